Context: an optimization exercise on an open-source flow, tuned for small area, a short achievable clock period and few clock cycles per item. The choices shown serve that exercise and are no tape-out recipe.
At most, simulation tests tie the RTL to the original design; equivalence was not proved.
Runs are listed by start time; runs that overlapped did not see each other's results, and the first one shown may already differ from the original design.
The series may have gaps, and a smaller design here may also do less where the tests do not look.
No functional check of the RTL was part of runs 4 to 9, 20 to 22 and 25.
Power and IR drop assume default switching activity.

==> design/flow/design.v <==
module idt_frame_decoder (
    input  wire        clk,
    input  wire        rst,         
    input  wire        tailoff,     
    input  wire        in_valid,
    input  wire [7:0]  in_data,
    input  wire        in_last,
    output wire        in_ready,
    output reg         res_valid,
    output reg  [31:0] res_info,    
    output reg  [31:0] res_crc,     
    output reg  [31:0] res_len,     
    output reg  [31:0] res_addr,    
    output wire [8:0]  rx_track,    
    output wire [15:0] rx_cnt       
);
    localparam [3:0] C_OK = 4'd0, C_NO_DELIM = 4'd1, C_BAD_LEN = 4'd2,
                     C_BAD_CRC = 4'd3, C_BAD_COMPL = 4'd4, C_SEQ_ERR = 4'd5;
    localparam [1:0] T_NONE = 2'd0, T_HEAD = 2'd1, T_DATA = 2'd2, T_TAIL = 2'd3;
    localparam [1:0] S_RX = 2'd0, S_FLUSH1 = 2'd1, S_FLUSH2 = 2'd2, S_RESULT = 2'd3;
    function [15:0] crc_table;
        input [7:0] i;
        integer k;
        reg [15:0] r;
        begin
            r = {i, 8'h00};
            for (k = 0; k < 8; k = k + 1)
                r = r[15] ? ((r << 1) ^ 16'h1021) : (r << 1);
            crc_table = r;
        end
    endfunction
    function [15:0] crc_step;
        input [15:0] a;
        input [7:0]  b;
        begin
            crc_step = {a[7:0], b} ^ crc_table(a[15:8]);
        end
    endfunction
    reg [1:0]  state;
    reg [10:0] count;           
    reg [7:0]  hdr [0:11];      
    reg [7:0]  d1, d2;          
    reg [15:0] acc;             
    reg [7:0]  rx_exp;
    reg        rx_inxfer;
    reg [15:0] rx_count;
    assign in_ready = (state == S_RX);
    assign rx_track = {rx_inxfer, rx_exp};
    assign rx_cnt   = rx_count;
    wire accept = in_valid && in_ready;
    wire is_head = (count >= 11'd4) && (hdr[0] == 8'hFE) && (hdr[1] == 8'h00) &&
                   (hdr[2] == 8'hFF) && (hdr[3] == 8'h01);
    wire is_data = (hdr[0] == 8'hDA);
    wire is_tail = (hdr[0] == 8'hED);
    wire [1:0] ftype = is_head ? T_HEAD : is_data ? T_DATA : is_tail ? T_TAIL : T_NONE;
    wire len_ok = is_head ? (count == 11'd14) :
                  is_data ? (count >= 11'd5 && count <= 11'd1029) :
                  is_tail ? (count == 11'd5) : 1'b0;
    wire [15:0] recv    = {d2, d1};
    wire        crc_ok  = (recv == acc);
    wire        compl_ok = (hdr[2] == ~hdr[1]);
    wire [7:0]  n       = hdr[1];
    wire [7:0]  tail_expect = rx_count[7:0] + {7'd0, tailoff};
    wire        seq_ok  = is_head ? 1'b1 :
                          is_data ? (rx_inxfer && n == rx_exp) :
                                    (rx_inxfer && n == tail_expect);
    reg [3:0]  v_code;
    reg [1:0]  v_type;
    reg        v_crc;       
    reg        v_fields;    
    reg        v_update;    
    always @(*) begin
        v_type   = T_NONE;
        v_crc    = 1'b0;
        v_fields = 1'b0;
        v_update = 1'b0;
        if (count > 11'd1029) begin
            v_code = C_BAD_LEN;
        end else if (ftype == T_NONE) begin
            v_code = C_NO_DELIM;
        end else begin
            v_type = ftype;
            if (!len_ok) begin
                v_code = C_BAD_LEN;
            end else begin
                v_crc = 1'b1;
                if (!crc_ok) begin
                    v_code = C_BAD_CRC;
                end else if (ftype != T_HEAD && !compl_ok) begin
                    v_code = C_BAD_COMPL;
                end else begin
                    v_fields = 1'b1;
                    if (seq_ok) begin
                        v_code   = C_OK;
                        v_update = 1'b1;
                    end else begin
                        v_code = C_SEQ_ERR;
                    end
                end
            end
        end
    end
    wire [7:0]  f_n      = (v_fields && ftype != T_HEAD) ? n : 8'd0;
    wire [10:0] f_chunk  = (v_fields && ftype == T_DATA) ? (count - 11'd5) : 11'd0;
    integer j;
    always @(posedge clk) begin
        if (rst) begin
            state     <= S_RX;
            count     <= 11'd0;
            acc       <= 16'h0000;
            d1        <= 8'h00;
            d2        <= 8'h00;
            for (j = 0; j < 12; j = j + 1)
                hdr[j] <= 8'h00;
            rx_exp    <= 8'd1;
            rx_inxfer <= 1'b0;
            rx_count  <= 16'd0;
            res_valid <= 1'b0;
            res_info  <= 32'h000000F0;
            res_crc   <= 32'd0;
            res_len   <= 32'd0;
            res_addr  <= 32'd0;
        end else begin
            res_valid <= 1'b0;
            case (state)
                S_RX: begin
                    if (accept) begin
                        if (count < 11'd12)
                            hdr[count[3:0]] <= in_data;
                        if (count >= 11'd2)
                            acc <= crc_step(acc, d2);
                        d2    <= d1;
                        d1    <= in_data;
                        count <= count + 11'd1;
                        if (in_last)
                            state <= S_FLUSH1;
                    end
                end
                S_FLUSH1: begin
                    acc   <= crc_step(acc, 8'h00);
                    state <= S_FLUSH2;
                end
                S_FLUSH2: begin
                    acc   <= crc_step(acc, 8'h00);
                    state <= S_RESULT;
                end
                S_RESULT: begin
                    res_valid <= 1'b1;
                    res_info  <= {5'd0, f_chunk, f_n, v_code, 2'b00, v_type};
                    res_crc   <= v_crc ? {acc, recv} : 32'd0;
                    res_len   <= (v_fields && ftype == T_HEAD) ?
                                 {hdr[4], hdr[5], hdr[6], hdr[7]} : 32'd0;
                    res_addr  <= (v_fields && ftype == T_HEAD) ?
                                 {hdr[8], hdr[9], hdr[10], hdr[11]} : 32'd0;
                    if (v_update) begin
                        case (ftype)
                            T_HEAD: begin
                                rx_exp    <= 8'd1;
                                rx_count  <= 16'd0;
                                rx_inxfer <= 1'b1;
                            end
                            T_DATA: begin
                                rx_exp   <= rx_exp + 8'd1;
                                rx_count <= rx_count + 16'd1;
                            end
                            default: begin
                                rx_inxfer <= 1'b0;
                            end
                        endcase
                    end
                    count <= 11'd0;
                    acc   <= 16'h0000;
                    d1    <= 8'h00;
                    d2    <= 8'h00;
                    state <= S_RX;
                end
            endcase
        end
    end
endmodule
==> design/flow/run.sh <==
#!/bin/bash
# synth_recipe.tcl (not shown) runs the flow's synth.tcl, then flattens the netlist and writes it again
# the make line also repeats each setting of config.mk as NAME=value (left out here)
make -C /OpenROAD-flow-scripts/flow DESIGN_CONFIG=/design/flow/config.mk WORK_HOME=/design/flow/orfs CLKGATE_MAP_FILE= SYNTH_SCRIPT=/design/flow/synth_recipe.tcl finish
==> design/flow/config.mk <==
export PLATFORM = sky130hd
export DESIGN_NAME = idt_frame_decoder
export DESIGN_NICKNAME = idt_frame_decoder
export VERILOG_FILES = /design/flow/design.v
export SDC_FILE = /design/flow/constraint.sdc
export NUM_CORES = 4
export LEC_CHECK = 0
export CAP_MARGIN = 20
export CORE_MARGIN = 2
export CORE_UTILIZATION = 40
export SLEW_MARGIN = 20
==> design/flow/constraint.sdc <==
create_clock -name core_clock -period 4.0 [get_ports {clk}]
set_input_delay 0.8000 -clock core_clock [delete_from_list [all_inputs] [get_ports {clk}]]
set_output_delay 0.8000 -clock core_clock [all_outputs]
set_load 0.01 [all_outputs]
==> impl_metrics.json, run 1 <==
{
  "synth_ff_type": "dfxtp_1",
  "num_vias": 9539,
  "clockBufferDepth": 3,
  "io_pins": 168,
  "dr.pass1.iters": 5,
  "synth_simple_gate_area_share_pct": 18.6,
  "ys_warn_count": 1,
  "hold_class": "reg -> reg",
  "clk_pin_slew_ns": 0.05,
  "rsz0062_at_grt": "false",
  "synth_cell_types": 76,
  "p_leak_nw": 5.83,
  "syn_avg_cell_area_um2": 10.4,
  "initial_core_util_pct": 40.4,
  "crit_slowest_cell": "or4_1",
  "clock-root-buffer": "clkbuf_16",
  "pwr-share-clk_pct": 40.6,
  "cts_buffers": 34,
  "timing.final.crit_share_pct": 83.8,
  "std_cell_rows": 64,
  "die_area_mm2": 0.0321,
  "antenna_found_initial": 0,
  "grt_usage_pct": 20.3,
  "layout-drive-gt1-share_pct": 7.47,
  "clock-sinks": 288,
  "crit_required_ns": 4.43,
  "area_delta_synth_final_pct": 24.6,
  "drt-vias-per-instance": 5.53,
  "dp_hpwl_um": 21300,
  "ir_drop_mv": 0.299,
  "powerDensity_mw_per_mm2": 508,
  "ys_seq_elements": 288,
  "p_switching_mw": 2.18,
  "drcViolationCount": 0,
  "core_mm2": 0.0304,
  "htree_levels": 2,
  "die_h_um": 179,
  "place_area_mm2": 0.0141,
  "cp-start-kind": "input port",
  "drt_iter0_markers": 765,
  "grt_pass1_vias": 9087,
  "cts_hold_buf": 0,
  "ys_seq_area_share_pct": 54.7,
  "synth_cells": 1184,
  "status": "finished clean",
  "antenna_left": 0,
  "wl_um": 33200,
  "die_x_um": 179,
  "criticalPathCategory": "in -> reg",
  "nNetsFinal": 1325,
  "finalMaxSlewViolations": 0,
  "slew_headroom_pct": 46.1,
  "worstMarginPinSlew_ns": 0.806,
  "path_cells": "clkdlybuf4s50_1, ha_1, ha_1, inv_1, or3_1, and4_1, nor4_2, a41oi_2, buf_4, or4_1, a21oi_1",
  "synth-edff-count": 96,
  "crit_top_cell": "ha_1",
  "cap_viol_max_count": 0,
  "synth_comb_area_leader": "simple AND/OR/NAND/NOR gates",
  "nFillCells": 2815,
  "wl_per_cell_um": 19.3,
  "synth_mux_area_share_pct": 0.489,
  "post-cts-setup-buffers": 0,
  "setup.worst_path.end_class": "flop",
  "synth-xor-area-share_pct": 4.49,
  "period_needed_ns": 3.35,
  "gr-total-overflow": 0,
  "fin_setup_tns_ns": 0,
  "cts_resized": 0,
  "seqPwrFrac_pct": 43.3,
  "final_hold_viol_count": 0,
  "final_area_mm2": 0.0153,
  "switching_share_pct": 28.0,
  "p_int_mw": 5.60,
  "finalSetupViolations": 0,
  "cts_tree": "done",
  "grt_max_degree": 51,
  "synthAdderAreaFrac_pct": 1.22,
  "async_reset_ff_share_pct": 0,
  "syn-cell-area_mm2": 0.0123,
  "port_buffers": 160,
  "place_congestion": 0.904,
  "worst-path-max-fanout": 36,
  "cp_slowest_stage_delay_ns": 0.52,
  "grt_pass1_wl_um": 51100,
  "clkLatencyLatePin_ns": 0.50,
  "fmax_ghz": 0.298,
  "skew_ns": 0.0100,
  "crit_arrival_ns": 3.78,
  "power_frac_comb_pct": 16.0,
  "synth_compound_area_share_pct": 15.8,
  "final_util_pct": 50.3
}
[power by group through the flow]
stage                     registers, mW  clock network, mW  logic [mW]
after floorplan                    3.33                  0       0.972
after global placement             3.44                  0        1.22
after detailed placement           3.43                  0        1.25
after CTS                          3.37               3.24        1.26
after global routing               3.40               3.34        1.40
final                              3.37               3.16        1.25
[cells by family after synthesis]
kind of cell | Yosys count
buffers and inverters | 126
and+or+nand+nor | 425
other | 1
DFF | 288
muxes | 6
xor gates and xnor gates | 63
AOI/OAI and AO/OA | 263
adders and majority gates | 12
[metrics by stage]
step | setup slack, ns | cells | power (mW) | hold slack, ns
after floorplan | 0.907 | 1190 | 4.30 | 0.436
after global placement | 0.229 | 1660 | 4.66 | 0.440
after detailed placement | 0.178 | 1660 | 4.68 | 0.440
after CTS | 0.701 | 1722 | 7.87 | 0.453
after global routing | 0.456 | 1722 | 8.14 | 0.471
final | 0.649 | 1724 | 7.78 | 0.447
[flip-flops by register name, indices dropped and copies added (netlist names)]
name,cells
acc,16
count,11
d1,8
d2,8
hdr,96
res_addr,32
res_crc,32
res_info,25
res_len,32
res_valid,1
rx_count,16
rx_exp,8
rx_inxfer,1
state,2
[cell usage in the layout, fill, tap and decap left out, drive strengths merged, types with 32 or more instances in the layout]
cell type | Yosys | routed
dfxtp | 192 | 192
clkdlybuf4s50 | 0 | 159
nor2 | 109 | 109
and3 | 107 | 107
edfxtp | 96 | 96
nand2 | 71 | 71
a22oi | 62 | 62
a22o | 59 | 59
clkbuf | 73 | 54
xnor2 | 38 | 38
o21ai | 34 | 34
a21oi | 32 | 32
[worst max-delay path, delay by kind of cell]
kind / cells / cell delay, ns
AOI/OAI and AO/OA: 2 / 0.30
adders and majority gates: 2 / 0.45
buffers and inverters: 3 / 0.79
and+or+nand+nor: 4 / 1.42
[Yosys cell counts (5+ instances only)]
master,instances,area [um^2]
dfxtp_1,192,3840
and3_1,107,669
nor2_1,107,402
edfxtp_1,96,2880
clkbuf_1,73,274
nand2_1,70,263
a22oi_1,62,465
a22o_1,59,517
xnor2_1,38,333
o21ai_0,34,170
a21oi_1,32,160
xor2_1,25,219
nand3_1,21,105
nor3_1,21,105
buf_2,19,95.1
inv_1,16,60.1
nand2b_1,15,93.8
nand4_1,14,87.6
o31ai_1,14,105
or4_1,13,97.6
ha_1,12,150
buf_4,11,82.6
nor4_1,11,68.8
a21o_1,10,75.1
a211oi_1,9,67.6
a311oi_1,6,52.6
mux2i_1,6,60.1
or3_1,6,37.5
a221oi_1,5,43.8
and2_1,5,31.3
[layer usage]
layer	part of all wire [%]	up-vias	wire length (um)	GRT usage [%]
li1	-	4595	-	-
met1	45	4621	15000	27.7
met2	47	280	15700	33.0
met3	6.1	43	2020	4.05
met4	1.6	0	523	4.84
met5	0	-	0	0
[final cells by class]
class	instances	area, um^2	share of cell area [%]
sequential	288	6730	43.9
clock inverter	8	62.6	0.409
tap	396	495	3.24
multi-input combinational	776	5060	33.0
clock buffer	54	1110	7.27
antenna	2	5.00	0.0327
inverter	17	63.8	0.417
timing repair buffer	183	1780	11.7
[final timing paths]
check,startpoint,to,cells after the start,slack (ns)
hold reg to reg,res_info[16],res_info[16],2,0.45
setup reg to reg,rx_count[0],rx_count[12],10,0.85
hold / removal,res_info[16],res_info[16],2,0.45
setup / recovery,tailoff,rx_count[12],11,0.65
Testbench counts, summed over its fixed seeds: cycles 136,146, bytes 135,489.
==> inputs of run 2 (changes only) <==
==> design/flow/design.v (replaced) <==
module idt_frame_decoder (
    input  wire        clk,
    input  wire        rst,         
    input  wire        tailoff,     
    input  wire        in_valid,
    input  wire [7:0]  in_data,
    input  wire        in_last,
    output wire        in_ready,
    output reg         res_valid,
    output wire [31:0] res_info,    
    output wire [31:0] res_crc,     
    output wire [31:0] res_len,     
    output wire [31:0] res_addr,    
    output wire [8:0]  rx_track,    
    output wire [15:0] rx_cnt       
);
    localparam [2:0] C_OK = 3'd0, C_NO_DELIM = 3'd1, C_BAD_LEN = 3'd2,
                     C_BAD_CRC = 3'd3, C_BAD_COMPL = 3'd4, C_SEQ_ERR = 3'd5;
    localparam [1:0] T_NONE = 2'd0, T_HEAD = 2'd1, T_DATA = 2'd2, T_TAIL = 2'd3;
    function [15:0] crc_table;
        input [7:0] i;
        integer k;
        reg [15:0] r;
        begin
            r = {i, 8'h00};
            for (k = 0; k < 8; k = k + 1)
                r = r[15] ? ((r << 1) ^ 16'h1021) : (r << 1);
            crc_table = r;
        end
    endfunction
    function [15:0] crc_step;
        input [15:0] c;
        input [7:0]  b;
        begin
            crc_step = {c[7:0], 8'h00} ^ crc_table(c[15:8] ^ b);
        end
    endfunction
    reg         fresh;           
    reg  [10:0] q;
    reg         hd;              
    reg         da, ed;          
    reg  [7:0]  n;               
    reg         co;              
    reg  [15:0] acc;             
    reg  [7:0]  d1, d2;          
    reg  [7:0]  hl [4:11];       
    reg  [7:0]  rx_exp;
    reg         rx_inxfer;
    reg  [15:0] rx_count;
    reg         pend;            
    reg  [2:0]  r_code;
    reg  [1:0]  r_type;
    reg         k_crc, k_n, k_chk, k_hl;    
    reg         k_upd;           
    assign in_ready = !pend;
    assign rx_track = {rx_inxfer, rx_exp};
    assign rx_cnt   = rx_count;
    assign res_info = {5'd0, q, n, 1'b0, r_code, 2'b00, r_type};
    assign res_crc  = {acc, d2, d1};
    assign res_len  = {hl[4], hl[5], hl[6], hl[7]};
    assign res_addr = {hl[8], hl[9], hl[10], hl[11]};
    wire       accept = in_valid && !pend;
    wire       last   = in_last;
    wire [7:0] b  = in_data;
    wire [7:0] bz = pend ? 8'h00 : in_data;    
    wire q_lo0 = (q[10:3] == 8'h00);             
    wire q_hi1 = (q[10:2] == 9'h1FF);            
    wire p1    = !fresh && q_hi1 && q[1:0] == 2'd0;
    wire p2    = !fresh && q_hi1 && q[1:0] == 2'd1;
    wire p3    = !fresh && q_hi1 && q[1:0] == 2'd2;
    wire p4    = !fresh && q_hi1 && q[1:0] == 2'd3;    
    wire p13   = !fresh && q == 11'd8;                 
    wire pdat  = p4 || (!fresh && !q[10]);             
    wire over  = !fresh && q[10] && !q_hi1;            
    wire crc_shown = !over && (hd ? p13 : da ? pdat : ed ? p4 : 1'b0);
    wire compl_ok  = hd || co;
    wire data_ok   = rx_inxfer && (n == rx_exp);
    wire tail_ok   = rx_inxfer && (tailoff ? (n == rx_exp) : (n == rx_count[7:0]));
    wire seq_ok    = hd || (da ? data_ok : tail_ok);
    wire crc_ok    = (acc == {d1, b});
    wire hd_n = fresh ? (b == 8'hFE) :
                p1    ? (hd && b == 8'h00) :
                p2    ? (hd && b == 8'hFF) :
                p3    ? (hd && b == 8'h01) : hd;
    wire da_n = fresh ? (b == 8'hDA) : da;
    wire ed_n = fresh ? (b == 8'hED) : ed;
    wire is_head = hd_n && !fresh && !p1 && !p2;       
    wire [1:0] v_type = over    ? T_NONE :
                        is_head ? T_HEAD : da_n ? T_DATA : ed_n ? T_TAIL : T_NONE;
    wire [2:0] v_code = !crc_shown ? ((v_type == T_NONE && !over) ? C_NO_DELIM : C_BAD_LEN) :
                        !crc_ok    ? C_BAD_CRC :
                        !compl_ok  ? C_BAD_COMPL :
                        seq_ok     ? C_OK : C_SEQ_ERR;
    wire v_fld = crc_shown && crc_ok && compl_ok;
    wire [11:4] p_hl;
    assign p_hl[4] = p4;
    genvar g;
    generate
        for (g = 5; g <= 11; g = g + 1) begin : g_phl
            assign p_hl[g] = !fresh && q_lo0 && q[2:0] == (g - 5);
        end
    endgenerate
    integer j;
    always @(posedge clk) begin
        if (accept && last) begin
            r_code <= v_code;
            r_type <= v_type;
            k_crc  <= crc_shown;
            k_n    <= v_fld && !hd;
            k_chk  <= v_fld && da;
            k_hl   <= v_fld && hd;
            k_upd  <= v_fld && seq_ok;
        end
        if (accept) begin
            d2 <= d1;
            q  <= fresh ? 11'd2044 : q + 11'd1;
            hd <= hd_n;
            da <= da_n;
            ed <= ed_n;
            if (p2)
                co <= (b == ~n);
            if (fresh || !last)
                acc <= fresh ? 16'h0000 : crc_step(acc, d1);
        end else if (pend) begin
            if (!k_crc) begin
                d2  <= 8'h00;
                acc <= 16'h0000;
            end
            if (!k_chk)
                q <= 11'd0;
        end
        if ((accept) || (pend && !k_crc))
            d1 <= bz;
        if ((accept && p1) || (pend && !k_n))
            n <= bz;
        for (j = 4; j <= 11; j = j + 1)
            if ((accept && p_hl[j]) || (pend && !k_hl))
                hl[j] <= bz;
        if (rst) begin
            fresh     <= 1'b1;
            pend      <= 1'b0;
            res_valid <= 1'b0;
            rx_exp    <= 8'd1;
            rx_inxfer <= 1'b0;
            rx_count  <= 16'd0;
        end else begin
            pend      <= accept && last;
            res_valid <= pend;
            if (accept)
                fresh <= last;
            if (pend && k_upd) begin
                if (r_type == T_HEAD) begin
                    rx_exp    <= 8'd1;
                    rx_count  <= 16'd0;
                    rx_inxfer <= 1'b1;
                end else if (r_type == T_DATA) begin
                    rx_exp   <= rx_exp + 8'd1;
                    rx_count <= {rx_count[15:8] + {7'd0, rx_exp == 8'd0}, rx_exp};
                end else begin
                    rx_inxfer <= 1'b0;
                end
            end
        end
    end
endmodule
==> design/flow/flow/run.sh (new file) <==
#!/bin/bash
set -euo pipefail
bash standard.sh BUFFER_PORTS_ARGS="-buffer_cell sky130_fd_sc_hd__buf_1" finish > flow_make.log 2>&1
==> design/flow/standard.sh (new file) <==
#!/bin/bash
# synth_recipe.tcl (not shown) runs the flow's synth.tcl, then flattens the netlist and writes it again
# the make line also repeats each setting of config.mk as NAME=value (left out here)
make -C /OpenROAD-flow-scripts/flow DESIGN_CONFIG=/design/flow/config.mk WORK_HOME=/design/flow/orfs CLKGATE_MAP_FILE= SYNTH_SCRIPT=/design/flow/synth_recipe.tcl "${@:-finish}"
--- a/design/flow/config.mk
+++ b/design/flow/config.mk
@@ -9,3 +9,5 @@
 export CORE_MARGIN = 2
 export CORE_UTILIZATION = 40
+export CTS_BUF_LIST = sky130_fd_sc_hd__clkbuf_8
+export SETUP_SLACK_MARGIN = 2.3
 export SLEW_MARGIN = 20
removed: design/flow/run.sh
==> run 2 against run 1 <==
Effect of this change: maximum frequency is 51% higher; combinational power is 59% lower; first-iteration DRC count is 63% lower; clock power is 66% lower; global-route usage is 0.17 points higher; via count is 46% lower; sequential share of layout area is 1.4 points higher; sequential cell count is 131 lower; largest power group unchanged.
==> impl_metrics.json, run 2 <==
{
  "antenna_found_initial": 0,
  "cp_num_buf_inv": 0,
  "synth_compound_area_share_pct": 4.32,
  "r2r-end": "k_hl",
  "antenna_cells": 0,
  "synth_commonest_cells": "129 x edfxtp_1, 50 x nor2_1, 49 x nand2_1, 43 x xor2_1, 33 x xnor2_1",
  "powerDensity_mw_per_mm2": 350,
  "setup.worst_path.end_class": "flop",
  "die_area_mm2": 0.0176,
  "grt_usage_pct": 20.5,
  "r2r_cells": 6,
  "top_register": "hl",
  "die_h_um": 133,
  "final_hold_viol_count": 0,
  "wl_per_cell_um": 18.8,
  "finalSetupViolations": 0,
  "crit_arrival_ns": 2.52,
  "cp_slowest_stage_delay_ns": 0.46,
  "port_buffers": 159,
  "cts_tree": "done",
  "final_cell_mix": "129 x edfxtp_1, 83 x buf_4, 81 x clkbuf_2",
  "synth_ff_type": "edfxtp_1",
  "largest_register_ffs": 64,
  "path_delay_family": "simple AND/OR/NAND/NOR gates",
  "r2r_setup_slack_ns": 1.79,
  "period_needed_ns": 2.21,
  "hold-path-endpoint": "rx_count[5]",
  "cap_viol_max_count": 0,
  "cts_buffers": 17,
  "place_inst": 882,
  "worstMarginPinSlew_ns": 0.904,
  "nNetsFinal": 826,
  "drcViolationCount": 0,
  "grt_max_degree": 23,
  "grt_pass1_vias": 4920,
  "worstHoldStart": "rx_count[5]",
  "status": "finished clean",
  "synth_area_leader_cell": "edfxtp_1",
  "wl_um": 19400,
  "clockBufferDepth": 2,
  "grt_pass1_wl_um": 27500,
  "synth_simple_gate_area_share_pct": 13.5,
  "pwr-share-clk_pct": 30.8,
  "skew_ns": 0.0191,
  "p_int_mw": 2.50,
  "antenna_left": 0,
  "async_reset_ff_share_pct": 0,
  "clock-root-buffer": "clkbuf_8",
  "syn_avg_cell_area_um2": 12.7,
  "cts_hold_buf": 0,
  "synth-edff-count": 129,
  "htree_levels": 4,
  "finalMaxSlewViolations": 0,
  "dr.pass1.iters": 4,
  "layout-drive-gt1-share_pct": 49.8,
  "synth_mux_area_share_pct": 0.151,
  "synth_cell_types": 44,
  "r2r_start": "q[7]",
  "cp-start-kind": "flop",
  "synthTopCellsByArea": "edfxtp_1 58%, dfxtp_1 8.5%, xor2_1 5.7%, xnor2_1 4.4%, nor2_1 2.8%",
  "seqPwrFrac_pct": 54.4,
  "power_frac_comb_pct": 14.8,
  "synthAdderAreaFrac_pct": 2.08,
  "synth.top_cell.area_share_pct": 58.4,
  "hold_class": "reg -> reg",
  "synth-xor-area-share_pct": 10.0,
  "p_leak_nw": 3.94,
  "dp_hpwl_um": 11500,
  "clkLatencyLatePin_ns": 0.46,
  "final_util_pct": 60.5,
  "syn-cell-area_mm2": 0.00663,
  "ir_drop_mv": 0.209,
  "slew_headroom_pct": 39.7,
  "synth_comb_area_leader": "simple AND/OR/NAND/NOR gates",
  "die_x_um": 133,
  "clock-sinks": 157,
  "path_cells": "nor4_2, nand2_1, or3_4, a221o_1, or2_4, nor2_2",
  "std_cell_rows": 47,
  "ys_warn_count": 2,
  "core_mm2": 0.0164,
  "place_area_mm2": 0.00761,
  "timing.final.crit_share_pct": 55.3,
  "fin_setup_tns_ns": 0,
  "fmax_ghz": 0.452,
  "area_delta_synth_final_pct": 49.7,
  "criticalPathCategory": "reg -> reg",
  "io_pins": 168,
  "clk_pin_slew_ns": 0.10,
  "ys_seq_area_share_pct": 66.9,
  "yosysMostFrequentCell": "edfxtp_1",
  "worst-path-max-fanout": 4,
  "fin_cells": 1034,
  "final_common_cell": "edfxtp_1",
  "place_congestion": 0.818,
  "synth_cells": 522,
  "ys_seq_elements": 157,
  "final_area_mm2": 0.00993,
  "p_switching_mw": 0.969,
  "crit_slowest_cell": "edfxtp_1",
  "num_vias": 5194,
  "drt_iter0_markers": 286,
  "reg_top3": "hl (64), acc (16), rx_count (16)",
  "switching_share_pct": 27.9,
  "drt-vias-per-instance": 5.02,
  "rsz0062_at_grt": "true",
  "initial_core_util_pct": 40.4,
  "whs_ns": 0.486,
  "gr-total-overflow": 0,
  "crit_required_ns": 4.31,
  "holdPathStages": 2
}
run 2: changes by cell type after synthesis, sizes merged, moves of 57 or more:
cell / delta
a22o: -59
a22oi: -62
and3: -101
clkbuf: -57
dfxtp: -164
nor2: -59
run 2: repair_timing:
item / in CTS / in global routing
setup buffers: 86 / 31
gates resized for setup: 153 / 180
cloned: 0 / 4
endpoints found under the setup margin: 380 / 306
pin swaps: 25 / 47
run 2: how the worst max path moves through the flow:
stage                           from         to  slack (ns)  cells past startpoint
after detailed placement  in_data[6]  r_code[0]        1.47                      6
after global routing            q[7]      k_chk        1.71                      6
after global placement      in_valid  r_code[2]        1.51                      5
after CTS                       q[1]      k_chk        1.87                      8
after floorplan           in_data[4]  r_code[0]        1.81                      5
final                           q[7]       k_hl        1.79                      6
run 2: final cells by class:
type | instances | area [um^2]
multi-input cells | 332 | 2750
inverters | 18 | 81.3
fillers | 1292 | 6480
well taps | 220 | 275
repair buffers | 276 | 1970
clock inverters | 14 | 114
clock buffers | 17 | 234
flip-flops and latches | 157 | 4500
run 2: through the flow:
stage / worst slack, ns / power [mW]
after floorplan: 1.81 / 2.16
after global placement: 1.51 / 2.27
after detailed placement: 1.47 / 2.27
after CTS: 1.87 / 3.40
after global routing: 1.71 / 3.58
final: 1.79 / 3.47
run 2: routing by layer:
layer  wire length (um)  vias to the layer above  GRT usage [%]
met5                  0                        -              0
met4                490                        0           7.53
met3                988                       37           4.14
met2               9950                      228           35.0
met1               8010                     2539           25.8
li1                   -                     2390              -
run 2: tightest hold or removal path, stage by stage, from the launching register on:
cell,delay (ns)
dfxtp_2,0.35
nand2_1,0.07
a21oi_2,0.04
run 2: cell families (layout without fill, tap and decap cells):
logic type,after synthesis,after routing
DFF,157,157
muxes,1,1
xor gates and xnor gates,76,76
other,1,8
buffers and inverters,44,325
AOI/OAI and AO/OA,49,53
and+or+nand+nor,183,183
adders and majority gates,11,11
run 2: power by group through the flow:
| stage | clock network, mW | logic [mW] | registers (mW) |
|---|---|---|---|
| after floorplan | 0 | 0.215 | 1.95 |
| after global placement | 0 | 0.330 | 1.94 |
| after detailed placement | 0 | 0.332 | 1.94 |
| after CTS | 1.08 | 0.438 | 1.88 |
| after global routing | 1.14 | 0.547 | 1.89 |
| final | 1.07 | 0.515 | 1.89 |
Testbench counts for the RTL of run 2, summed over its fixed seeds: cycles 135,708, bytes 135,489.
==> inputs of run 3 (changes only) <==
--- a/design/flow/config.mk
+++ b/design/flow/config.mk
@@ -9,5 +9,4 @@
 export CORE_MARGIN = 2
 export CORE_UTILIZATION = 40
-export CTS_BUF_LIST = sky130_fd_sc_hd__clkbuf_8
-export SETUP_SLACK_MARGIN = 2.3
+export SETUP_SLACK_MARGIN = 2.0
 export SLEW_MARGIN = 20
==> run 3 against run 2 <==
Effect of this change: maximum frequency rose by 2.6%; largest cell class unchanged; routed wire length fell by 8.9%; setup slack improved by 0.056 ns; via count fell by 7.2%; total power rose by 12%; first-iteration DRC count rose by 23%; utilization fell by 7.3 points; still clean on timing, DRC and antenna.
==> impl_metrics.json, run 3 <==
{
  "status": "finished clean",
  "clock-root-buffer": "clkbuf_16",
  "ys_seq_area_share_pct": 66.9,
  "powerDensity_mw_per_mm2": 446,
  "top_register": "hl",
  "antenna_cells": 0,
  "die_h_um": 133,
  "final_hold_viol_count": 0,
  "cp_num_buf_inv": 0,
  "syn_avg_cell_area_um2": 12.7,
  "io_pins": 168,
  "cp_slowest_stage_delay_ns": 0.48,
  "synth_area_leader_cell": "edfxtp_1",
  "dr.pass1.iters": 5,
  "num_vias": 4820,
  "cap_viol_max_count": 0,
  "grt_max_degree": 23,
  "period_needed_ns": 2.16,
  "synth_cells": 522,
  "initial_core_util_pct": 40.4,
  "drcViolationCount": 0,
  "layout-drive-gt1-share_pct": 19.8,
  "yosysMostFrequentCell": "edfxtp_1",
  "synthTopCellsByArea": "edfxtp_1 58%, dfxtp_1 8.5%, xor2_1 5.7%, xnor2_1 4.4%, nor2_1 2.8%",
  "path_delay_family": "simple AND/OR/NAND/NOR gates",
  "gr-total-overflow": 0,
  "worstMarginPinSlew_ns": 0.946,
  "rsz0062_at_grt": "true",
  "hold_class": "reg -> reg",
  "fmax_ghz": 0.464,
  "cts_buffers": 17,
  "antenna_found_initial": 0,
  "synth_ff_type": "edfxtp_1",
  "std_cell_rows": 47,
  "skew_ns": 0.0114,
  "final_cell_mix": "152 x buf_1, 129 x edfxtp_1, 46 x nor2_1",
  "clock-sinks": 157,
  "syn-cell-area_mm2": 0.00663,
  "nNetsFinal": 749,
  "cp-start-kind": "flop",
  "cts_hold_buf": 0,
  "drt-vias-per-instance": 5.03,
  "grt_usage_pct": 20.1,
  "die_area_mm2": 0.0176,
  "place_congestion": 0.890,
  "timing.final.crit_share_pct": 53.9,
  "finalMaxSlewViolations": 0,
  "largest_register_ffs": 64,
  "path_cells": "nor4_1, nand2_1, or3_1, a221o_1, or2_4, nor2_2",
  "ir_drop_mv": 0.304,
  "synth_cell_types": 44,
  "setup.worst_path.end_class": "flop",
  "grt_pass1_vias": 4607,
  "clockBufferDepth": 2,
  "place_inst": 884,
  "fin_cells": 958,
  "cts_tree": "done",
  "area_delta_synth_final_pct": 31.7,
  "p_leak_nw": 3.06,
  "whs_ns": 0.487,
  "synth.top_cell.area_share_pct": 58.4,
  "wl_per_cell_um": 18.5,
  "grt_pass1_wl_um": 26800,
  "wl_um": 17700,
  "die_x_um": 133,
  "drt_iter0_markers": 351,
  "core_mm2": 0.0164,
  "crit_required_ns": 4.29,
  "async_reset_ff_share_pct": 0,
  "port_buffers": 159,
  "worst-path-max-fanout": 4,
  "finalSetupViolations": 0,
  "final_common_cell": "buf_1",
  "ys_warn_count": 2,
  "synth-edff-count": 129,
  "synth_commonest_cells": "129 x edfxtp_1, 50 x nor2_1, 49 x nand2_1, 43 x xor2_1, 33 x xnor2_1",
  "clk_pin_slew_ns": 0.06,
  "fin_setup_tns_ns": 0,
  "criticalPathCategory": "reg -> reg",
  "reg_top3": "hl (64), acc (16), rx_count (16)",
  "crit_arrival_ns": 2.44,
  "crit_slowest_cell": "edfxtp_1",
  "htree_levels": 4,
  "antenna_left": 0,
  "ys_seq_elements": 157,
  "slew_headroom_pct": 36.8,
  "clkLatencyLatePin_ns": 0.43,
  "dp_hpwl_um": 11900
}
-- run 3: repair_timing --
action	4_1_cts	5_1_grt
pin swaps	23	8
gates resized for setup	54	35
setup buffers	28	14
setup endpoints to repair	163	118
-- run 3: kinds of logic after synthesis --
kind of cell,Yosys count,synth area share [%]
simple gates,183,13.5
flops,157,66.9
xor+xnor,76,10.0
compound gates,49,4.32
buf+inv,44,3.02
fa+ha+maj,11,2.08
other cells,1,0.0565
mux,1,0.151
-- run 3: final cells by class --
cell class / count / area (um^2)
Fill cell: 1411 / 7670
Sequential cell: 157 / 4450
Multi-Input combinational cell: 328 / 2350
Clock buffer: 18 / 429
Clock inverter: 14 / 150
Inverter: 18 / 80.1
Timing Repair Buffer: 203 / 1010
Tap cell: 220 / 275
-- run 3: routing by layer --
metal	vias up	track usage, %	share of wire, %
li1	2233	-	-
met1	2369	26.9	43
met2	196	32.5	50
met3	22	4.25	6.0
met4	0	7.17	1.5
met5	-	0	0
-- run 3: worst paths after layout --
| path | from | to | slack, ns | depth (start not counted) |
|---|---|---|---|---|
| min reg2reg | rx_count[6] | rx_count[6] | 0.49 | 2 |
| max | q[8] | k_n | 1.84 | 6 |
| max reg2reg | q[8] | k_n | 1.84 | 6 |
| min | rx_count[6] | rx_count[6] | 0.49 | 2 |
-- run 3: where the power goes --
group / switching, mW / internal (mW) / total (mW)
registers: 0.0566 / 1.84 / 1.90
logic: 0.251 / 0.169 / 0.420
clock network: 0.694 / 0.882 / 1.58
total: 1.00 / 2.89 / 3.90
-- run 3: through the flow --
stage / setup WS, ns / power, mW / instance area, um^2 / util, %
global placement: 1.38 / 2.26 / 7500 / 45.7
detailed placement: 1.33 / 2.27 / 7500 / 45.7
global route: 1.81 / 4.04 / 8740 / 53.3
floorplan: 1.80 / 2.15 / 6780 / -
CTS: 1.92 / 3.89 / 8500 / 51.8
finish: 1.84 / 3.90 / 8740 / 53.3
-- run 3: tightest hold or removal path, delay by kind of cell, from the launching register on --
family             cells  cell delay, ns
AOI/OAI and AO/OA      1            0.05
DFF                    1            0.33
and+or+nand+nor        1            0.06
==> inputs of run 4 (changes only) <==
--- a/design/flow/design.v
+++ b/design/flow/design.v
@@ -40,9 +40,10 @@
     reg         hd;              
     reg         da, ed;          
+    reg         cs;              
     reg  [7:0]  n;               
     reg         co;              
     reg  [15:0] acc;             
     reg  [7:0]  d1, d2;          
-    reg  [7:0]  hl [4:11];       
+    reg  [63:0] hl;              
     reg  [7:0]  rx_exp;
     reg         rx_inxfer;
@@ -58,8 +59,8 @@
     assign res_info = {5'd0, q, n, 1'b0, r_code, 2'b00, r_type};
     assign res_crc  = {acc, d2, d1};
-    assign res_len  = {hl[4], hl[5], hl[6], hl[7]};
-    assign res_addr = {hl[8], hl[9], hl[10], hl[11]};
+    assign res_len  = hl[63:32];
+    assign res_addr = hl[31:0];
     wire       accept = in_valid && !pend;
-    wire       last   = in_last;
+    wire       done   = accept && in_last;
     wire [7:0] b  = in_data;
     wire [7:0] bz = pend ? 8'h00 : in_data;    
@@ -70,8 +71,5 @@
     wire p3    = !fresh && q_hi1 && q[1:0] == 2'd2;
     wire p4    = !fresh && q_hi1 && q[1:0] == 2'd3;    
-    wire p13   = !fresh && q == 11'd8;                 
-    wire pdat  = p4 || (!fresh && !q[10]);             
     wire over  = !fresh && q[10] && !q_hi1;            
-    wire crc_shown = !over && (hd ? p13 : da ? pdat : ed ? p4 : 1'b0);
     wire compl_ok  = hd || co;
     wire data_ok   = rx_inxfer && (n == rx_exp);
@@ -88,9 +86,14 @@
     wire [1:0] v_type = over    ? T_NONE :
                         is_head ? T_HEAD : da_n ? T_DATA : ed_n ? T_TAIL : T_NONE;
-    wire [2:0] v_code = !crc_shown ? ((v_type == T_NONE && !over) ? C_NO_DELIM : C_BAD_LEN) :
+    wire csx = cs && !fresh;                           
+    wire [2:0] v_code = !csx       ? ((v_type == T_NONE && !over) ? C_NO_DELIM : C_BAD_LEN) :
                         !crc_ok    ? C_BAD_CRC :
                         !compl_ok  ? C_BAD_COMPL :
                         seq_ok     ? C_OK : C_SEQ_ERR;
-    wire v_fld = crc_shown && crc_ok && compl_ok;
+    wire v_fld = csx && crc_ok && compl_ok;
+    wire n13   = !fresh && q == 11'd7;                           
+    wire n4    = p3;                                             
+    wire ndat  = !fresh && (q_hi1 ? q[1] : !(q[10:0] >= 11'd1023));   
+    wire cs_n  = hd_n ? n13 : da_n ? ndat : ed_n ? n4 : 1'b0;
     wire [11:4] p_hl;
     assign p_hl[4] = p4;
@@ -101,10 +104,40 @@
         end
     endgenerate
+    wire        clr_crc = pend && !k_crc;
+    wire        clr_chk = pend && !k_chk;
+    wire        en_acc  = (accept && (fresh || !in_last)) || clr_crc;
+    wire [15:0] acc_d   = (fresh || pend) ? 16'h0000 : crc_step(acc, d1);
+    wire        en_d    = accept || clr_crc;
+    wire [7:0]  d2_d    = pend ? 8'h00 : d1;
+    wire        en_q    = accept || clr_chk;
+    wire [10:0] q_d     = pend ? 11'd0 : fresh ? 11'd2044 : q + 11'd1;
+    wire        en_n    = (accept && p1) || (pend && !k_n);
+    wire [63:0] en_hl;
+    generate
+        for (g = 4; g <= 11; g = g + 1) begin : g_enhl
+            assign en_hl[(11-g)*8 +: 8] = {8{(accept && p_hl[g]) || (pend && !k_hl)}};
+        end
+    endgenerate
     integer j;
     always @(posedge clk) begin
-        if (accept && last) begin
+        if (en_acc)
+            acc <= acc_d;
+        if (en_d) begin
+            d1 <= bz;
+            d2 <= d2_d;
+        end
+        if (en_q)
+            q <= q_d;
+        if (en_n)
+            n <= bz;
+        for (j = 0; j < 8; j = j + 1)
+            if (en_hl[j*8])
+                hl[j*8 +: 8] <= bz;
+        if (done) begin
             r_code <= v_code;
             r_type <= v_type;
-            k_crc  <= crc_shown;
+        end
+        if (done) begin
+            k_crc  <= csx;
             k_n    <= v_fld && !hd;
             k_chk  <= v_fld && da;
@@ -113,28 +146,11 @@
         end
         if (accept) begin
-            d2 <= d1;
-            q  <= fresh ? 11'd2044 : q + 11'd1;
             hd <= hd_n;
             da <= da_n;
             ed <= ed_n;
+            cs <= cs_n;
             if (p2)
                 co <= (b == ~n);
-            if (fresh || !last)
-                acc <= fresh ? 16'h0000 : crc_step(acc, d1);
-        end else if (pend) begin
-            if (!k_crc) begin
-                d2  <= 8'h00;
-                acc <= 16'h0000;
-            end
-            if (!k_chk)
-                q <= 11'd0;
         end
-        if ((accept) || (pend && !k_crc))
-            d1 <= bz;
-        if ((accept && p1) || (pend && !k_n))
-            n <= bz;
-        for (j = 4; j <= 11; j = j + 1)
-            if ((accept && p_hl[j]) || (pend && !k_hl))
-                hl[j] <= bz;
         if (rst) begin
             fresh     <= 1'b1;
@@ -145,8 +161,8 @@
             rx_count  <= 16'd0;
         end else begin
-            pend      <= accept && last;
+            pend      <= done;
             res_valid <= pend;
             if (accept)
-                fresh <= last;
+                fresh <= in_last;
             if (pend && k_upd) begin
                 if (r_type == T_HEAD) begin
--- a/design/flow/config.mk
+++ b/design/flow/config.mk
@@ -9,4 +9,5 @@
 export CORE_MARGIN = 2
 export CORE_UTILIZATION = 40
+export CTS_BUF_LIST = sky130_fd_sc_hd__clkbuf_8
 export SETUP_SLACK_MARGIN = 2.0
 export SLEW_MARGIN = 20
==> run 4 against run 3 <==
Effect of this change: via count up 3.9%; sequential power hardly changed; critical path depth down 1; die area up 2.1%; combinational power up 8.8%; global-route usage down 0.78 points; first-iteration DRC count rose by 20%; critical path type unchanged; highest routed layer unchanged.
==> impl_metrics.json, run 4 <==
{
  "worst_slack_ns": 1.91,
  "p_switching_mw": 0.966,
  "cp_slowest_stage_delay_ns": 0.57,
  "crit_slowest_cell": "or4_4",
  "synth_cells": 523,
  "die_h_um": 134,
  "p_int_mw": 2.56,
  "htree_levels": 4,
  "dp_hpwl_um": 12100,
  "power_frac_comb_pct": 12.9,
  "post-place-ws_ns": 1.58,
  "cap_viol_max_count": 0,
  "powerDensity_mw_per_mm2": 399,
  "final_common_cell": "buf_1",
  "grt_usage_pct": 19.3,
  "pwr-share-clk_pct": 32.8,
  "final_hold_viol_count": 0,
  "cts_tree": "done",
  "cts_buffers": 17,
  "gr-total-overflow": 0,
  "drt-vias-per-instance": 5.07,
  "slew_headroom_pct": 27.5,
  "grt_max_degree": 31,
  "clk_pin_slew_ns": 0.09,
  "ys_seq_area_share_pct": 65.9,
  "area_delta_synth_final_pct": 30.7,
  "timing.critical_path.from": "q[4]",
  "switching_share_pct": 27.4,
  "synth_area_leader_cell": "edfxtp_1",
  "syn_avg_cell_area_um2": 13.0,
  "synth.top_cell.area_share_pct": 57.6,
  "final_cell_mix": "152 x buf_1, 130 x edfxtp_1, 65 x buf_4",
  "fin_setup_tns_ns": 0,
  "reg_top3": "hl (64), acc (16), rx_count (16)",
  "ys_warn_count": 1,
  "setup.worst_path.end_class": "flop",
  "final_area_mm2": 0.00886,
  "fmax_ghz": 0.478,
  "initial_core_util_pct": 40.9,
  "worst-path-max-fanout": 8,
  "crit_required_ns": 4.18,
  "path_delay_family": "simple AND/OR/NAND/NOR gates",
  "seqPwrFrac_pct": 54.3,
  "ir_drop_mv": 0.208,
  "die_x_um": 134,
  "dr.pass1.iters": 5,
  "grt_pass1_vias": 4585,
  "yosysMostFrequentCell": "edfxtp_1",
  "clkLatencyLatePin_ns": 0.46,
  "drcViolationCount": 0,
  "r2r_start": "q[4]",
  "worstMarginPinSlew_ns": 1.09,
  "nNetsFinal": 779,
  "drt_iter0_markers": 420,
  "grt_pass1_wl_um": 26200,
  "synth_cell_types": 56,
  "synthTopCellsByArea": "edfxtp_1 58%, dfxtp_1 8.3%, xnor2_1 5.3%, xor2_1 3.2%, a21oi_1 2.4%",
  "path_cells": "or4_4, nor4_4, nand2_2, nor2_4, a21o_4",
  "synth_commonest_cells": "130 x edfxtp_1, 44 x nand2_1, 41 x xnor2_1, 40 x nor2_1, 33 x a21oi_1",
  "rsz0062_at_grt": "true",
  "worstHoldStart": "rx_count[7]",
  "syn-cell-area_mm2": 0.00678,
  "period_needed_ns": 2.09,
  "clockBufferDepth": 2,
  "skew_ns": 0.00921,
  "criticalPathCategory": "reg -> reg",
  "io_pins": 168,
  "ys_seq_elements": 158,
  "place_area_mm2": 0.00759,
  "clock-root-buffer": "clkbuf_8",
  "finalSetupViolations": 0,
  "timing.final.crit_share_pct": 52.3,
  "num_vias": 5007,
  "status": "finished clean",
  "top_register": "hl",
  "antenna_left": 0,
  "port_buffers": 159,
  "layout-drive-gt1-share_pct": 22.4,
  "clock-sinks": 158,
  "cp_num_buf_inv": 0,
  "async_reset_ff_share_pct": 0,
  "p_leak_nw": 3.11,
  "final_util_pct": 53.4,
  "core_mm2": 0.0166,
  "largest_register_ffs": 64,
  "finalMaxSlewViolations": 0,
  "place_congestion": 0.893,
  "synth-edff-count": 130,
  "hold_class": "reg -> reg",
  "cp-start-kind": "flop",
  "wl_per_cell_um": 18.1,
  "synth_ff_type": "edfxtp_1",
  "wl_um": 17900,
  "die_area_mm2": 0.0180,
  "std_cell_rows": 47,
  "crit_arrival_ns": 2.27,
  "antenna_found_initial": 0,
  "antenna_cells": 0
}
-- run 4: cells by family after synthesis --
kind of cell               count (synthesis)  share of synthesized area [%]
AOI/OAI and AO/OA                         62                           5.71
xor gates and xnor gates                  69                           9.25
adders and majority gates                 11                           2.03
buffers and inverters                     41                           2.94
DFF                                      158                           65.9
muxes                                      2                          0.295
other                                      1                         0.0553
and+or+nand+nor                          179                           13.8
-- run 4: worst paths after layout --
check / to / slack, ns / cells past startpoint
worst max-delay path: hl[38] / 1.91 / 5
worst min-delay path: rx_count[7] / 0.50 / 2
worst max register to register: hl[38] / 1.91 / 5
worst min register to register: rx_count[7] / 0.50 / 2
-- run 4: worst min-delay path, delay by kind of cell (launching register included) --
kind / cells / cell delay, ns
flops: 1 / 0.34
compound gates: 1 / 0.05
simple gates: 1 / 0.06
-- run 4: timing repair --
item / CTS / global route
endpoints found under the setup margin: 122 / 93
resized for setup: 46 / 48
pin swaps: 7 / 14
gates cloned: 0 / 1
setup buffers: 20 / 47
hold buffers: 0 / 0
-- run 4: per-layer routing --
layer	up-vias	GRT usage (%)	wire, um
li1	2324	-	-
met3	33	4.08	1150
met4	0	7.02	407
met5	-	0	0
met1	2436	26.5	7500
met2	214	30.6	8860
-- run 4: layout make-up --
class / count / area, um^2
Fill cell: 1476 / 7730
Sequential cell: 158 / 4480
Multi-Input combinational cell: 331 / 2410
Timing Repair Buffer: 231 / 1230
Tap cell: 220 / 275
Clock buffer: 17 / 234
Clock inverter: 15 / 153
Inverter: 16 / 77.6
-- run 4: through the flow --
step                      total power, mW  std cells  hold slack [ns]
after floorplan                      2.18        530            0.496
after global placement               2.30        888            0.473
after detailed placement             2.31        888            0.485
after CTS                            3.48        940            0.497
after global routing                 3.67        988            0.525
final                                3.53        988            0.496
-- run 4: power by group through the flow --
stage / clock, mW / combinational [mW] / sequential, mW
floorplan: 0 / 0.219 / 1.96
global placement: 0 / 0.344 / 1.96
detailed placement: 0 / 0.349 / 1.96
CTS: 1.18 / 0.389 / 1.92
global route: 1.25 / 0.497 / 1.92
finish: 1.16 / 0.457 / 1.92
==> inputs of run 5 (changes only) <==
--- a/design/flow/config.mk
+++ b/design/flow/config.mk
@@ -9,5 +9,4 @@
 export CORE_MARGIN = 2
 export CORE_UTILIZATION = 40
-export CTS_BUF_LIST = sky130_fd_sc_hd__clkbuf_8
-export SETUP_SLACK_MARGIN = 2.0
+export SETUP_SLACK_MARGIN = 2.2
 export SLEW_MARGIN = 20
==> run 5 against run 4 <==
Effect of this change: setup slack gained 0.026 ns; global-route usage rose by 1.3 points; sequential cell count is the same; largest cell class unchanged; still clean; sequential share of layout area is 5.3 points lower; critical path type unchanged; clock power rose by 38%; worst hold slack got worse by 0.012 ns.
==> impl_metrics.json, run 5 <==
{
  "r2r-end": "hl[43]",
  "hold_class": "reg -> reg",
  "skew_ns": 0.0138,
  "place_congestion": 0.877,
  "power_frac_comb_pct": 14.4,
  "highest_layer": "met4",
  "nNetsFinal": 827,
  "gr-total-overflow": 0,
  "drt-met1-wl_um": 7980,
  "async_reset_ff_share_pct": 0,
  "seqPwrFrac_pct": 46.6,
  "final_cell_mix": "130 x edfxtp_1, 95 x buf_1, 95 x buf_4",
  "die_x_um": 134,
  "antenna_found_initial": 1,
  "final_common_cell": "edfxtp_1",
  "std_cell_rows": 47,
  "ys_seq_area_share_pct": 65.9,
  "cts_tree": "done",
  "crit_required_ns": 4.13,
  "wl_um": 19600,
  "slew_headroom_pct": 30.3,
  "whs_ns": 0.484,
  "syn-cell-area_mm2": 0.00678,
  "die_area_mm2": 0.0180,
  "die_h_um": 134,
  "nFillCells": 1321,
  "wl_per_cell_um": 18.9,
  "multiInputGateArea_mm2": 0.00270,
  "synth_cells": 523,
  "final_hold_viol_count": 0,
  "timing.critical_path.from": "q[3]",
  "setup.worst_path.end_class": "flop",
  "cap_viol_max_count": 0,
  "fin_total_pwr_mw": 4.09,
  "fin_cells": 1037,
  "io_pins": 168,
  "crit_arrival_ns": 2.19,
  "cts_hold_buf": 0,
  "timing.final.crit_share_pct": 51.6,
  "grt_pass1_wl_um": 27900,
  "switching_share_pct": 27.4,
  "r2r_cells": 5,
  "worstMarginPinSlew_ns": 1.04,
  "cts_buffers": 17,
  "grt_usage_pct": 20.6,
  "r2r_setup_slack_ns": 1.94,
  "initial_core_util_pct": 40.9,
  "crit_end": "hl[43]",
  "synth_ff_type": "edfxtp_1",
  "worst-path-max-fanout": 8,
  "post-place-ws_ns": 1.58,
  "yosysMostFrequentCell": "edfxtp_1",
  "finalMaxSlewViolations": 0,
  "drt-vias-per-instance": 5.11,
  "worst_slack_ns": 1.94,
  "fin_setup_tns_ns": 0,
  "synth_commonest_cells": "130 x edfxtp_1, 44 x nand2_1, 41 x xnor2_1, 40 x nor2_1, 33 x a21oi_1",
  "crit_slowest_cell": "or4_4",
  "wl_met3_um": 1020,
  "synth.top_cell.area_share_pct": 57.6,
  "port_buffers": 159,
  "powerDensity_mw_per_mm2": 412,
  "drcViolationCount": 0,
  "cp_num_buf_inv": 0,
  "top_register": "hl",
  "dp_hpwl_um": 12000,
  "core_mm2": 0.0166,
  "synth_area_leader_cell": "edfxtp_1",
  "dr.pass1.iters": 5,
  "clockBufferDepth": 2,
  "reg_top3": "hl (64), acc (16), rx_count (16)",
  "cp_slowest_stage_delay_ns": 0.56,
  "clk_pin_slew_ns": 0.07,
  "fmax_ghz": 0.484,
  "synth_cell_types": 56,
  "p_leak_nw": 3.73,
  "path_delay_family": "simple AND/OR/NAND/NOR gates",
  "criticalPathCategory": "reg -> reg",
  "dr_wl_met2_um": 10000,
  "rsz0062_at_grt": "true",
  "r2r_start": "q[3]",
  "cp-start-kind": "flop",
  "pwr-share-clk_pct": 39.0,
  "clkLatencyLatePin_ns": 0.43,
  "area_delta_synth_final_pct": 46.6,
  "largest_register_ffs": 64,
  "synthTopCellsByArea": "edfxtp_1 58%, dfxtp_1 8.3%, xnor2_1 5.3%, xor2_1 3.2%, a21oi_1 2.4%",
  "clock-root-buffer": "clkbuf_16",
  "htree_levels": 4,
  "synth-edff-count": 130,
  "antenna_left": 0,
  "period_needed_ns": 2.06,
  "num_vias": 5299,
  "grt_max_degree": 25,
  "ir_drop_mv": 0.301,
  "path_depth": 5,
  "place_inst": 887,
  "p_int_mw": 2.97,
  "drt_iter0_markers": 374,
  "status": "finished clean",
  "ys_warn_count": 1,
  "ys_seq_elements": 158,
  "path_cells": "or4_4, nor4_4, nand2_2, nor2_4, a21o_4",
  "syn_avg_cell_area_um2": 13.0,
  "seqCellArea_mm2": 0.00450,
  "layout-drive-gt1-share_pct": 38.5,
  "p_switching_mw": 1.12,
  "finalSetupViolations": 0,
  "clock-sinks": 158,
  "grt_pass1_vias": 4909
}
run 5: cell counts after synthesis:
No cell type changed its count.
run 5: kinds of logic after synthesis:
group / share of synthesized area [%]
mux: 0.295
fa+ha+maj: 2.03
other cells: 0.0553
simple gates: 13.8
flops: 65.9
xor+xnor: 9.25
compound gates: 5.71
buf+inv: 2.94
run 5: layout make-up:
type                    instances  share of cell area (%)
multi-input cells             331                    27.2
flip-flops and latches        158                    45.3
inverters                      16                   0.819
clock buffers                  17                    4.28
diodes                          1                  0.0252
well taps                     220                    2.77
clock inverters                15                    1.65
repair buffers                279                    17.9
run 5: metrics by stage:
step	cell area [um^2]	utilization [%]
final	9930	59.9
after global routing	9930	59.9
after CTS	9220	55.6
after detailed placement	7640	46.0
after global placement	7640	46.0
after floorplan	6890	-
run 5: power by group through the flow:
| stage | logic, mW | registers, mW | clock network [mW] |
|---|---|---|---|
| 6_report | 0.588 | 1.90 | 1.60 |
| 5_1_grt | 0.626 | 1.91 | 1.69 |
| 4_1_cts | 0.485 | 1.90 | 1.62 |
| 3_5_place_dp | 0.346 | 1.96 | 0 |
| 3_3_place_gp | 0.342 | 1.96 | 0 |
| 2_1_floorplan | 0.222 | 1.96 | 0 |
run 5: worst min path at each step:
stage,from,to,cells after the start
floorplan,rx_count[8],rx_count[8],2
global placement,rx_count[6],rx_count[6],2
detailed placement,rx_count[4],rx_count[4],2
CTS,rx_count[4],rx_count[4],2
global route,rx_count[3],rx_count[3],2
finish,rx_count[4],rx_count[4],2
run 5: worst register-to-register path, stage by stage, from the launching register on:
cell,delay [ns]
edfxtp_1,0.46
or4_4,0.56
nor4_4,0.22
nand2_2,0.16
nor2_4,0.16
a21o_4,0.21
run 5: metal layers:
metal  vias up  global-route usage [%]
met5         -                       0
met4         0                    7.49
met3        42                    3.97
met2       190                    34.9
met1      2636                    26.5
li1       2431                       -
run 5: repair_timing:
item | in CTS | in global routing
pin swaps | 23 | 39
gates resized for setup | 108 | 108
setup buffers | 75 | 41
cloned | 0 | 1
setup endpoints to repair | 293 | 198
==> inputs of run 6 (changes only) <==
==> design/flow/design.v (replaced) <==
module idt_frame_decoder (
    input  wire        clk,
    input  wire        rst,         
    input  wire        tailoff,     
    input  wire        in_valid,
    input  wire [7:0]  in_data,
    input  wire        in_last,
    output wire        in_ready,
    output reg         res_valid,
    output wire [31:0] res_info,    
    output wire [31:0] res_crc,     
    output wire [31:0] res_len,     
    output wire [31:0] res_addr,    
    output wire [8:0]  rx_track,    
    output wire [15:0] rx_cnt       
);
    localparam [2:0] C_OK = 3'd0, C_NO_DELIM = 3'd1, C_BAD_LEN = 3'd2,
                     C_BAD_CRC = 3'd3, C_BAD_COMPL = 3'd4, C_SEQ_ERR = 3'd5;
    localparam [1:0] T_NONE = 2'd0, T_HEAD = 2'd1, T_DATA = 2'd2, T_TAIL = 2'd3;
    function [15:0] crc_table;
        input [7:0] i;
        integer k;
        reg [15:0] r;
        begin
            r = {i, 8'h00};
            for (k = 0; k < 8; k = k + 1)
                r = r[15] ? ((r << 1) ^ 16'h1021) : (r << 1);
            crc_table = r;
        end
    endfunction
    function [15:0] crc_step;
        input [15:0] c;
        input [7:0]  b;
        begin
            crc_step = {c[7:0], 8'h00} ^ crc_table(c[15:8] ^ b);
        end
    endfunction
    reg         fresh;           
    reg  [10:0] q;
    reg         hd;              
    reg         da, ed;          
    reg  [7:0]  n;               
    reg         co;              
    reg  [15:0] acc;             
    reg  [7:0]  d1, d2;          
    reg  [7:0]  hl [4:11];       
    reg         crc_ok;          
    reg  [7:0]  rx_exp;
    reg         rx_inxfer;
    reg  [15:0] rx_count;
    reg         pend;
    reg  [2:0]  r_code;
    reg  [1:0]  r_type;
    assign in_ready = !pend;
    assign rx_track = {rx_inxfer, rx_exp};
    assign rx_cnt   = rx_count;
    assign res_info = {5'd0, q, n, 1'b0, r_code, 2'b00, r_type};
    assign res_crc  = {acc, d2, d1};
    assign res_len  = {hl[4], hl[5], hl[6], hl[7]};
    assign res_addr = {hl[8], hl[9], hl[10], hl[11]};
    wire       accept = in_valid && !pend;
    wire [7:0] b  = in_data;
    wire [7:0] bz = pend ? 8'h00 : in_data;    
    wire q_lo0 = (q[10:3] == 8'h00);             
    wire q_hi1 = (q[10:2] == 9'h1FF);            
    wire p1    = !fresh && q_hi1 && q[1:0] == 2'd0;
    wire p2    = !fresh && q_hi1 && q[1:0] == 2'd1;
    wire p3    = !fresh && q_hi1 && q[1:0] == 2'd2;
    wire p4    = !fresh && q_hi1 && q[1:0] == 2'd3;
    wire l_ge4 = !(q_hi1 && !(q[1] && q[0]));               
    wire l_over = q[10] && (q[9:0] != 10'd0) && !q_hi1;     
    wire l_14  = (q == 11'd9);
    wire l_5   = (q == 11'd0);
    wire l_dat = !q[10] || (q[9:0] == 10'd0);               
    wire hd_n = fresh ? (b == 8'hFE) :
                p1    ? (hd && b == 8'h00) :
                p2    ? (hd && b == 8'hFF) :
                p3    ? (hd && b == 8'h01) : hd;
    wire da_n = fresh ? (b == 8'hDA) : da;
    wire ed_n = fresh ? (b == 8'hED) : ed;
    wire [11:4] p_hl;
    assign p_hl[4] = p4;
    genvar g;
    generate
        for (g = 5; g <= 11; g = g + 1) begin : g_phl
            assign p_hl[g] = !fresh && q_lo0 && q[2:0] == (g - 5);
        end
    endgenerate
    wire is_head = hd && l_ge4;
    wire [1:0] ftype = is_head ? T_HEAD : da ? T_DATA : ed ? T_TAIL : T_NONE;
    wire len_ok  = is_head ? l_14 : da ? l_dat : ed ? l_5 : 1'b0;
    wire reach   = !l_over && len_ok;                    
    wire data_ok = rx_inxfer && (n == rx_exp);
    wire tail_ok = rx_inxfer && (tailoff ? (n == rx_exp) : (n == rx_count[7:0]));
    wire seq_ok  = is_head || (da ? data_ok : tail_ok);
    wire fld     = reach && crc_ok && (is_head || co);   
    wire upd     = fld && seq_ok;
    wire [2:0] v_code = l_over             ? C_BAD_LEN :
                        ftype == T_NONE    ? C_NO_DELIM :
                        !len_ok            ? C_BAD_LEN :
                        !crc_ok            ? C_BAD_CRC :
                        !(is_head || co)   ? C_BAD_COMPL :
                        seq_ok             ? C_OK : C_SEQ_ERR;
    wire [1:0] v_type = l_over ? T_NONE : ftype;
    wire clr_crc = pend && !reach;
    wire clr_n   = pend && !(fld && !is_head);
    wire clr_chk = pend && !(fld && da);
    wire clr_hl  = pend && !(fld && is_head);
    integer j;
    always @(posedge clk) begin
        r_code <= v_code;
        r_type <= v_type;
        crc_ok <= (acc == {d1, b});
        if (accept || clr_crc) begin
            d1 <= bz;
            d2 <= pend ? 8'h00 : d1;
        end
        if ((accept && (fresh || !in_last)) || clr_crc)
            acc <= (fresh || pend) ? 16'h0000 : crc_step(acc, d1);
        if (accept || clr_chk)
            q <= pend ? 11'd0 : fresh ? 11'd2044 : q + 11'd1;
        if ((accept && p1) || clr_n)
            n <= bz;
        for (j = 4; j <= 11; j = j + 1)
            if ((accept && p_hl[j]) || clr_hl)
                hl[j] <= bz;
        if (accept) begin
            hd <= hd_n;
            da <= da_n;
            ed <= ed_n;
            if (p2)
                co <= (b == ~n);
        end
        if (rst) begin
            fresh     <= 1'b1;
            pend      <= 1'b0;
            res_valid <= 1'b0;
            rx_exp    <= 8'd1;
            rx_inxfer <= 1'b0;
            rx_count  <= 16'd0;
        end else begin
            pend      <= accept && in_last;
            res_valid <= pend;
            if (accept)
                fresh <= in_last;
            if (pend && upd) begin
                if (is_head) begin
                    rx_exp    <= 8'd1;
                    rx_count  <= 16'd0;
                    rx_inxfer <= 1'b1;
                end else if (da) begin
                    rx_exp   <= rx_exp + 8'd1;
                    rx_count <= {rx_count[15:8] + {7'd0, rx_exp == 8'd0}, rx_exp};
                end else begin
                    rx_inxfer <= 1'b0;
                end
            end
        end
    end
endmodule
--- a/design/flow/config.mk
+++ b/design/flow/config.mk
@@ -9,4 +9,5 @@
 export CORE_MARGIN = 2
 export CORE_UTILIZATION = 40
-export SETUP_SLACK_MARGIN = 2.2
+export CTS_BUF_LIST = sky130_fd_sc_hd__clkbuf_8
+export SETUP_SLACK_MARGIN = 1.85
 export SLEW_MARGIN = 20
==> run 6 against run 5 <==
Effect of this change: critical endpoint is now q[2]; setup slack got worse by 0.32 ns; still clean on timing, DRC and antenna; clock power decreased by 25%; sequential cell count decreased by 5; first-iteration DRC count increased by 38%; largest cell class unchanged; highest routed layer unchanged; largest power group unchanged; via count increased by 2.3%; count of clock-buffer cells in the layout unchanged.
==> impl_metrics.json, run 6 <==
{
  "die_x_um": 134,
  "final_hold_viol_count": 0,
  "crit_arrival_ns": 2.59,
  "antenna_cells": 0,
  "synth_cells": 534,
  "ys_warn_count": 2,
  "clk_pin_slew_ns": 0.09,
  "criticalPathCategory": "reg -> reg",
  "area_delta_synth_final_pct": 36.5,
  "slew_headroom_pct": 31.0,
  "port_buffers": 159,
  "initial_core_util_pct": 40.7,
  "drt_iter0_markers": 516,
  "clock-root-buffer": "clkbuf_8",
  "crit_required_ns": 4.21,
  "grt_usage_pct": 21.5,
  "layout-drive-gt1-share_pct": 23.9,
  "switching_share_pct": 29.3,
  "grt_pass1_wl_um": 29000,
  "num_vias": 5423,
  "nNetsFinal": 796,
  "drcViolationCount": 0,
  "whs_ns": 0.478,
  "synth.top_cell.area_share_pct": 53.2,
  "top_register": "hl",
  "dr.pass1.iters": 5,
  "final_area_mm2": 0.00917,
  "pwr-share-clk_pct": 33.5,
  "synth_commonest_cells": "119 x edfxtp_1, 43 x nand2_1, 40 x nor2_1, 38 x xor2_1, 34 x dfxtp_1",
  "cp-start-kind": "flop",
  "wl_per_cell_um": 19.8,
  "yosysMostFrequentCell": "edfxtp_1",
  "core_mm2": 0.0165,
  "std_cell_rows": 47,
  "place_inst": 895,
  "setup.worst_path.end_class": "flop",
  "p_leak_nw": 3.19,
  "largest_register_ffs": 64,
  "die_area_mm2": 0.0179,
  "cts_tree": "done",
  "ys_seq_elements": 153,
  "cts_hold_buf": 0,
  "fmax_ghz": 0.420,
  "htree_levels": 4,
  "antenna_left": 0,
  "timing.final.crit_share_pct": 59.5,
  "synthTopCellsByArea": "edfxtp_1 53%, dfxtp_1 10%, xor2_1 5.0%, xnor2_1 3.4%, nand2_1 2.4%",
  "die_h_um": 134,
  "nFillCells": 1416,
  "seqPwrFrac_pct": 51.7,
  "async_reset_ff_share_pct": 0,
  "power_frac_comb_pct": 14.9,
  "status": "finished clean",
  "finalSetupViolations": 0,
  "clock-sinks": 153,
  "worst-path-max-fanout": 7,
  "fin_cells": 1007,
  "synth_cell_types": 56,
  "skew_ns": 0.0129,
  "antenna_found_initial": 0,
  "place_area_mm2": 0.00754,
  "synth-edff-count": 119,
  "wl_um": 19900,
  "clkLatencyLatePin_ns": 0.47,
  "syn_avg_cell_area_um2": 12.6,
  "period_needed_ns": 2.38,
  "worstMarginPinSlew_ns": 1.03,
  "gr-total-overflow": 0,
  "ir_drop_mv": 0.224,
  "grt_pass1_vias": 5104,
  "multiInputGateArea_mm2": 0.00280,
  "synth_ff_type": "edfxtp_1",
  "rsz0062_at_grt": "true",
  "fin_setup_tns_ns": 0,
  "dp_hpwl_um": 12500,
  "p_int_mw": 2.54,
  "final_common_cell": "buf_1",
  "cap_viol_max_count": 0,
  "powerDensity_mw_per_mm2": 392,
  "seqCellArea_mm2": 0.00427,
  "synth_area_leader_cell": "edfxtp_1",
  "final_util_pct": 55.5,
  "drt-vias-per-instance": 5.39,
  "cts_buffers": 17,
  "io_pins": 168,
  "grt_max_degree": 18,
  "reg_top3": "hl (64), acc (16), rx_count (16)",
  "place_congestion": 0.822,
  "final_cell_mix": "156 x buf_1, 119 x edfxtp_1, 54 x buf_4",
  "clockBufferDepth": 2,
  "p_switching_mw": 1.05,
  "hold_class": "reg -> reg",
  "ys_seq_area_share_pct": 63.3,
  "finalMaxSlewViolations": 0,
  "syn-cell-area_mm2": 0.00672
}
==> run 6: cell types whose count changed after synthesis, sizes merged, moves of 8 or more <==
cell    delta
a21oi     -15
a22o      +11
nand4     -16
o211ai     +8
xnor2     -18
xor2      +13
nand3     +15
edfxtp    -11
==> run 6: path summary, 6_finish.rpt <==
check	slack, ns	cells after the start	end	startpoint
max reg2reg	1.62	9	q[2]	q[1]
min reg2reg	0.48	2	rx_count[15]	rx_count[15]
max	1.62	9	q[2]	q[1]
min	0.48	2	rx_count[15]	rx_count[15]
==> run 6: power groups by stage <==
stage | Sequential [mW] | Clock, mW | Combinational, mW
floorplan | 1.92 | 0 | 0.248
global route | 1.87 | 1.29 | 0.576
finish | 1.86 | 1.20 | 0.535
global placement | 1.91 | 0 | 0.391
detailed placement | 1.91 | 0 | 0.394
CTS | 1.86 | 1.22 | 0.495
==> run 6: final cells by class <==
cell class	count	share of cell area, %
inverters	17	0.696
well taps	220	3.00
multi-input cells	349	30.6
clock inverters	15	1.99
flip-flops and latches	153	46.6
clock buffers	17	2.55
repair buffers	236	14.6
==> run 6: critical path, stage by stage, from the launching register on <==
cell	delay, ns
edfxtp_1	0.45
inv_2	0.10
ha_4	0.14
nor3b_4	0.31
nand3_2	0.15
o221ai_4	0.25
buf_12	0.17
nand3_4	0.12
o21ai_4	0.27
nand2_4	0.15
==> run 6: cells by family after synthesis <==
family                     after synthesis  synth area share, %
AOI/OAI and AO/OA                       74                 8.72
xor gates and xnor gates                64                 8.34
adders and majority gates                9                 1.68
buffers and inverters                   44                 3.18
DFF                                    153                 63.3
other                                    1               0.0558
and+or+nand+nor                        189                 14.7
==> run 6: what timing repair did <==
item                                    in CTS  in global routing
pin swaps                                   38                 16
endpoints found under the setup margin     161                147
gates cloned                                 6                  1
resized for setup                           79                 44
setup buffers                               55                 18
==> run 6: through the flow <==
stage | power (mW) | setup slack (ns)
global route | 3.73 | 1.51
detailed placement | 2.31 | 1.03
finish | 3.60 | 1.62
floorplan | 2.17 | 1.76
global placement | 2.30 | 1.16
CTS | 3.58 | 1.74
==> run 6: per-layer routing <==
layer	up-vias	part of all wire, %	wire (um)	GRT usage (%)
met4	0	2.8	566	8.51
met5	-	0	0	0
li1	2425	-	-	-
met2	291	47	9410	34.6
met3	55	7.0	1400	4.03
met1	2652	43	8520	28.9
==> inputs of run 7 (changes only) <==
--- a/design/flow/config.mk
+++ b/design/flow/config.mk
@@ -10,4 +10,4 @@
 export CORE_UTILIZATION = 40
 export CTS_BUF_LIST = sky130_fd_sc_hd__clkbuf_8
-export SETUP_SLACK_MARGIN = 1.85
+export SETUP_SLACK_MARGIN = 2.0
 export SLEW_MARGIN = 20
==> run 7 against run 6 <==
Effect of this change: still clean on timing, DRC and antenna; die area unchanged; total power down 2.0%; via count is 1.4% lower; register-to-register slack barely moved; maximum frequency decreased by 0.25%; worst hold slack gained 0.011 ns; synthesized cell count did not move; count of clock-buffer cells in the layout unchanged; final cell count grew 2.1%; clock skew about the same.
==> impl_metrics.json, run 7 <==
{
  "syn-cell-area_mm2": 0.00672,
  "r2r_setup_slack_ns": 1.61,
  "fmax_ghz": 0.419,
  "largest_register_ffs": 64,
  "slew_headroom_pct": 38.3,
  "hold_class": "reg -> reg",
  "ys_seq_area_share_pct": 63.3,
  "final_cell_mix": "146 x buf_1, 119 x edfxtp_1, 67 x buf_4",
  "power_frac_comb_pct": 15.9,
  "wl_per_cell_um": 19.0,
  "final_util_pct": 57.3,
  "synth.top_cell.area_share_pct": 53.2,
  "top_register": "hl",
  "initial_core_util_pct": 40.7,
  "antenna_found_initial": 0,
  "powerDensity_mw_per_mm2": 372,
  "std_cell_rows": 47,
  "cts_buffers": 17,
  "crit_arrival_ns": 2.60,
  "async_reset_ff_share_pct": 0,
  "seqCellArea_mm2": 0.00427,
  "antenna_cells": 0,
  "clockBufferDepth": 2,
  "setup.worst_path.end_class": "flop",
  "die_x_um": 134,
  "synth_area_leader_cell": "edfxtp_1",
  "clock-sinks": 153,
  "clk_pin_slew_ns": 0.09,
  "drt-vias-per-instance": 5.20,
  "num_vias": 5345,
  "rsz0062_at_grt": "true",
  "p_leak_nw": 3.38,
  "core_mm2": 0.0165,
  "synth_cell_types": 56,
  "antenna_left": 0,
  "final_common_cell": "buf_1",
  "timing.final.crit_share_pct": 59.7,
  "synthTopCellsByArea": "edfxtp_1 53%, dfxtp_1 10%, xor2_1 5.0%, xnor2_1 3.4%, nand2_1 2.4%",
  "drt_iter0_markers": 372,
  "multiInputGateArea_mm2": 0.00296,
  "grt_usage_pct": 21.5,
  "criticalPathCategory": "reg -> reg",
  "fin_setup_tns_ns": 0,
  "place_congestion": 0.828,
  "cap_viol_max_count": 0,
  "dp_hpwl_um": 12400,
  "synth_cells": 534,
  "yosysMostFrequentCell": "edfxtp_1",
  "io_pins": 168,
  "synth_commonest_cells": "119 x edfxtp_1, 43 x nand2_1, 40 x nor2_1, 38 x xor2_1, 34 x dfxtp_1",
  "seqPwrFrac_pct": 52.6,
  "grt_max_degree": 22,
  "worst-path-max-fanout": 8,
  "dr.pass1.iters": 5,
  "p_switching_mw": 1.04,
  "grt_pass1_vias": 5079,
  "finalSetupViolations": 0,
  "pwr-share-clk_pct": 31.5,
  "drcViolationCount": 0,
  "syn_avg_cell_area_um2": 12.6,
  "synth-edff-count": 119,
  "port_buffers": 159,
  "gr-total-overflow": 0,
  "crit_required_ns": 4.21,
  "final_hold_viol_count": 0,
  "layout-drive-gt1-share_pct": 29.1,
  "finalMaxSlewViolations": 0,
  "wl_um": 19600,
  "grt_pass1_wl_um": 28900,
  "synth_ff_type": "edfxtp_1",
  "clock-root-buffer": "clkbuf_8",
  "nFillCells": 1348,
  "switching_share_pct": 29.4,
  "die_h_um": 134,
  "htree_levels": 4,
  "reg_top3": "hl (64), acc (16), rx_count (16)",
  "worstMarginPinSlew_ns": 0.924,
  "period_needed_ns": 2.39,
  "die_area_mm2": 0.0179,
  "nNetsFinal": 817,
  "skew_ns": 0.0133,
  "cp-start-kind": "flop",
  "area_delta_synth_final_pct": 41.0,
  "p_int_mw": 2.49,
  "ys_warn_count": 2,
  "ys_seq_elements": 153,
  "cts_tree": "done",
  "clkLatencyLatePin_ns": 0.47,
  "status": "finished clean",
  "ir_drop_mv": 0.204
}
run 7: changes by cell type in the layout (fill, tap and decap cells not counted), sizes merged:
| cell | delta |
|---|---|
| bufinv | -1 |
| clkinv | +2 |
| clkbuf | +2 |
| buf | +19 |
| clkinvlp | -1 |
run 7: metal layers:
layer  wire length (um)  vias up  global-route usage [%]
met2               9810      205                    35.1
met1               8190     2642                    28.6
met4                462        0                    7.92
met5                  0        -                       0
met3               1090       30                    4.30
li1                   -     2468                       -
run 7: power by group through the flow:
stage | clock network, mW | logic [mW] | registers (mW)
2_1_floorplan | 0 | 0.256 | 1.92
3_3_place_gp | 0 | 0.400 | 1.91
3_5_place_dp | 0 | 0.403 | 1.91
4_1_cts | 1.12 | 0.516 | 1.86
5_1_grt | 1.18 | 0.605 | 1.86
6_report | 1.11 | 0.560 | 1.86
run 7: per-stage QoR:
step	instances	power [mW]	cell area, um^2	setup slack [ns]	hold slack (ns)
after global placement	896	2.31	7680	1.41	0.465
after CTS	1001	3.49	9030	1.64	0.498
after global routing	1028	3.65	9470	1.51	0.525
after floorplan	541	2.18	6950	1.77	0.469
final	1028	3.53	9470	1.61	0.490
after detailed placement	896	2.31	7680	1.33	0.481
run 7: cells by family after synthesis:
family / Yosys count / synth area share (%)
AO/OA/AOI/OAI: 74 / 8.72
XOR/XNOR: 64 / 8.34
adder cells (fa/ha/maj): 9 / 1.68
buffers and inverters: 44 / 3.18
flip-flops: 153 / 63.3
other: 1 / 0.0558
AND/OR/NAND/NOR: 189 / 14.7
run 7: worst paths after layout:
path / to / depth (start not counted) / startpoint
max: n[5] / 11 / q[1]
min: rx_count[15] / 2 / rx_count[15]
max reg2reg: n[5] / 11 / q[1]
min reg2reg: rx_count[15] / 2 / rx_count[15]
run 7: repair_timing:
| action | in CTS | in global routing |
|---|---|---|
| hold buffers | 0 | 0 |
| setup buffers | 69 | 25 |
| gates resized for setup | 95 | 64 |
| cloned | 4 | 2 |
| endpoints found under the hold margin | 0 | 0 |
| endpoints found under the setup margin | 157 | 162 |
| pin swaps | 31 | 37 |
run 7: worst max-delay path, stage by stage (launching register included):
cell      delay, ns
edfxtp_1       0.47
inv_2          0.12
ha_4           0.14
nor3b_4        0.22
buf_4          0.18
nand3_4        0.08
o221ai_4       0.25
buf_6          0.14
nand3_4        0.09
buf_6          0.15
nor3_4         0.20
a21oi_4        0.09
run 7: layout make-up:
cell class | instances | share of cell area, %
inverter | 17 | 0.713
clock buffer | 17 | 2.47
sequential | 153 | 45.1
tap | 220 | 2.91
clock inverter | 15 | 1.43
timing repair buffer | 257 | 16.1
multi-input combinational | 349 | 31.2
==> inputs of run 8 (changes only) <==
==> design/flow/design.v (replaced) <==
module idt_frame_decoder (
    input  wire        clk,
    input  wire        rst,         
    input  wire        tailoff,     
    input  wire        in_valid,
    input  wire [7:0]  in_data,
    input  wire        in_last,
    output wire        in_ready,
    output reg         res_valid,
    output wire [31:0] res_info,    
    output wire [31:0] res_crc,     
    output wire [31:0] res_len,     
    output wire [31:0] res_addr,    
    output wire [8:0]  rx_track,    
    output wire [15:0] rx_cnt       
);
    localparam [2:0] C_OK = 3'd0, C_NO_DELIM = 3'd1, C_BAD_LEN = 3'd2,
                     C_BAD_CRC = 3'd3, C_BAD_COMPL = 3'd4, C_SEQ_ERR = 3'd5;
    localparam [1:0] T_NONE = 2'd0, T_HEAD = 2'd1, T_DATA = 2'd2, T_TAIL = 2'd3;
    function [15:0] crc_table;
        input [7:0] i;
        integer k;
        reg [15:0] r;
        begin
            r = {i, 8'h00};
            for (k = 0; k < 8; k = k + 1)
                r = r[15] ? ((r << 1) ^ 16'h1021) : (r << 1);
            crc_table = r;
        end
    endfunction
    function [15:0] crc_step;
        input [15:0] c;
        input [7:0]  b;
        begin
            crc_step = {c[7:0], 8'h00} ^ crc_table(c[15:8] ^ b);
        end
    endfunction
    reg         fresh;           
    reg  [10:0] q;
    reg         qz, qh;          
    reg         hd;              
    reg         da, ed;          
    reg         cs;              
    reg  [7:0]  n;               
    reg         co;              
    reg  [15:0] acc;             
    reg  [7:0]  d1, d2;          
    reg  [63:0] hl;              
    reg  [7:0]  rx_exp;
    reg         rx_inxfer;
    reg  [15:0] rx_count;
    reg         pend;            
    reg  [2:0]  r_code;
    reg  [1:0]  r_type;
    reg         k_crc, k_n, k_chk, k_hl;    
    reg         k_upd;           
    assign in_ready = !pend;
    assign rx_track = {rx_inxfer, rx_exp};
    assign rx_cnt   = rx_count;
    assign res_info = {5'd0, q, n, 1'b0, r_code, 2'b00, r_type};
    assign res_crc  = {acc, d2, d1};
    assign res_len  = hl[63:32];
    assign res_addr = hl[31:0];
    wire       accept = in_valid && !pend;
    wire       done   = accept && in_last;
    wire [7:0] b  = in_data;
    wire [7:0] bz = pend ? 8'h00 : in_data;    
    wire q_lo0 = qz;
    wire q_hi1 = qh;
    wire p1    = !fresh && q_hi1 && q[1:0] == 2'd0;
    wire p2    = !fresh && q_hi1 && q[1:0] == 2'd1;
    wire p3    = !fresh && q_hi1 && q[1:0] == 2'd2;
    wire p4    = !fresh && q_hi1 && q[1:0] == 2'd3;    
    wire over  = !fresh && q[10] && !q_hi1;            
    wire compl_ok  = hd || co;
    wire data_ok   = rx_inxfer && (n == rx_exp);
    wire tail_ok   = rx_inxfer && (tailoff ? (n == rx_exp) : (n == rx_count[7:0]));
    wire seq_ok    = hd || (da ? data_ok : tail_ok);
    wire crc_ok    = (acc == {d1, b});
    wire hd_n = fresh ? (b == 8'hFE) :
                p1    ? (hd && b == 8'h00) :
                p2    ? (hd && b == 8'hFF) :
                p3    ? (hd && b == 8'h01) : hd;
    wire da_n = fresh ? (b == 8'hDA) : da;
    wire ed_n = fresh ? (b == 8'hED) : ed;
    wire is_head = hd_n && !fresh && !p1 && !p2;       
    wire [1:0] v_type = over    ? T_NONE :
                        is_head ? T_HEAD : da_n ? T_DATA : ed_n ? T_TAIL : T_NONE;
    wire csx = cs && !fresh;                           
    wire [2:0] v_code = !csx       ? ((v_type == T_NONE && !over) ? C_NO_DELIM : C_BAD_LEN) :
                        !crc_ok    ? C_BAD_CRC :
                        !compl_ok  ? C_BAD_COMPL :
                        seq_ok     ? C_OK : C_SEQ_ERR;
    wire v_fld = csx && crc_ok && compl_ok;
    wire n13   = !fresh && q == 11'd7;                           
    wire n4    = p3;                                             
    wire ndat  = !fresh && (q_hi1 ? q[1] : !(q[10:0] >= 11'd1023));   
    wire cs_n  = hd_n ? n13 : da_n ? ndat : ed_n ? n4 : 1'b0;
    wire [11:4] p_hl;
    assign p_hl[4] = p4;
    genvar g;
    generate
        for (g = 5; g <= 11; g = g + 1) begin : g_phl
            assign p_hl[g] = !fresh && q_lo0 && q[2:0] == (g - 5);
        end
    endgenerate
    wire        clr_crc = pend && !k_crc;
    wire        clr_chk = pend && !k_chk;
    wire        en_acc  = (accept && (fresh || !in_last)) || clr_crc;
    wire [15:0] acc_d   = (fresh || pend) ? 16'h0000 : crc_step(acc, d1);
    wire        en_d    = accept || clr_crc;
    wire [7:0]  d2_d    = pend ? 8'h00 : d1;
    wire        en_q    = accept || clr_chk;
    wire [10:0] q_d     = pend ? 11'd0 : fresh ? 11'd2044 : q + 11'd1;
    wire        en_n    = (accept && p1) || (pend && !k_n);
    wire [63:0] en_hl;
    generate
        for (g = 4; g <= 11; g = g + 1) begin : g_enhl
            assign en_hl[(11-g)*8 +: 8] = {8{(accept && p_hl[g]) || (pend && !k_hl)}};
        end
    endgenerate
    integer j;
    always @(posedge clk) begin
        if (en_acc)
            acc <= acc_d;
        if (en_d) begin
            d1 <= bz;
            d2 <= d2_d;
        end
        if (en_q) begin
            q  <= q_d;
            qz <= pend || (!fresh && ((qh && q[1:0] == 2'd3) || (qz && q[2:0] != 3'd7)));
            qh <= !pend && (fresh || (qh && q[1:0] != 2'd3));
        end
        if (en_n)
            n <= bz;
        for (j = 0; j < 8; j = j + 1)
            if (en_hl[j*8])
                hl[j*8 +: 8] <= bz;
        if (done) begin
            r_code <= v_code;
            r_type <= v_type;
        end
        k_crc  <= csx;
        k_n    <= v_fld && !hd;
        k_chk  <= v_fld && da;
        k_hl   <= v_fld && hd;
        k_upd  <= v_fld && seq_ok;
        if (accept) begin
            hd <= hd_n;
            da <= da_n;
            ed <= ed_n;
            cs <= cs_n;
            if (p2)
                co <= (b == ~n);
        end
        if (rst) begin
            fresh     <= 1'b1;
            pend      <= 1'b0;
            res_valid <= 1'b0;
            rx_exp    <= 8'd1;
            rx_inxfer <= 1'b0;
            rx_count  <= 16'd0;
        end else begin
            pend      <= done;
            res_valid <= pend;
            if (accept)
                fresh <= in_last;
            if (pend && k_upd) begin
                if (r_type == T_HEAD) begin
                    rx_exp    <= 8'd1;
                    rx_count  <= 16'd0;
                    rx_inxfer <= 1'b1;
                end else if (r_type == T_DATA) begin
                    rx_exp   <= rx_exp + 8'd1;
                    rx_count <= {rx_count[15:8] + {7'd0, rx_exp == 8'd0}, rx_exp};
                end else begin
                    rx_inxfer <= 1'b0;
                end
            end
        end
    end
endmodule
==> run 8 against run 7 <==
Effect of this change: still clean on timing, DRC and antenna; routed wire length down 7.7%; count of clock-buffer cells in the layout unchanged; utilization down 5.2 points; synthesized cell count up 2.2%; sequential cell count up 7; clock skew down 0.00077 ns; setup slack better by 0.32 ns; first-iteration DRC count down 38%; die area up 1.9%; critical endpoint is now rx_count[13]; largest cell class unchanged; largest power group unchanged; highest routed layer unchanged.
==> impl_metrics.json, run 8 <==
{
  "syn_avg_cell_area_um2": 12.5,
  "multiInputGateArea_mm2": 0.00243,
  "status": "finished clean",
  "drcViolationCount": 0,
  "synth_area_leader_cell": "edfxtp_1",
  "initial_core_util_pct": 41.2,
  "std_cell_rows": 47,
  "io_pins": 168,
  "clkLatencyLatePin_ns": 0.46,
  "nFillCells": 1497,
  "fin_setup_tns_ns": 0,
  "pwr-share-clk_pct": 30.4,
  "p_switching_mw": 0.967,
  "syn-cell-area_mm2": 0.00685,
  "ys_seq_area_share_pct": 65.3,
  "gr-total-overflow": 0,
  "timing.final.crit_share_pct": 51.7,
  "clockBufferDepth": 2,
  "die_x_um": 135,
  "largest_register_ffs": 64,
  "num_vias": 4935,
  "criticalPathCategory": "reg -> reg",
  "drt-vias-per-instance": 5.00,
  "worst-path-max-fanout": 3,
  "cap_viol_max_count": 0,
  "rsz0062_at_grt": "true",
  "synth_cells": 546,
  "area_delta_synth_final_pct": 26.7,
  "dp_hpwl_um": 12500,
  "finalMaxSlewViolations": 0,
  "p_leak_nw": 3.09,
  "hold_class": "reg -> reg",
  "seqCellArea_mm2": 0.00449,
  "synth_ff_type": "edfxtp_1",
  "synth_commonest_cells": "127 x edfxtp_1, 59 x nand2_1, 47 x nor2_1, 34 x a21oi_1, 33 x dfxtp_1",
  "antenna_left": 0,
  "place_inst": 911,
  "worstHoldStart": "rx_count[2]",
  "reg_top3": "hl (64), acc (16), rx_count (16)",
  "ys_warn_count": 1,
  "clk_pin_slew_ns": 0.08,
  "layout-drive-gt1-share_pct": 20.2,
  "synth-edff-count": 127,
  "async_reset_ff_share_pct": 0,
  "fin_cells": 987,
  "antenna_cells": 0,
  "grt_max_degree": 25,
  "post-place-ws_ns": 1.43,
  "worst_slack_ns": 1.93,
  "port_buffers": 159,
  "dr.pass1.iters": 4,
  "die_h_um": 135,
  "htree_levels": 4,
  "clock-sinks": 160,
  "cp-start-kind": "flop",
  "fmax_ghz": 0.483,
  "wl_per_cell_um": 18.3,
  "skew_ns": 0.0125,
  "antenna_found_initial": 0,
  "r2r_start": "rx_exp[0]",
  "seqPwrFrac_pct": 56.5,
  "yosysMostFrequentCell": "edfxtp_1",
  "synthTopCellsByArea": "edfxtp_1 56%, dfxtp_1 9.6%, xor2_1 4.1%, xnor2_1 3.8%, nand2_1 3.2%",
  "slew_headroom_pct": 38.0,
  "grt_pass1_vias": 4662,
  "power_frac_comb_pct": 13.1,
  "die_area_mm2": 0.0182,
  "clock-root-buffer": "clkbuf_8",
  "nNetsFinal": 779,
  "final_cell_mix": "148 x buf_1, 127 x edfxtp_1, 55 x nand2_1",
  "core_mm2": 0.0166,
  "synth.top_cell.area_share_pct": 55.7,
  "grt_usage_pct": 19.9,
  "powerDensity_mw_per_mm2": 401,
  "p_int_mw": 2.51,
  "whs_ns": 0.483,
  "ys_seq_elements": 160,
  "switching_share_pct": 27.8,
  "final_hold_viol_count": 0,
  "ir_drop_mv": 0.189,
  "grt_pass1_wl_um": 27100,
  "timing.critical_path.from": "rx_exp[0]",
  "worstMarginPinSlew_ns": 0.928,
  "finalSetupViolations": 0,
  "cts_tree": "done",
  "final_common_cell": "buf_1",
  "drt_iter0_markers": 230,
  "period_needed_ns": 2.07,
  "synth_cell_types": 49,
  "crit_arrival_ns": 2.40,
  "place_congestion": 0.846,
  "cts_buffers": 17,
  "setup.worst_path.end_class": "flop",
  "top_register": "hl",
  "wl_um": 18100,
  "crit_required_ns": 4.33
}
-- run 8: changes by cell type after synthesis, moves of 8 or more --
cell,delta
nand2_1,+16
a22o_1,-11
nand3_1,-16
nand4_1,+14
edfxtp_1,+8
a21oi_1,+17
-- run 8: power by group through the flow --
stage / Clock (mW) / Sequential [mW] / Combinational, mW
floorplan: 0 / 2.01 / 0.239
global route: 1.16 / 1.98 / 0.499
finish: 1.06 / 1.97 / 0.458
CTS: 1.08 / 1.97 / 0.425
detailed placement: 0 / 2.01 / 0.384
global placement: 0 / 2.01 / 0.380
-- run 8: area by class of cell --
cell class	count	share of cell area [%]
Sequential cell	160	51.8
Tap cell	220	3.17
Clock inverter	15	1.25
Timing Repair Buffer	209	12.1
Inverter	20	1.01
Multi-Input combinational cell	346	28.0
Clock buffer	17	2.70
-- run 8: routing by layer --
metal / part of all wire (%) / GRT usage, %
met1: 43 / 26.7
met5: 0 / 0
met2: 49 / 31.6
met3: 5.1 / 4.05
met4: 2.4 / 8.36
-- run 8: path summary, 6_finish.rpt --
kind                                      to  slack [ns]  cells past startpoint
worst max-delay path            rx_count[13]        1.93                     10
worst min-delay path             rx_count[2]        0.48                      2
worst min register to register   rx_count[2]        0.48                      2
worst max register to register  rx_count[13]        1.93                     10
-- run 8: stage by stage --
step / power (mW) / utilization, % / instance area [um^2]
final: 3.48 / 52.2 / 8680
after global routing: 3.63 / 52.2 / 8680
after CTS: 3.47 / 50.6 / 8420
after detailed placement: 2.39 / 46.5 / 7750
after global placement: 2.39 / 46.5 / 7750
after floorplan: 2.25 / - / 6990
-- run 8: timing repair --
action / 4_1_cts / 5_1_grt
gates resized for setup: 30 / 40
pin swaps: 13 / 11
hold buffers: 0 / 0
setup endpoints to repair: 160 / 67
setup buffers: 26 / 18
-- run 8: worst max-delay path, stage by stage, from the launching register on --
cell     delay (ns)
dfxtp_4        0.36
inv_4          0.06
ha_4           0.11
or4b_4         0.46
nor4_4         0.17
ha_2           0.26
nand3_2        0.10
nor2_4         0.15
nand3_2        0.09
xor2_1         0.16
nor2_1         0.06
-- run 8: cell families after synthesis --
family / share of synthesized area, %
adder cells (fa/ha/maj): 2.19
flip-flops: 65.3
multiplexers: 0.292
buffers and inverters: 3.36
other: 0.0547
AND/OR/NAND/NOR: 14.4
XOR/XNOR: 9.35
AO/OA/AOI/OAI: 5.04
==> inputs of run 9 (changes only) <==
--- a/design/flow/config.mk
+++ b/design/flow/config.mk
@@ -10,4 +10,5 @@
 export CORE_UTILIZATION = 40
 export CTS_BUF_LIST = sky130_fd_sc_hd__clkbuf_8
+export CTS_CLUSTER_SIZE = 30
 export SETUP_SLACK_MARGIN = 2.0
 export SLEW_MARGIN = 20
==> run 9 against run 8 <==
Effect of this change: sequential power barely moved; clock skew is the same; synthesized cell count unchanged; combinational power about the same; largest cell class unchanged.
==> impl_metrics.json, run 9 <==
{
  "status": "finished clean",
  "finalSetupViolations": 0,
  "synth_cells": 546,
  "r2r_setup_slack_ns": 1.93,
  "synth-edff-count": 127,
  "crit_required_ns": 4.33,
  "fin_total_pwr_mw": 3.48,
  "timing.final.crit_share_pct": 51.7,
  "p_int_mw": 2.51,
  "final_common_cell": "buf_1",
  "num_vias": 4935,
  "synth_area_leader_cell": "edfxtp_1",
  "nFillCells": 1497,
  "synthAdderAreaFrac_pct": 2.19,
  "power_frac_comb_pct": 13.1,
  "layout-drive-gt1-share_pct": 20.2,
  "holdPathStages": 2,
  "ir_drop_mv": 0.189,
  "std_cell_rows": 47,
  "switching_share_pct": 27.8,
  "criticalPathCategory": "reg -> reg",
  "r2r-end": "rx_count[13]",
  "area_delta_synth_final_pct": 26.7,
  "syn_avg_cell_area_um2": 12.5,
  "grt_pass1_wl_um": 27100,
  "antenna_left": 0,
  "synth_mux_area_share_pct": 0.292,
  "dr.pass1.iters": 4,
  "synth_ff_type": "edfxtp_1",
  "clock-sinks": 160,
  "rsz0062_at_grt": "true",
  "ys_warn_count": 1,
  "synth_cell_types": 49,
  "wl_per_cell_um": 18.3,
  "worstHoldStart": "rx_count[2]",
  "die_h_um": 135,
  "clkLatencyLatePin_ns": 0.46,
  "fin_setup_tns_ns": 0,
  "worst-path-max-fanout": 3,
  "io_pins": 168,
  "synth.top_cell.area_share_pct": 55.7,
  "drcViolationCount": 0,
  "clock-root-buffer": "clkbuf_8",
  "dp_hpwl_um": 12500,
  "skew_ns": 0.0125,
  "fmax_ghz": 0.483,
  "powerDensity_mw_per_mm2": 401,
  "synth_simple_gate_area_share_pct": 14.4,
  "grt_max_degree": 25,
  "final_hold_viol_count": 0,
  "cp-start-kind": "flop",
  "pwr-share-clk_pct": 30.4,
  "slew_headroom_pct": 38.0,
  "antenna_found_initial": 0,
  "grt_pass1_vias": 4662,
  "seqPwrFrac_pct": 56.5,
  "reg_top3": "hl (64), acc (16), rx_count (16)",
  "clockBufferDepth": 2,
  "final_cell_mix": "148 x buf_1, 127 x edfxtp_1, 55 x nand2_1",
  "synth_comb_area_leader": "simple AND/OR/NAND/NOR gates",
  "gr-total-overflow": 0,
  "p_switching_mw": 0.967,
  "yosysMostFrequentCell": "edfxtp_1",
  "p_leak_nw": 3.09,
  "top_register": "hl",
  "synth-xor-area-share_pct": 9.35,
  "drt-vias-per-instance": 5.00,
  "synth_compound_area_share_pct": 5.04,
  "crit_arrival_ns": 2.40,
  "initial_core_util_pct": 41.2,
  "cap_viol_max_count": 0,
  "core_mm2": 0.0166,
  "port_buffers": 159,
  "cts_buffers": 17,
  "drt_iter0_markers": 230,
  "antenna_cells": 0,
  "syn-cell-area_mm2": 0.00685,
  "r2r_start": "rx_exp[0]",
  "synthTopCellsByArea": "edfxtp_1 56%, dfxtp_1 9.6%, xor2_1 4.1%, xnor2_1 3.8%, nand2_1 3.2%",
  "die_area_mm2": 0.0182,
  "setup.worst_path.end_class": "flop",
  "ys_seq_elements": 160,
  "clk_pin_slew_ns": 0.08,
  "worstMarginPinSlew_ns": 0.928,
  "grt_usage_pct": 19.9,
  "die_x_um": 135,
  "cts_tree": "done",
  "r2r_cells": 10,
  "nNetsFinal": 779,
  "hold-path-endpoint": "rx_count[2]",
  "largest_register_ffs": 64,
  "finalMaxSlewViolations": 0,
  "place_congestion": 0.846,
  "ys_seq_area_share_pct": 65.3,
  "wl_um": 18100,
  "htree_levels": 4,
  "hold_class": "reg -> reg",
  "async_reset_ff_share_pct": 0,
  "synth_commonest_cells": "127 x edfxtp_1, 59 x nand2_1, 47 x nor2_1, 34 x a21oi_1, 33 x dfxtp_1",
  "period_needed_ns": 2.07,
  "cts_hold_buf": 0
}
==> run 9: worst max-delay path by stage <==
stage	from	to	cells after the start
final	rx_exp[0]	rx_count[13]	10
after global routing	rx_exp[0]	rx_count[13]	10
after CTS	pend	in_ready	2
after detailed placement	in_data[7]	r_code[1]	6
after global placement	in_data[7]	r_code[1]	6
after floorplan	in_data[7]	r_code[1]	5
==> run 9: per-stage QoR <==
step | setup WS (ns) | cell area, um^2 | hold WS [ns] | util, % | std cells
after floorplan | 1.89 | 6990 | 0.496 | - | 553
after global placement | 1.46 | 7750 | 0.465 | 46.5 | 911
after detailed placement | 1.43 | 7750 | 0.472 | 46.5 | 911
after CTS | 1.84 | 8420 | 0.484 | 50.6 | 969
after global routing | 1.85 | 8680 | 0.518 | 52.2 | 987
final | 1.93 | 8680 | 0.483 | 52.2 | 987
==> run 9: power by group through the flow <==
stage / sequential [mW] / combinational [mW] / clock (mW)
3_3_place_gp: 2.01 / 0.380 / 0
6_report: 1.97 / 0.458 / 1.06
2_1_floorplan: 2.01 / 0.239 / 0
5_1_grt: 1.98 / 0.499 / 1.16
4_1_cts: 1.97 / 0.425 / 1.08
3_5_place_dp: 2.01 / 0.384 / 0
==> run 9: routing by layer <==
metal	vias to the layer above	GRT usage, %	wire length [um]
li1	2324	-	-
met4	0	8.36	429
met5	-	0	0
met1	2433	26.7	7810
met2	153	31.6	8890
met3	25	4.05	918
==> run 9: repair_timing <==
action,4_1_cts,5_1_grt
setup buffers,26,18
gates resized for setup,30,40
pin swaps,13,11
setup endpoints to repair,160,67
==> run 9: layout make-up <==
type                            count  area, um^2  area share [%]
Sequential cell                   160        4490            51.8
Multi-Input combinational cell    346        2430            28.0
Timing Repair Buffer              209        1050            12.1
Tap cell                          220         275            3.17
Clock buffer                       17         234            2.70
Clock inverter                     15         109            1.25
Inverter                           20        87.6            1.01
==> run 9: kinds of logic after synthesis <==
family	count (synthesis)
other	1
adder cells (fa/ha/maj)	12
multiplexers	2
AO/OA/AOI/OAI	60
XOR/XNOR	68
AND/OR/NAND/NOR	196
buffers and inverters	47
flip-flops	160
==> run 9: critical path, cell delays in order, from the launching register on <==
cell	delay, ns
dfxtp_4	0.36
inv_4	0.06
ha_4	0.11
or4b_4	0.46
nor4_4	0.17
ha_2	0.26
nand3_2	0.10
nor2_4	0.15
nand3_2	0.09
xor2_1	0.16
nor2_1	0.06
==> inputs of run 10 (changes only) <==
--- a/design/flow/design.v
+++ b/design/flow/design.v
@@ -120,4 +120,5 @@
         end
     endgenerate
+    wire [7:0] cnt_hi_inc = rx_count[15:8] + 8'd1;
     integer j;
     always @(posedge clk) begin
@@ -174,5 +175,5 @@
                 end else if (r_type == T_DATA) begin
                     rx_exp   <= rx_exp + 8'd1;
-                    rx_count <= {rx_count[15:8] + {7'd0, rx_exp == 8'd0}, rx_exp};
+                    rx_count <= {(rx_exp == 8'd0) ? cnt_hi_inc : rx_count[15:8], rx_exp};
                 end else begin
                     rx_inxfer <= 1'b0;
--- a/design/flow/config.mk
+++ b/design/flow/config.mk
@@ -10,5 +10,4 @@
 export CORE_UTILIZATION = 40
 export CTS_BUF_LIST = sky130_fd_sc_hd__clkbuf_8
-export CTS_CLUSTER_SIZE = 30
-export SETUP_SLACK_MARGIN = 2.0
+export SETUP_SLACK_MARGIN = 1.85
 export SLEW_MARGIN = 20
==> run 10 against run 9 <==
Effect of this change: sequential power about the same; design area is 4.3% lower; highest routed layer unchanged; via count fell by 1.3%; non-clock buffer count decreased by 31.
==> impl_metrics.json, run 10 <==
{
  "worst-path-max-fanout": 34,
  "worstMarginPinSlew_ns": 0.922,
  "htree_levels": 4,
  "num_vias": 4872,
  "skew_ns": 0.0118,
  "yosysMostFrequentCell": "edfxtp_1",
  "syn-cell-area_mm2": 0.00684,
  "ir_drop_mv": 0.193,
  "dr.pass1.iters": 6,
  "synthTopCellsByArea": "edfxtp_1 56%, dfxtp_1 9.7%, xnor2_1 4.6%, xor2_1 3.6%, nand2_1 3.1%",
  "fin_setup_tns_ns": 0,
  "die_x_um": 135,
  "met1_usage_pct": 28.2,
  "crit_required_ns": 3.20,
  "whs_ns": 0.496,
  "ys_warn_count": 1,
  "use_met2_pct": 29.6,
  "drt_iter0_markers": 318,
  "grt_usage_pct": 19.5,
  "ys_seq_elements": 160,
  "final_util_pct": 49.9,
  "die_h_um": 135,
  "reg_top3": "hl (64), acc (16), rx_count (16)",
  "cts_hold_buf": 0,
  "fmax_ghz": 0.457,
  "grt_max_degree": 35,
  "async_reset_ff_share_pct": 0,
  "area_delta_synth_final_pct": 21.4,
  "hold_class": "reg -> reg",
  "synth-edff-count": 127,
  "top_register": "hl",
  "synth_cell_types": 49,
  "rsz0062_at_grt": "true",
  "fin_total_pwr_mw": 3.47,
  "fin_cells": 956,
  "nNetsFinal": 748,
  "final_cell_mix": "157 x buf_1, 127 x edfxtp_1, 52 x nand2_1",
  "antenna_found_initial": 0,
  "met3_usage_pct": 3.98,
  "antenna_left": 0,
  "std_cell_rows": 47,
  "clock-root-buffer": "clkbuf_8",
  "crit_arrival_ns": 1.39,
  "cts_buffers": 17,
  "timing.final.crit_share_pct": 54.7,
  "cts_tree": "done",
  "core_mm2": 0.0166,
  "synth.top_cell.area_share_pct": 55.8,
  "wl_per_cell_um": 18.4,
  "layout-drive-gt1-share_pct": 12.2,
  "wl_um": 17600,
  "setup.worst_path.end_class": "output port",
  "ys_seq_area_share_pct": 65.4,
  "final_hold_viol_count": 0,
  "clock-sinks": 160,
  "clk_pin_slew_ns": 0.08,
  "synth_area_leader_cell": "edfxtp_1",
  "dp_hpwl_um": 12400,
  "cp-start-kind": "flop",
  "period_needed_ns": 2.19,
  "synth_commonest_cells": "127 x edfxtp_1, 56 x nand2_1, 44 x nor2_1, 36 x xnor2_1, 33 x dfxtp_1",
  "synth_cells": 546,
  "p_leak_nw": 2.86,
  "drcViolationCount": 0,
  "clkLatencyLatePin_ns": 0.45,
  "post-place-ws_ns": 1.34,
  "finalSetupViolations": 0,
  "criticalPathCategory": "reg -> out",
  "syn_avg_cell_area_um2": 12.5,
  "final_common_cell": "buf_1",
  "status": "finished clean",
  "die_area_mm2": 0.0182,
  "antenna_cells": 0,
  "top_usage_layer": "met2",
  "place_area_mm2": 0.00766,
  "initial_core_util_pct": 41.1,
  "largest_register_ffs": 64,
  "clockBufferDepth": 2,
  "finalMaxSlewViolations": 0,
  "grt_pass1_wl_um": 26600,
  "synth_ff_type": "edfxtp_1",
  "powerDensity_mw_per_mm2": 418,
  "worst_slack_ns": 1.81,
  "io_pins": 168,
  "port_buffers": 159,
  "final_area_mm2": 0.00831,
  "place_inst": 911,
  "drt-vias-per-instance": 5.10,
  "slew_headroom_pct": 38.4,
  "grt_pass1_vias": 4495,
  "place_congestion": 0.889,
  "gr-total-overflow": 0,
  "cap_viol_max_count": 0
}
-- run 10: cell types whose count changed after synthesis, moves of 3 or more --
cell      previous run  this run
buf_2                4         1
nor2_1              47        44
nor2b_1             21        18
nand2_1             59        56
a21oi_1             34        31
clkbuf_1            11        16
xnor2_1             30        36
xor2_1              32        28
-- run 10: final timing paths --
check	from	end	slack (ns)	cells past startpoint
max	pend	in_ready	1.81	3
max reg2reg	q[0]	n[0]	1.87	4
min	rx_count[0]	rx_count[0]	0.50	2
min reg2reg	rx_count[0]	rx_count[0]	0.50	2
-- run 10: per-layer routing --
metal / share of wire, % / wire [um]
met5: 0 / 0
met3: 6.7 / 1170
met4: 1.1 / 201
met1: 45 / 7920
met2: 47 / 8260
-- run 10: layout make-up --
cell class | instances | area [um^2]
Clock buffer | 17 | 234
Clock inverter | 14 | 120
Fill cell | 1540 | 8340
Inverter | 21 | 80.1
Multi-Input combinational cell | 346 | 2370
Sequential cell | 160 | 4480
Tap cell | 220 | 275
Timing Repair Buffer | 178 | 753
-- run 10: power breakdown --
part           internal, mW  total (mW)  switching [mW]
logic                 0.163       0.415           0.251
clock network         0.486        1.09           0.601
registers              1.89        1.97          0.0796
total                  2.54        3.47           0.932
-- run 10: repair_timing --
action	CTS	global route
pin swaps	5	3
resized for setup	15	20
setup endpoints to repair	74	66
setup buffers	5	9
-- run 10: worst max-delay path, stage by stage (launching register included) --
cell and delay (ns):
dfxtp_1 0.34, buf_8 0.24, clkinv_2 0.18, buf_1 0.17
-- run 10: cells by family after synthesis --
logic type,after synthesis,synth area share (%)
AND/OR/NAND/NOR,194,14.4
flip-flops,160,65.4
buffers and inverters,47,3.09
AO/OA/AOI/OAI,62,5.42
multiplexers,3,0.457
adder cells (fa/ha/maj),11,2.01
other,1,0.0548
XOR/XNOR,68,9.15
Testbench counts for the RTL of run 10, summed over its fixed seeds: cycles 135,708, bytes 135,489.
==> inputs of run 11 (changes only) <==
--- a/design/flow/config.mk
+++ b/design/flow/config.mk
@@ -10,4 +10,4 @@
 export CORE_UTILIZATION = 40
 export CTS_BUF_LIST = sky130_fd_sc_hd__clkbuf_8
-export SETUP_SLACK_MARGIN = 1.85
+export SETUP_SLACK_MARGIN = 2.0
 export SLEW_MARGIN = 20
==> run 11 against run 10 <==
Effect of this change: critical endpoint unchanged; die area did not move; clock power barely moved; largest cell class unchanged; worst hold slack lost 0.0033 ns; sequential power is essentially flat; sequential share of layout area fell by 2.3 points.
==> impl_metrics.json, run 11 <==
{
  "status": "finished clean",
  "r2r_setup_slack_ns": 1.96,
  "largest_register_ffs": 64,
  "crit_required_ns": 3.20,
  "r2r-end": "r_code[1]",
  "area_delta_synth_final_pct": 27.0,
  "cts_buffers": 17,
  "htree_levels": 4,
  "pwr-share-clk_pct": 31.1,
  "syn_avg_cell_area_um2": 12.5,
  "cp_num_buf_inv": 3,
  "num_vias": 5064,
  "syn-cell-area_mm2": 0.00684,
  "synth_area_leader_cell": "edfxtp_1",
  "std_cell_rows": 47,
  "die_x_um": 135,
  "synth-edff-count": 127,
  "hold-path-endpoint": "rx_count[5]",
  "powerDensity_mw_per_mm2": 406,
  "cts_tree": "done",
  "p_switching_mw": 0.991,
  "grt_pass1_wl_um": 26800,
  "grt_pass1_vias": 4671,
  "synth_ff_type": "edfxtp_1",
  "switching_share_pct": 28.1,
  "seqPwrFrac_pct": 55.7,
  "synth.top_cell.area_share_pct": 55.8,
  "synthTopCellsByArea": "edfxtp_1 56%, dfxtp_1 9.7%, xnor2_1 4.6%, xor2_1 3.6%, nand2_1 3.1%",
  "antenna_left": 0,
  "io_pins": 168,
  "ir_drop_mv": 0.225,
  "slew_headroom_pct": 32.8,
  "final_common_cell": "buf_1",
  "rsz0062_at_grt": "true",
  "ys_seq_elements": 160,
  "fin_cells": 994,
  "drcViolationCount": 0,
  "antenna_cells": 0,
  "clockBufferDepth": 2,
  "async_reset_ff_share_pct": 0,
  "port_buffers": 159,
  "holdPathStages": 2,
  "final_hold_viol_count": 0,
  "core_mm2": 0.0166,
  "final_cell_mix": "149 x buf_1, 127 x edfxtp_1, 54 x nand2_1",
  "place_area_mm2": 0.00767,
  "hold_class": "reg -> reg",
  "ys_seq_area_share_pct": 65.4,
  "cp_slowest_stage_delay_ns": 0.37,
  "cp-start-kind": "flop",
  "path_delay_family": "buffers and inverters",
  "ys_warn_count": 1,
  "crit_slowest_cell": "dfxtp_1",
  "finalMaxSlewViolations": 0,
  "fmax_ghz": 0.482,
  "finalSetupViolations": 0,
  "worstHoldStart": "rx_count[5]",
  "clock-sinks": 160,
  "synth_cell_types": 49,
  "clk_pin_slew_ns": 0.09,
  "period_needed_ns": 2.07,
  "worst-path-max-fanout": 34,
  "r2r_cells": 5,
  "clkLatencyLatePin_ns": 0.45,
  "cap_viol_max_count": 0,
  "gr-total-overflow": 0,
  "yosysMostFrequentCell": "edfxtp_1",
  "layout-drive-gt1-share_pct": 19.6,
  "fin_total_pwr_mw": 3.53,
  "initial_core_util_pct": 41.1,
  "grt_max_degree": 35,
  "setup.worst_path.end_class": "output port",
  "antenna_found_initial": 0,
  "nNetsFinal": 785,
  "crit_arrival_ns": 1.27,
  "final_area_mm2": 0.00869,
  "grt_usage_pct": 19.4,
  "p_leak_nw": 3.13,
  "post-place-ws_ns": 1.36,
  "dr.pass1.iters": 5,
  "place_inst": 910,
  "power_frac_comb_pct": 13.2,
  "drt_iter0_markers": 391,
  "top_register": "hl",
  "criticalPathCategory": "reg -> out",
  "r2r_start": "d1[1]",
  "path_cells": "buf_12, inv_4, buf_1",
  "p_int_mw": 2.54,
  "wl_per_cell_um": 18.1,
  "synth_cells": 546,
  "dp_hpwl_um": 12500,
  "timing.final.crit_share_pct": 51.9,
  "synth_commonest_cells": "127 x edfxtp_1, 56 x nand2_1, 44 x nor2_1, 36 x xnor2_1, 33 x dfxtp_1",
  "worst_slack_ns": 1.93,
  "reg_top3": "hl (64), acc (16), rx_count (16)",
  "die_area_mm2": 0.0182,
  "clock-root-buffer": "clkbuf_8",
  "drt-vias-per-instance": 5.09,
  "nFillCells": 1494,
  "skew_ns": 0.0155,
  "place_congestion": 0.912,
  "wl_um": 18000,
  "fin_setup_tns_ns": 0,
  "die_h_um": 135,
  "worstMarginPinSlew_ns": 1.01
}
-- run 11: routing by layer --
metal / share of wire (%) / GRT usage [%]
met2: 48 / 30.8
met1: 44 / 26.9
met4: 1.8 / 6.14
met3: 6.9 / 4.13
met5: 0 / 0
-- run 11: what timing repair did --
action | in CTS | in global routing
endpoints found under the setup margin | 90 | 84
gates resized for setup | 35 | 28
setup buffers | 18 | 34
hold buffers | 0 | 0
pin swaps | 15 | 10
-- run 11: cell type report --
| type | instances | area (um^2) | share of cell area (%) |
|---|---|---|---|
| Clock buffer | 17 | 234 | 2.69 |
| Clock inverter | 15 | 124 | 1.43 |
| Inverter | 21 | 85.1 | 0.980 |
| Multi-Input combinational cell | 346 | 2410 | 27.8 |
| Sequential cell | 160 | 4480 | 51.6 |
| Tap cell | 220 | 275 | 3.17 |
| Timing Repair Buffer | 215 | 1070 | 12.3 |
-- run 11: logic make-up (layout without fill, tap and decap cells) --
kind of cell	after synthesis	after routing	synth area share, %
XOR/XNOR	68	68	9.15
flip-flops	160	160	65.4
other	1	8	0.0548
AND/OR/NAND/NOR	194	194	14.4
buffers and inverters	47	268	3.09
AO/OA/AOI/OAI	62	62	5.42
multiplexers	3	3	0.457
adder cells (fa/ha/maj)	11	11	2.01
-- run 11: how the worst max path moves through the flow --
stage                     startpoint   endpoint  slack (ns)  cells after the start
final                           pend   in_ready        1.93                      3
after global routing            pend   in_ready        1.87                      3
after CTS                       pend   in_ready        1.81                      3
after detailed placement  in_data[1]  r_code[1]        1.36                      6
after global placement    in_data[1]  r_code[1]        1.40                      6
after floorplan           in_data[2]  r_code[1]        1.73                      6
-- run 11: worst reg2reg max path, stage by stage, from the launching register on --
cell and delay (ns):
edfxtp_1 0.48, xnor2_2 0.23, nand4_1 0.10, or4_4 0.57
or2_4 0.30, and2_4 0.14
-- run 11: stage by stage --
step,hold WS [ns],util (%)
floorplan,0.479,-
global placement,0.471,46.1
detailed placement,0.481,46.1
CTS,0.494,50.0
global route,0.510,52.2
finish,0.492,52.2
-- run 11: power groups by stage --
stage / Combinational, mW / Sequential [mW] / Clock [mW]
after global routing: 0.510 / 1.97 / 1.18
after CTS: 0.419 / 1.97 / 1.11
after floorplan: 0.230 / 2.01 / 0
after detailed placement: 0.373 / 2.00 / 0
final: 0.466 / 1.97 / 1.10
after global placement: 0.368 / 2.00 / 0
==> inputs of run 12 (changes only) <==
--- a/design/flow/config.mk
+++ b/design/flow/config.mk
@@ -8,5 +8,5 @@
 export CAP_MARGIN = 20
 export CORE_MARGIN = 2
-export CORE_UTILIZATION = 40
+export CORE_UTILIZATION = 65
 export CTS_BUF_LIST = sky130_fd_sc_hd__clkbuf_8
 export SETUP_SLACK_MARGIN = 2.0
==> run 12 against run 11 <==
Effect of this change: routed wire length decreased by 6.2%; clock skew grew 0.0016 ns; synthesized area unchanged; combinational power shrank 2%; count of clock-buffer cells in the layout unchanged; total power grew 1.4%; design area down 2.9%; global-route usage rose by 9.5 points; final cell count fell by 10%; largest power group unchanged.
==> impl_metrics.json, run 12 <==
{
  "status": "finished clean",
  "wl_per_cell_um": 18.9,
  "async_reset_ff_share_pct": 0,
  "dp_hpwl_um": 11400,
  "power_frac_comb_pct": 12.7,
  "worstMarginPinSlew_ns": 1.04,
  "drt_iter0_markers": 453,
  "port_buffers": 159,
  "top_usage_layer": "met2",
  "synth_commonest_cells": "127 x edfxtp_1, 56 x nand2_1, 44 x nor2_1, 36 x xnor2_1, 33 x dfxtp_1",
  "largest_register_ffs": 64,
  "cts_hold_buf": 0,
  "io_pins": 168,
  "met3_usage_pct": 6.38,
  "synthTopCellsByArea": "edfxtp_1 56%, dfxtp_1 9.7%, xnor2_1 4.6%, xor2_1 3.6%, nand2_1 3.1%",
  "holdPathStages": 2,
  "r2r_cells": 5,
  "ir_drop_mv": 0.281,
  "slew_headroom_pct": 30.5,
  "area_delta_synth_final_pct": 23.4,
  "place_area_mm2": 0.00756,
  "clockBufferDepth": 2,
  "skew_ns": 0.0170,
  "final_common_cell": "buf_1",
  "gr-total-overflow": 0,
  "final_hold_viol_count": 0,
  "synth-edff-count": 127,
  "r2r_setup_slack_ns": 1.93,
  "reg_top3": "hl (64), acc (16), rx_count (16)",
  "worst-path-max-fanout": 5,
  "rsz0062_at_grt": "true",
  "ys_warn_count": 1,
  "r2r_start": "acc[13]",
  "clock-sinks": 160,
  "antenna_left": 0,
  "finalSetupViolations": 0,
  "dr.pass1.iters": 5,
  "synth.top_cell.area_share_pct": 55.8,
  "grt_usage_pct": 28.9,
  "die_h_um": 107,
  "place_inst": 825,
  "yosysMostFrequentCell": "edfxtp_1",
  "r2r-end": "r_code[1]",
  "synth_cell_types": 49,
  "p_switching_mw": 1.03,
  "syn_avg_cell_area_um2": 12.5,
  "layout-drive-gt1-share_pct": 17.7,
  "p_leak_nw": 2.99,
  "hold-path-endpoint": "rx_count[3]",
  "die_area_mm2": 0.0114,
  "clock-root-buffer": "clkbuf_8",
  "initial_core_util_pct": 66.5,
  "hold_class": "reg -> reg",
  "syn-cell-area_mm2": 0.00684,
  "p_int_mw": 2.55,
  "cts_buffers": 17,
  "top_register": "hl",
  "cp-start-kind": "flop",
  "seqPwrFrac_pct": 54.8,
  "fmax_ghz": 0.483,
  "grt_max_degree": 23,
  "powerDensity_mw_per_mm2": 424,
  "std_cell_rows": 37,
  "drcViolationCount": 0,
  "finalMaxSlewViolations": 0,
  "antenna_cells": 0,
  "fin_setup_tns_ns": 0,
  "nFillCells": 583,
  "ys_seq_elements": 160,
  "htree_levels": 4,
  "die_x_um": 107,
  "final_area_mm2": 0.00844,
  "nNetsFinal": 767,
  "fin_cells": 892,
  "antenna_found_initial": 0,
  "use_met2_pct": 47.2,
  "criticalPathCategory": "reg -> reg",
  "clk_pin_slew_ns": 0.10,
  "synth_ff_type": "edfxtp_1",
  "pwr-share-clk_pct": 32.5,
  "place_congestion": 0.958,
  "switching_share_pct": 28.7,
  "crit_required_ns": 4.20,
  "period_needed_ns": 2.07,
  "setup.worst_path.end_class": "flop",
  "timing.final.crit_share_pct": 51.8,
  "clkLatencyLatePin_ns": 0.46,
  "core_mm2": 0.0103,
  "ys_seq_area_share_pct": 65.4,
  "drt-vias-per-instance": 5.73,
  "met1_usage_pct": 38.4,
  "cap_viol_max_count": 0,
  "wl_um": 16800,
  "synth_cells": 546,
  "grt_pass1_vias": 4686,
  "num_vias": 5107,
  "crit_arrival_ns": 2.27,
  "grt_pass1_wl_um": 24500,
  "whs_ns": 0.495,
  "worstHoldStart": "rx_count[3]",
  "synth_area_leader_cell": "edfxtp_1",
  "final_cell_mix": "148 x buf_1, 127 x edfxtp_1, 53 x nand2_1",
  "cts_tree": "done"
}
[run 12: final cells by class]
class                      count  area, um^2  share of cell area (%)
sequential                   160        4480                    53.1
tap                          136         170                    2.02
multi-input combinational    346        2370                    28.1
clock buffer                  17         234                    2.77
timing repair buffer         197         935                    11.1
clock inverter                15         161                    1.91
inverter                      21        83.8                   0.993
[run 12: timing repair]
action                     in CTS  in global routing
setup endpoints to repair     138                 82
pin swaps                      12                  8
resized for setup              28                 30
setup buffers                  15                 20
[run 12: layer usage]
layer  up-vias  part of all wire, %
met5         -                    0
met3        22                  8.2
met2       293                   51
met1      2468                   39
met4         0                  1.6
li1       2324                    -
[run 12: logic make-up after synthesis]
logic type / Yosys count / share of synthesized area, %
buffers and inverters: 47 / 3.09
muxes: 3 / 0.457
adders and majority gates: 11 / 2.01
AOI/OAI and AO/OA: 62 / 5.42
xor gates and xnor gates: 68 / 9.15
other: 1 / 0.0548
and+or+nand+nor: 194 / 14.4
DFF: 160 / 65.4
[run 12: worst max-delay path: stages (launching register included)]
cell	delay, ns
edfxtp_1	0.49
xnor2_4	0.23
nand4_1	0.13
or4_4	0.56
or2_4	0.27
and2_1	0.14
[run 12: worst max path at each step]
stage / from / end / slack [ns] / cells after the start
2_1_floorplan: in_data[2] / r_code[1] / 1.73 / 6
3_3_place_gp: in_data[1] / r_code[1] / 1.41 / 6
3_5_place_dp: in_data[1] / r_code[1] / 1.36 / 6
4_1_cts: fresh / hl[0] / 1.93 / 3
5_1_grt: q[1] / res_info[17] / 1.91 / 2
6_report: acc[13] / r_code[1] / 1.93 / 5
[run 12: per-stage QoR]
step           power [mW]  setup slack [ns]  utilization, %
6_report             3.58              1.93            82.1
5_1_grt              3.70              1.91            82.1
4_1_cts              3.54              1.93            79.6
3_5_place_dp         2.37              1.36            73.5
3_3_place_gp         2.35              1.41            73.5
2_1_floorplan        2.24              1.73               -
[run 12: power groups by stage]
stage                     Sequential [mW]  Combinational, mW  Clock [mW]
after CTS                            1.96              0.412        1.17
after global routing                 1.97              0.487        1.24
after global placement               2.00              0.358           0
after detailed placement             2.00              0.370           0
final                                1.96              0.455        1.16
after floorplan                      2.01              0.230           0
==> inputs of run 13 (changes only) <==
--- a/design/flow/config.mk
+++ b/design/flow/config.mk
@@ -12,2 +12,3 @@
 export SETUP_SLACK_MARGIN = 2.0
 export SLEW_MARGIN = 20
+export TNS_END_PERCENT = 5
==> run 13 against run 12 <==
Effect of this change: clock skew about the same; sequential cell count did not move; non-clock buffer count down 17; clock power about the same; total power decreased by 1.0%; count of clock-buffer cells in the layout unchanged; maximum frequency rose by 0.32%; critical path type is now reg -> out; largest power group unchanged.
==> impl_metrics.json, run 13 <==
{
  "seqCellArea_mm2": 0.00448,
  "cts_tree": "done",
  "finalSetupViolations": 0,
  "die_x_um": 107,
  "synth_area_leader_cell": "edfxtp_1",
  "r2r_start": "acc[11]",
  "drt-met1-wl_um": 6760,
  "drt-vias-per-instance": 5.75,
  "powerDensity_mw_per_mm2": 432,
  "synth_ff_type": "edfxtp_1",
  "nFillCells": 678,
  "pwr-share-clk_pct": 32.9,
  "p_switching_mw": 0.972,
  "antenna_left": 0,
  "worstHoldStart": "rx_count[5]",
  "place_congestion": 0.959,
  "syn-cell-area_mm2": 0.00684,
  "rsz0062_at_grt": "true",
  "die_h_um": 107,
  "highest_layer": "met4",
  "ys_warn_count": 1,
  "synth_cell_types": 49,
  "multiInputGateArea_mm2": 0.00233,
  "period_needed_ns": 2.06,
  "hold-path-endpoint": "rx_count[5]",
  "cp-start-kind": "flop",
  "finalMaxSlewViolations": 0,
  "drcViolationCount": 0,
  "r2r_cells": 5,
  "core_mm2": 0.0103,
  "clock-root-buffer": "clkbuf_8",
  "gr-total-overflow": 0,
  "layout-drive-gt1-share_pct": 13.1,
  "fmax_ghz": 0.485,
  "antenna_found_initial": 0,
  "initial_core_util_pct": 66.5,
  "slew_headroom_pct": 41.6,
  "dp_hpwl_um": 11300,
  "timing.final.crit_share_pct": 51.6,
  "port_buffers": 159,
  "grt_max_degree": 23,
  "clkLatencyLatePin_ns": 0.45,
  "io_pins": 168,
  "ys_seq_area_share_pct": 65.4,
  "holdPathStages": 2,
  "synth_commonest_cells": "127 x edfxtp_1, 56 x nand2_1, 44 x nor2_1, 36 x xnor2_1, 33 x dfxtp_1",
  "top_register": "hl",
  "dr.pass1.iters": 4,
  "fin_total_pwr_mw": 3.54,
  "status": "finished clean",
  "r2r-end": "r_code[1]",
  "yosysMostFrequentCell": "edfxtp_1",
  "skew_ns": 0.0169,
  "wl_per_cell_um": 19.2,
  "worstMarginPinSlew_ns": 0.874,
  "reg_top3": "hl (64), acc (16), rx_count (16)",
  "p_leak_nw": 2.91,
  "clock-sinks": 160,
  "nNetsFinal": 750,
  "clockBufferDepth": 2,
  "crit_required_ns": 3.20,
  "syn_avg_cell_area_um2": 12.5,
  "ys_seq_elements": 160,
  "grt_pass1_vias": 4709,
  "final_cell_mix": "151 x buf_1, 127 x edfxtp_1, 55 x nand2_1",
  "antenna_cells": 0,
  "hold_class": "reg -> reg",
  "ir_drop_mv": 0.259,
  "setup.worst_path.end_class": "output port",
  "clk_pin_slew_ns": 0.09,
  "drt_iter0_markers": 394,
  "dr_wl_met2_um": 8320,
  "worst-path-max-fanout": 16,
  "std_cell_rows": 37,
  "grt_pass1_wl_um": 25500,
  "cts_buffers": 17,
  "area_delta_synth_final_pct": 20.0,
  "p_int_mw": 2.57,
  "crit_arrival_ns": 1.26,
  "die_area_mm2": 0.0114,
  "async_reset_ff_share_pct": 0,
  "final_common_cell": "buf_1",
  "r2r_setup_slack_ns": 1.94,
  "synth_cells": 546,
  "num_vias": 5025,
  "synth.top_cell.area_share_pct": 55.8,
  "seqPwrFrac_pct": 55.5,
  "switching_share_pct": 27.4,
  "largest_register_ffs": 64,
  "whs_ns": 0.495,
  "cap_viol_max_count": 0,
  "grt_usage_pct": 29.8,
  "power_frac_comb_pct": 11.7,
  "criticalPathCategory": "reg -> out",
  "final_hold_viol_count": 0,
  "htree_levels": 4,
  "wl_met3_um": 1360,
  "wl_um": 16700,
  "fin_setup_tns_ns": 0,
  "synthTopCellsByArea": "edfxtp_1 56%, dfxtp_1 9.7%, xnor2_1 4.6%, xor2_1 3.6%, nand2_1 3.1%",
  "synth-edff-count": 127
}
==> run 13: cell counts after synthesis <==
No cell type changed its count.
==> run 13: layer usage <==
layer  global-route usage, %  vias up
met5                       0        -
met4                    8.72        0
met3                    7.42       27
met2                    47.6      283
met1                    41.0     2422
li1                        -     2293
==> run 13: worst max-delay path: stages, from the launching register on <==
cell and delay, ns:
dfxtp_4 0.48, clkinv_2 0.17, buf_1 0.17
==> run 13: worst max path at each step <==
| stage | to | cells past startpoint | startpoint |
|---|---|---|---|
| 2_1_floorplan | r_code[1] | 6 | in_data[2] |
| 3_5_place_dp | r_code[1] | 6 | in_data[1] |
| 4_1_cts | r_code[1] | 6 | in_data[6] |
| 5_1_grt | r_code[2] | 5 | n[1] |
| 6_report | in_ready | 2 | pend |
| 3_3_place_gp | r_code[1] | 6 | in_data[2] |
==> run 13: kinds of logic (layout without fill, tap and decap cells) <==
group	count (synthesis)	count (layout)	share of synthesized area [%]
other	1	8	0.0548
multiplexers	3	3	0.457
XOR/XNOR	68	68	9.15
adder cells (fa/ha/maj)	11	11	2.01
flip-flops	160	160	65.4
buffers and inverters	47	232	3.09
AO/OA/AOI/OAI	62	62	5.42
AND/OR/NAND/NOR	194	194	14.4
==> run 13: metrics by stage <==
| step | instances | util [%] | area [um^2] | setup slack, ns |
|---|---|---|---|---|
| floorplan | 553 | - | 6900 | 1.73 |
| global placement | 829 | 73.6 | 7570 | 1.43 |
| detailed placement | 829 | 73.6 | 7570 | 1.38 |
| CTS | 869 | 78.7 | 8090 | 1.89 |
| global route | 874 | 79.8 | 8210 | 1.85 |
| finish | 874 | 79.8 | 8210 | 1.94 |
==> run 13: layout make-up <==
type | instances | area share [%]
clock buffers | 17 | 2.85
clock inverters | 14 | 1.81
inverters | 21 | 0.976
multi-input cells | 346 | 28.4
flip-flops and latches | 160 | 54.6
well taps | 136 | 2.07
repair buffers | 180 | 9.32
==> run 13: timing repair <==
item                                    CTS  global route
cloned                                    0             0
pin swaps                                 4             7
resized for setup                        15            19
endpoints found under the setup margin  103           105
setup buffers                             9             5
hold buffers                              0             0
==> run 13: power groups by stage <==
stage | Combinational, mW | Sequential, mW | Clock (mW)
floorplan | 0.227 | 2.01 | 0
global placement | 0.360 | 1.99 | 0
detailed placement | 0.368 | 2.00 | 0
CTS | 0.392 | 1.96 | 1.18
global route | 0.451 | 1.97 | 1.24
finish | 0.414 | 1.97 | 1.16
==> inputs of run 14 (changes only) <==
--- a/design/flow/design.v
+++ b/design/flow/design.v
@@ -65,5 +65,4 @@
     wire       done   = accept && in_last;
     wire [7:0] b  = in_data;
-    wire [7:0] bz = pend ? 8'h00 : in_data;    
     wire q_lo0 = qz;
     wire q_hi1 = qh;
@@ -107,36 +106,26 @@
     wire        clr_crc = pend && !k_crc;
     wire        clr_chk = pend && !k_chk;
-    wire        en_acc  = (accept && (fresh || !in_last)) || clr_crc;
-    wire [15:0] acc_d   = (fresh || pend) ? 16'h0000 : crc_step(acc, d1);
-    wire        en_d    = accept || clr_crc;
-    wire [7:0]  d2_d    = pend ? 8'h00 : d1;
-    wire        en_q    = accept || clr_chk;
-    wire [10:0] q_d     = pend ? 11'd0 : fresh ? 11'd2044 : q + 11'd1;
-    wire        en_n    = (accept && p1) || (pend && !k_n);
-    wire [63:0] en_hl;
-    generate
-        for (g = 4; g <= 11; g = g + 1) begin : g_enhl
-            assign en_hl[(11-g)*8 +: 8] = {8{(accept && p_hl[g]) || (pend && !k_hl)}};
-        end
-    endgenerate
+    wire        clr_n   = pend && !k_n;
+    wire        clr_hl  = pend && !k_hl;
+    wire        wr_acc  = accept && (fresh || !in_last);
+    wire [15:0] acc_d   = fresh ? 16'h0000 : crc_step(acc, d1);
+    wire [10:0] q_d     = fresh ? 11'd2044 : q + 11'd1;
     wire [7:0] cnt_hi_inc = rx_count[15:8] + 8'd1;
     integer j;
     always @(posedge clk) begin
-        if (en_acc)
-            acc <= acc_d;
-        if (en_d) begin
-            d1 <= bz;
-            d2 <= d2_d;
+        acc <= wr_acc ? acc_d : (acc & {16{!clr_crc}});
+        d1  <= accept ? b  : (d1 & {8{!clr_crc}});
+        d2  <= accept ? d1 : (d2 & {8{!clr_crc}});
+        if (accept) begin
+            qz <= !fresh && ((qh && q[1:0] == 2'd3) || (qz && q[2:0] != 3'd7));
+            qh <= fresh || (qh && q[1:0] != 2'd3);
+        end else if (clr_chk) begin
+            qz <= 1'b1;
+            qh <= 1'b0;
         end
-        if (en_q) begin
-            q  <= q_d;
-            qz <= pend || (!fresh && ((qh && q[1:0] == 2'd3) || (qz && q[2:0] != 3'd7)));
-            qh <= !pend && (fresh || (qh && q[1:0] != 2'd3));
-        end
-        if (en_n)
-            n <= bz;
-        for (j = 0; j < 8; j = j + 1)
-            if (en_hl[j*8])
-                hl[j*8 +: 8] <= bz;
+        q   <= accept ? q_d : (q & {11{!clr_chk}});
+        n   <= (accept && p1) ? b : (n & {8{!clr_n}});
+        for (j = 4; j <= 11; j = j + 1)
+            hl[(11-j)*8 +: 8] <= (accept && p_hl[j]) ? b : (hl[(11-j)*8 +: 8] & {8{!clr_hl}});
         if (done) begin
             r_code <= v_code;
--- a/design/flow/config.mk
+++ b/design/flow/config.mk
@@ -10,5 +10,4 @@
 export CORE_UTILIZATION = 65
 export CTS_BUF_LIST = sky130_fd_sc_hd__clkbuf_8
-export SETUP_SLACK_MARGIN = 2.0
+export SETUP_SLACK_MARGIN = 2.2
 export SLEW_MARGIN = 20
-export TNS_END_PERCENT = 5
==> run 14 against run 13 <==
Effect of this change: still clean on timing, DRC and antenna; synthesized cell count increased by 43%; first-iteration DRC count increased to 2.7 times the previous value; maximum frequency increased by 0.94%; critical endpoint is now r_code[0].
==> impl_metrics.json, run 14 <==
{
  "final_cell_mix": "99 x nand2_1, 98 x o21ai_0, 76 x nand3_1",
  "highest_layer": "met4",
  "place_congestion": 0.914,
  "core_mm2": 0.0103,
  "path_cells": "buf_2, nor4bb_1, a41o_1, nor2_1, o211ai_1, nand3_2",
  "top_register": "hl",
  "criticalPathCategory": "in -> reg",
  "ys_seq_area_share_pct": 48.4,
  "synth_commonest_cells": "148 x dfxtp_1, 101 x nand2_1, 99 x o21ai_0, 81 x nand3_1, 35 x xor2_1",
  "status": "finished clean",
  "ys_seq_elements": 160,
  "die_x_um": 107,
  "setup.worst_path.end_class": "flop",
  "synth-edff-count": 12,
  "whs_ns": 0.473,
  "rsz0062_at_grt": "true",
  "powerDensity_mw_per_mm2": 400,
  "timing.final.crit_share_pct": 51.1,
  "layout-drive-gt1-share_pct": 40.6,
  "dr.pass1.iters": 8,
  "finalSetupViolations": 0,
  "io_pins": 168,
  "die_area_mm2": 0.0114,
  "ys_warn_count": 1,
  "reg_top3": "hl (64), acc (16), rx_count (16)",
  "syn-cell-area_mm2": 0.00686,
  "std_cell_rows": 37,
  "cp-start-kind": "input port",
  "drt-met1-wl_um": 9070,
  "final_area_mm2": 0.00949,
  "wl_per_cell_um": 22.5,
  "slew_headroom_pct": 55.0,
  "grt_pass1_vias": 6040,
  "antenna_found_initial": 0,
  "port_buffers": 159,
  "grt_pass1_wl_um": 31200,
  "period_needed_ns": 2.04,
  "die_h_um": 107,
  "hold_class": "reg -> reg",
  "area_delta_synth_final_pct": 38.3,
  "yosysMostFrequentCell": "dfxtp_1",
  "synth_cells": 780,
  "synth_cell_types": 61,
  "syn_avg_cell_area_um2": 8.80,
  "antenna_left": 0,
  "cap_viol_max_count": 0,
  "place_area_mm2": 0.00750,
  "antenna_cells": 0,
  "gr-total-overflow": 0,
  "crit_arrival_ns": 2.26,
  "initial_core_util_pct": 66.8,
  "clock-sinks": 160,
  "crit_required_ns": 4.21,
  "worstMarginPinSlew_ns": 0.675,
  "clock-root-buffer": "clkbuf_8",
  "cts_hold_buf": 0,
  "finalMaxSlewViolations": 0,
  "p_leak_nw": 4.04,
  "synth_area_leader_cell": "dfxtp_1",
  "synth_ff_type": "dfxtp_1",
  "wl_um": 25700,
  "async_reset_ff_share_pct": 0,
  "wl_met3_um": 2910,
  "grt_usage_pct": 35.0,
  "dp_hpwl_um": 12200,
  "drcViolationCount": 0,
  "cts_buffers": 17,
  "worst-path-max-fanout": 10,
  "clockBufferDepth": 2,
  "drt_iter0_markers": 1070,
  "dr_wl_met2_um": 12000,
  "fin_setup_tns_ns": 0,
  "synth.top_cell.area_share_pct": 43.2,
  "grt_max_degree": 65,
  "final_hold_viol_count": 0,
  "cp_slowest_stage_delay_ns": 0.41,
  "drt-vias-per-instance": 6.50,
  "cts_tree": "done",
  "nNetsFinal": 1018,
  "clkLatencyLatePin_ns": 0.48,
  "r2r_setup_slack_ns": 2.01,
  "skew_ns": 0.0234,
  "ir_drop_mv": 0.321,
  "num_vias": 7431,
  "final_common_cell": "nand2_1",
  "largest_register_ffs": 64,
  "crit_slowest_cell": "nor4bb_1",
  "fmax_ghz": 0.489,
  "htree_levels": 4,
  "synthTopCellsByArea": "dfxtp_1 43%, o21ai_0 7.2%, nand3_1 5.9%, nand2_1 5.5%, edfxtp_1 5.2%",
  "clk_pin_slew_ns": 0.10
}
==> run 14: cell types whose count changed in the layout (fill, tap and decap cells not counted), sizes merged, moves of 46 or more <==
cell    before  now
clkbuf      22   77
edfxtp     127   12
nand3       10   81
o21ai       11   99
nand2       56  102
dfxtp       33  148
==> run 14: worst paths after layout <==
path,from,end,cells after the start
min,hl[40],hl[40],2
min reg2reg,hl[40],hl[40],2
max reg2reg,r_type[0],rx_exp[7],7
max,in_data[0],r_code[0],6
==> run 14: power by group <==
group	switching (mW)	leakage (nW)	internal, mW
sequential	0.127	1.37	1.71
clock	0.733	0.204	0.474
combinational	0.426	2.47	0.328
total	1.29	4.04	2.51
==> run 14: what timing repair did <==
item                       in CTS  in global routing
setup endpoints to repair     210                237
setup buffers                  37                 46
pin swaps                      18                 18
resized for setup             213                164
==> run 14: worst max-delay path, delay by kind of cell <==
family / cells / cell delay, ns
AOI/OAI and AO/OA: 2 / 0.55
buffers and inverters: 1 / 0.26
and+or+nand+nor: 3 / 0.63
==> run 14: cell families (layout without fill, tap and decap cells) <==
| group | after synthesis | count (layout) | share of synthesized area [%] |
|---|---|---|---|
| flip-flops | 160 | 160 | 48.4 |
| AND/OR/NAND/NOR | 292 | 292 | 21.3 |
| other | 1 | 8 | 0.0546 |
| XOR/XNOR | 68 | 68 | 8.68 |
| buffers and inverters | 80 | 300 | 5.21 |
| AO/OA/AOI/OAI | 164 | 164 | 13.7 |
| multiplexers | 4 | 4 | 0.620 |
| adder cells (fa/ha/maj) | 11 | 11 | 2.01 |
==> run 14: area by class of cell <==
cell class | count | area (um^2)
Sequential cell | 160 | 3570
Fill cell | 390 | 787
Timing Repair Buffer | 244 | 1640
Tap cell | 136 | 170
Clock buffer | 17 | 234
Clock inverter | 15 | 166
Multi-Input combinational cell | 547 | 3600
Inverter | 24 | 108
==> run 14: through the flow <==
step | total power [mW] | setup slack [ns] | instances | util, %
final | 3.80 | 1.96 | 1143 | 92.3
after global routing | 3.90 | 1.93 | 1143 | 92.3
after CTS | 3.57 | 2.13 | 1097 | 83.9
after detailed placement | 2.34 | 1.42 | 1028 | 73.0
after global placement | 2.33 | 1.56 | 1028 | 73.0
after floorplan | 2.20 | 2.00 | 787 | -
==> run 14: metal layers <==
| metal | track usage [%] | vias up |
|---|---|---|
| met5 | 0 | - |
| met4 | 12.5 | 0 |
| met3 | 5.90 | 181 |
| met2 | 57.6 | 667 |
| met1 | 46.5 | 3471 |
| li1 | - | 3112 |
Testbench counts for the RTL of run 14, summed over its fixed seeds: cycles 135,708, bytes 135,489.
==> inputs of run 15 (changes only) <==
--- a/design/flow/design.v
+++ b/design/flow/design.v
@@ -51,9 +51,14 @@
     reg  [15:0] rx_count;
     reg         pend;            
+    reg         rdy;             
+    reg         s_cs;            
+    reg         s_hi, s_lo;      
+    reg         s_co;            
+    reg         s_seq;           
+    reg         s_nd;            
+    reg  [1:0]  s_type;
     reg  [2:0]  r_code;
     reg  [1:0]  r_type;
-    reg         k_crc, k_n, k_chk, k_hl;    
-    reg         k_upd;           
-    assign in_ready = !pend;
+    assign in_ready = rdy;
     assign rx_track = {rx_inxfer, rx_exp};
     assign rx_cnt   = rx_count;
@@ -62,5 +67,5 @@
     assign res_len  = hl[63:32];
     assign res_addr = hl[31:0];
-    wire       accept = in_valid && !pend;
+    wire       accept = in_valid && rdy;
     wire       done   = accept && in_last;
     wire [7:0] b  = in_data;
@@ -76,5 +81,4 @@
     wire tail_ok   = rx_inxfer && (tailoff ? (n == rx_exp) : (n == rx_count[7:0]));
     wire seq_ok    = hd || (da ? data_ok : tail_ok);
-    wire crc_ok    = (acc == {d1, b});
     wire hd_n = fresh ? (b == 8'hFE) :
                 p1    ? (hd && b == 8'h00) :
@@ -87,13 +91,13 @@
                         is_head ? T_HEAD : da_n ? T_DATA : ed_n ? T_TAIL : T_NONE;
     wire csx = cs && !fresh;                           
-    wire [2:0] v_code = !csx       ? ((v_type == T_NONE && !over) ? C_NO_DELIM : C_BAD_LEN) :
-                        !crc_ok    ? C_BAD_CRC :
-                        !compl_ok  ? C_BAD_COMPL :
-                        seq_ok     ? C_OK : C_SEQ_ERR;
-    wire v_fld = csx && crc_ok && compl_ok;
+    wire v_fld = s_cs && s_hi && s_lo && s_co;           
+    wire [2:0] v_code = !s_cs            ? (s_nd ? C_NO_DELIM : C_BAD_LEN) :
+                        !(s_hi && s_lo)  ? C_BAD_CRC :
+                        !s_co            ? C_BAD_COMPL :
+                        s_seq            ? C_OK : C_SEQ_ERR;
     wire n13   = !fresh && q == 11'd7;                           
     wire n4    = p3;                                             
     wire ndat  = !fresh && (q_hi1 ? q[1] : !(q[10:0] >= 11'd1023));   
-    wire cs_n  = hd_n ? n13 : da_n ? ndat : ed_n ? n4 : 1'b0;
+    wire cs_n  = hd ? n13 : da ? ndat : ed ? n4 : 1'b0;    
     wire [11:4] p_hl;
     assign p_hl[4] = p4;
@@ -104,8 +108,8 @@
         end
     endgenerate
-    wire        clr_crc = pend && !k_crc;
-    wire        clr_chk = pend && !k_chk;
-    wire        clr_n   = pend && !k_n;
-    wire        clr_hl  = pend && !k_hl;
+    wire        clr_crc = pend && !s_cs;
+    wire        clr_chk = pend && !(v_fld && da);
+    wire        clr_n   = pend && !(v_fld && !hd);
+    wire        clr_hl  = pend && !(v_fld && hd);
     wire        wr_acc  = accept && (fresh || !in_last);
     wire [15:0] acc_d   = fresh ? 16'h0000 : crc_step(acc, d1);
@@ -128,13 +132,13 @@
         for (j = 4; j <= 11; j = j + 1)
             hl[(11-j)*8 +: 8] <= (accept && p_hl[j]) ? b : (hl[(11-j)*8 +: 8] & {8{!clr_hl}});
-        if (done) begin
-            r_code <= v_code;
-            r_type <= v_type;
-        end
-        k_crc  <= csx;
-        k_n    <= v_fld && !hd;
-        k_chk  <= v_fld && da;
-        k_hl   <= v_fld && hd;
-        k_upd  <= v_fld && seq_ok;
+        s_cs   <= csx;
+        s_hi   <= (acc[15:8] == d1);
+        s_lo   <= (acc[7:0] == b);
+        s_co   <= compl_ok;
+        s_seq  <= seq_ok;
+        s_nd   <= (v_type == T_NONE) && !over;
+        s_type <= v_type;
+        r_code <= v_code;
+        r_type <= s_type;
         if (accept) begin
             hd <= hd_n;
@@ -148,4 +152,5 @@
             fresh     <= 1'b1;
             pend      <= 1'b0;
+            rdy       <= 1'b1;
             res_valid <= 1'b0;
             rx_exp    <= 8'd1;
@@ -154,13 +159,14 @@
         end else begin
             pend      <= done;
+            rdy       <= !done;
             res_valid <= pend;
             if (accept)
                 fresh <= in_last;
-            if (pend && k_upd) begin
-                if (r_type == T_HEAD) begin
+            if (pend && v_fld && s_seq) begin
+                if (hd) begin
                     rx_exp    <= 8'd1;
                     rx_count  <= 16'd0;
                     rx_inxfer <= 1'b1;
-                end else if (r_type == T_DATA) begin
+                end else if (da) begin
                     rx_exp   <= rx_exp + 8'd1;
                     rx_count <= {(rx_exp == 8'd0) ? cnt_hi_inc : rx_count[15:8], rx_exp};
--- a/design/flow/config.mk
+++ b/design/flow/config.mk
@@ -10,4 +10,5 @@
 export CORE_UTILIZATION = 65
 export CTS_BUF_LIST = sky130_fd_sc_hd__clkbuf_8
-export SETUP_SLACK_MARGIN = 2.2
+export SETUP_SLACK_MARGIN = 2.1
 export SLEW_MARGIN = 20
+export TNS_END_PERCENT = 5
==> run 15 against run 14 <==
Effect of this change: clock skew is 0.010 ns lower; setup slack better by 0.0041 ns; critical endpoint is now cs; die area grew 1.4%; still clean; final cell count decreased by 5.2%; sequential cell count increased by 4; critical path type is now reg -> reg.
==> impl_metrics.json, run 15 <==
{
  "status": "finished clean",
  "finalSetupViolations": 0,
  "ys_seq_area_share_pct": 48.2,
  "skew_ns": 0.0130,
  "synth_cells": 796,
  "dp_hpwl_um": 12800,
  "layout-drive-gt1-share_pct": 7.59,
  "power_frac_comb_pct": 13.2,
  "grt_pass1_wl_um": 30000,
  "worstMarginPinSlew_ns": 0.922,
  "place_inst": 1043,
  "ys_seq_elements": 164,
  "synth-edff-count": 7,
  "core_mm2": 0.0104,
  "fmax_ghz": 0.490,
  "reg_top3": "hl (64), acc (16), rx_count (16)",
  "std_cell_rows": 37,
  "path_cells": "ha_4, nand2_1, a211o_1, a221oi_1, a21oi_1",
  "clock-root-buffer": "clkbuf_8",
  "initial_core_util_pct": 67.1,
  "pwr-share-clk_pct": 38.4,
  "num_vias": 6468,
  "worst-path-max-fanout": 8,
  "seqCellArea_mm2": 0.00336,
  "clock-sinks": 164,
  "htree_levels": 4,
  "drcViolationCount": 0,
  "dr.pass1.iters": 6,
  "antenna_found_initial": 0,
  "r2r-end": "cs",
  "p_leak_nw": 3.03,
  "wl_per_cell_um": 17.8,
  "clockBufferDepth": 2,
  "final_hold_viol_count": 0,
  "synthTopCellsByArea": "dfxtp_1 45%, nand2_1 7.8%, o21ai_0 6.8%, xnor2_1 4.0%, a22o_1 3.4%",
  "die_x_um": 107,
  "switching_share_pct": 26.6,
  "synth_cell_types": 57,
  "yosysMostFrequentCell": "dfxtp_1",
  "synth_ff_type": "dfxtp_1",
  "finalMaxSlewViolations": 0,
  "cts_tree": "done",
  "syn-cell-area_mm2": 0.00696,
  "cap_viol_max_count": 0,
  "cts_buffers": 17,
  "nFillCells": 740,
  "ys_warn_count": 1,
  "r2r_cells": 5,
  "p_int_mw": 2.87,
  "hold-path-endpoint": "r_type[0]",
  "slew_headroom_pct": 38.5,
  "grt_pass1_vias": 5868,
  "top_register": "hl",
  "crit_arrival_ns": 2.24,
  "wl_um": 19300,
  "hold_class": "reg -> reg",
  "grt_usage_pct": 33.3,
  "largest_register_ffs": 64,
  "syn_avg_cell_area_um2": 8.75,
  "fin_total_pwr_mw": 3.90,
  "cts_hold_buf": 0,
  "multiInputGateArea_mm2": 0.00336,
  "async_reset_ff_share_pct": 0,
  "setup.worst_path.end_class": "flop",
  "io_pins": 168,
  "gr-total-overflow": 0,
  "worst_slack_ns": 1.96,
  "worstHoldStart": "s_type[0]",
  "cp-start-kind": "flop",
  "powerDensity_mw_per_mm2": 477,
  "rsz0062_at_grt": "true",
  "ir_drop_mv": 0.308,
  "grt_max_degree": 28,
  "synth_area_leader_cell": "dfxtp_1",
  "drt_iter0_markers": 640,
  "port_buffers": 159,
  "drt-vias-per-instance": 5.97,
  "fin_setup_tns_ns": 0,
  "r2r_start": "q[1]",
  "post-place-ws_ns": 0.977,
  "final_cell_mix": "153 x dfxtp_1, 153 x buf_1, 143 x nand2_1",
  "area_delta_synth_final_pct": 17.6,
  "crit_required_ns": 4.20,
  "criticalPathCategory": "reg -> reg",
  "r2r_setup_slack_ns": 1.96,
  "die_h_um": 107,
  "nNetsFinal": 958,
  "antenna_left": 0,
  "timing.final.crit_share_pct": 51.0,
  "p_switching_mw": 1.04,
  "place_congestion": 0.879,
  "holdPathStages": 0,
  "seqPwrFrac_pct": 48.3,
  "die_area_mm2": 0.0116,
  "antenna_cells": 0,
  "fin_cells": 1084,
  "clkLatencyLatePin_ns": 0.46,
  "clk_pin_slew_ns": 0.09,
  "period_needed_ns": 2.04,
  "cp_slowest_stage_delay_ns": 0.51,
  "synth.top_cell.area_share_pct": 45.1,
  "crit_slowest_cell": "dfxtp_1",
  "synth_commonest_cells": "157 x dfxtp_1, 144 x nand2_1, 95 x o21ai_0, 35 x clkbuf_1, 32 x xnor2_1"
}
==> run 15: cells by family (layout without fill, tap and decap cells) <==
kind of cell    Yosys count  in the layout  share of synthesized area [%]
simple gates            277            277                           19.0
compound gates          193            195                           17.3
flops                   164            164                           48.2
buf+inv                  85            228                           5.34
xor+xnor                 58             58                           7.30
fa+ha+maj                 9              9                           1.62
mux                       9              9                           1.31
other cells               1              8                         0.0539
==> run 15: cell type report <==
type / count / share of cell area [%]
sequential: 164 / 41.0
inverter: 26 / 1.24
tap: 136 / 2.08
timing repair buffer: 170 / 8.43
clock inverter: 11 / 2.81
timing repair inverter: 1 / 0.0611
multi-input combinational: 556 / 41.0
clock buffer: 20 / 3.36
==> run 15: what timing repair did <==
action / CTS / global route
pin swaps: 2 / 0
endpoints found under the setup margin: 148 / 148
setup buffers: 2 / 5
hold endpoints to repair: 0 / 0
gates resized for setup: 7 / 20
gates cloned: 3 / 0
==> run 15: routing by layer <==
layer	global-route usage [%]	vias to the layer above	wire length [um]
met5	0	-	0
met3	8.17	58	1610
met4	14.0	0	534
li1	-	3040	-
met2	52.6	340	9210
met1	43.6	3030	7920
==> run 15: stage by stage <==
step | utilization (%) | instance area (um^2) | hold slack [ns]
6_report | 79.0 | 8190 | 0.342
3_3_place_gp | 72.6 | 7530 | 0.318
5_1_grt | 79.0 | 8190 | 0.346
3_5_place_dp | 72.6 | 7530 | 0.322
4_1_cts | 78.1 | 8100 | 0.343
2_1_floorplan | - | 6990 | 0.310
==> run 15: critical path, delay by kind of cell (launching register included) <==
kind,cells,cell delay [ns]
AO/OA/AOI/OAI,3,0.84
flip-flops,1,0.51
adder cells (fa/ha/maj),1,0.24
AND/OR/NAND/NOR,1,0.20
==> run 15: worst max-delay path by stage <==
stage,startpoint,end,slack [ns]
2_1_floorplan,in_valid,qz,2.07
3_3_place_gp,in_valid,acc[8],1.10
3_5_place_dp,in_valid,acc[13],0.98
4_1_cts,in_valid,n[5],1.96
5_1_grt,q[1],cs,1.88
6_report,q[1],cs,1.96
==> run 15: power by group through the flow <==
stage | registers, mW | logic (mW) | clock network [mW]
final | 1.89 | 0.517 | 1.50
after CTS | 1.88 | 0.505 | 1.50
after global routing | 1.90 | 0.565 | 1.57
after global placement | 1.91 | 0.473 | 0
after detailed placement | 1.92 | 0.490 | 0
after floorplan | 1.93 | 0.306 | 0
Testbench counts for the RTL of run 15, summed over its fixed seeds: cycles 135,708, bytes 135,489.
==> inputs of run 16 (changes only) <==
--- a/design/flow/config.mk
+++ b/design/flow/config.mk
@@ -10,5 +10,5 @@
 export CORE_UTILIZATION = 65
 export CTS_BUF_LIST = sky130_fd_sc_hd__clkbuf_8
-export SETUP_SLACK_MARGIN = 2.1
+export SETUP_SLACK_MARGIN = 2.0
 export SLEW_MARGIN = 20
 export TNS_END_PERCENT = 5
==> run 16 against run 15 <==
Effect of this change: still clean on timing, DRC and antenna; via count about the same; sequential power is essentially flat; design area fell by 0.82%; critical path type is now in -> reg.
==> impl_metrics.json, run 16 <==
{
  "status": "finished clean",
  "wl_um": 19500,
  "wl_per_cell_um": 17.9,
  "htree_levels": 4,
  "grt_pass1_vias": 5946,
  "num_vias": 6471,
  "area_delta_synth_final_pct": 16.7,
  "powerDensity_mw_per_mm2": 457,
  "worstMarginPinSlew_ns": 0.919,
  "worst-path-max-fanout": 13,
  "r2r_setup_slack_ns": 2.00,
  "syn_avg_cell_area_um2": 8.75,
  "yosysMostFrequentCell": "dfxtp_1",
  "place_congestion": 0.922,
  "r2r_start": "q[1]",
  "clkLatencyLatePin_ns": 0.46,
  "dp_hpwl_um": 13100,
  "p_switching_mw": 1.12,
  "holdPathStages": 0,
  "io_pins": 168,
  "pwr-share-clk_pct": 35.2,
  "slew_headroom_pct": 38.7,
  "clk_pin_slew_ns": 0.09,
  "post-place-ws_ns": 1.06,
  "synth_cell_types": 57,
  "core_mm2": 0.0104,
  "final_common_cell": "dfxtp_1",
  "nNetsFinal": 960,
  "synthTopCellsByArea": "dfxtp_1 45%, nand2_1 7.8%, o21ai_0 6.8%, xnor2_1 4.0%, a22o_1 3.4%",
  "final_hold_viol_count": 0,
  "p_int_mw": 2.59,
  "antenna_left": 0,
  "crit_arrival_ns": 2.47,
  "dr.pass1.iters": 6,
  "fmax_ghz": 0.479,
  "largest_register_ffs": 64,
  "final_cell_mix": "155 x dfxtp_1, 153 x buf_1, 144 x nand2_1",
  "clock-root-buffer": "clkbuf_8",
  "multiInputGateArea_mm2": 0.00334,
  "rsz0062_at_grt": "true",
  "cts_tree": "done",
  "finalMaxSlewViolations": 0,
  "setup.worst_path.end_class": "flop",
  "crit_required_ns": 4.39,
  "ir_drop_mv": 0.300,
  "seqPwrFrac_pct": 51.0,
  "antenna_cells": 0,
  "ys_seq_elements": 164,
  "synth_comb_area_leader": "simple AND/OR/NAND/NOR gates",
  "power_frac_comb_pct": 13.9,
  "synth_mux_area_share_pct": 1.31,
  "switching_share_pct": 30.1,
  "clockBufferDepth": 2,
  "drcViolationCount": 0,
  "finalSetupViolations": 0,
  "ys_seq_area_share_pct": 48.2,
  "r2r-end": "cs",
  "async_reset_ff_share_pct": 0,
  "die_x_um": 107,
  "std_cell_rows": 37,
  "worst_slack_ns": 1.91,
  "syn-cell-area_mm2": 0.00696,
  "ys_warn_count": 1,
  "drt_iter0_markers": 516,
  "synth_commonest_cells": "157 x dfxtp_1, 144 x nand2_1, 95 x o21ai_0, 35 x clkbuf_1, 32 x xnor2_1",
  "initial_core_util_pct": 67.1,
  "grt_max_degree": 36,
  "grt_pass1_wl_um": 30100,
  "fin_setup_tns_ns": 0,
  "timing.critical_path.from": "in_data[5]",
  "grt_usage_pct": 33.4,
  "hold_class": "reg -> reg",
  "top_register": "hl",
  "skew_ns": 0.00734,
  "cp-start-kind": "input port",
  "synth.top_cell.area_share_pct": 45.1,
  "nFillCells": 751,
  "die_area_mm2": 0.0116,
  "synth-xor-area-share_pct": 7.30,
  "cts_hold_buf": 0,
  "port_buffers": 159,
  "timing.final.crit_share_pct": 52.2,
  "synth_compound_area_share_pct": 17.3,
  "synth_area_leader_cell": "dfxtp_1",
  "worstHoldStart": "s_type[1]",
  "synthAdderAreaFrac_pct": 1.62,
  "hold-path-endpoint": "r_type[1]",
  "period_needed_ns": 2.09,
  "synth-edff-count": 7,
  "criticalPathCategory": "in -> reg",
  "gr-total-overflow": 0,
  "reg_top3": "hl (64), acc (16), rx_count (16)",
  "synth_simple_gate_area_share_pct": 19.0,
  "cap_viol_max_count": 0,
  "synth_ff_type": "dfxtp_1",
  "antenna_found_initial": 0,
  "layout-drive-gt1-share_pct": 7.78,
  "r2r_cells": 5,
  "clock-sinks": 164,
  "cts_buffers": 17,
  "p_leak_nw": 3.01,
  "die_h_um": 107,
  "seqCellArea_mm2": 0.00336,
  "drt-vias-per-instance": 5.95,
  "synth_cells": 796
}
-- run 16: cell counts after synthesis --
No cell type changed its count.
-- run 16: stage by stage --
step,total power [mW],hold slack [ns],utilization (%),instance area [um^2],cells
finish,3.71,0.343,78.3,8120,1087
global route,3.84,0.346,78.3,8120,1087
CTS,3.70,0.345,77.0,7990,1077
detailed placement,2.41,0.315,72.5,7520,1043
global placement,2.39,0.313,72.5,7520,1043
floorplan,2.23,0.310,-,6990,803
-- run 16: layer usage --
layer	wire length, um	GRT usage, %
met5	0	0
met4	467	13.1
met3	1370	6.60
met2	9690	55.8
met1	7930	42.6
-- run 16: worst max path at each step --
stage | slack, ns | endpoint
after floorplan | 2.02 | n[0]
after global placement | 1.17 | acc[14]
after detailed placement | 1.06 | acc[2]
after CTS | 1.80 | n[2]
after global routing | 1.86 | s_type[0]
final | 1.91 | s_type[0]
-- run 16: repair_timing --
action / 4_1_cts / 5_1_grt
setup endpoints to repair: 94 / 122
gates cloned: 1 / 0
pin swaps: 1 / 1
hold endpoints to repair: 0 / 0
setup buffers: 1 / 10
resized for setup: 7 / 14
-- run 16: layout make-up --
cell class / count / area share [%]
Multi-Input combinational cell: 555 / 41.1
Sequential cell: 164 / 41.3
Clock inverter: 15 / 2.37
Tap cell: 136 / 2.09
Inverter: 26 / 1.25
Clock buffer: 17 / 2.88
Timing Repair Buffer: 174 / 8.96
-- run 16: cell families after synthesis --
group / count (synthesis)
AOI/OAI and AO/OA: 193
other: 1
xor gates and xnor gates: 58
adders and majority gates: 9
and+or+nand+nor: 277
buffers and inverters: 85
muxes: 9
DFF: 164
-- run 16: worst max-delay path: stages --
cell	delay, ns
buf_1	0.37
nor2_1	0.40
a41oi_1	0.21
nor3b_1	0.50
o2bb2ai_1	0.19
-- run 16: power groups by stage --
stage               clock [mW]  sequential [mW]  combinational, mW
finish                    1.31             1.89              0.515
global placement             0             1.92              0.472
floorplan                    0             1.93              0.306
CTS                       1.31             1.89              0.497
detailed placement           0             1.92              0.489
global route              1.38             1.90              0.562
==> inputs of run 17 (changes only) <==
--- a/design/flow/config.mk
+++ b/design/flow/config.mk
@@ -12,3 +12,2 @@
 export SETUP_SLACK_MARGIN = 2.0
 export SLEW_MARGIN = 20
-export TNS_END_PERCENT = 5
==> run 17 against run 16 <==
Effect of this change: critical path type unchanged; setup slack better by 0.099 ns; non-clock buffer count is 2 lower; maximum frequency is 5.0% higher; sequential power hardly changed; synthesized cell count stayed put; clock skew is 0.00067 ns higher; register-to-register slack better by 0.07 ns; worst hold slack worse by 0.0011 ns; largest power group unchanged; count of clock-buffer cells in the layout stayed put; largest cell class unchanged.
==> impl_metrics.json, run 17 <==
{
  "gr-total-overflow": 0,
  "drt-vias-per-instance": 6.00,
  "finalSetupViolations": 0,
  "largest_register_ffs": 64,
  "io_pins": 168,
  "initial_core_util_pct": 67.1,
  "wl_um": 19700,
  "hold_class": "reg -> reg",
  "seqCellArea_mm2": 0.00337,
  "setup.worst_path.end_class": "flop",
  "crit_slowest_cell": "a21oi_2",
  "final_common_cell": "buf_1",
  "final_cell_mix": "152 x buf_1, 145 x dfxtp_1, 143 x nand2_1",
  "synth_area_leader_cell": "dfxtp_1",
  "grt_pass1_vias": 5950,
  "grt_usage_pct": 33.6,
  "nFillCells": 743,
  "path_cells": "buf_1, nand2_1, buf_4, clkinvlp_4, a21oi_2, a22o_1",
  "top_register": "hl",
  "num_vias": 6521,
  "synth.top_cell.area_share_pct": 45.1,
  "ys_seq_elements": 164,
  "synthTopCellsByArea": "dfxtp_1 45%, nand2_1 7.8%, o21ai_0 6.8%, xnor2_1 4.0%, a22o_1 3.4%",
  "core_mm2": 0.0104,
  "nNetsFinal": 958,
  "timing.final.crit_share_pct": 49.7,
  "status": "finished clean",
  "cts_tree": "done",
  "cap_viol_max_count": 0,
  "rsz0062_at_grt": "true",
  "clockBufferDepth": 2,
  "worstMarginPinSlew_ns": 0.936,
  "ys_seq_area_share_pct": 48.2,
  "area_delta_synth_final_pct": 16.8,
  "reg_top3": "hl (64), acc (16), rx_count (16)",
  "antenna_left": 0,
  "wl_per_cell_um": 18.1,
  "place_congestion": 0.922,
  "dp_hpwl_um": 13100,
  "criticalPathCategory": "in -> reg",
  "clock-sinks": 164,
  "htree_levels": 4,
  "cp-start-kind": "input port",
  "syn-cell-area_mm2": 0.00696,
  "clkLatencyLatePin_ns": 0.46,
  "std_cell_rows": 37,
  "die_x_um": 107,
  "slew_headroom_pct": 37.6,
  "synth_ff_type": "dfxtp_1",
  "r2r_cells": 5,
  "ys_warn_count": 1,
  "antenna_found_initial": 0,
  "crit_required_ns": 4.41,
  "die_h_um": 107,
  "crit_arrival_ns": 2.39,
  "fmax_ghz": 0.503,
  "skew_ns": 0.00801,
  "place_inst": 1043,
  "synth_cells": 796,
  "powerDensity_mw_per_mm2": 456,
  "period_needed_ns": 1.99,
  "holdPathStages": 0,
  "fin_cells": 1086,
  "port_buffers": 159,
  "path_depth": 6,
  "clock-root-buffer": "clkbuf_8",
  "finalMaxSlewViolations": 0,
  "ir_drop_mv": 0.300,
  "clk_pin_slew_ns": 0.09,
  "final_hold_viol_count": 0,
  "die_area_mm2": 0.0116,
  "cp_num_buf_inv": 3,
  "grt_max_degree": 36,
  "synth_commonest_cells": "157 x dfxtp_1, 144 x nand2_1, 95 x o21ai_0, 35 x clkbuf_1, 32 x xnor2_1",
  "dr.pass1.iters": 6,
  "final_area_mm2": 0.00813,
  "cts_buffers": 17,
  "yosysMostFrequentCell": "dfxtp_1",
  "async_reset_ff_share_pct": 0,
  "cp_slowest_stage_delay_ns": 0.64,
  "syn_avg_cell_area_um2": 8.75,
  "p_leak_nw": 3.00,
  "drt_iter0_markers": 490,
  "synth_cell_types": 57,
  "synth-edff-count": 7,
  "grt_pass1_wl_um": 30200,
  "worst-path-max-fanout": 26,
  "place_area_mm2": 0.00752,
  "drcViolationCount": 0,
  "layout-drive-gt1-share_pct": 9.17,
  "multiInputGateArea_mm2": 0.00335,
  "fin_setup_tns_ns": 0,
  "path_delay_family": "compound AO/OA/AOI/OAI gates"
}
## run 17: metrics by stage
stage	worst slack, ns	power, mW	hold slack, ns	util, %
finish	2.01	3.71	0.342	78.4
detailed placement	1.06	2.41	0.315	72.5
CTS	1.99	3.70	0.345	77.7
floorplan	2.02	2.23	0.310	-
global route	1.92	3.84	0.346	78.4
global placement	1.17	2.39	0.313	72.5
## run 17: power breakdown
| group | switching, mW | leakage (nW) | internal (mW) |
|---|---|---|---|
| clock | 0.670 | 0.216 | 0.636 |
| sequential | 0.138 | 1.35 | 1.76 |
| combinational | 0.313 | 1.44 | 0.200 |
| total | 1.12 | 3.00 | 2.59 |
## run 17: cell type report
cell class / count / share of cell area, %
repair buffers: 172 / 8.72
clock inverters: 15 / 2.37
flip-flops and latches: 164 / 41.4
clock buffers: 17 / 2.88
well taps: 136 / 2.09
inverters: 26 / 1.25
multi-input cells: 555 / 41.2
diodes: 1 / 0.0308
## run 17: worst paths after layout
path	start	endpoint	slack, ns
setup / recovery	in_valid	acc[2]	2.01
hold / removal	s_type[1]	r_type[1]	0.34
setup reg to reg	s_cs	rx_count[8]	2.07
hold reg to reg	s_type[1]	r_type[1]	0.34
## run 17: timing repair
item	CTS	global route
pin swaps	1	1
setup buffers	4	5
gates cloned	1	0
hold buffers	0	0
resized for setup	23	15
setup endpoints to repair	94	107
endpoints found under the hold margin	0	0
## run 17: kinds of logic (layout without fill, tap and decap cells)
kind of cell	Yosys count	after routing	share of synthesized area (%)
buffers and inverters	85	230	5.34
other	1	9	0.0539
AO/OA/AOI/OAI	193	194	17.3
adder cells (fa/ha/maj)	9	9	1.62
XOR/XNOR	58	58	7.30
multiplexers	9	9	1.31
AND/OR/NAND/NOR	277	277	19.0
flip-flops	164	164	48.2
## run 17: per-layer routing
metal,part of all wire [%],global-route usage (%),up-vias
met5,0,0,-
met4,2.3,12.9,0
li1,-,-,3039
met2,50,56.1,331
met3,7.0,6.84,52
met1,41,42.8,3099
==> inputs of run 18 (changes only) <==
==> design/flow/design.v: back to that of run 14 <==
==> run 18 against run 17 <==
Effect of this change: critical endpoint is now r_code[1]; sequential power shrank 3%; largest power group unchanged; non-clock buffer count grew 7; largest cell class unchanged; sequential share of layout area shrank 0.28 points.
==> impl_metrics.json, run 18 <==
{
  "status": "finished clean",
  "fin_cells": 1078,
  "clk_pin_slew_ns": 0.09,
  "nFillCells": 731,
  "cap_viol_max_count": 0,
  "whs_ns": 0.465,
  "cp_slowest_stage_delay_ns": 0.58,
  "core_mm2": 0.0103,
  "final_util_pct": 78.9,
  "syn-cell-area_mm2": 0.00686,
  "cts_tree": "done",
  "hold_class": "reg -> reg",
  "synth_commonest_cells": "148 x dfxtp_1, 101 x nand2_1, 99 x o21ai_0, 81 x nand3_1, 35 x xor2_1",
  "cp-start-kind": "flop",
  "ys_seq_elements": 160,
  "place_inst": 1032,
  "clkLatencyLatePin_ns": 0.46,
  "period_needed_ns": 1.99,
  "drt-vias-per-instance": 5.90,
  "p_leak_nw": 3.05,
  "clock-sinks": 160,
  "wl_met3_um": 1290,
  "synth_area_leader_cell": "dfxtp_1",
  "crit_required_ns": 4.22,
  "largest_register_ffs": 64,
  "fin_setup_tns_ns": 0,
  "ys_warn_count": 1,
  "rsz0062_at_grt": "true",
  "grt_pass1_vias": 5793,
  "port_buffers": 159,
  "final_cell_mix": "150 x buf_1, 137 x dfxtp_1, 101 x nand2_1",
  "grt_max_degree": 65,
  "reg_top3": "hl (64), acc (16), rx_count (16)",
  "wl_um": 18500,
  "skew_ns": 0.00688,
  "fmax_ghz": 0.502,
  "io_pins": 168,
  "cp_num_buf_inv": 0,
  "crit_arrival_ns": 2.21,
  "slew_headroom_pct": 56.2,
  "wl_per_cell_um": 17.2,
  "yosysMostFrequentCell": "dfxtp_1",
  "highest_layer": "met4",
  "fin_total_pwr_mw": 3.64,
  "final_hold_viol_count": 0,
  "async_reset_ff_share_pct": 0,
  "synth_cells": 780,
  "dr_wl_met2_um": 8890,
  "nNetsFinal": 953,
  "path_cells": "xor2_2, or4b_4, nor4_4, nand2_2, and2_1",
  "gr-total-overflow": 0,
  "finalSetupViolations": 0,
  "cts_hold_buf": 0,
  "place_congestion": 0.917,
  "dr.pass1.iters": 5,
  "synth-edff-count": 12,
  "crit_slowest_cell": "or4b_4",
  "grt_pass1_wl_um": 28700,
  "antenna_found_initial": 0,
  "worstMarginPinSlew_ns": 0.657,
  "synth_ff_type": "dfxtp_1",
  "syn_avg_cell_area_um2": 8.80,
  "timing.final.crit_share_pct": 49.8,
  "clock-root-buffer": "clkbuf_8",
  "finalMaxSlewViolations": 0,
  "synthTopCellsByArea": "dfxtp_1 43%, o21ai_0 7.2%, nand3_1 5.9%, nand2_1 5.5%, edfxtp_1 5.2%",
  "drcViolationCount": 0,
  "clockBufferDepth": 2,
  "dp_hpwl_um": 12600,
  "std_cell_rows": 37,
  "die_area_mm2": 0.0114,
  "synth.top_cell.area_share_pct": 43.2,
  "criticalPathCategory": "reg -> reg",
  "cts_buffers": 17,
  "die_h_um": 107,
  "initial_core_util_pct": 66.8,
  "num_vias": 6364,
  "ir_drop_mv": 0.305,
  "grt_usage_pct": 31.9,
  "setup.worst_path.end_class": "flop",
  "drt-met1-wl_um": 7950,
  "area_delta_synth_final_pct": 18.2,
  "antenna_cells": 0,
  "drt_iter0_markers": 574,
  "antenna_left": 0,
  "final_common_cell": "buf_1",
  "powerDensity_mw_per_mm2": 449,
  "ys_seq_area_share_pct": 48.4,
  "synth_cell_types": 61,
  "layout-drive-gt1-share_pct": 11.4,
  "path_delay_family": "simple AND/OR/NAND/NOR gates",
  "worst-path-max-fanout": 5,
  "die_x_um": 107,
  "htree_levels": 4,
  "top_register": "hl"
}
==> run 18: kinds of logic after synthesis <==
kind of cell | share of synthesized area (%)
buffers and inverters | 5.21
other | 0.0546
multiplexers | 0.620
flip-flops | 48.4
adder cells (fa/ha/maj) | 2.01
AO/OA/AOI/OAI | 13.7
AND/OR/NAND/NOR | 21.3
XOR/XNOR | 8.68
==> run 18: area by class of cell <==
class | instances | area (um^2) | share of cell area (%)
timing repair buffer | 179 | 769 | 9.49
tap | 136 | 170 | 2.10
clock inverter | 15 | 198 | 2.44
multi-input combinational | 547 | 3310 | 40.8
clock buffer | 17 | 234 | 2.88
inverter | 24 | 95.1 | 1.17
sequential | 160 | 3340 | 41.1
==> run 18: what timing repair did <==
item,CTS,global route
pin swaps,7,2
hold endpoints to repair,0,0
endpoints found under the setup margin,132,12
resized for setup,25,15
setup buffers,12,2
==> run 18: worst min-delay path, cell delays in order (launching register included) <==
cell     delay (ns)
dfxtp_1        0.32
nand2_1        0.05
a21oi_1        0.05
==> run 18: final timing paths <==
kind         startpoint        end  slack [ns]  cells past startpoint
max               d1[6]  r_code[1]        2.01                      5
min               d2[2]      d2[2]        0.47                      2
max reg2reg       d1[6]  r_code[1]        2.01                      5
min reg2reg       d2[2]      d2[2]        0.47                      2
==> run 18: power by group <==
part | total [mW] | switching [mW] | leakage (nW) | internal (mW)
Sequential | 1.83 | 0.120 | 1.32 | 1.71
Combinational | 0.517 | 0.325 | 1.50 | 0.192
Clock | 1.29 | 0.655 | 0.220 | 0.639
==> run 18: through the flow <==
| stage | instance area (um^2) | setup slack, ns |
|---|---|---|
| after global routing | 8110 | 1.94 |
| after detailed placement | 7450 | 0.804 |
| after CTS | 8030 | 2.00 |
| after global placement | 7450 | 0.958 |
| final | 8110 | 2.01 |
| after floorplan | 6920 | 1.94 |
==> run 18: metal layers <==
layer | up-vias | GRT usage [%]
met2 | 300 | 52.2
met4 | 0 | 13.0
met5 | - | 0
met3 | 46 | 5.29
li1 | 2982 | -
met1 | 3036 | 42.1
Testbench counts for the RTL of run 18, summed over its fixed seeds: cycles 135,708, bytes 135,489.
==> inputs of run 19 (changes only) <==
==> design/flow/design.v: back to that of run 15 <==
--- a/design/flow/config.mk
+++ b/design/flow/config.mk
@@ -10,4 +10,4 @@
 export CORE_UTILIZATION = 65
 export CTS_BUF_LIST = sky130_fd_sc_hd__clkbuf_8
-export SETUP_SLACK_MARGIN = 2.0
+export SETUP_SLACK_MARGIN = 2.1
 export SLEW_MARGIN = 20
==> run 19 against run 18 <==
Effect of this change: clock skew increased by 0.0065 ns; sequential share of layout area is 0.72 points higher; synthesized area is 1.4% higher; critical path type is now reg -> out; critical endpoint is now res_crc[20]; largest cell class unchanged; highest routed layer unchanged.
==> impl_metrics.json, run 19 <==
{
  "grt_pass1_wl_um": 30000,
  "antenna_left": 0,
  "initial_core_util_pct": 67.1,
  "wl_per_cell_um": 17.5,
  "area_delta_synth_final_pct": 17.3,
  "final_common_cell": "buf_1",
  "cp_slowest_stage_delay_ns": 0.42,
  "core_mm2": 0.0104,
  "p_leak_nw": 3.00,
  "syn_avg_cell_area_um2": 8.75,
  "crit_arrival_ns": 1.05,
  "crit_slowest_cell": "dfxtp_1",
  "wl_um": 19100,
  "largest_register_ffs": 64,
  "setup.worst_path.end_class": "output port",
  "cp-start-kind": "flop",
  "drt-vias-per-instance": 5.98,
  "synth.top_cell.area_share_pct": 45.1,
  "clkLatencyLatePin_ns": 0.45,
  "fin_setup_tns_ns": 0,
  "powerDensity_mw_per_mm2": 428,
  "synth-edff-count": 7,
  "final_hold_viol_count": 0,
  "crit_required_ns": 3.20,
  "path_cells": "buf_1",
  "htree_levels": 4,
  "grt_pass1_vias": 5970,
  "top_register": "hl",
  "holdPathStages": 0,
  "clock-root-buffer": "clkbuf_8",
  "die_area_mm2": 0.0116,
  "place_congestion": 0.869,
  "synth_commonest_cells": "157 x dfxtp_1, 144 x nand2_1, 95 x o21ai_0, 35 x clkbuf_1, 32 x xnor2_1",
  "yosysMostFrequentCell": "dfxtp_1",
  "grt_max_degree": 56,
  "post-place-ws_ns": 0.973,
  "path_delay_family": "flip-flops",
  "reg_top3": "hl (64), acc (16), rx_count (16)",
  "slew_headroom_pct": 52.2,
  "ys_seq_area_share_pct": 48.2,
  "skew_ns": 0.0133,
  "ys_warn_count": 1,
  "worstMarginPinSlew_ns": 0.712,
  "synth_compound_area_share_pct": 17.3,
  "finalSetupViolations": 0,
  "synth_simple_gate_area_share_pct": 19.0,
  "die_h_um": 107,
  "r2r_setup_slack_ns": 2.17,
  "std_cell_rows": 37,
  "finalMaxSlewViolations": 0,
  "final_util_pct": 78.7,
  "cts_hold_buf": 0,
  "rsz0062_at_grt": "false",
  "nNetsFinal": 962,
  "worstHoldStart": "s_type[1]",
  "period_needed_ns": 1.85,
  "ys_seq_elements": 164,
  "antenna_found_initial": 0,
  "drt_iter0_markers": 599,
  "syn-cell-area_mm2": 0.00696,
  "dp_hpwl_um": 12900,
  "cts_tree": "done",
  "drcViolationCount": 0,
  "io_pins": 168,
  "hold-path-endpoint": "r_type[1]",
  "r2r_start": "rx_exp[0]",
  "worst-path-max-fanout": 4,
  "timing.final.crit_share_pct": 46.4,
  "status": "finished clean",
  "cap_viol_max_count": 0,
  "ir_drop_mv": 0.299,
  "worst_slack_ns": 2.15,
  "clk_pin_slew_ns": 0.08,
  "antenna_cells": 0,
  "synth_cells": 796,
  "cts_buffers": 17,
  "clock-sinks": 164,
  "cp_num_buf_inv": 1,
  "grt_usage_pct": 33.2,
  "final_cell_mix": "151 x buf_1, 143 x nand2_1, 120 x dfxtp_1",
  "criticalPathCategory": "reg -> out",
  "gr-total-overflow": 0,
  "async_reset_ff_share_pct": 0,
  "synth_ff_type": "dfxtp_1",
  "hold_class": "reg -> reg",
  "num_vias": 6508,
  "synth-xor-area-share_pct": 7.30,
  "fmax_ghz": 0.539,
  "layout-drive-gt1-share_pct": 12.3,
  "die_x_um": 107,
  "synth_cell_types": 57,
  "r2r-end": "rx_count[13]",
  "clockBufferDepth": 2,
  "synthAdderAreaFrac_pct": 1.62,
  "r2r_cells": 6,
  "synth_comb_area_leader": "simple AND/OR/NAND/NOR gates",
  "synth_mux_area_share_pct": 1.31,
  "synthTopCellsByArea": "dfxtp_1 45%, nand2_1 7.8%, o21ai_0 6.8%, xnor2_1 4.0%, a22o_1 3.4%",
  "synth_area_leader_cell": "dfxtp_1",
  "port_buffers": 159,
  "dr.pass1.iters": 7
}
## run 19: cell types whose count changed after synthesis, sizes merged, moves of 8 or more
cell    previous run  this run
a22o               9        27
buf               34        24
dfxtp            148       157
nand2            102       144
and3               5        16
nor2              35        23
xor2              35        26
a22oi              1         9
a21oi             34        25
nand3             81        24
clkbuf            22        35
## run 19: repair_timing
item | 4_1_cts | 5_1_grt
cloned | 1 | 0
pin swaps | 0 | 5
endpoints found under the setup margin | 145 | 139
hold endpoints to repair | 0 | 0
setup buffers | 5 | 9
resized for setup | 44 | 31
## run 19: cell type report
class	count	area (um^2)
timing repair buffer	176	764
tap	136	170
clock inverter	14	105
sequential	164	3420
fill	754	2210
clock buffer	18	248
multi-input combinational	554	3350
timing repair inverter	1	5.00
inverter	26	101
## run 19: worst max-delay path by stage
stage / startpoint / end / slack [ns] / cells after the start
after floorplan: in_valid / qz / 2.07 / 5
after global placement: in_valid / acc[8] / 1.09 / 6
after detailed placement: in_valid / acc[7] / 0.97 / 6
after CTS: s_cs / rx_count[13] / 2.07 / 4
after global routing: rx_exp[7] / rx_track[7] / 2.09 / 1
final: acc[4] / res_crc[20] / 2.15 / 1
## run 19: per-layer routing
metal / wire length [um] / global-route usage (%) / up-vias
met5: 0 / 0 / -
met2: 9210 / 52.2 / 319
met3: 1630 / 7.81 / 45
met1: 7760 / 43.5 / 3103
met4: 473 / 14.8 / 0
li1: - / - / 3041
## run 19: logic make-up (layout without fill, tap and decap cells)
group,count (synthesis),after routing
fa+ha+maj,9,9
other cells,1,8
compound gates,193,193
flops,164,164
simple gates,277,277
mux,9,9
buf+inv,85,235
xor+xnor,58,58
## run 19: where the power goes
part / internal, mW / leakage, nW / switching [mW]
sequential: 1.76 / 1.36 / 0.130
combinational: 0.206 / 1.47 / 0.315
clock: 0.451 / 0.176 / 0.629
## run 19: per-stage QoR
step	power (mW)	cell area [um^2]	hold slack, ns	std cells
finish	3.49	8160	0.339	1089
global route	3.65	8160	0.352	1089
CTS	3.48	8020	0.343	1080
detailed placement	2.41	7520	0.324	1042
global placement	2.39	7520	0.317	1042
floorplan	2.23	6990	0.310	803
Testbench counts for the RTL of run 19, summed over its fixed seeds: cycles 135,708, bytes 135,489.
==> inputs of run 20 (changes only) <==
--- a/design/flow/design.v
+++ b/design/flow/design.v
@@ -56,6 +56,4 @@
     reg         s_co;            
     reg         s_seq;           
-    reg         s_nd;            
-    reg  [1:0]  s_type;
     reg  [2:0]  r_code;
     reg  [1:0]  r_type;
@@ -87,10 +85,11 @@
     wire da_n = fresh ? (b == 8'hDA) : da;
     wire ed_n = fresh ? (b == 8'hED) : ed;
-    wire is_head = hd_n && !fresh && !p1 && !p2;       
-    wire [1:0] v_type = over    ? T_NONE :
-                        is_head ? T_HEAD : da_n ? T_DATA : ed_n ? T_TAIL : T_NONE;
     wire csx = cs && !fresh;                           
+    wire l_ge4  = !(qh && q[1:0] != 2'd3);                   
+    wire l_over = q[10] && !qh && (q[9:0] != 10'd0);         
+    wire [1:0] e_type = l_over ? T_NONE :
+                        (hd && l_ge4) ? T_HEAD : da ? T_DATA : ed ? T_TAIL : T_NONE;
     wire v_fld = s_cs && s_hi && s_lo && s_co;           
-    wire [2:0] v_code = !s_cs            ? (s_nd ? C_NO_DELIM : C_BAD_LEN) :
+    wire [2:0] v_code = !s_cs            ? ((e_type == T_NONE && !l_over) ? C_NO_DELIM : C_BAD_LEN) :
                         !(s_hi && s_lo)  ? C_BAD_CRC :
                         !s_co            ? C_BAD_COMPL :
@@ -137,8 +136,6 @@
         s_co   <= compl_ok;
         s_seq  <= seq_ok;
-        s_nd   <= (v_type == T_NONE) && !over;
-        s_type <= v_type;
         r_code <= v_code;
-        r_type <= s_type;
+        r_type <= e_type;
         if (accept) begin
             hd <= hd_n;
==> run 20 against run 19 <==
Effect of this change: highest routed layer unchanged; routed wire length increased by 1.8%; count of clock-buffer cells in the layout decreased by 1; sequential power decreased by 3%; non-clock buffer count rose by 5; via count shrank 0.46%; worst hold slack better by 0.083 ns; register-to-register slack worse by 0.04 ns; synthesized cell count is the same; largest power group unchanged.
==> impl_metrics.json, run 20 <==
{
  "clock-root-buffer": "clkbuf_8",
  "p_int_mw": 2.50,
  "pwr-share-clk_pct": 34.4,
  "ys_seq_area_share_pct": 47.5,
  "r2r-end": "rx_count[11]",
  "async_reset_ff_share_pct": 0,
  "grt_max_degree": 27,
  "path_delay_family": "flip-flops",
  "ys_warn_count": 1,
  "num_vias": 6478,
  "finalMaxSlewViolations": 0,
  "r2r_start": "pend",
  "power_frac_comb_pct": 14.6,
  "ir_drop_mv": 0.353,
  "clkLatencyLatePin_ns": 0.47,
  "worstHoldStart": "co",
  "syn_avg_cell_area_um2": 8.70,
  "ys_seq_elements": 161,
  "synthTopCellsByArea": "dfxtp_1 45%, nand2_1 8.7%, o21ai_0 4.9%, a22o_1 4.3%, xnor2_1 4.0%",
  "cp_num_buf_inv": 1,
  "cts_buffers": 17,
  "setup.worst_path.end_class": "output port",
  "seqCellArea_mm2": 0.00336,
  "powerDensity_mw_per_mm2": 442,
  "final_common_cell": "nand2_1",
  "io_pins": 168,
  "yosysMostFrequentCell": "nand2_1",
  "synth-edff-count": 7,
  "synth_commonest_cells": "161 x nand2_1, 154 x dfxtp_1, 68 x o21ai_0, 39 x clkbuf_1, 37 x nand3_1",
  "worst-path-max-fanout": 5,
  "dp_hpwl_um": 12600,
  "multiInputGateArea_mm2": 0.00340,
  "p_leak_nw": 3.11,
  "place_area_mm2": 0.00751,
  "status": "finished clean",
  "initial_core_util_pct": 67.1,
  "synth_ff_type": "dfxtp_1",
  "area_delta_synth_final_pct": 18.0,
  "syn-cell-area_mm2": 0.00693,
  "grt_usage_pct": 34.0,
  "top_register": "hl",
  "final_hold_viol_count": 0,
  "fin_setup_tns_ns": 0,
  "die_x_um": 107,
  "place_congestion": 0.888,
  "wl_um": 19400,
  "grt_pass1_wl_um": 30900,
  "worstMarginPinSlew_ns": 1.07,
  "r2r_cells": 4,
  "criticalPathCategory": "reg -> out",
  "hold-path-endpoint": "s_co",
  "synth_cells": 796,
  "cp-start-kind": "flop",
  "layout-drive-gt1-share_pct": 13.0,
  "crit_required_ns": 3.20,
  "fin_total_pwr_mw": 3.61,
  "cp_slowest_stage_delay_ns": 0.45,
  "cap_viol_max_count": 0,
  "synth.top_cell.area_share_pct": 44.5,
  "dr_wl_met2_um": 9410,
  "period_needed_ns": 1.89,
  "switching_share_pct": 30.7,
  "hold_class": "reg -> reg",
  "skew_ns": 0.0105,
  "port_buffers": 159,
  "slew_headroom_pct": 28.8,
  "synth_area_leader_cell": "dfxtp_1",
  "drt-met1-wl_um": 7650,
  "wl_met3_um": 2050,
  "largest_register_ffs": 64,
  "clock-sinks": 161,
  "rsz0062_at_grt": "true",
  "seqPwrFrac_pct": 51.0,
  "grt_pass1_vias": 6081,
  "wl_per_cell_um": 17.8,
  "cts_hold_buf": 0,
  "crit_slowest_cell": "dfxtp_1",
  "dr.pass1.iters": 5,
  "die_area_mm2": 0.0115,
  "synth_cell_types": 59,
  "holdPathStages": 1,
  "htree_levels": 4,
  "finalSetupViolations": 0,
  "core_mm2": 0.0103,
  "highest_layer": "met4",
  "nFillCells": 756,
  "drt_iter0_markers": 595,
  "nNetsFinal": 962,
  "final_cell_mix": "160 x nand2_1, 156 x buf_1, 114 x dfxtp_1",
  "drt-vias-per-instance": 5.95,
  "std_cell_rows": 37,
  "drcViolationCount": 0,
  "timing.final.crit_share_pct": 47.1,
  "final_area_mm2": 0.00817,
  "cts_tree": "done",
  "path_cells": "buf_1",
  "die_h_um": 107,
  "p_switching_mw": 1.11,
  "gr-total-overflow": 0,
  "clockBufferDepth": 2,
  "antenna_cells": 0,
  "antenna_found_initial": 0,
  "fmax_ghz": 0.530,
  "antenna_left": 0,
  "r2r_setup_slack_ns": 2.13,
  "crit_arrival_ns": 1.09,
  "reg_top3": "hl (64), acc (16), rx_count (16)",
  "clk_pin_slew_ns": 0.09
}
[run 20: cell families (layout without fill, tap and decap cells)]
logic type	Yosys count	in the layout	share of synthesized area, %
AO/OA/AOI/OAI	169	171	16.1
XOR/XNOR	61	61	7.71
adder cells (fa/ha/maj)	9	9	1.63
buffers and inverters	81	229	5.29
flip-flops	161	161	47.5
other	1	8	0.0541
AND/OR/NAND/NOR	314	314	21.6
[run 20: power by group through the flow]
stage	combinational (mW)	sequential, mW	clock [mW]
2_1_floorplan	0.317	1.88	0
3_3_place_gp	0.481	1.87	0
3_5_place_dp	0.495	1.87	0
4_1_cts	0.511	1.84	1.24
5_1_grt	0.574	1.86	1.31
6_report	0.527	1.84	1.24
[run 20: repair_timing]
item,in CTS,in global routing
setup buffers,7,4
gates cloned,2,0
gates resized for setup,40,33
endpoints found under the setup margin,135,123
pin swaps,2,1
[run 20: per-layer routing]
layer  vias to the layer above  GRT usage (%)
met5                         -              0
met4                         0           9.83
met3                        35           9.79
met2                       333           55.2
met1                      3060           44.1
li1                       3050              -
[run 20: final cells by class]
class                   count  share of cell area, %
well taps                 136                   2.08
repair buffers            181                   9.46
clock buffers              17                   2.86
multi-input cells         563                   41.6
inverters                  16                  0.796
flip-flops and latches    161                   41.1
clock inverters            15                   2.10
[run 20: worst max path at each step]
stage | slack (ns) | cells past startpoint | endpoint | startpoint
2_1_floorplan | 2.12 | 6 | n[2] | in_valid
3_3_place_gp | 1.42 | 5 | d2[5] | in_valid
3_5_place_dp | 1.30 | 5 | d1[5] | in_valid
4_1_cts | 2.08 | 4 | rx_count[11] | s_cs
5_1_grt | 1.99 | 6 | hd | in_data[1]
6_report | 2.11 | 1 | in_ready | rdy
[run 20: metrics by stage]
step	utilization [%]	worst slack (ns)	hold WS, ns	cells
after global placement	72.8	1.42	0.409	1044
final	79.2	2.11	0.422	1089
after global routing	79.2	1.99	0.430	1089
after CTS	78.2	2.08	0.425	1085
after detailed placement	72.8	1.30	0.409	1044
after floorplan	-	2.12	0.404	803
==> inputs of run 21 (changes only) <==
--- a/design/flow/config.mk
+++ b/design/flow/config.mk
@@ -10,4 +10,4 @@
 export CORE_UTILIZATION = 65
 export CTS_BUF_LIST = sky130_fd_sc_hd__clkbuf_8
-export SETUP_SLACK_MARGIN = 2.1
+export SETUP_SLACK_MARGIN = 2.25
 export SLEW_MARGIN = 20
==> run 21 against run 20 <==
Effect of this change: the run now fails in 5_1_grt; synthesized area unchanged; synthesized cell count unchanged.
==> impl_metrics.json, run 21 <==
{
  "ys_seq_elements": 161,
  "clockBufferDepth": 2,
  "synth_cells": 796,
  "async_reset_ff_share_pct": 0,
  "synthTopCellsByArea": "dfxtp_1 45%, nand2_1 8.7%, o21ai_0 4.9%, a22o_1 4.3%, xnor2_1 4.0%",
  "synth.top_cell.area_share_pct": 44.5,
  "grt_usage_pct": 85.4,
  "cts_hold_buf": 0,
  "worstEpCategory": "register data pin",
  "synth-edff-count": 7,
  "status": "did not finish",
  "synth_commonest_cells": "161 x nand2_1, 154 x dfxtp_1, 68 x o21ai_0, 39 x clkbuf_1, 37 x nand3_1",
  "htree_levels": 4,
  "io_pins": 168,
  "error": "[ERROR GRT-0232] Routing congestion too high. Check the congestion heatmap in the GUI.",
  "std_cell_rows": 37,
  "syn_avg_cell_area_um2": 8.70,
  "clock-root-buffer": "clkbuf_8",
  "die_x_um": 107,
  "haltStage": "5_1_grt",
  "synth_cell_types": 59,
  "synth_ff_type": "dfxtp_1",
  "ys_seq_area_share_pct": 47.5,
  "grt_max_degree": 41,
  "syn-cell-area_mm2": 0.00693,
  "place_area_mm2": 0.00752,
  "initial_core_util_pct": 67.1,
  "post-place-ws_ns": 1.29,
  "yosysMostFrequentCell": "nand2_1",
  "synth_area_leader_cell": "dfxtp_1",
  "dp_hpwl_um": 12700,
  "ys_warn_count": 1,
  "cts_buffers": 17,
  "port_buffers": 159,
  "gr-total-overflow": 205,
  "die_h_um": 107,
  "place_congestion": 0.896,
  "clock-sinks": 161,
  "grt-worst-endpoint": "rx_count[12]$_SDFFE_PP0P_/D",
  "antenna_found_initial": 5
}
run 21: cell counts after synthesis:
Identical to the previous run, type by type.
run 21: worst max-delay path by stage:
stage,start,end
floorplan,in_valid,hl[37]
global placement,in_valid,acc[13]
detailed placement,in_valid,acc[8]
CTS,q[1],hd
run 21: kinds of logic after synthesis:
kind of cell / after synthesis / synth area share [%]
adder cells (fa/ha/maj): 9 / 1.63
XOR/XNOR: 61 / 7.71
flip-flops: 161 / 47.5
AND/OR/NAND/NOR: 314 / 21.6
AO/OA/AOI/OAI: 169 / 16.1
buffers and inverters: 81 / 5.29
other: 1 / 0.0541
run 21: routing by layer:
metal | overflow | track usage, %
met1 | 1 | 82.1
met2 | 125 | 102
met3 | 4 | 72.0
met4 | 75 | 93.6
met5 | 0 | 17.1
run 21: stage by stage:
stage	util, %	instances	power [mW]
floorplan	-	803	2.20
global placement	72.9	1043	2.35
detailed placement	72.9	1043	2.37
CTS	87.4	1150	3.60
run 21: power by group through the flow:
stage / sequential, mW / clock, mW / combinational [mW]
CTS: 1.80 / 1.13 / 0.666
global placement: 1.87 / 0 / 0.477
floorplan: 1.88 / 0 / 0.320
detailed placement: 1.87 / 0 / 0.491
run 21: repair_timing:
item                                    4_1_cts
gates cloned                                  2
resized for setup                           291
setup buffers                                73
pin swaps                                     6
endpoints found under the setup margin      266
==> inputs of run 22 (changes only) <==
--- a/design/flow/config.mk
+++ b/design/flow/config.mk
@@ -8,6 +8,6 @@
 export CAP_MARGIN = 20
 export CORE_MARGIN = 2
-export CORE_UTILIZATION = 65
+export CORE_UTILIZATION = 55
 export CTS_BUF_LIST = sky130_fd_sc_hd__clkbuf_8
-export SETUP_SLACK_MARGIN = 2.25
+export SETUP_SLACK_MARGIN = 2.2
 export SLEW_MARGIN = 20
==> run 22 against run 21 <==
Effect of this change: now clean on timing, DRC and antenna; synthesized cell count unchanged; synthesized area unchanged.
==> impl_metrics.json, run 22 <==
{
  "status": "finished clean",
  "cp_slowest_stage_delay_ns": 0.42,
  "drcViolationCount": 0,
  "top_register": "hl",
  "use_met2_pct": 45.9,
  "synth_cell_types": 59,
  "ys_warn_count": 1,
  "ys_seq_area_share_pct": 47.5,
  "final_util_pct": 75.5,
  "slew_headroom_pct": 44.8,
  "core_mm2": 0.0122,
  "seqPwrFrac_pct": 47.1,
  "skew_ns": 0.00731,
  "synth_simple_gate_area_share_pct": 21.6,
  "synth-xor-area-share_pct": 7.71,
  "p_int_mw": 2.78,
  "reg_top3": "hl (64), acc (16), rx_count (16)",
  "timing.final.crit_share_pct": 45.8,
  "r2r_cells": 8,
  "clock-sinks": 161,
  "fin_setup_tns_ns": 0,
  "p_switching_mw": 1.07,
  "antenna_left": 0,
  "num_vias": 6677,
  "fmax_ghz": 0.546,
  "drt-vias-per-instance": 5.66,
  "place_area_mm2": 0.00756,
  "crit_arrival_ns": 1.03,
  "cap_viol_max_count": 0,
  "synthTopCellsByArea": "dfxtp_1 45%, nand2_1 8.7%, o21ai_0 4.9%, a22o_1 4.3%, xnor2_1 4.0%",
  "wl_um": 20600,
  "place_inst": 1076,
  "path_delay_family": "flip-flops",
  "clkLatencyLatePin_ns": 0.46,
  "htree_levels": 4,
  "grt_pass1_wl_um": 30700,
  "die_area_mm2": 0.0135,
  "async_reset_ff_share_pct": 0,
  "ir_drop_mv": 0.285,
  "synth.top_cell.area_share_pct": 44.5,
  "clk_pin_slew_ns": 0.08,
  "synth-edff-count": 7,
  "ys_seq_elements": 161,
  "grt_usage_pct": 29.5,
  "dr.pass1.iters": 6,
  "std_cell_rows": 40,
  "final_common_cell": "nand2_1",
  "final_hold_viol_count": 0,
  "dp_hpwl_um": 12900,
  "period_needed_ns": 1.83,
  "cts_tree": "done",
  "cp_num_buf_inv": 1,
  "synth_area_leader_cell": "dfxtp_1",
  "synth_ff_type": "dfxtp_1",
  "switching_share_pct": 27.8,
  "wl_per_cell_um": 17.4,
  "finalMaxSlewViolations": 0,
  "initial_core_util_pct": 57.0,
  "syn-cell-area_mm2": 0.00693,
  "powerDensity_mw_per_mm2": 420,
  "final_cell_mix": "160 x nand2_1, 81 x buf_4, 73 x dfxtp_1",
  "clockBufferDepth": 2,
  "synth_cells": 796,
  "fin_cells": 1180,
  "synthAdderAreaFrac_pct": 1.63,
  "nFillCells": 933,
  "die_x_um": 116,
  "antenna_found_initial": 0,
  "whs_ns": 0.429,
  "die_h_um": 116,
  "path_cells": "clkbuf_2",
  "hold-path-endpoint": "s_co",
  "drt_iter0_markers": 568,
  "fin_total_pwr_mw": 3.85,
  "area_delta_synth_final_pct": 32.6,
  "synth_compound_area_share_pct": 16.1,
  "grt_max_degree": 38,
  "finalSetupViolations": 0,
  "largest_register_ffs": 64,
  "setup.worst_path.end_class": "output port",
  "antenna_cells": 0,
  "io_pins": 168,
  "place_congestion": 0.821,
  "power_frac_comb_pct": 17.0,
  "synth_commonest_cells": "161 x nand2_1, 154 x dfxtp_1, 68 x o21ai_0, 39 x clkbuf_1, 37 x nand3_1",
  "layout-drive-gt1-share_pct": 34.9,
  "holdPathStages": 1,
  "top_usage_layer": "met2",
  "yosysMostFrequentCell": "nand2_1",
  "worst-path-max-fanout": 7,
  "worstHoldStart": "co",
  "crit_slowest_cell": "dfxtp_4",
  "worst_slack_ns": 2.17,
  "rsz0062_at_grt": "true",
  "grt_pass1_vias": 5887,
  "met3_usage_pct": 6.64,
  "clock-root-buffer": "clkbuf_8",
  "final_area_mm2": 0.00918,
  "r2r_start": "q[0]",
  "p_leak_nw": 3.98,
  "nNetsFinal": 1021,
  "r2r_setup_slack_ns": 2.17,
  "cts_buffers": 17,
  "crit_required_ns": 3.20,
  "port_buffers": 159,
  "synth_mux_area_share_pct": 0,
  "synth_comb_area_leader": "simple AND/OR/NAND/NOR gates",
  "syn_avg_cell_area_um2": 8.70,
  "post-place-ws_ns": 1.21,
  "gr-total-overflow": 0,
  "met1_usage_pct": 39.5,
  "pwr-share-clk_pct": 35.9,
  "hold_class": "reg -> reg",
  "worstMarginPinSlew_ns": 0.827,
  "cp-start-kind": "flop",
  "criticalPathCategory": "reg -> out",
  "r2r-end": "hl[3]"
}
-- run 22: cell type report --
class	count	area, um^2	share of cell area (%)
Sequential cell	161	3520	38.3
Clock buffer	19	262	2.85
Multi-Input combinational cell	562	3450	37.6
Timing Repair Buffer	241	1460	15.9
Inverter	16	72.6	0.790
Tap cell	168	210	2.29
Clock inverter	13	209	2.28
-- run 22: per-layer routing --
layer | routed length, um | part of all wire, %
met2 | 9780 | 48
met3 | 1450 | 7.1
met4 | 604 | 2.9
met5 | 0 | 0
met1 | 8740 | 42
-- run 22: cell families after synthesis --
kind of cell | after synthesis
compound gates | 169
xor+xnor | 61
fa+ha+maj | 9
buf+inv | 81
flops | 161
other cells | 1
simple gates | 314
-- run 22: worst max-delay path by stage --
stage               startpoint     endpoint  slack, ns  depth (start not counted)
floorplan             in_valid           qz       2.15                          5
CTS                  rx_exp[2]  rx_track[2]       2.07                          1
global route         rx_exp[4]  rx_track[4]       2.11                          1
finish               rx_exp[4]  rx_track[4]       2.17                          1
detailed placement    in_valid         n[5]       1.21                          6
global placement      in_valid         n[0]       1.32                          6
-- run 22: timing repair --
item	in CTS	in global routing
pin swaps	3	6
endpoints found under the hold margin	0	0
hold buffers	0	0
gates resized for setup	178	131
setup buffers	25	45
endpoints found under the setup margin	215	150
gates cloned	1	1
-- run 22: power groups by stage --
stage               logic, mW  clock network, mW  registers [mW]
floorplan               0.318                  0            1.88
global placement        0.486                  0            1.87
detailed placement      0.495                  0            1.88
CTS                     0.569               1.39            1.82
global route            0.711               1.47            1.83
finish                  0.656               1.38            1.81
==> inputs of run 23 (changes only) <==
--- a/design/flow/design.v
+++ b/design/flow/design.v
@@ -56,4 +56,6 @@
     reg         s_co;            
     reg         s_seq;           
+    reg         s_nd;            
+    reg  [1:0]  s_type;
     reg  [2:0]  r_code;
     reg  [1:0]  r_type;
@@ -85,11 +87,10 @@
     wire da_n = fresh ? (b == 8'hDA) : da;
     wire ed_n = fresh ? (b == 8'hED) : ed;
+    wire is_head = hd_n && !fresh && !p1 && !p2;       
+    wire [1:0] v_type = over    ? T_NONE :
+                        is_head ? T_HEAD : da_n ? T_DATA : ed_n ? T_TAIL : T_NONE;
     wire csx = cs && !fresh;                           
-    wire l_ge4  = !(qh && q[1:0] != 2'd3);                   
-    wire l_over = q[10] && !qh && (q[9:0] != 10'd0);         
-    wire [1:0] e_type = l_over ? T_NONE :
-                        (hd && l_ge4) ? T_HEAD : da ? T_DATA : ed ? T_TAIL : T_NONE;
     wire v_fld = s_cs && s_hi && s_lo && s_co;           
-    wire [2:0] v_code = !s_cs            ? ((e_type == T_NONE && !l_over) ? C_NO_DELIM : C_BAD_LEN) :
+    wire [2:0] v_code = !s_cs            ? (s_nd ? C_NO_DELIM : C_BAD_LEN) :
                         !(s_hi && s_lo)  ? C_BAD_CRC :
                         !s_co            ? C_BAD_COMPL :
@@ -136,6 +137,8 @@
         s_co   <= compl_ok;
         s_seq  <= seq_ok;
+        s_nd   <= (v_type == T_NONE) && !over;
+        s_type <= v_type;
         r_code <= v_code;
-        r_type <= e_type;
+        r_type <= s_type;
         if (accept) begin
             hd <= hd_n;
==> run 23 against run 22 <==
Effect of this change: register-to-register slack worse by 0.04 ns; highest routed layer unchanged; first-iteration DRC count down 23%; clock skew up 0.0016 ns; count of clock-buffer cells in the layout unchanged; non-clock buffer count down 19.
==> impl_metrics.json, run 23 <==
{
  "top_register": "hl",
  "worst-path-max-fanout": 7,
  "area_delta_synth_final_pct": 29.9,
  "dp_hpwl_um": 13100,
  "die_h_um": 117,
  "final_common_cell": "nand2_1",
  "worstMarginPinSlew_ns": 0.780,
  "gr-total-overflow": 0,
  "core_mm2": 0.0125,
  "fin_total_pwr_mw": 3.76,
  "crit_arrival_ns": 2.25,
  "drt-vias-per-instance": 5.58,
  "ys_seq_elements": 164,
  "powerDensity_mw_per_mm2": 416,
  "clk_pin_slew_ns": 0.09,
  "grt_max_degree": 39,
  "cp-start-kind": "flop",
  "fin_setup_tns_ns": 0,
  "cap_viol_max_count": 0,
  "synthTopCellsByArea": "dfxtp_1 45%, nand2_1 7.8%, o21ai_0 6.8%, xnor2_1 4.0%, a22o_1 3.4%",
  "syn-cell-area_mm2": 0.00696,
  "wl_um": 20600,
  "largest_register_ffs": 64,
  "synth.top_cell.area_share_pct": 45.1,
  "grt_pass1_vias": 5919,
  "status": "finished clean",
  "clockBufferDepth": 2,
  "synth-edff-count": 7,
  "clock-sinks": 164,
  "timing.final.crit_share_pct": 46.7,
  "synth_cell_types": 57,
  "cts_tree": "done",
  "die_area_mm2": 0.0136,
  "post-place-ws_ns": 1.11,
  "antenna_left": 0,
  "cts_hold_buf": 0,
  "clock-root-buffer": "clkbuf_8",
  "final_hold_viol_count": 0,
  "port_buffers": 159,
  "slew_headroom_pct": 47.6,
  "whs_ns": 0.350,
  "place_area_mm2": 0.00760,
  "num_vias": 6551,
  "dr.pass1.iters": 5,
  "criticalPathCategory": "reg -> reg",
  "hold_class": "reg -> reg",
  "path_cells": "buf_4, nor4b_4, a31oi_4, or4_1, a21oi_1",
  "grt_pass1_wl_um": 31000,
  "synth_ff_type": "dfxtp_1",
  "drt_iter0_markers": 437,
  "finalMaxSlewViolations": 0,
  "clkLatencyLatePin_ns": 0.46,
  "async_reset_ff_share_pct": 0,
  "crit_slowest_cell": "or4_1",
  "antenna_found_initial": 0,
  "ir_drop_mv": 0.232,
  "final_area_mm2": 0.00904,
  "synth_cells": 796,
  "skew_ns": 0.00888,
  "die_x_um": 117,
  "ys_warn_count": 1,
  "cts_buffers": 17,
  "layout-drive-gt1-share_pct": 34.1,
  "ys_seq_area_share_pct": 48.2,
  "drcViolationCount": 0,
  "setup.worst_path.end_class": "flop",
  "worst_slack_ns": 2.13,
  "yosysMostFrequentCell": "dfxtp_1",
  "io_pins": 168,
  "reg_top3": "hl (64), acc (16), rx_count (16)",
  "crit_required_ns": 4.38,
  "grt_usage_pct": 29.9,
  "nNetsFinal": 1010,
  "rsz0062_at_grt": "true",
  "wl_per_cell_um": 17.5,
  "final_cell_mix": "142 x nand2_1, 95 x o21ai_0, 81 x buf_2",
  "period_needed_ns": 1.87,
  "syn_avg_cell_area_um2": 8.75,
  "fmax_ghz": 0.535,
  "place_congestion": 0.835,
  "htree_levels": 4,
  "synth_area_leader_cell": "dfxtp_1",
  "std_cell_rows": 41,
  "finalSetupViolations": 0,
  "p_leak_nw": 3.79,
  "cp_slowest_stage_delay_ns": 0.52,
  "nFillCells": 1014,
  "synth_commonest_cells": "157 x dfxtp_1, 144 x nand2_1, 95 x o21ai_0, 35 x clkbuf_1, 32 x xnor2_1",
  "initial_core_util_pct": 55.8
}
## run 23: cell count changes in the layout (fill, tap and decap cells not counted), sizes merged, moves of 8 or more
cell	before	now
o21ai	70	97
clkbuf	73	55
nand2	162	144
nand3	37	24
inv	15	26
mux2i	0	8
## run 23: layer usage
layer / part of all wire, % / up-vias / track usage (%)
li1: - / 3135 / -
met1: 43 / 3098 / 38.1
met2: 48 / 265 / 48.2
met3: 6.6 / 53 / 8.04
met4: 2.8 / 0 / 12.7
met5: 0 / - / 0
## run 23: path summary, 6_finish.rpt
path         startpoint      endpoint  slack, ns  depth (start not counted)
max           rx_exp[5]  rx_count[11]       2.13                          5
min           s_type[0]     r_type[0]       0.35                          0
max reg2reg   rx_exp[5]  rx_count[11]       2.13                          5
min reg2reg   s_type[0]     r_type[0]       0.35                          0
## run 23: cell type report
type	instances	area (um^2)	share of cell area (%)
Antenna cell	1	2.50	0.0277
Clock buffer	19	262	2.89
Clock inverter	13	158	1.74
Inverter	26	101	1.12
Multi-Input combinational cell	556	3430	37.9
Sequential cell	164	3570	39.5
Tap cell	172	215	2.38
Timing Repair Buffer	222	1300	14.4
Timing Repair inverter	1	7.51	0.0830
## run 23: cell families after synthesis
logic type / count (synthesis) / synth area share (%)
compound gates: 193 / 17.3
simple gates: 277 / 19.0
xor+xnor: 58 / 7.30
flops: 164 / 48.2
buf+inv: 85 / 5.34
fa+ha+maj: 9 / 1.62
mux: 9 / 1.31
other cells: 1 / 0.0539
## run 23: repair_timing
action	in CTS	in global routing
setup endpoints to repair	217	157
pin swaps	3	12
setup buffers	38	19
gates cloned	3	0
gates resized for setup	202	101
## run 23: worst max-delay path, delay by kind of cell, from the launching register on
kind | cells | cell delay (ns)
buffers and inverters | 1 | 0.16
AOI/OAI and AO/OA | 2 | 0.36
DFF | 1 | 0.35
and+or+nand+nor | 2 | 0.91
## run 23: power by group
part	switching, mW	internal (mW)	leakage [nW]
sequential	0.0972	1.76	1.39
combinational	0.368	0.275	2.19
clock	0.612	0.648	0.209
## run 23: per-stage QoR
step | util, % | std cells
finish | 72.5 | 1174
global route | 72.5 | 1173
CTS | 69.7 | 1154
detailed placement | 60.9 | 1081
global placement | 60.9 | 1081
floorplan | - | 803
Testbench counts for the RTL of run 23, summed over its fixed seeds: cycles 135,708, bytes 135,489.
==> inputs of run 24 (changes only) <==
==> design/flow/flow/run.sh (replaced) <==
#!/bin/bash
set -euo pipefail
here=$(pwd)
bash standard.sh BUFFER_PORTS_ARGS="-buffer_cell sky130_fd_sc_hd__buf_1" \
    POST_GLOBAL_PLACE_TCL="$here/flow/post_gpl.tcl" finish > flow_make.log 2>&1
==> design/flow/flow/post_gpl.tcl (new file) <==
# Size up the buffers that buffer_ports put on the input ports.
set n 0
foreach port [get_ports -filter "direction == input"] {
  set pname [get_full_name $port]
  if {$pname eq "clk"} { continue }
  foreach pin [get_pins -of_objects [get_nets -of_objects $port]] {
    set inst [get_cells -of_objects $pin]
    set iname [get_full_name $inst]
    set master [get_property $inst ref_name]
    if {[string match "input*" $iname] && [string match "sky130_fd_sc_hd__buf_*" $master]} {
      replace_cell $inst sky130_fd_sc_hd__buf_4
      incr n
    }
  }
}
puts "post_gpl: sized up $n input port buffers"
--- a/design/flow/config.mk
+++ b/design/flow/config.mk
@@ -8,6 +8,6 @@
 export CAP_MARGIN = 20
 export CORE_MARGIN = 2
-export CORE_UTILIZATION = 55
+export CORE_UTILIZATION = 65
 export CTS_BUF_LIST = sky130_fd_sc_hd__clkbuf_8
-export SETUP_SLACK_MARGIN = 2.2
+export SETUP_SLACK_MARGIN = 2.1
 export SLEW_MARGIN = 20
==> run 24 against run 23 <==
Effect of this change: the run now fails in 3_3_place_gp; synthesized cell count unchanged; synthesized area unchanged.
==> impl_metrics.json, run 24 <==
{
  "synth_cells": 796,
  "synth-edff-count": 7,
  "syn_avg_cell_area_um2": 8.75,
  "initial_core_util_pct": 67.1,
  "synth_cell_types": 57,
  "io_pins": 168,
  "port_buffers": 159,
  "synth.top_cell.area_share_pct": 45.1,
  "ys_seq_elements": 164,
  "ys_warn_count": 1,
  "synth_commonest_cells": "157 x dfxtp_1, 144 x nand2_1, 95 x o21ai_0, 35 x clkbuf_1, 32 x xnor2_1",
  "die_x_um": 107,
  "std_cell_rows": 37,
  "synth_area_leader_cell": "dfxtp_1",
  "yosysMostFrequentCell": "dfxtp_1",
  "error": "[ERROR STA-0100] unsupported object type Port.",
  "die_h_um": 107,
  "synthTopCellsByArea": "dfxtp_1 45%, nand2_1 7.8%, o21ai_0 6.8%, xnor2_1 4.0%, a22o_1 3.4%",
  "syn-cell-area_mm2": 0.00696,
  "ys_seq_area_share_pct": 48.2,
  "haltStage": "3_3_place_gp",
  "async_reset_ff_share_pct": 0,
  "status": "did not finish",
  "synth_ff_type": "dfxtp_1"
}
-- run 24: cell counts after synthesis --
No cell type changed its count.
-- run 24: cells by family after synthesis --
| logic type | Yosys count | synth area share (%) |
|---|---|---|
| fa+ha+maj | 9 | 1.62 |
| buf+inv | 85 | 5.34 |
| simple gates | 277 | 19.0 |
| mux | 9 | 1.31 |
| xor+xnor | 58 | 7.30 |
| flops | 164 | 48.2 |
| compound gates | 193 | 17.3 |
| other cells | 1 | 0.0539 |
==> inputs of run 25 (changes only) <==
--- a/design/flow/design.v
+++ b/design/flow/design.v
@@ -56,6 +56,4 @@
     reg         s_co;            
     reg         s_seq;           
-    reg         s_nd;            
-    reg  [1:0]  s_type;
     reg  [2:0]  r_code;
     reg  [1:0]  r_type;
@@ -87,10 +85,11 @@
     wire da_n = fresh ? (b == 8'hDA) : da;
     wire ed_n = fresh ? (b == 8'hED) : ed;
-    wire is_head = hd_n && !fresh && !p1 && !p2;       
-    wire [1:0] v_type = over    ? T_NONE :
-                        is_head ? T_HEAD : da_n ? T_DATA : ed_n ? T_TAIL : T_NONE;
     wire csx = cs && !fresh;                           
+    wire l_ge4  = !(qh && q[1:0] != 2'd3);                   
+    wire l_over = q[10] && !qh && (q[9:0] != 10'd0);         
+    wire [1:0] e_type = l_over ? T_NONE :
+                        (hd && l_ge4) ? T_HEAD : da ? T_DATA : ed ? T_TAIL : T_NONE;
     wire v_fld = s_cs && s_hi && s_lo && s_co;           
-    wire [2:0] v_code = !s_cs            ? (s_nd ? C_NO_DELIM : C_BAD_LEN) :
+    wire [2:0] v_code = !s_cs            ? ((e_type == T_NONE && !l_over) ? C_NO_DELIM : C_BAD_LEN) :
                         !(s_hi && s_lo)  ? C_BAD_CRC :
                         !s_co            ? C_BAD_COMPL :
@@ -137,8 +136,6 @@
         s_co   <= compl_ok;
         s_seq  <= seq_ok;
-        s_nd   <= (v_type == T_NONE) && !over;
-        s_type <= v_type;
         r_code <= v_code;
-        r_type <= s_type;
+        r_type <= e_type;
         if (accept) begin
             hd <= hd_n;
==> run 25 against run 24 <==
Effect of this change: the run again fails in 3_3_place_gp; synthesized cell count unchanged; synthesized area is 0.49% lower.
==> impl_metrics.json, run 25 <==
{
  "ys_seq_area_share_pct": 47.5,
  "synth_cells": 796,
  "synth-edff-count": 7,
  "yosysMostFrequentCell": "nand2_1",
  "port_buffers": 159,
  "io_pins": 168,
  "synth_commonest_cells": "161 x nand2_1, 154 x dfxtp_1, 68 x o21ai_0, 39 x clkbuf_1, 37 x nand3_1",
  "syn-cell-area_mm2": 0.00693,
  "async_reset_ff_share_pct": 0,
  "synth.top_cell.area_share_pct": 44.5,
  "haltStage": "3_3_place_gp",
  "synthTopCellsByArea": "dfxtp_1 45%, nand2_1 8.7%, o21ai_0 4.9%, a22o_1 4.3%, xnor2_1 4.0%",
  "die_h_um": 107,
  "std_cell_rows": 37,
  "status": "did not finish",
  "error": "[ERROR STA-0100] unsupported object type Port.",
  "initial_core_util_pct": 67.1,
  "synth_cell_types": 59,
  "synth_ff_type": "dfxtp_1",
  "die_x_um": 107,
  "ys_seq_elements": 161,
  "synth_area_leader_cell": "dfxtp_1",
  "ys_warn_count": 1,
  "syn_avg_cell_area_um2": 8.70
}
run 25: cell types whose count changed after synthesis, moves of 5 or more:
cell / delta
nand2_1: +17
and3_1: -7
o21ai_0: -27
or3_1: -5
a22o_1: +7
mux2i_1: -8
nand3_1: +13
nor3_1: +5
inv_1: -10
and4_1: +5
run 25: logic make-up after synthesis:
kind of cell	Yosys count	share of synthesized area [%]
simple gates	314	21.6
fa+ha+maj	9	1.63
compound gates	169	16.1
xor+xnor	61	7.71
flops	161	47.5
other cells	1	0.0541
buf+inv	81	5.29
==> inputs of run 26 (changes only) <==
--- a/design/flow/design.v
+++ b/design/flow/design.v
@@ -56,4 +56,6 @@
     reg         s_co;            
     reg         s_seq;           
+    reg         s_nd;            
+    reg  [1:0]  s_type;
     reg  [2:0]  r_code;
     reg  [1:0]  r_type;
@@ -85,11 +87,10 @@
     wire da_n = fresh ? (b == 8'hDA) : da;
     wire ed_n = fresh ? (b == 8'hED) : ed;
+    wire is_head = hd_n && !fresh && !p1 && !p2;       
+    wire [1:0] v_type = over    ? T_NONE :
+                        is_head ? T_HEAD : da_n ? T_DATA : ed_n ? T_TAIL : T_NONE;
     wire csx = cs && !fresh;                           
-    wire l_ge4  = !(qh && q[1:0] != 2'd3);                   
-    wire l_over = q[10] && !qh && (q[9:0] != 10'd0);         
-    wire [1:0] e_type = l_over ? T_NONE :
-                        (hd && l_ge4) ? T_HEAD : da ? T_DATA : ed ? T_TAIL : T_NONE;
     wire v_fld = s_cs && s_hi && s_lo && s_co;           
-    wire [2:0] v_code = !s_cs            ? ((e_type == T_NONE && !l_over) ? C_NO_DELIM : C_BAD_LEN) :
+    wire [2:0] v_code = !s_cs            ? (s_nd ? C_NO_DELIM : C_BAD_LEN) :
                         !(s_hi && s_lo)  ? C_BAD_CRC :
                         !s_co            ? C_BAD_COMPL :
@@ -136,6 +137,8 @@
         s_co   <= compl_ok;
         s_seq  <= seq_ok;
+        s_nd   <= (v_type == T_NONE) && !over;
+        s_type <= v_type;
         r_code <= v_code;
-        r_type <= e_type;
+        r_type <= s_type;
         if (accept) begin
             hd <= hd_n;
==> design/flow/flow/run.sh (replaced) <==
#!/bin/bash
set -euo pipefail
bash standard.sh BUFFER_PORTS_ARGS="-buffer_cell sky130_fd_sc_hd__buf_1" finish > flow_make.log 2>&1
--- a/design/flow/config.mk
+++ b/design/flow/config.mk
@@ -8,5 +8,5 @@
 export CAP_MARGIN = 20
 export CORE_MARGIN = 2
-export CORE_UTILIZATION = 65
+export CORE_UTILIZATION = 60
 export CTS_BUF_LIST = sky130_fd_sc_hd__clkbuf_8
 export SETUP_SLACK_MARGIN = 2.1
removed: design/flow/flow/post_gpl.tcl
==> run 26 against run 25 <==
Effect of this change: the run now finishes clean; synthesized cell count unchanged; synthesized area rose by 0.49%.
==> impl_metrics.json, run 26 <==
{
  "place_area_mm2": 0.00753,
  "synth_comb_area_leader": "simple AND/OR/NAND/NOR gates",
  "criticalPathCategory": "in -> reg",
  "htree_levels": 4,
  "finalMaxSlewViolations": 0,
  "crit_required_ns": 4.40,
  "rsz0062_at_grt": "false",
  "synth_mux_area_share_pct": 1.31,
  "initial_core_util_pct": 61.2,
  "clock-sinks": 164,
  "wl_met3_um": 1480,
  "cts_hold_buf": 0,
  "timing.final.crit_share_pct": 47.0,
  "fmax_ghz": 0.532,
  "p_leak_nw": 3.10,
  "synth_cell_types": 57,
  "ir_drop_mv": 0.280,
  "synthTopCellsByArea": "dfxtp_1 45%, nand2_1 7.8%, o21ai_0 6.8%, xnor2_1 4.0%, a22o_1 3.4%",
  "worstHoldStart": "s_type[0]",
  "synth_commonest_cells": "157 x dfxtp_1, 144 x nand2_1, 95 x o21ai_0, 35 x clkbuf_1, 32 x xnor2_1",
  "crit_arrival_ns": 2.28,
  "antenna_cells": 0,
  "wl_um": 20000,
  "clock-root-buffer": "clkbuf_8",
  "cts_tree": "done",
  "status": "finished clean",
  "worst_slack_ns": 2.12,
  "grt_max_degree": 28,
  "drt-met1-wl_um": 8360,
  "power_frac_comb_pct": 14.0,
  "worstMarginPinSlew_ns": 0.976,
  "path_cells": "buf_1, a31o_2, or4_1, nand2_1",
  "fin_setup_tns_ns": 0,
  "die_x_um": 112,
  "nFillCells": 896,
  "setup.worst_path.end_class": "flop",
  "synth_compound_area_share_pct": 17.3,
  "post-place-ws_ns": 0.972,
  "cts_buffers": 17,
  "final_area_mm2": 0.00839,
  "area_delta_synth_final_pct": 20.5,
  "grt_usage_pct": 30.6,
  "synth_ff_type": "dfxtp_1",
  "nNetsFinal": 973,
  "synth_simple_gate_area_share_pct": 19.0,
  "r2r_start": "pend",
  "hold_class": "reg -> reg",
  "whs_ns": 0.348,
  "drt-vias-per-instance": 5.88,
  "slew_headroom_pct": 34.9,
  "powerDensity_mw_per_mm2": 456,
  "syn_avg_cell_area_um2": 8.75,
  "synth-xor-area-share_pct": 7.30,
  "highest_layer": "met4",
  "clkLatencyLatePin_ns": 0.45,
  "port_buffers": 159,
  "seqPwrFrac_pct": 49.4,
  "synth_area_leader_cell": "dfxtp_1",
  "switching_share_pct": 28.4,
  "dr.pass1.iters": 5,
  "die_area_mm2": 0.0125,
  "timing.critical_path.from": "rst",
  "dr_wl_met2_um": 9730,
  "synth_cells": 796,
  "antenna_left": 0,
  "yosysMostFrequentCell": "dfxtp_1",
  "crit_slowest_cell": "or4_1",
  "period_needed_ns": 1.88,
  "cap_viol_max_count": 0,
  "antenna_found_initial": 0,
  "final_cell_mix": "152 x buf_1, 142 x nand2_1, 121 x dfxtp_1",
  "std_cell_rows": 39,
  "synth-edff-count": 7,
  "drcViolationCount": 0,
  "place_congestion": 0.854,
  "skew_ns": 0.0106,
  "top_register": "hl",
  "reg_top3": "hl (64), acc (16), rx_count (16)",
  "cp-start-kind": "input port",
  "largest_register_ffs": 64,
  "drt_iter0_markers": 723,
  "clockBufferDepth": 2,
  "layout-drive-gt1-share_pct": 13.6,
  "pwr-share-clk_pct": 36.6,
  "synth.top_cell.area_share_pct": 45.1,
  "ys_seq_elements": 164,
  "grt_pass1_vias": 5838,
  "finalSetupViolations": 0,
  "num_vias": 6511,
  "final_hold_viol_count": 0,
  "wl_per_cell_um": 18.1,
  "core_mm2": 0.0114,
  "syn-cell-area_mm2": 0.00696,
  "ys_warn_count": 1,
  "final_common_cell": "buf_1",
  "final_util_pct": 73.8,
  "cp_slowest_stage_delay_ns": 0.52,
  "gr-total-overflow": 0,
  "ys_seq_area_share_pct": 48.2,
  "worst-path-max-fanout": 18,
  "async_reset_ff_share_pct": 0,
  "die_h_um": 112,
  "grt_pass1_wl_um": 30700,
  "p_switching_mw": 1.09,
  "clk_pin_slew_ns": 0.08,
  "synthAdderAreaFrac_pct": 1.62,
  "p_int_mw": 2.74,
  "io_pins": 168,
  "dp_hpwl_um": 13000
}
[run 26: cell count changes after synthesis, sizes merged, moves of 7 or more]
cell,change
nand2,-18
o21ai,+27
nand3,-13
inv,+10
mux2i,+8
a22o,-7
[run 26: final timing paths]
path,depth (start not counted),to,slack [ns]
hold reg to reg,0,r_type[0],0.35
setup reg to reg,4,rx_count[11],2.20
hold / removal,0,r_type[0],0.35
setup / recovery,4,rx_count[10],2.12
[run 26: power by group through the flow]
stage | logic, mW | clock network [mW] | registers (mW)
floorplan | 0.306 | 0 | 1.93
global placement | 0.477 | 0 | 1.91
detailed placement | 0.491 | 0 | 1.92
CTS | 0.511 | 1.41 | 1.89
global route | 0.587 | 1.48 | 1.90
finish | 0.536 | 1.40 | 1.89
[run 26: kinds of logic after synthesis]
family,count (synthesis)
compound gates,193
simple gates,277
xor+xnor,58
buf+inv,85
other cells,1
flops,164
mux,9
fa+ha+maj,9
[run 26: cell type report]
class	count	area, um^2	share of cell area (%)
Sequential cell	164	3420	40.7
Multi-Input combinational cell	557	3400	40.5
Timing Repair Buffer	184	820	9.77
Clock buffer	18	248	2.95
Clock inverter	14	221	2.64
Tap cell	143	179	2.13
Inverter	26	101	1.21
Timing Repair inverter	1	5.00	0.0596
[run 26: timing repair]
action | in CTS | in global routing
resized for setup | 41 | 36
setup endpoints to repair | 146 | 123
pin swaps | 2 | 3
gates cloned | 3 | 1
setup buffers | 8 | 14
[run 26: stage by stage]
step | cells | power (mW)
5_1_grt | 1107 | 3.97
6_report | 1107 | 3.82
3_3_place_gp | 1049 | 2.39
4_1_cts | 1092 | 3.80
2_1_floorplan | 803 | 2.23
3_5_place_dp | 1049 | 2.41
[run 26: per-layer routing]
metal / up-vias / track usage (%)
met5: - / 0
li1: 3068 / -
met1: 3123 / 40.5
met3: 39 / 7.02
met2: 281 / 49.2
met4: 0 / 11.3
[run 26: critical path: cells and delay by family]
kind | cells | cell delay [ns]
and+or+nand+nor | 2 | 0.60
AOI/OAI and AO/OA | 1 | 0.48
buffers and inverters | 1 | 0.39
Testbench counts for the RTL of run 26, summed over its fixed seeds: cycles 135,708, bytes 135,489.
==> inputs of run 27 (changes only) <==
--- a/design/flow/config.mk
+++ b/design/flow/config.mk
@@ -8,6 +8,6 @@
 export CAP_MARGIN = 20
 export CORE_MARGIN = 2
-export CORE_UTILIZATION = 60
+export CORE_UTILIZATION = 65
 export CTS_BUF_LIST = sky130_fd_sc_hd__clkbuf_8
-export SETUP_SLACK_MARGIN = 2.1
+export SETUP_SLACK_MARGIN = 2.15
 export SLEW_MARGIN = 20
==> run 27 against run 26 <==
Effect of this change: critical path depth grew 3; global-route usage up 3.9 points; register-to-register slack got worse by 0.06 ns; combinational power increased by 12%; sequential power barely moved; highest routed layer unchanged.
==> impl_metrics.json, run 27 <==
{
  "clockBufferDepth": 2,
  "nNetsFinal": 998,
  "antenna_left": 0,
  "yosysMostFrequentCell": "dfxtp_1",
  "clkLatencyLatePin_ns": 0.47,
  "fin_total_pwr_mw": 3.79,
  "clock-sinks": 164,
  "synthTopCellsByArea": "dfxtp_1 45%, nand2_1 7.8%, o21ai_0 6.8%, xnor2_1 4.0%, a22o_1 3.4%",
  "async_reset_ff_share_pct": 0,
  "cp_slowest_stage_delay_ns": 0.54,
  "cap_viol_max_count": 0,
  "synth_commonest_cells": "157 x dfxtp_1, 144 x nand2_1, 95 x o21ai_0, 35 x clkbuf_1, 32 x xnor2_1",
  "clk_pin_slew_ns": 0.08,
  "crit_slowest_cell": "nor2_2",
  "area_delta_synth_final_pct": 25.7,
  "pwr-share-clk_pct": 34.6,
  "ir_drop_mv": 0.400,
  "p_switching_mw": 1.09,
  "antenna_found_initial": 0,
  "clock-root-buffer": "clkbuf_8",
  "wl_per_cell_um": 19.2,
  "final_cell_mix": "142 x nand2_1, 95 x o21ai_0, 95 x dfxtp_1",
  "switching_share_pct": 28.8,
  "ys_warn_count": 1,
  "drt-vias-per-instance": 6.12,
  "die_x_um": 107,
  "crit_top_cell": "nand2_1",
  "status": "finished clean",
  "port_buffers": 159,
  "drcViolationCount": 0,
  "crit_required_ns": 4.37,
  "p_leak_nw": 3.50,
  "synth_cell_types": 57,
  "std_cell_rows": 37,
  "grt_usage_pct": 34.5,
  "ys_seq_area_share_pct": 48.2,
  "fmax_ghz": 0.530,
  "cts_hold_buf": 0,
  "hold_class": "reg -> reg",
  "dp_hpwl_um": 13100,
  "fin_setup_tns_ns": 0,
  "synth_cells": 796,
  "setup.worst_path.end_class": "flop",
  "seqPwrFrac_pct": 49.6,
  "finalSetupViolations": 0,
  "io_pins": 168,
  "htree_levels": 4,
  "die_h_um": 107,
  "cp-start-kind": "input port",
  "slew_headroom_pct": 45.5,
  "cts_tree": "done",
  "criticalPathCategory": "in -> reg",
  "reg_top3": "hl (64), acc (16), rx_count (16)",
  "rsz0062_at_grt": "true",
  "worstMarginPinSlew_ns": 0.812,
  "wl_um": 21600,
  "path_cells": "buf_1, nand2_1, buf_6, clkinvlp_4, nor2_2, nand2_1, o21ai_0",
  "largest_register_ffs": 64,
  "powerDensity_mw_per_mm2": 434,
  "synth.top_cell.area_share_pct": 45.1,
  "grt_pass1_wl_um": 30900,
  "top_register": "hl",
  "dr.pass1.iters": 8,
  "ys_seq_elements": 164,
  "period_needed_ns": 1.89,
  "grt_pass1_vias": 6117,
  "synth_ff_type": "dfxtp_1",
  "final_common_cell": "nand2_1",
  "gr-total-overflow": 0,
  "antenna_cells": 0,
  "place_congestion": 0.881,
  "syn-cell-area_mm2": 0.00696,
  "core_mm2": 0.0104,
  "power_frac_comb_pct": 15.8,
  "p_int_mw": 2.70,
  "grt_max_degree": 28,
  "die_area_mm2": 0.0116,
  "layout-drive-gt1-share_pct": 26.1,
  "crit_arrival_ns": 2.26,
  "finalMaxSlewViolations": 0,
  "skew_ns": 0.0121,
  "syn_avg_cell_area_um2": 8.75,
  "final_hold_viol_count": 0,
  "synth_area_leader_cell": "dfxtp_1",
  "timing.final.crit_share_pct": 47.2,
  "initial_core_util_pct": 67.1,
  "num_vias": 6885,
  "drt_iter0_markers": 762,
  "worst-path-max-fanout": 27,
  "cts_buffers": 17,
  "synth-edff-count": 7
}
## run 27: cells by family after synthesis
| logic type | after synthesis | share of synthesized area, % |
|---|---|---|
| other | 1 | 0.0539 |
| adders and majority gates | 9 | 1.62 |
| and+or+nand+nor | 277 | 19.0 |
| DFF | 164 | 48.2 |
| buffers and inverters | 85 | 5.34 |
| muxes | 9 | 1.31 |
| AOI/OAI and AO/OA | 193 | 17.3 |
| xor gates and xnor gates | 58 | 7.30 |
## run 27: worst paths after layout
check	start	endpoint	slack [ns]	depth (start not counted)
hold reg to reg	s_type[0]	r_type[0]	0.34	0
hold / removal	s_type[0]	r_type[0]	0.34	0
setup / recovery	in_valid	d1[0]	2.11	7
setup reg to reg	rx_exp[0]	rx_count[12]	2.14	7
## run 27: final cells by class
class | count | area [um^2]
sequential | 164 | 3500
multi-input combinational | 556 | 3410
fill | 608 | 1620
timing repair buffer | 210 | 1130
clock buffer | 18 | 248
clock inverter | 14 | 185
tap | 136 | 170
inverter | 26 | 101
timing repair inverter | 1 | 5.00
## run 27: what timing repair did
item                       4_1_cts  5_1_grt
resized for setup               87      121
gates cloned                     3        0
setup endpoints to repair      170      181
pin swaps                        3        7
setup buffers                   12       37
## run 27: metal layers
metal	part of all wire (%)	global-route usage, %	routed length, um	up-vias
met2	48	56.1	10400	461
met3	9.5	12.2	2070	68
met4	3.0	11.7	644	0
met1	39	42.5	8480	3235
li1	-	-	-	3121
met5	0	0	0	-
## run 27: per-stage QoR
step	util [%]	cell area, um^2	worst slack, ns	instances	hold WS [ns]
finish	84.4	8750	2.11	1125	0.336
global route	84.4	8750	2.05	1125	0.343
CTS	79.3	8220	2.15	1088	0.334
detailed placement	72.5	7510	1.11	1041	0.312
global placement	72.5	7510	1.27	1041	0.317
floorplan	-	7000	2.15	803	0.310
## run 27: power by group through the flow
stage	sequential (mW)	clock [mW]	combinational (mW)
after floorplan	1.93	0	0.307
after global placement	1.91	0	0.475
after detailed placement	1.92	0	0.491
after CTS	1.88	1.31	0.516
after global routing	1.89	1.38	0.644
final	1.88	1.31	0.600
## run 27: worst max-delay path, delay by kind of cell
| family | cells | cell delay [ns] |
|---|---|---|
| simple gates | 3 | 0.77 |
| compound gates | 1 | 0.12 |
| buf+inv | 3 | 0.56 |

-- afterwards: timing with drivers on the ports --
In the flow no input, the clock included, has a driving cell. The finished layouts below were timed again as built, in two steps. Step 1, drivers: a clkbuf_16 drives clk and a buf_2 each remaining input, both assumed. Step 2 times the ports against the registers' clock, not the clock port: input delays grow and output delays shrink by t, the midpoint of the rising clock arrivals with the driver on. a / b / c = no drivers / after step 1 / after step 2; a / b = the first two.
run | t, ns | slack for setup (ns) | clock arrival spread, ns
run 1 | 0.548 | 0.649 / 0.673 / 0.125 | 0.011 / 0.011
run 2 | 0.488 | 1.788 / 1.788 / 1.419 | 0.020 / 0.020
run 3 | 0.465 | 1.844 / 1.844 / 1.447 | 0.013 / 0.012
run 4 | 0.496 | 1.909 / 1.886 / 1.594 | 0.009 / 0.009
run 5 | 0.471 | 1.935 / 1.935 / 1.578 | 0.014 / 0.014
run 6 | 0.506 | 1.619 / 1.619 / 1.404 | 0.014 / 0.014
run 7 | 0.502 | 1.613 / 1.613 / 1.457 | 0.015 / 0.015
run 8 | 0.489 | 1.931 / 1.913 / 1.514 | 0.018 / 0.017
run 9 | 0.489 | 1.931 / 1.913 / 1.514 | 0.018 / 0.017
run 10 | 0.481 | 1.813 / 1.775 / 1.415 | 0.012 / 0.012
run 11 | 0.481 | 1.925 / 1.886 / 1.501 | 0.016 / 0.016
run 12 | 0.484 | 1.930 / 1.919 / 1.495 | 0.018 / 0.017
run 13 | 0.477 | 1.936 / 1.901 / 1.505 | 0.017 / 0.017
run 14 | 0.508 | 1.956 / 1.970 / 1.462 | 0.024 / 0.024
run 15 | 0.486 | 1.960 / 1.960 / 1.651 | 0.013 / 0.013
run 16 | 0.495 | 1.913 / 1.925 / 1.430 | 0.008 / 0.007
run 17 | 0.496 | 2.013 / 1.991 / 1.532 | 0.008 / 0.008
run 18 | 0.495 | 2.009 / 1.987 / 1.657 | 0.009 / 0.009
run 19 | 0.485 | 2.146 / 2.108 / 1.725 | 0.014 / 0.014
run 20 | 0.500 | 2.115 / 2.080 / 1.641 | 0.012 / 0.011
run 22 | 0.488 | 2.168 / 2.133 / 1.806 | 0.007 / 0.008
run 23 | 0.492 | 2.132 / 2.132 / 1.762 | 0.010 / 0.010
run 26 | 0.487 | 2.121 / 2.084 / 1.653 | 0.012 / 0.011
run 27 | 0.498 | 2.112 / 2.126 / 1.628 | 0.013 / 0.012
After both steps every run listed still meets setup and hold. For run 1, which loses most, drivers alone change the setup slack by +0.024 ns; drivers and shift together by -0.524 ns.
